This is an optimization exercise on Yosys and OpenROAD, whose aim is small area, a short achievable clock period and few clock cycles per item, not a production implementation. Where RTL was checked, it was by simulation tests only, not by an equivalence proof against the original. The runs stand in the order in which they began. Some may have run side by side, so a run need not build on the results above it, and the first need not be the original design. The series may have gaps, and a smaller design here may also do less where the tests do not look. Only the layout flow was run in runs 2, 3, 7 and 8; the RTL was not checked for function there. The flow treats the clock pin as an ideal source, which a real chip does not have. Power is estimated from default activity; no workload was simulated.

==> flow/design.v <==
module sensor_sampler #(
    parameter integer SA = 16,    
    parameter integer SG = 131    
) (
    input  wire        clk,
    input  wire        rst,
    input  wire        cmd_valid,
    input  wire [7:0]  cmd_data,
    output wire        cmd_ready,
    output reg         resp_valid,
    output reg         resp_kind,       
    output wire [15:0] resp_value,
    input  wire        resp_ready,
    output reg         bus_dir,         
    output reg         tx_valid,
    output wire [7:0]  tx_data,
    input  wire        tx_ready,        
    input  wire        rx_valid,
    input  wire [7:0]  rx_data,
    output wire        rx_ready,
    output reg         txt_valid,
    output reg  [7:0]  txt_data,
    input  wire        txt_ready
);
    reg         cmd_rdy;
    reg         rxst;           
    reg         post;           
    reg         txst;           
    reg         getw;           
    reg         dump;
    reg         cvalid;         
    reg         pl;             
    reg         pb;             
    reg  [3:0]  k;              
    reg  [1:0]  aptr, gptr;     
    reg  [2:0]  line;
    reg  [4:0]  pos;
    reg  [1:0]  didx;
    reg         vph;
    reg  [15:0] S;              
    reg  [11:0] A0, A1, A2;     
    reg  [8:0]  G0, G1, G2;     
    assign cmd_ready  = cmd_rdy;
    assign resp_value = S;
    assign tx_data    = 8'h3C;
    assign rx_ready   = rxst;
    wire cmd_fire = cmd_valid & cmd_rdy;
    wire rx_fire  = rx_valid & rxst;
    wire tx_fire  = tx_valid & tx_ready;
    wire resp_take = resp_valid & resp_ready;
    wire is_sd  = (cmd_data[7:2] == 6'd0) & (cmd_data[1] ^ cmd_data[0]);
    wire is_get = (cmd_data[7:3] == 5'b00010) & ~(cmd_data[2] & cmd_data[1]);
    wire is_ill = ~is_sd & ~is_get;
    wire [7:0]  hb   = txt_data;            
    wire        hs   = hb[7];
    wire [11:0] ax   = {hb, S[7:4]} ^ {12{hs}};
    wire [11:0] amag = ax + {11'd0, hs & (S[3:0] == 4'd0)};
    wire [11:0] anew = {hs & (amag != 12'd0), amag[10:0]};
    wire [7:0] dv_r0 = pb ? S[15:8] : {1'b0, hb[6:0] ^ {7{hs}}};
    wire [3:0] dv_b  = pb ? S[7:4]  : (S[7:4] ^ {4{hs}});
    function [8:0] dstep(input [7:0] r, input b);
        reg [8:0] t;
        begin
            t = {r, b};
            if (t >= 9'd131) dstep = {1'b1, t[7:0] - 8'd131};
            else             dstep = {1'b0, t[7:0]};
        end
    endfunction
    wire [8:0] d1 = dstep(dv_r0,    dv_b[3]);
    wire [8:0] d2 = dstep(d1[7:0],  dv_b[2]);
    wire [8:0] d3 = dstep(d2[7:0],  dv_b[1]);
    wire [8:0] d4 = dstep(d3[7:0],  dv_b[0]);
    wire [3:0] dq = {d1[8], d2[8], d3[8], d4[8]};
    wire [7:0] gq = {S[3:0], dq} + {7'd0, resp_kind & (d4[7:0] == 8'd130)};
    wire [8:0] gnew = {resp_kind & (gq != 8'd0), gq};
    wire [2:0]  tgt  = txt_data[2:0];
    wire        tgrp = tgt[2] | (tgt[1] & tgt[0]);
    wire [1:0]  tidx = tgrp ? {tgt[2] & tgt[0], tgt[2] & ~tgt[0]} : tgt[1:0];
    wire        thit = tgrp ? (gptr == tidx) : (aptr == tidx);
    wire        tsg  = tgrp ? G2[8] : A2[11];
    wire [10:0] tmg  = tgrp ? {3'd0, G2[7:0]} : A2[10:0];
    wire [10:0] tcv  = (tmg ^ {11{tsg}}) + {10'd0, tsg};
    function [3:0] add3(input [3:0] d, input en);
        add3 = (en && d >= 4'd5) ? d + 4'd3 : d;
    endfunction
    wire [15:0] ddc = {S[15:12], add3(S[11:8], k[3]), add3(S[7:4], k[3] | k[2]),
                       add3(S[3:0], 1'b1)};
    wire [15:0] dds = {ddc[14:0], ddc[15]};
    wire        dd_done = (k == 4'd12);
    wire [2:0] ch = line - 3'd1;
    reg  [3:0] klen;
    always @(*) begin
        case (ch)
            3'd3:    klen = 4'd9;
            3'd4:    klen = 4'd10;
            3'd5:    klen = 4'd8;
            default: klen = 4'd5;
        endcase
    end
    wire [4:0] vpos = {1'b0, klen} + 5'd5;
    function [7:0] key_char(input [2:0] c, input [3:0] i);
        begin
            key_char = " ";
            if (c < 3'd3) begin
                case (i)
                    4'd0: key_char = "A";
                    4'd1: key_char = "c";
                    4'd2: key_char = "c";
                    4'd3: key_char = " ";
                    default: key_char = (c == 3'd0) ? "X" : (c == 3'd1) ? "Y" : "Z";
                endcase
            end else begin
                case (i)
                    4'd0: key_char = "G";
                    4'd1: key_char = "y";
                    4'd2: key_char = "r";
                    4'd3: key_char = "o";
                    4'd4: key_char = " ";
                    default:
                        case (c)
                            3'd3: key_char = (i == 4'd5) ? "R" : (i == 4'd6) ? "o" : "l";
                            3'd4: key_char = (i == 4'd5) ? "P" : (i == 4'd6) ? "i" :
                                             (i == 4'd7) ? "t" : (i == 4'd8) ? "c" : "h";
                            default: key_char = (i == 4'd5) ? "Y" : (i == 4'd6) ? "a" : "w";
                        endcase
                endcase
            end
        end
    endfunction
    reg  [7:0] fchr;
    reg        lend;        
    always @(*) begin
        fchr = 8'h0A;
        lend = 1'b0;
        if (line == 3'd0 || line == 3'd7) begin
            if (pos == 5'd0) fchr = (line == 3'd0) ? "{" : "}";
            else             lend = (line == 3'd0);
        end else if (pos == 5'd0) fchr = 8'h09;
        else if (pos == 5'd1) fchr = 8'h22;
        else if (pos < {1'b0, klen} + 5'd2) fchr = key_char(ch, pos[3:0] - 4'd2);
        else if (pos == {1'b0, klen} + 5'd2) fchr = 8'h22;
        else if (pos == {1'b0, klen} + 5'd3) fchr = ":";
        else if (pos == {1'b0, klen} + 5'd4) fchr = " ";
        else if (pos == vpos + 5'd1 && line != 3'd6) fchr = ",";
        else lend = 1'b1;
    end
    wire       at_val  = (line != 3'd0) && (line != 3'd7) && (pos == vpos);
    wire       at_end  = (line == 3'd7) && (pos == 5'd2);
    wire [1:0] first   = (S[15:12] != 4'd0) ? 2'd3 : (S[11:8] != 4'd0) ? 2'd2 :
                         (S[7:4] != 4'd0) ? 2'd1 : 2'd0;
    wire       emit_neg = ~vph & resp_kind;
    wire [1:0] dsel    = vph ? didx : first;
    reg  [3:0] dig;
    always @(*) begin
        case (dsel)
            2'd0: dig = S[3:0];
            2'd1: dig = S[7:4];
            2'd2: dig = S[11:8];
            default: dig = S[15:12];
        endcase
    end
    wire       txt_adv = txst & (~txt_valid | txt_ready);
    wire       val_ok  = dd_done;
    wire       val_end = ~emit_neg & (dsel == 2'd0);    
    wire       ddl_txt = txt_adv & at_val & val_ok & val_end & (line != 3'd6);
    wire       ddl_first = txst & (k == 4'd13) & ~pl;
    wire       ddl     = ddl_txt | ddl_first;
    wire       ddl_gyro = ddl_txt & (line >= 3'd3);
    wire rot_a = (ddl & ~ddl_gyro) | (getw & cvalid & ~thit & ~tgrp);
    wire rot_g = ddl_gyro | (getw & cvalid & ~thit & tgrp);
    wire push_a = pl & ~k[3];
    wire push_g = pb;
    always @(posedge clk) begin
        if (push_a | rot_a) begin
            A0 <= push_a ? anew : A2;
            A1 <= A0;
            A2 <= A1;
        end
        if (push_g | rot_g) begin
            G0 <= push_g ? gnew : G2;
            G1 <= G0;
            G2 <= G1;
        end
    end
    always @(posedge clk) begin
        if (rst) begin
            cmd_rdy    <= 1'b1;
            resp_valid <= 1'b0;
            tx_valid   <= 1'b0;
            bus_dir    <= 1'b0;
            txt_valid  <= 1'b0;
            rxst       <= 1'b0;
            post       <= 1'b0;
            txst       <= 1'b0;
            getw       <= 1'b0;
            cvalid     <= 1'b0;
            pl         <= 1'b0;
            pb         <= 1'b0;
        end else begin
            if (resp_take) begin
                resp_valid <= 1'b0;
                cmd_rdy    <= 1'b1;
            end
            if (cmd_fire) begin
                cmd_rdy        <= 1'b0;
                S              <= 16'h0004;
                resp_kind      <= 1'b0;
                txt_data[2:0]  <= cmd_data[2:0];
                dump           <= cmd_data[1];
                tx_valid       <= is_sd;
                bus_dir        <= is_sd;
                getw           <= is_get;
                resp_valid     <= is_ill;
            end
            if (getw) begin
                if (!cvalid || thit) begin
                    getw       <= 1'b0;
                    resp_valid <= 1'b1;
                    resp_kind  <= 1'b1;
                    S          <= cvalid ? {{5{tsg}}, tcv} : 16'd0;
                end else if (tgrp) begin
                    gptr <= (gptr == 2'd2) ? 2'd0 : gptr + 2'd1;
                end else begin
                    aptr <= (aptr == 2'd2) ? 2'd0 : aptr + 2'd1;
                end
            end
            if (tx_fire)
                tx_valid <= 1'b0;
            if (bus_dir && !tx_valid && tx_ready) begin
                bus_dir <= 1'b0;
                rxst    <= 1'b1;
                k       <= 4'd0;
                aptr    <= 2'd0;
                gptr    <= 2'd0;
            end
            if (pl) begin
                pl <= 1'b0;
                if (k[3]) begin
                    S         <= {d4[7:0], S[3:0] ^ {4{hs}}, dq};
                    resp_kind <= hs;
                    pb        <= 1'b1;
                end
            end
            if (pb)
                pb <= 1'b0;
            if (rx_fire) begin
                k <= k + 4'd1;
                if (k[0]) begin
                    S[7:0] <= rx_data;
                    pl     <= 1'b1;
                end else if (k != 4'd12) begin
                    txt_data <= rx_data;
                end else begin
                    rxst <= 1'b0;
                    if (dump) begin
                        txst      <= 1'b1;
                        txt_valid <= 1'b1;
                        txt_data  <= "{";
                        line      <= 3'd0;
                        pos       <= 5'd1;
                        vph       <= 1'b0;
                    end else begin
                        post <= 1'b1;
                    end
                end
            end
            if (post && !pl) begin
                post       <= 1'b0;
                cvalid     <= 1'b1;
                resp_valid <= 1'b1;
                resp_kind  <= 1'b0;
                S          <= 16'd0;
            end
            if (txst && k != 4'd12 && k != 4'd13)
                k <= k + 4'd1;
            if (txst && k < 4'd12)
                S <= dds;
            if (ddl) begin
                if (ddl_gyro) begin
                    S         <= {G2[4:0], 8'd0, G2[7:5]};
                    k         <= 4'd7;
                    resp_kind <= G2[8];
                end else begin
                    S         <= {A2[8:0], 4'd0, A2[11] & (A2[10:0] == 11'd0), A2[10:9]};
                    k         <= 4'd3;
                    resp_kind <= A2[11];
                end
            end
            if (txt_adv) begin
                if (at_end) begin
                    txst       <= 1'b0;
                    txt_valid  <= 1'b0;
                    cvalid     <= 1'b1;
                    resp_valid <= 1'b1;
                    resp_kind  <= 1'b0;
                    S          <= 16'd0;
                end else if (at_val) begin
                    if (!val_ok) begin
                        txt_valid <= 1'b0;
                    end else begin
                        txt_valid <= 1'b1;
                        if (emit_neg) begin
                            txt_data <= "-";
                            vph      <= 1'b1;
                            didx     <= first;
                        end else begin
                            txt_data <= {4'h3, dig};
                            if (dsel == 2'd0) begin
                                vph <= 1'b0;
                                pos <= pos + 5'd1;
                            end else begin
                                vph  <= 1'b1;
                                didx <= dsel - 2'd1;
                            end
                        end
                    end
                end else begin
                    txt_valid <= 1'b1;
                    txt_data  <= fchr;
                    if (lend) begin
                        line <= line + 3'd1;
                        pos  <= 5'd0;
                    end else begin
                        pos <= pos + 5'd1;
                    end
                end
            end
        end
    end
endmodule
==> flow/run.sh <==
#!/bin/bash
# synth_recipe.tcl (not shown) runs the flow's synth.tcl, then flattens the netlist and writes it again
# the make line also repeats each setting of config.mk as NAME=value (left out here)
make -C /OpenROAD-flow-scripts/flow DESIGN_CONFIG=/design/flow/config.mk WORK_HOME=/design/flow/orfs CLKGATE_MAP_FILE= SYNTH_SCRIPT=/design/flow/synth_recipe.tcl finish
==> flow/config.mk <==
export PLATFORM = sky130hd
export DESIGN_NAME = sensor_sampler
export DESIGN_NICKNAME = sensor_sampler
export VERILOG_FILES = /design/flow/design.v
export SDC_FILE = /design/flow/constraint.sdc
export NUM_CORES = 4
export LEC_CHECK = 0
export CAP_MARGIN = 20
export CORE_MARGIN = 2
export CORE_UTILIZATION = 40
export SLEW_MARGIN = 20
==> flow/constraint.sdc <==
create_clock -name core_clock -period 40.0 [get_ports {clk}]
set_input_delay 8.0000 -clock core_clock [delete_from_list [all_inputs] [get_ports {clk}]]
set_output_delay 8.0000 -clock core_clock [all_outputs]
set_load 0.01 [all_outputs]
==> results of run 1 <==
[per-layer routing]
layer  vias to the layer above  share of wire
met5                         -              0
met4                         0          0.023
met3                        46          0.069
met2                       393           0.45
met1                      4529           0.46
li1                       4514              -
[worst paths after layout]
path	from	endpoint	slack, ns	cells after the start
min	A0[5]$_DFFE_PP_	A1[5]$_DFFE_PP_	0.41	0
max reg2reg	txt_data[7]$_DFFE_PN_	G0[8]$_DFFE_PP_	30.12	31
min reg2reg	A0[5]$_DFFE_PP_	A1[5]$_DFFE_PP_	0.41	0
max	txt_ready	G2[2]$_DFFE_PP_	29.60	7
[cell families after synthesis]
family / count (synthesis)
and+or+nand+nor: 432
AOI/OAI and AO/OA: 355
buffers and inverters: 125
DFF: 120
xor gates and xnor gates: 80
adders and majority gates: 46
muxes: 46
other: 2
[layout make-up]
| cell class | count | area, um^2 |
|---|---|---|
| inverters | 46 | 175 |
| clock buffers | 21 | 440 |
| well taps | 330 | 413 |
| multi-input cells | 967 | 6400 |
| repair buffers | 66 | 628 |
| clock inverters | 10 | 105 |
| fillers | 2479 | 13700 |
| flip-flops and latches | 120 | 3480 |
[power groups by stage]
stage	logic (mW)	registers, mW	clock network, mW
5_1_grt	0.144	0.149	0.153
3_5_place_dp	0.129	0.151	0
2_1_floorplan	0.0977	0.146	0
4_1_cts	0.129	0.149	0.148
6_report	0.131	0.149	0.147
3_3_place_gp	0.128	0.151	0
[flip-flops by register name, summed over array words and instances (netlist names), 2 cells and up]
register  cells
A0           12
A1           12
A2           12
G0            9
G1            9
G2            9
S            16
aptr          2
didx          2
gptr          2
k             4
line          3
pos           5
txt_data      8
[metrics by stage]
stage | cell area, um^2 | power [mW] | utilization
after CTS | 11600 | 0.426 | 0.460
after global routing | 11600 | 0.447 | 0.460
after detailed placement | 11100 | 0.280 | 0.438
after global placement | 11100 | 0.280 | 0.438
final | 11600 | 0.427 | 0.460
after floorplan | 10400 | 0.244 | -
[synthesized netlist by cell type, types with 9 or more instances]
cell / count / area, um^2
nand3_1: 30 / 150
nor3_1: 35 / 175
nand2_1: 126 / 473
buf_4: 10 / 75.1
o211ai_1: 12 / 90.1
xnor2_1: 56 / 490
nand2b_1: 19 / 119
clkbuf_1: 54 / 203
inv_1: 43 / 161
a211oi_1: 20 / 150
a31oi_1: 18 / 113
ha_1: 46 / 576
dfxtp_1: 12 / 240
o31ai_1: 15 / 113
xor2_1: 23 / 201
o21ai_0: 80 / 400
nor2b_1: 13 / 81.3
nor3b_1: 9 / 67.6
or2_2: 9 / 56.3
a21oi_1: 82 / 410
edfxtp_1: 108 / 3240
o22ai_1: 12 / 75.1
a221oi_1: 16 / 140
nor2_1: 105 / 394
nand4_1: 12 / 75.1
and3_1: 13 / 81.3
and2_1: 12 / 75.1
mux2i_1: 36 / 360
[cell usage in the layout, fill, tap and decap left out, drive strengths merged, types with 16 or more instances in the layout]
cell type / synthesis / routed
nand2: 126 / 126
edfxtp: 108 / 108
nor2: 105 / 105
o21ai: 85 / 85
a21oi: 83 / 83
xnor2: 57 / 57
clkdlybuf4s50: 0 / 53
ha: 46 / 46
inv: 46 / 46
mux2i: 37 / 37
nor3: 35 / 35
nand3: 30 / 30
xor2: 23 / 23
a211oi: 22 / 22
clkbuf: 54 / 21
nand2b: 19 / 19
a31oi: 18 / 18
o31ai: 17 / 17
a221oi: 16 / 16
==> results.txt, run 1 <==
initial antenna violation count 0; Post-CTS Setup Inserts 0; H-tree Lvls 4; synthesized-area fraction occupied by adder cells 0.0555; Post-Synthesis Cell Area 10400 um^2; Placed Instances 1529; Seq/Total Area, Yosys 0.336; post-CTS resize count 0; fraction of layout cells with a size suffix above 1 0.0724; IO Count between 60 and 70; DRC violations left 0; clock-pin slew on the worst setup and hold paths roughly 0.06 ns; xor/xnor share of the synthesized area 0.0683; endpoints failing hold 0; clock sinks 120; Setup WS post-layout approximately 30 ns; n_diodes 0; crit-path leading delay family compound AO/OA/AOI/OAI gates; Comb power frac 0.307; simple-gate area share of the yosys netlist 0.208; Core Area about 25000 um^2; vias per cell between 6 and 7; Clk pwr share 0.344; post-synthesis compound-gate area fraction 0.235; number of global-route vias before repair roughly 8.8k; ys async rst share 0; Max IR drop VDD 23.7 uV; DR iter-0 viols just over 1k; Max Clock Skew ~0.010 ns; GRT Residual Overflow 0; Slew Limit Fails 0; GR Layer Usage met3 0.0437; GP Congestion between 0.9 and 1; largest net degree at the start of global routing 45; Post-DRT Antenna Nets 0; Gate Count Post-Synth ~1.2k; Most Crowded Layer GR met2; drt wl/cell between 20 and 25 um; GRT Total Usage 0.239; Clock Latency Late Sink approximately 0.43 ns; prevailing post-synth register cell edfxtp_1; Root Driver clkbuf_16; CP required about 40 ns; non-filler cells, final 1560; synth unique cells between 90 and 100; port bufs 53; Sequential Power Share 0.349; yosys warns 1; nets@finish 1287; setup TNS 0 ns; Pint about 0.28 mW; WHS approximately 0.4 ns; # setup viols final 0; crit path kind input pin to register; total CTS buffers 17; Final min period between 10 and 15 ns; Fmax achieved just under 100 MHz; CTS Hold Bufs 0; FF+latch count, synth 120; Worst Setup End Kind register; Avg Inst Size Synth 8.59 um^2; CTS tree built; row count 58; CP max-delay cell a2111oi_0; GR Layer Usage met1 0.340; DIE WIDTH around 160 um; DRT Pass-1 Iters 6; Worst Path Max Fanout 27; Pleak 4.11 nW; fin crit share 0.260; status no timing/DRC/antenna violations; GRT met2 Usage 0.370; Worst Hold Class register to register; Setup crit start kind input pin; Place WS slightly below 30 ns; drt total wl ~32000 um; RSZ-0062 raised after global routing false; EDFF count, synth between 100 and 150; Worst Path Arrival roughly 10 ns; Area Overhead vs Synth 12.4%; main combinational cell family by area after synthesis compound AO/OA/AOI/OAI gates; worst path cell trace clkdlybuf4s50_1 -> o21ai_0 -> a2111oi_0 -> nor2b_1 -> buf_4 -> nor2_1 -> nand2_2; multiplexer area fraction after synthesis 0.0462; Sw Ratio 0.339; CP bufs+invs 2; MaxCap Viol Count 0; die area roughly 27000 um^2; Worst-Margin Slew 1.06 ns; crit-path max cell delay 0.70 ns; DIE HEIGHT ~160 um; P_sw ~0.14 mW; hpwl dp 23600 um; Rel. slew slack 0.290; worst-case clock buffer depth 2; global-route wire length before repair ~50000 um; Vias around 9.5k; PwrDens 36.6 nW/um^2; Initial Utilization 0.409
Testbench counts, summed over its fixed seeds: cycles 46,515, commands 1,280.
==> inputs of run 2 (changes only) <==
==> flow/design.v (replaced) <==
module sensor_sampler #(
    parameter integer SA = 16,    
    parameter integer SG = 131    
) (
    input  wire        clk,
    input  wire        rst,
    input  wire        cmd_valid,
    input  wire [7:0]  cmd_data,
    output wire        cmd_ready,
    output reg         resp_valid,
    output reg         resp_kind,       
    output wire [15:0] resp_value,
    input  wire        resp_ready,
    output reg         bus_dir,         
    output reg         tx_valid,
    output wire [7:0]  tx_data,
    input  wire        tx_ready,        
    input  wire        rx_valid,
    input  wire [7:0]  rx_data,
    output wire        rx_ready,
    output reg         txt_valid,
    output reg  [7:0]  txt_data,
    input  wire        txt_ready
);
    reg         cmd_rdy;
    reg         rxst;           
    reg         post;           
    reg         txst;           
    reg         getw;           
    reg         dump;
    reg         cvalid;         
    reg         pl;             
    reg         pb;             
    reg  [3:0]  k;              
    reg  [1:0]  aptr, gptr;     
    reg  [2:0]  chn;            
    reg         q;              
    reg         f;              
    reg  [1:0]  didx;           
    reg         vph;            
    reg  [15:0] S;              
    reg  [11:0] A0, A1, A2;     
    reg  [8:0]  G0, G1, G2;     
    assign cmd_ready  = cmd_rdy;
    assign resp_value = S;
    assign tx_data    = 8'h3C;
    assign rx_ready   = rxst;
    function [11:0] inc12(input [11:0] a, input ci);
        integer j;
        reg c;
        begin
            c = ci;
            for (j = 0; j < 12; j = j + 1) begin
                inc12[j] = a[j] ^ c;
                c = c & a[j];
            end
        end
    endfunction
    wire cmd_fire  = cmd_valid & cmd_rdy;
    wire rx_fire   = rx_valid & rxst;
    wire tx_fire   = tx_valid & tx_ready;
    wire resp_take = resp_valid & resp_ready;
    wire is_sd  = (cmd_data[7:2] == 6'd0) & (cmd_data[1] ^ cmd_data[0]);
    wire is_get = (cmd_data[7:3] == 5'b00010) & ~(cmd_data[2] & cmd_data[1]);
    wire is_ill = ~is_sd & ~is_get;
    wire [7:0]  hb   = txt_data;            
    wire        hs   = hb[7];
    wire [11:0] ax   = {hb, S[7:4]} ^ {12{hs}};
    wire [11:0] amag = inc12(ax, hs & (S[3:0] == 4'd0));
    wire [11:0] anew = {hs & (amag != 12'd0), amag[10:0]};
    wire [7:0] dv_r0 = pb ? S[15:8] : amag[11:4];
    wire [3:0] dv_b  = pb ? S[7:4]  : amag[3:0];
    wire [3:0] lneg  = inc12({8'd0, S[3:0] ^ {4{hs}}}, hs);    
    function [7:0] add125(input [7:0] a);
        integer j;
        reg c;
        reg [7:0] b;
        begin
            b = 8'd125;
            c = 1'b0;
            for (j = 0; j < 8; j = j + 1) begin
                add125[j] = a[j] ^ b[j] ^ c;
                c = (a[j] & b[j]) | (c & (a[j] ^ b[j]));
            end
        end
    endfunction
    function [8:0] dstep(input [7:0] r, input b);
        reg [8:0] t;
        begin
            t = {r, b};
            if (t[8] | (t[7] & (|t[6:2] | (t[1] & t[0]))))
                dstep = {1'b1, add125(t[7:0])};
            else
                dstep = {1'b0, t[7:0]};
        end
    endfunction
    wire [8:0]  d1 = dstep(dv_r0,    dv_b[3]);
    wire [8:0]  d2 = dstep(d1[7:0],  dv_b[2]);
    wire [8:0]  d3 = dstep(d2[7:0],  dv_b[1]);
    wire [8:0]  d4 = dstep(d3[7:0],  dv_b[0]);
    wire [3:0]  dq = {d1[8], d2[8], d3[8], d4[8]};
    wire [7:0]  gq   = {S[3:0], dq};
    wire [8:0]  gnew = {resp_kind & (gq != 8'd0), gq};
    wire [2:0]  tgt  = txt_data[2:0];
    wire        tgrp = tgt[2] | (tgt[1] & tgt[0]);
    wire [1:0]  tidx = tgrp ? {tgt[2] & tgt[0], tgt[2] & ~tgt[0]} : tgt[1:0];
    wire        thit = tgrp ? (gptr == tidx) : (aptr == tidx);
    wire        tsg  = tgrp ? G2[8] : A2[11];
    wire [10:0] tmg  = tgrp ? {3'd0, G2[7:0]} : A2[10:0];
    wire [11:0] tcv  = inc12({1'b0, tmg ^ {11{tsg}}}, tsg);
    function [3:0] add3(input [3:0] d, input en);
        if (!en) add3 = d;
        else case (d)
            4'd5: add3 = 4'd8;
            4'd6: add3 = 4'd9;
            4'd7: add3 = 4'd10;
            4'd8: add3 = 4'd11;
            4'd9: add3 = 4'd12;
            default: add3 = d;
        endcase
    endfunction
    wire [15:0] ddc = {S[15:12], add3(S[11:8], k[3]), add3(S[7:4], k[3] | k[2]),
                       add3(S[3:0], 1'b1)};
    wire [15:0] dds = {ddc[14:0], ddc[15]};
    wire        dd_run  = txst & ~(k[3] & k[2]);
    wire        dd_done = k[3] & k[2] & ~k[0];
    wire [3:0]  k1 = inc12({8'd0, k}, 1'b1);
    wire [1:0] first = (S[15:12] != 4'd0) ? 2'd3 : (S[11:8] != 4'd0) ? 2'd2 :
                       (S[7:4] != 4'd0) ? 2'd1 : 2'd0;
    wire [1:0] dsel  = vph ? didx : first;
    reg  [3:0] dig;
    always @(*) begin
        case (dsel)
            2'd0: dig = S[3:0];
            2'd1: dig = S[7:4];
            2'd2: dig = S[11:8];
            default: dig = S[15:12];
        endcase
    end
    wire chg = chn[2] | (chn[1] & chn[0]);      
    wire s_nchr0 = ((~txt_data[3] & q & ~f) |
        (txt_data[1] & ~txt_data[5] & ~txt_data[6]) |
        (~txt_data[0] & ~txt_data[3] & txt_data[6]) |
        (~txt_data[2] & chn[0] & chn[2] & q & f) |
        (~txt_data[0] & chn[0] & ~chn[1] & q));
    wire s_nchr1 = ~((txt_data[4] & ~txt_data[6] & ~chn[1]) |
        (txt_data[4] & ~txt_data[6] & ~chn[2]) |
        (txt_data[1] & txt_data[3] & ~txt_data[4]) |
        (~txt_data[0] & ~txt_data[1] & ~txt_data[2] & ~txt_data[3] & ~chn[1]) |
        (txt_data[0] & txt_data[1] & ~txt_data[4] & f) |
        (txt_data[2] & ~txt_data[5]) |
        (~txt_data[0] & ~chn[1] & ~chn[2] & ~f) |
        (txt_data[0] & txt_data[3] & chn[2] & q & f) |
        (~txt_data[4] & txt_data[6] & chn[1] & f) |
        (~txt_data[6] & ~chn[0] & chn[1] & ~f));
    wire s_nchr2 = ((~txt_data[3] & txt_data[4] & ~chn[2]) |
        (~txt_data[3] & txt_data[4] & ~chn[1] & ~q) |
        (~txt_data[1] & txt_data[4] & chn[0] & ~q) |
        (~txt_data[0] & ~txt_data[2] & txt_data[5] & chn[2] & ~f) |
        (~txt_data[1] & txt_data[4] & ~chn[2] & ~q) |
        (txt_data[0] & ~txt_data[1] & ~txt_data[4] & txt_data[5]) |
        (txt_data[6] & chn[0] & chn[1] & f) |
        (~txt_data[4] & chn[1] & chn[2]) |
        (txt_data[4] & chn[2] & ~q & ~f) |
        (txt_data[1] & ~txt_data[2] & chn[0] & chn[1] & q));
    wire s_nchr3 = ((~txt_data[3] & ~q) |
        (~txt_data[1] & txt_data[5] & ~q) |
        (txt_data[1] & ~txt_data[4] & ~txt_data[5]) |
        (~txt_data[2] & ~txt_data[3] & txt_data[4]) |
        (txt_data[2] & ~txt_data[4] & f) |
        (~txt_data[0] & ~txt_data[1] & chn[0] & ~chn[1]) |
        (~txt_data[1] & txt_data[5] & ~chn[0] & ~chn[2]) |
        (txt_data[6] & ~q) |
        (txt_data[1] & ~txt_data[2] & txt_data[6] & chn[2]));
    wire s_nchr4 = ~((txt_data[4] & ~q) |
        (txt_data[1] & txt_data[5] & q) |
        (~txt_data[2] & ~txt_data[5] & ~chn[2]) |
        (~txt_data[1] & txt_data[2]) |
        (~txt_data[2] & ~txt_data[5] & ~chn[1]) |
        (~txt_data[0] & txt_data[6]));
    wire s_nchr5 = ~((~txt_data[6] & q) |
        (txt_data[4] & chn[1] & chn[2]) |
        (~txt_data[0] & txt_data[3] & ~txt_data[4] & ~chn[2] & ~q) |
        (~txt_data[0] & txt_data[3] & ~txt_data[4] & ~txt_data[6] & ~chn[1]) |
        (txt_data[6] & ~q));
    wire s_nchr6 = ((~txt_data[2] & q & ~f) |
        (~txt_data[1] & ~txt_data[3] & q) |
        (~txt_data[3] & ~txt_data[5]) |
        (txt_data[0] & ~txt_data[2] & txt_data[6] & chn[2]) |
        (txt_data[2] & chn[1] & q & f) |
        (~txt_data[4] & chn[1] & chn[2]));
    wire s_val = ((vph) |
        (~txt_data[1] & ~txt_data[3] & ~txt_data[4] & ~q));
    wire s_end = ((chn[0] & chn[1] & chn[2]));
    wire s_nq = ~((txt_data[5] & ~q) |
        (~txt_data[0] & ~txt_data[2] & txt_data[3]) |
        (~txt_data[0] & ~txt_data[1] & ~f) |
        (txt_data[0] & txt_data[1] & txt_data[4]) |
        (txt_data[4] & ~chn[1] & ~chn[2]));
    wire s_nf = ~((~txt_data[6] & ~f) |
        (txt_data[0] & ~txt_data[4] & ~txt_data[5]) |
        (txt_data[4] & ~f) |
        (~txt_data[1] & txt_data[2] & ~txt_data[4] & q));
    wire s_ch7 = ((txt_data[2] & txt_data[6] & ~q));
    wire [7:0] nchr  = {1'b0, s_nchr6, s_nchr5, s_nchr4, s_nchr3, s_nchr2, s_nchr1, s_nchr0};
    wire       n_val = s_val;
    wire       n_end = s_end;
    wire       n_ch7 = s_ch7;
    wire txt_adv  = txst & (~txt_valid | txt_ready);
    wire emit_neg = ~vph & resp_kind;
    wire ddl      = txst & k[3] & k[2] & k[0] & ~pl & ~(chn[2] & chn[1]);
    wire ddl_gyro = ddl & (chn[2] | (chn[1] & chn[0]));
    wire [2:0] chn1 = inc12({9'd0, chn}, 1'b1);
    wire rot_a  = (ddl & ~ddl_gyro) | (getw & cvalid & ~thit & ~tgrp);
    wire rot_g  = ddl_gyro | (getw & cvalid & ~thit & tgrp);
    wire push_a = pl & ~k[3];
    wire push_g = pb;
    always @(posedge clk) begin
        if (push_a | rot_a) begin
            A0 <= push_a ? anew : A2;
            A1 <= A0;
            A2 <= A1;
        end
        if (push_g | rot_g) begin
            G0 <= push_g ? gnew : G2;
            G1 <= G0;
            G2 <= G1;
        end
    end
    always @(posedge clk) begin
        if (rst) begin
            cmd_rdy    <= 1'b1;
            resp_valid <= 1'b0;
            tx_valid   <= 1'b0;
            bus_dir    <= 1'b0;
            txt_valid  <= 1'b0;
            rxst       <= 1'b0;
            post       <= 1'b0;
            txst       <= 1'b0;
            getw       <= 1'b0;
            cvalid     <= 1'b0;
            pl         <= 1'b0;
            pb         <= 1'b0;
        end else begin
            if (resp_take) begin
                resp_valid <= 1'b0;
                cmd_rdy    <= 1'b1;
            end
            if (cmd_fire) begin
                cmd_rdy        <= 1'b0;
                S              <= 16'h0004;
                resp_kind      <= 1'b0;
                txt_data[2:0]  <= cmd_data[2:0];
                dump           <= cmd_data[1];
                tx_valid       <= is_sd;
                bus_dir        <= is_sd;
                getw           <= is_get;
                resp_valid     <= is_ill;
            end
            if (getw) begin
                if (!cvalid || thit) begin
                    getw       <= 1'b0;
                    resp_valid <= 1'b1;
                    resp_kind  <= 1'b1;
                    S          <= cvalid ? {{5{tsg}}, tcv[10:0]} : 16'd0;
                end else if (tgrp) begin
                    gptr <= {gptr[0], ~gptr[1] & ~gptr[0]};
                end else begin
                    aptr <= {aptr[0], ~aptr[1] & ~aptr[0]};
                end
            end
            if (tx_fire)
                tx_valid <= 1'b0;
            if (bus_dir && !tx_valid && tx_ready) begin
                bus_dir <= 1'b0;
                rxst    <= 1'b1;
                k       <= 4'd0;
                aptr    <= 2'd0;
                gptr    <= 2'd0;
            end
            if (pl) begin
                pl <= 1'b0;
                if (k[3]) begin
                    S         <= {d4[7:0], lneg, dq};
                    resp_kind <= hs;
                    pb        <= 1'b1;
                end
            end
            if (pb)
                pb <= 1'b0;
            if (rx_fire) begin
                k <= k1;
                if (k[0]) begin
                    S[7:0] <= rx_data;
                    pl     <= 1'b1;
                end else if (k != 4'd12) begin
                    txt_data <= rx_data;
                end else begin
                    rxst <= 1'b0;
                    if (dump) begin
                        txst      <= 1'b1;
                        txt_valid <= 1'b1;
                        txt_data  <= "{";
                        chn       <= 3'd0;
                        vph       <= 1'b0;
                        q         <= 1'b0;
                        f         <= 1'b0;
                    end else begin
                        post <= 1'b1;
                    end
                end
            end
            if (post && !pl) begin
                post       <= 1'b0;
                cvalid     <= 1'b1;
                resp_valid <= 1'b1;
                resp_kind  <= 1'b0;
                S          <= 16'd0;
            end
            if (dd_run) begin
                k <= k1;
                S <= dds;
            end
            if (ddl) begin
                if (ddl_gyro) begin
                    S         <= {G2[4:0], 8'd0, G2[7:5]};
                    k         <= 4'd7;
                    resp_kind <= G2[8];
                end else begin
                    S         <= {A2[8:0], 4'd0, A2[11] & (A2[10:0] == 11'd0), A2[10:9]};
                    k         <= 4'd3;
                    resp_kind <= A2[11];
                end
            end
            if (txt_adv) begin
                q <= s_nq;
                f <= s_nf;
                if (n_ch7)  chn <= 3'd7;
                if (n_end) begin
                    txst       <= 1'b0;
                    txt_valid  <= 1'b0;
                    cvalid     <= 1'b1;
                    resp_valid <= 1'b1;
                    resp_kind  <= 1'b0;
                    S          <= 16'd0;
                end else if (n_val) begin
                    if (!dd_done) begin
                        txt_valid <= 1'b0;
                    end else begin
                        txt_valid <= 1'b1;
                        if (emit_neg) begin
                            txt_data <= "-";
                            vph      <= 1'b1;
                            didx     <= first;
                        end else begin
                            txt_data <= {4'h3, dig};
                            if (dsel == 2'd0) begin
                                vph <= 1'b0;
                                chn <= chn1;
                                k   <= 4'd13;
                            end else begin
                                vph  <= 1'b1;
                                didx <= {dsel[1] & dsel[0], ~dsel[0]};
                            end
                        end
                    end
                end else begin
                    txt_valid <= 1'b1;
                    txt_data  <= nchr;
                end
            end
        end
    end
endmodule
--- a/flow/config.mk
+++ b/flow/config.mk
@@ -5,6 +5,7 @@
 export SDC_FILE = /design/flow/constraint.sdc
 export NUM_CORES = 4
 export LEC_CHECK = 0
+export ABC_AREA = 1
 export CAP_MARGIN = 20
 export CORE_MARGIN = 2
 export CORE_UTILIZATION = 40
==> results.txt, run 2 <==
vias per cell 5.62 (-7.5%); synthesized-area fraction occupied by adder cells 0.0789 (+0.0234); Setup WS post-layout 29.84 ns (+0.235 ns); Post-DRT Antenna Nets 0 (unchanged); clock-pin slew on the worst setup and hold paths 0.06 ns (about the same); drt total wl 28000 um (-12%); status no timing/DRC/antenna violations; drt wl/cell 20.3 um (-0.27%); # setup viols final 0 (unchanged); Worst Path Arrival 10.36 ns (-0.09 ns); Max Clock Skew 0.00905 ns (-0.00127 ns); DRC violations left 0 (unchanged); Clock Latency Late Sink 0.43 ns (about the same); PwrDens 44.2 nW/um^2 (+21%); Worst-Margin Slew 1.11 ns (+0.0454 ns); top cells by area in the synthesized netlist edfxtp_1 (38%), nand2_1 (10%), ha_1 (7.9%), inv_1 (6.6%), o21ai_0 (4.5%); hpwl dp 21200 um (-10%); crit path kind input pin to register; largest area contributor in the synthesized netlist edfxtp_1; largest register by flop count S; non-filler cells, final 1375 (-12%); CP required 40.20 ns (+0.15 ns); yosys warns 1 (unchanged); Pleak 4.14 nW (+0.71%); EDFF count, synth 105 (-2.8%); ys async rst share 0 (unchanged); P_sw 0.153 mW (+5.6%); Rel. slew slack 0.257 (-0.0333); DRT Pass-1 Iters 8 (+2); nets@finish 1163 (-9.6%); total CTS buffers 17 (unchanged); Pint 0.276 mW (-2.1%); Placed Instances 1343 (-12%); Post-synth top cells nand2_1 (224), inv_1 (147), edfxtp_1 (105), o21ai_0 (75), nor2_1 (73); Sw Ratio 0.356 (+0.0171); post-synthesis compound-gate area fraction 0.169 (-0.0663); CTS tree built; DIE HEIGHT 149 um (-9.7%); DR iter-0 viols 831 (-18%); row count 53 (-8.6%); worst-case clock buffer depth 2 (unchanged); Area Overhead vs Synth 15.5%; Worst Hold Class register to register; top-area cell type share of the netlist area 0.375 (+0.0624); Root Driver clkbuf_16; dpl cell area 9130 um^2 (-18%); Place WS 29.44 ns (+0.569 ns); commonest non-fill, non-tap cell in the layout nand2_1; endpoints failing hold 0 (unchanged); number of global-route vias before repair 7246 (-18%); RSZ-0062 raised after global routing false; path depth of the worst reg2reg path 46 (+48%); GRT Total Usage 0.258 (+0.0189); post-CTS resize count 0 (unchanged); GP Congestion 0.947 (+0.65%); Vias 7734 (-18%); Worst Path Max Fanout 18 (-33%); IO Count 62 (unchanged); Post-CTS Setup Inserts 0 (unchanged); Seq/Total Area, Yosys 0.404 (+0.0678); Avg Inst Size Synth 8.04 um^2 (-6.5%); initial antenna violation count 0 (unchanged); largest net degree at the start of global routing 37 (-18%); simple-gate area share of the yosys netlist 0.211 (+0.00276); prevailing post-synth register cell edfxtp_1; Fmax achieved 98.4 MHz (+2.3%); die area 22200 um^2 (-19%); count leader, synth nand2_1; most frequent cells in the layout nand2_1 (224), inv_1 (147), edfxtp_1 (105), o21ai_0 (74), nor2_1 (73); Comb power frac 0.310 (+0.003); Design Area, Final 9710 um^2 (-17%); clock sinks 117 (-2.5%); DIE WIDTH 149 um (-9.7%); port bufs 53 (unchanged); Worst Setup End Kind register; fillers 2130 (-14%); Post-Synthesis Cell Area 8400 um^2 (-19%); synth unique cells 53 (-45%); Sequential Power Share 0.336 (-0.013); WHS 0.416 ns (+0.00656 ns); Setup crit start kind input pin; Slew Limit Fails 0 (unchanged); max reg flops 16 (unchanged); xor/xnor share of the synthesized area 0.0392 (-0.0292); area of the multi-input gates 4210 um^2 (-34%); Final min period 10.16 ns (-0.235 ns); Clk pwr share 0.354 (+0.010); Core Area 20800 um^2 (-18%); hold depth 0 (unchanged); MaxCap Viol Count 0 (unchanged); fraction of layout cells with a size suffix above 1 0.0673 (-0.00508); FF/Latch Area 3390 um^2 (-2.6%); Initial Utilization 0.403 (-0.00575); fin crit share 0.254 (-0.00588); GRT Residual Overflow 0 (unchanged); Gate Count Post-Synth 1045 (-13%); CTS Hold Bufs 0 (unchanged); H-tree Lvls 4 (unchanged); main combinational cell family by area after synthesis simple AND/OR/NAND/NOR gates; setup TNS 0 ns (unchanged); n_diodes 0 (unchanged); Max IR drop VDD 34.9 uV (+47%); global-route wire length before repair 42600 um (-15%); FF+latch count, synth 117 (-2.5%); multiplexer area fraction after synthesis 0 (-0.0462)
## run 2: final cells by class
class / instances / area share
clock buffer: 18 / 0.0442
clock inverter: 14 / 0.0155
inverter: 159 / 0.0615
multi-input combinational: 732 / 0.434
sequential: 117 / 0.350
tap: 275 / 0.0354
timing repair buffer: 60 / 0.0601
## run 2: layer usage
| layer | routed length [um] | part of all wire | track usage |
|---|---|---|---|
| met3 | 2110 | 0.076 | 0.0407 |
| met4 | 1160 | 0.042 | 0.125 |
| met1 | 12200 | 0.44 | 0.361 |
| met5 | 0 | 0 | 0 |
| met2 | 12500 | 0.45 | 0.391 |
## run 2: worst max-delay path: stages
cell and delay (ns):
clkdlybuf4s50_1 0.45, nand2_1 0.38, inv_1 0.58, o21ai_0 0.16, a21oi_1 0.16, o21ai_0 0.10, o21ai_0 0.13, a211oi_1 0.10
a2111oi_0 0.30
## run 2: final timing paths
path                                  startpoint                to  slack [ns]
worst max-delay path                   cmd_valid    S[2]$_DFFE_PN_       29.84
worst min-delay path            A0[11]$_DFFE_PP_  A1[11]$_DFFE_PP_        0.42
worst min register to register  A0[11]$_DFFE_PP_  A1[11]$_DFFE_PP_        0.42
worst max register to register    S[0]$_DFFE_PN_   S[15]$_DFFE_PN_       31.95
## run 2: cell families after synthesis
logic type / count (synthesis)
adder cells (fa/ha/maj): 53
other: 2
flip-flops: 117
buffers and inverters: 202
XOR/XNOR: 35
AO/OA/AOI/OAI: 226
AND/OR/NAND/NOR: 410
## run 2: power groups by stage
stage | Sequential, mW | Combinational [mW] | Clock [mW]
final | 0.144 | 0.133 | 0.152
after global routing | 0.145 | 0.149 | 0.158
after CTS | 0.144 | 0.132 | 0.152
after detailed placement | 0.147 | 0.131 | 0
after global placement | 0.147 | 0.130 | 0
after floorplan | 0.142 | 0.0976 | 0
## run 2: per-stage QoR
step,util,total power [mW]
finish,0.466,0.429
detailed placement,0.438,0.278
global route,0.466,0.452
global placement,0.438,0.276
floorplan,-,0.240
CTS,0.466,0.428
==> inputs of run 3 (changes only) <==
==> flow/design.v (replaced) <==
module sensor_sampler #(
    parameter integer SA = 16,    
    parameter integer SG = 131    
) (
    input  wire        clk,
    input  wire        rst,
    input  wire        cmd_valid,
    input  wire [7:0]  cmd_data,
    output wire        cmd_ready,
    output reg         resp_valid,
    output reg         resp_kind,       
    output wire [15:0] resp_value,
    input  wire        resp_ready,
    output reg         bus_dir,         
    output reg         tx_valid,
    output wire [7:0]  tx_data,
    input  wire        tx_ready,        
    input  wire        rx_valid,
    input  wire [7:0]  rx_data,
    output wire        rx_ready,
    output reg         txt_valid,
    output wire [7:0]  txt_data,
    input  wire        txt_ready
);
    reg         cmd_rdy;
    reg         rxst;           
    reg         post;           
    reg         txst;           
    reg         getw;           
    reg         dump;
    reg         cvalid;         
    reg         pl;             
    reg         pb;             
    reg  [3:0]  k;              
    reg  [1:0]  ph;             
    reg         rx_rdy;
    reg  [2:0]  chn;            
    reg         q;              
    reg         f;              
    reg  [1:0]  didx;           
    reg         vph;            
    reg  [15:0] S;              
    reg  [7:0]  tq;             
    reg         ddp;            
    reg  [11:0] A0, A1, A2;     
    reg  [8:0]  G0, G1, G2;     
    assign cmd_ready  = cmd_rdy;
    assign resp_value = S;
    assign tx_data    = 8'h3C;
    assign rx_ready   = rx_rdy;
    assign txt_data   = {1'b0, tq[6:0]};    
    function [11:0] inc12(input [11:0] a, input ci);
        integer j;
        reg c;
        begin
            c = ci;
            for (j = 0; j < 12; j = j + 1) begin
                inc12[j] = a[j] ^ c;
                c = c & a[j];
            end
        end
    endfunction
    wire cmd_fire  = cmd_valid & cmd_rdy;
    wire rx_fire   = rx_valid & rx_rdy;
    wire tx_fire   = tx_valid & tx_ready;
    wire resp_take = resp_valid & resp_ready;
    wire is_sd  = (tq[7:2] == 6'd0) & (tq[1] ^ tq[0]);
    wire is_get = (tq[7:3] == 5'b00010) & ~(tq[2] & tq[1]);
    wire is_ill = ~is_sd & ~is_get;
    wire [7:0]  hb   = tq;            
    wire        hs   = hb[7];
    wire [11:0] ax   = {hb, S[7:4]} ^ {12{hs}};
    wire [11:0] amag = inc12(ax, hs & (S[3:0] == 4'd0));
    wire [11:0] anew = {hs & (amag != 12'd0), amag[10:0]};
    wire [7:0] dv_r0 = pb ? S[15:8] : amag[11:4];
    wire [3:0] dv_b  = pb ? S[7:4]  : amag[3:0];
    wire [3:0] lneg  = inc12({8'd0, S[3:0] ^ {4{hs}}}, hs);    
    function [7:0] add125(input [7:0] a);
        integer j;
        reg c;
        reg [7:0] b;
        begin
            b = 8'd125;
            c = 1'b0;
            for (j = 0; j < 8; j = j + 1) begin
                add125[j] = a[j] ^ b[j] ^ c;
                c = (a[j] & b[j]) | (c & (a[j] ^ b[j]));
            end
        end
    endfunction
    function [8:0] dstep(input [7:0] r, input b);
        reg [8:0] t;
        begin
            t = {r, b};
            if (t[8] | (t[7] & (|t[6:2] | (t[1] & t[0]))))
                dstep = {1'b1, add125(t[7:0])};
            else
                dstep = {1'b0, t[7:0]};
        end
    endfunction
    wire [8:0]  d1 = dstep(dv_r0,    dv_b[3]);
    wire [8:0]  d2 = dstep(d1[7:0],  dv_b[2]);
    wire [8:0]  d3 = dstep(d2[7:0],  dv_b[1]);
    wire [8:0]  d4 = dstep(d3[7:0],  dv_b[0]);
    wire [3:0]  dq = {d1[8], d2[8], d3[8], d4[8]};
    wire [7:0]  gq   = {S[3:0], dq};
    wire [8:0]  gnew = {resp_kind & (gq != 8'd0), gq};
    wire [2:0]  tgt  = tq[2:0];
    wire        tgrp = tgt[2] | (tgt[1] & tgt[0]);
    function [1:0] ctag(input [2:0] c);
        case (c)
            3'd0, 3'd4: ctag = 2'd0;
            3'd2, 3'd3: ctag = 2'd1;
            default:    ctag = 2'd2;
        endcase
    endfunction
    wire        thit = (ph == ctag(tgt));
    wire        tsg  = tgrp ? G2[8] : A2[11];
    wire [10:0] tmg  = tgrp ? {3'd0, G2[7:0]} : A2[10:0];
    wire [11:0] tcv  = inc12({1'b0, tmg ^ {11{tsg}}}, tsg);
    function [3:0] add3(input [3:0] d, input en);
        if (!en) add3 = d;
        else case (d)
            4'd5: add3 = 4'd8;
            4'd6: add3 = 4'd9;
            4'd7: add3 = 4'd10;
            4'd8: add3 = 4'd11;
            4'd9: add3 = 4'd12;
            default: add3 = d;
        endcase
    endfunction
    wire [15:0] ddc = {S[15:12], add3(S[11:8], k[3]), add3(S[7:4], k[3] | k[2]),
                       add3(S[3:0], 1'b1)};
    wire [15:0] dds = {ddc[14:0], ddc[15]};
    wire        dd_run  = txst & ~(k[3] & k[2]);
    wire        dd_done = k[3] & k[2] & ~k[0];
    wire [3:0]  k1 = inc12({8'd0, k}, 1'b1);
    wire [1:0] first = (S[15:12] != 4'd0) ? 2'd3 : (S[11:8] != 4'd0) ? 2'd2 :
                       (S[7:4] != 4'd0) ? 2'd1 : 2'd0;
    wire [1:0] dsel  = vph ? didx : first;
    reg  [3:0] dig;
    always @(*) begin
        case (dsel)
            2'd0: dig = S[3:0];
            2'd1: dig = S[7:4];
            2'd2: dig = S[11:8];
            default: dig = S[15:12];
        endcase
    end
    wire chg = chn[2] | (chn[1] & chn[0]);      
    wire s_nchr0 = ((~tq[3] & q & ~f) |
        (tq[1] & ~tq[5] & ~tq[6]) |
        (~tq[0] & ~tq[3] & tq[6]) |
        (~tq[2] & chn[0] & chn[2] & q & f) |
        (~tq[0] & chn[0] & ~chn[1] & q));
    wire s_nchr1 = ~((tq[4] & ~tq[6] & ~chn[1]) |
        (tq[4] & ~tq[6] & ~chn[2]) |
        (tq[1] & tq[3] & ~tq[4]) |
        (~tq[0] & ~tq[1] & ~tq[2] & ~tq[3] & ~chn[1]) |
        (tq[0] & tq[1] & ~tq[4] & f) |
        (tq[2] & ~tq[5]) |
        (~tq[0] & ~chn[1] & ~chn[2] & ~f) |
        (tq[0] & tq[3] & chn[2] & q & f) |
        (~tq[4] & tq[6] & chn[1] & f) |
        (~tq[6] & ~chn[0] & chn[1] & ~f));
    wire s_nchr2 = ((~tq[3] & tq[4] & ~chn[2]) |
        (~tq[3] & tq[4] & ~chn[1] & ~q) |
        (~tq[1] & tq[4] & chn[0] & ~q) |
        (~tq[0] & ~tq[2] & tq[5] & chn[2] & ~f) |
        (~tq[1] & tq[4] & ~chn[2] & ~q) |
        (tq[0] & ~tq[1] & ~tq[4] & tq[5]) |
        (tq[6] & chn[0] & chn[1] & f) |
        (~tq[4] & chn[1] & chn[2]) |
        (tq[4] & chn[2] & ~q & ~f) |
        (tq[1] & ~tq[2] & chn[0] & chn[1] & q));
    wire s_nchr3 = ((~tq[3] & ~q) |
        (~tq[1] & tq[5] & ~q) |
        (tq[1] & ~tq[4] & ~tq[5]) |
        (~tq[2] & ~tq[3] & tq[4]) |
        (tq[2] & ~tq[4] & f) |
        (~tq[0] & ~tq[1] & chn[0] & ~chn[1]) |
        (~tq[1] & tq[5] & ~chn[0] & ~chn[2]) |
        (tq[6] & ~q) |
        (tq[1] & ~tq[2] & tq[6] & chn[2]));
    wire s_nchr4 = ~((tq[4] & ~q) |
        (tq[1] & tq[5] & q) |
        (~tq[2] & ~tq[5] & ~chn[2]) |
        (~tq[1] & tq[2]) |
        (~tq[2] & ~tq[5] & ~chn[1]) |
        (~tq[0] & tq[6]));
    wire s_nchr5 = ~((~tq[6] & q) |
        (tq[4] & chn[1] & chn[2]) |
        (~tq[0] & tq[3] & ~tq[4] & ~chn[2] & ~q) |
        (~tq[0] & tq[3] & ~tq[4] & ~tq[6] & ~chn[1]) |
        (tq[6] & ~q));
    wire s_nchr6 = ((~tq[2] & q & ~f) |
        (~tq[1] & ~tq[3] & q) |
        (~tq[3] & ~tq[5]) |
        (tq[0] & ~tq[2] & tq[6] & chn[2]) |
        (tq[2] & chn[1] & q & f) |
        (~tq[4] & chn[1] & chn[2]));
    wire s_val = ((vph) |
        (~tq[1] & ~tq[3] & ~tq[4] & ~q));
    wire s_end = ((chn[0] & chn[1] & chn[2]));
    wire s_nq = ~((tq[5] & ~q) |
        (~tq[0] & ~tq[2] & tq[3]) |
        (~tq[0] & ~tq[1] & ~f) |
        (tq[0] & tq[1] & tq[4]) |
        (tq[4] & ~chn[1] & ~chn[2]));
    wire s_nf = ~((~tq[6] & ~f) |
        (tq[0] & ~tq[4] & ~tq[5]) |
        (tq[4] & ~f) |
        (~tq[1] & tq[2] & ~tq[4] & q));
    wire s_ch7 = ((tq[2] & tq[6] & ~q));
    wire [7:0] nchr  = {1'b0, s_nchr6, s_nchr5, s_nchr4, s_nchr3, s_nchr2, s_nchr1, s_nchr0};
    wire       n_val = s_val;
    wire       n_end = s_end;
    wire       n_ch7 = s_ch7;
    wire emit_neg = ~vph & resp_kind;
    wire ddl      = txst & ddp & ~pl & (~pb | push_g) &
                    ~(chn[2] & chn[1]) & (ph == ctag(chn));
    wire ddl_gyro = ddl & (chn[2] | (chn[1] & chn[0]));
    wire [2:0] chn1 = inc12({9'd0, chn}, 1'b1);
    wire [1:0] tag_a = {k[2] & ~k[1], k[2] & k[1]};             
    wire [1:0] tag_g = {k[2], ~k[2] & ~k[1]};                    
    wire [1:0] ph1   = {ph[0], ~ph[1] & ~ph[0]};                 
    wire       push_a = pl & ~k[3] & (ph == tag_a);
    wire       push_g = pb & (ph == tag_g);
    wire       stepa  = pl & k[3];
    wire       cap0   = rx_fire & (k == 4'd1);                   
    wire [1:0] phn    = cap0 ? 2'd0 : ph1;
    wire       cap_a  = rx_fire & k[0] & ~k[3];                  
    wire [1:0] ntag_a = cap_a ? {~k[2] & k[1], k[2] & ~k[1]} : tag_a;    
    wire       npa    = cap_a | (pl & ~k[3] & ~push_a);
    wire       npb    = stepa | (pb & ~push_g);
    wire       rxst_n = (rxst & ~(rx_fire & (k == 4'd12))) | (bus_dir & ~tx_valid & tx_ready);
    wire       block  = (npa & (phn != ntag_a)) | (npb & (phn != tag_g));
    wire txw_go    = bus_dir & ~tx_valid & tx_ready;    
    wire cap_l     = rx_fire & k[0];                    
    wire delim     = rx_fire & (k == 4'd12);            
    wire start_txt = delim & dump;
    wire busy      = tx_valid | bus_dir | rxst | post | txst | getw;
    wire get_res   = (getw | (cmd_fire & is_get)) & (~cvalid | thit);
    wire post_done = post & ~pl & (~pb | push_g);
    wire t_stall = n_val & ~dd_done;
    wire t_vgo   = n_val & dd_done;
    wire t_last  = t_vgo & ~emit_neg & (dsel == 2'd0);
    wire t_end   = n_end;
    wire adv     = txst & (~txt_valid | txt_ready);
    wire txt_fin = adv & t_end;
    wire chn6    = chn[2] & chn[1];                
    wire rx0     = rxst & (k == 4'd0);             
    always @(posedge clk) begin
        A0 <= push_a ? anew : A2;
        A1 <= A0;
        A2 <= A1;
        G0 <= push_g ? gnew : G2;
        G1 <= G0;
        G2 <= G1;
        ph     <= phn;
        rx_rdy <= rxst_n & ~block & ~rst;
    end
    always @(posedge clk)
        cmd_rdy <= ~rst & cmd_valid & ~cmd_fire & (resp_take | (~resp_valid & ~busy));
    always @(posedge clk)
        if (rst | resp_take | cmd_fire | get_res | post_done | txt_fin)
            resp_valid <= ~rst & ~resp_valid & (~cmd_fire | is_ill | get_res);
    always @(posedge clk)
        if (rst | cmd_fire | tx_fire)
            tx_valid <= ~rst & ~tx_valid & is_sd;
    always @(posedge clk)
        if (rst | cmd_fire | txw_go)
            bus_dir <= ~rst & ~bus_dir & is_sd;
    always @(posedge clk)
        if (rst | cmd_fire | get_res)
            getw <= ~rst & ~getw & is_get & cvalid & ~thit;
    always @(posedge clk)
        if (rst | txw_go | delim)
            rxst <= ~rst & ~rxst;
    always @(posedge clk)
        if (rst | (delim & ~dump) | post_done)
            post <= ~rst & ~post;
    always @(posedge clk)
        if (rst | start_txt | txt_fin)
            txst <= ~rst & ~txst;
    always @(posedge clk)
        if (rst | post_done | (txst & chn6))
            cvalid <= ~rst;
    always @(posedge clk)
        if (rst | cap_l | push_a | stepa)
            pl <= ~rst & cap_l;
    always @(posedge clk)
        if (rst | stepa | push_g)
            pb <= ~rst & stepa;
    always @(posedge clk)
        if (rst | start_txt | adv)
            txt_valid <= ~rst & (~txst | ~(t_end | t_stall));
    always @(posedge clk)
        if (cmd_fire)
            dump <= tq[1];
    wire [15:0] s_load = ddl_gyro ? {G2[4:0], 8'd0, G2[7:5]}
                                  : {A2[8:0], 4'd0, A2[11] & (A2[10:0] == 11'd0), A2[10:9]};
    wire        t_sign = ddl_gyro ? G2[8] : A2[11];
    always @(posedge clk)
        if (cmd_fire | get_res | stepa | post_done | ddl | (txst & chn6))
            resp_kind <= txst ? (ddl & t_sign) : rxst ? hs : post ? 1'b0 : (getw | is_get);
    reg [15:0] s_d;
    always @(*) begin
        if (txst)
            s_d = dd_run ? dds : ddl ? s_load : 16'd0;
        else if (rxst)
            s_d = stepa ? {d4[7:0], lneg, dq} : {rx_data, rx_data};
        else if (post)
            s_d = 16'd0;
        else if (getw | is_get)
            s_d = cvalid ? {{5{tsg}}, tcv[10:0]} : 16'd0;
        else
            s_d = 16'h0004;
    end
    always @(posedge clk)
        if (cmd_fire | get_res | cap_l | stepa | post_done | dd_run | ddl | (txst & chn6))
            S <= s_d;
    always @(posedge clk)
        if (txw_go | rx_fire | dd_run | ddl)
            k <= txst ? (ddl ? (ddl_gyro ? 4'd7 : 4'd3) : k1)
                      : (rxst ? k1 : 4'd0);
    always @(posedge clk)
        if (rx0 | (adv & t_last) | ddl)
            ddp <= ~ddl;
    always @(posedge clk)
        if (~busy | (rx_fire & ~k[0]) | (adv & ~t_end & ~t_stall))
            tq <= txst ? (n_val ? (emit_neg ? "-" : {4'h3, dig}) : nchr)
                      : rxst ? ((k == 4'd12) ? "{" : rx_data)
                             : cmd_data;
    always @(posedge clk)
        if (rx0 | (adv & (t_last | n_ch7)))
            chn <= txst ? (n_ch7 ? 3'd7 : chn1) : 3'd0;
    always @(posedge clk)
        if (rx0 | adv) begin
            q <= txst & s_nq;
            f <= txst & s_nf;
        end
    always @(posedge clk)
        if (rx0 | (adv & t_vgo))
            vph <= txst & (emit_neg | (dsel != 2'd0));
    always @(posedge clk)
        if (adv & t_vgo)
            didx <= emit_neg ? first : {dsel[1] & dsel[0], ~dsel[0]};
endmodule
==> flow/flow/run.sh (new file) <==
#!/bin/bash
# Standard layout with plain buf_1 port buffers, and a buffer between each
# port register and its internal loads (flow/isolate.tcl, before resizing).
cp standard.sh standard_sh.txt
export BUFFER_PORTS_ARGS="-buffer_cell sky130_fd_sc_hd__buf_1"
export PRE_RESIZE_TCL="$(pwd)/flow/isolate.tcl"
bash standard.sh > standard.log 2>&1
==> flow/flow/isolate.tcl (new file) <==
# Port-register isolation: a register that drives an output port through its
# port buffer also drives internal logic.  Give the internal loads a buffer of
# their own, so that the register output sees only two loads.
set n 0
foreach port [get_ports -filter "direction == output"] {
  set net [get_nets -quiet [get_full_name $port]]
  if {$net eq ""} { continue }
  set drv [get_pins -quiet -of_objects $net -filter "direction == output"]
  if {[llength $drv] != 1} { continue }
  set inst [get_cells -of_objects $drv]
  set in_pins [get_pins -of_objects $inst -filter "direction == input"]
  if {[llength $in_pins] != 1} { continue }
  set in_net [get_nets -of_objects $in_pins]
  set internal {}
  foreach l [get_pins -quiet -of_objects $in_net -filter "direction == input"] {
    if {[get_full_name $l] ne [get_full_name $in_pins]} { lappend internal $l }
  }
  if {[llength $internal] >= 2} {
    insert_buffer -buffer_cell sky130_fd_sc_hd__buf_1 -net $in_net -load_pins $internal
    incr n
  }
}
puts "isolate.tcl: inserted $n buffers"
==> flow/standard.sh (new file) <==
#!/bin/bash
# synth_recipe.tcl (not shown) runs the flow's synth.tcl, then flattens the netlist and writes it again
# the make line also repeats each setting of config.mk as NAME=value (left out here)
make -C /OpenROAD-flow-scripts/flow DESIGN_CONFIG=/design/flow/config.mk WORK_HOME=/design/flow/orfs CLKGATE_MAP_FILE= SYNTH_SCRIPT=/design/flow/synth_recipe.tcl "${@:-finish}"
--- a/flow/config.mk
+++ b/flow/config.mk
@@ -6,7 +6,7 @@
 export NUM_CORES = 4
 export LEC_CHECK = 0
 export ABC_AREA = 1
-export CAP_MARGIN = 20
+export CAP_MARGIN = 60
 export CORE_MARGIN = 2
 export CORE_UTILIZATION = 40
-export SLEW_MARGIN = 20
+export SLEW_MARGIN = 60
removed: flow/run.sh
==> results.txt, run 3 <==
CP required 40.31 ns (+0.11 ns); prevailing post-synth register cell dfxtp_1; crit-path leading delay family compound AO/OA/AOI/OAI gates; Post-Synthesis Cell Area 7870 um^2 (-6.3%); clock-pin slew on the worst setup and hold paths 0.06 ns (about the same); Slew Limit Fails 0 (unchanged); synth unique cells 56 (+5.7%); drt total wl 25200 um (-9.8%); endpoints failing hold 0 (unchanged); status no timing/DRC/antenna violations; Core Area 19400 um^2 (-6.8%); fin crit share 0.230 (-0.0237); max reg flops 16 (unchanged); Initial Utilization 0.406 (+0.00233); vias per cell 5.41 (-3.8%); CP bufs+invs 2 (unchanged); count leader, synth nand2_1; Seq/Total Area, Yosys 0.361 (-0.0428); crit-path max cell delay 0.27 ns (-0.31 ns); multiplexer area fraction after synthesis 0 (unchanged); port bufs 52 (-1.9%); total CTS buffers 17 (unchanged); Clock Latency Late Sink 0.43 ns (about the same); DIE WIDTH 144 um (-3.1%); crit path kind input pin to register; # setup viols final 0 (unchanged); clock sinks 117 (unchanged); most frequent cells in the layout nand2_1 (193), inv_1 (154), nor2_1 (82), o21ai_0 (78), buf_1 (77); DRC violations left 0 (unchanged); Worst Path Arrival 9.52 ns (-0.84 ns); worst-case clock buffer depth 2 (unchanged); row count 51 (-3.8%); IO Count 62 (unchanged); FF+latch count, synth 117 (unchanged); Root Driver clkbuf_16; simple-gate area share of the yosys netlist 0.239 (+0.0278); main combinational cell family by area after synthesis simple AND/OR/NAND/NOR gates; die area 20800 um^2 (-6.1%); CP max-delay cell nor2_1; GRT Total Usage 0.252 (-0.00616); post-synthesis compound-gate area fraction 0.153 (-0.0160); CTS Hold Bufs 0 (unchanged); DR iter-0 viols 836 (+0.60%); Worst Hold Class register to register; setup TNS 0 ns (unchanged); Worst Path Max Fanout 5 (-13); RSZ-0062 raised after global routing false; drt wl/cell 18.2 um (-10%); Avg Inst Size Synth 7.64 um^2 (-5.0%); Final min period 9.21 ns (-0.949 ns); Max Clock Skew 0.00612 ns (-0.00293 ns); Rel. slew slack 0.600 (+0.343); commonest non-fill, non-tap cell in the layout nand2_1; GP Congestion 0.963 (+1.7%); top cells by area in the synthesized netlist edfxtp_1 (19%), dfxtp_1 (17%), ha_1 (9.7%), nand2_1 (9.2%), inv_1 (7.3%); largest area contributor in the synthesized netlist edfxtp_1; hpwl dp 20200 um (-5.0%); ys async rst share 0 (unchanged); fraction of layout cells with a size suffix above 1 0.0883 (+0.0210); EDFF count, synth 50 (-52%); xor/xnor share of the synthesized area 0.0480 (+0.00883); post-CTS resize count 0 (unchanged); Worst Setup End Kind register; CTS tree built; number of global-route vias before repair 7053 (-2.7%); synthesized-area fraction occupied by adder cells 0.0969 (+0.0180); Gate Count Post-Synth 1031 (-1.3%); worst path cell trace buf_1 -> nand2_1 -> inv_1 -> nand2_1 -> nor2_1 -> o21ai_0 -> a21oi_1 -> xor2_1 -> a21oi_1 -> a2111oi_0; largest register by flop count S; MaxCap Viol Count 0 (unchanged); Area Overhead vs Synth 14.2%; Post-DRT Antenna Nets 0 (unchanged); H-tree Lvls 4 (unchanged); Fmax achieved 109 MHz (+10%); yosys warns 1 (unchanged); DIE HEIGHT 144 um (-3.1%); top-area cell type share of the netlist area 0.191 (-0.185); global-route wire length before repair 39100 um (-8.1%); initial antenna violation count 0 (unchanged); DRT Pass-1 Iters 6 (-2); nets@finish 1192 (+2.5%); largest net degree at the start of global routing 26 (-30%); Post-synth top cells nand2_1 (193), inv_1 (154), nor2_1 (84), o21ai_0 (81), dfxtp_1 (67); GRT Residual Overflow 0 (unchanged); Vias 7499 (-3.0%); n_diodes 0 (unchanged); Worst-Margin Slew 0.600 ns (-0.506 ns); Post-CTS Setup Inserts 0 (unchanged); Setup crit start kind input pin
run 3: cell types whose count changed after synthesis, sizes merged, moves of 8 or more:
cell	change
edfxtp	-55
dfxtp	+55
a21oi	+11
o21ai	-8
nor2	+15
nand2	-23
ha	+8
o22ai	-9
run 3: area by class of cell:
class / count / area [um^2]
clock inverter: 15 / 130
inverter: 162 / 611
multi-input combinational: 722 / 4290
timing repair buffer: 88 / 367
clock buffer: 17 / 425
fill: 1983 / 10400
tap: 265 / 332
sequential: 117 / 2840
run 3: cell families (layout without fill, tap and decap cells):
family / Yosys count / count (layout)
AO/OA/AOI/OAI: 201 / 201
XOR/XNOR: 38 / 38
adder cells (fa/ha/maj): 61 / 61
buffers and inverters: 199 / 282
flip-flops: 117 / 117
other: 2 / 9
AND/OR/NAND/NOR: 413 / 413
run 3: worst paths after layout:
kind,startpoint,to,slack [ns],cells after the start
worst max-delay path,rx_valid,rx_rdy$_DFF_P_,30.79,10
worst max register to register,S[2]$_DFFE_PP_,S[14]$_DFFE_PP_,31.91,43
worst min register to register,G0[4]$_DFF_P_,G1[4]$_DFF_P_,0.33,0
worst min-delay path,G0[4]$_DFF_P_,G1[4]$_DFF_P_,0.33,0
run 3: per-stage QoR:
| stage | utilization | std cells | hold WS [ns] | area, um^2 | setup slack [ns] |
|---|---|---|---|---|---|
| after floorplan | - | 1038 | 0.310 | 7900 | 30.66 |
| after global placement | 0.426 | 1322 | 0.310 | 8270 | 30.23 |
| after detailed placement | 0.433 | 1352 | 0.312 | 8410 | 30.43 |
| after CTS | 0.462 | 1384 | 0.325 | 8960 | 30.86 |
| after global routing | 0.464 | 1386 | 0.331 | 8990 | 30.42 |
| final | 0.464 | 1386 | 0.325 | 8990 | 30.79 |
run 3: per-layer routing:
layer	share of wire	vias to the layer above	global-route usage	routed length, um
li1	-	3586	-	-
met5	0	-	0	0
met2	0.44	396	0.384	11000
met1	0.43	3449	0.338	10800
met3	0.10	68	0.0623	2550
met4	0.038	0	0.111	947
Power of run 3 is left out: the tool's default activity adds up to more than one toggle a clock period on the data nets, which glitch-free logic cannot reach.
==> inputs of run 4 (changes only) <==
--- a/flow/design.v
+++ b/flow/design.v
@@ -229,18 +229,25 @@
     wire       stepa  = pl & k[3];
     wire       cap0   = rx_fire & (k == 4'd1);                   
     wire [1:0] phn    = cap0 ? 2'd0 : ph1;
-    wire       cap_a  = rx_fire & k[0] & ~k[3];                  
-    wire [1:0] ntag_a = cap_a ? {~k[2] & k[1], k[2] & ~k[1]} : tag_a;    
-    wire       npa    = cap_a | (pl & ~k[3] & ~push_a);
+    wire [1:0] phf    = (k == 4'd1) ? 2'd0 : ph1;                 
+    wire       acap   = k[0] & ~k[3];                            
+    wire [1:0] ktag   = {~k[2] & k[1], k[2] & ~k[1]};            
+    wire       apw    = pl & ~k[3] & ~push_a;                    
     wire       npb    = stepa | (pb & ~push_g);
-    wire       rxst_n = (rxst & ~(rx_fire & (k == 4'd12))) | (bus_dir & ~tx_valid & tx_ready);
-    wire       block  = (npa & (phn != ntag_a)) | (npb & (phn != tag_g));
+    wire       ok_n   = ~(apw & (ph1 != tag_a)) & ~(npb & (ph1 != tag_g));
+    wire       ok_f   = (k != 4'd12) &
+                        ~(acap & (phf != ktag)) & ~(apw & (phf != tag_a)) &
+                        ~(npb & (phf != tag_g));
     wire txw_go    = bus_dir & ~tx_valid & tx_ready;    
     wire cap_l     = rx_fire & k[0];                    
     wire delim     = rx_fire & (k == 4'd12);            
     wire start_txt = delim & dump;
     wire busy      = tx_valid | bus_dir | rxst | post | txst | getw;
     wire get_res   = (getw | (cmd_fire & is_get)) & (~cvalid | thit);
+    wire getw_res  = getw & (~cvalid | thit);
+    wire idle      = ~busy & ~resp_valid;        
+    wire s_rx      = rxst & k[0] & ~(pb & ~push_g);
+    wire tq_rx     = rxst & ~k[0] & ~(pl & ~push_a & ~stepa);
     wire post_done = post & ~pl & (~pb | push_g);
     wire t_stall = n_val & ~dd_done;
     wire t_vgo   = n_val & dd_done;
@@ -258,7 +265,8 @@
         G1 <= G0;
         G2 <= G1;
         ph     <= phn;
-        rx_rdy <= rxst_n & ~block & ~rst;
+        rx_rdy <= ~rst & ((bus_dir & ~tx_valid & tx_ready) |
+                          (rxst & (rx_fire ? ok_f : ok_n)));
     end
     always @(posedge clk)
         cmd_rdy <= ~rst & cmd_valid & ~cmd_fire & (resp_take | (~resp_valid & ~busy));
@@ -296,13 +304,13 @@
         if (rst | start_txt | adv)
             txt_valid <= ~rst & (~txst | ~(t_end | t_stall));
     always @(posedge clk)
-        if (cmd_fire)
+        if (idle)
             dump <= tq[1];
     wire [15:0] s_load = ddl_gyro ? {G2[4:0], 8'd0, G2[7:5]}
                                   : {A2[8:0], 4'd0, A2[11] & (A2[10:0] == 11'd0), A2[10:9]};
     wire        t_sign = ddl_gyro ? G2[8] : A2[11];
     always @(posedge clk)
-        if (cmd_fire | get_res | stepa | post_done | ddl | (txst & chn6))
+        if (idle | getw_res | stepa | post_done | ddl | (txst & chn6))
             resp_kind <= txst ? (ddl & t_sign) : rxst ? hs : post ? 1'b0 : (getw | is_get);
     reg [15:0] s_d;
     always @(*) begin
@@ -318,7 +326,7 @@
             s_d = 16'h0004;
     end
     always @(posedge clk)
-        if (cmd_fire | get_res | cap_l | stepa | post_done | dd_run | ddl | (txst & chn6))
+        if (idle | getw_res | s_rx | stepa | post_done | dd_run | ddl | (txst & chn6))
             S <= s_d;
     always @(posedge clk)
         if (txw_go | rx_fire | dd_run | ddl)
@@ -328,7 +336,7 @@
         if (rx0 | (adv & t_last) | ddl)
             ddp <= ~ddl;
     always @(posedge clk)
-        if (~busy | (rx_fire & ~k[0]) | (adv & ~t_end & ~t_stall))
+        if (~busy | tq_rx | (adv & ~t_end & ~t_stall))
             tq <= txst ? (n_val ? (emit_neg ? "-" : {4'h3, dig}) : nchr)
                       : rxst ? ((k == 4'd12) ? "{" : rx_data)
                              : cmd_data;
==> results.txt, run 4 <==
Worst Path Max Fanout 2 (-3); initial antenna violation count 1 (+1); Top Layer Used met4; Fmax achieved 110 MHz (+1.1%); Worst Hold End G2[3]$_DFF_P_; H-tree Lvls 4 (unchanged); clock sinks 117 (unchanged); port bufs 52 (unchanged); hold path startpoint G1[3]$_DFF_P_; largest area contributor in the synthesized netlist edfxtp_1; crit path kind register to output port; Core Area 19500 um^2 (+0.66%); DIE WIDTH 145 um (+0.60%); Seq/Total Area, Yosys 0.357 (-0.00442); r2r startpoint S[3]$_DFFE_PP_; worst-case clock buffer depth 2 (unchanged); crit-path max cell delay 0.51 ns (+0.24 ns); Root Driver clkbuf_16; Setup crit start kind register; FF+latch count, synth 117 (unchanged); MaxCap Viol Count 0 (unchanged); Clock Latency Late Sink 0.42 ns (about the same); WHS 0.325 ns (+0.0000560 ns); commonest non-fill, non-tap cell in the layout nand2_1; Worst Hold Class register to register; DIE HEIGHT 145 um (+0.60%); die area 21100 um^2 (+1.2%); status no timing/DRC/antenna violations; Worst-Margin Slew 0.585 ns (-0.0152 ns); path depth of the worst reg2reg path 44 (+2.3%); post-CTS resize count 0 (unchanged); Max Clock Skew 0.0103 ns (+0.00414 ns); total CTS buffers 17 (unchanged); DR WL met2 11200 um (+2.4%); endpoints failing hold 0 (unchanged); RSZ-0062 raised after global routing false; Post-Synthesis Cell Area 7970 um^2 (+1.2%); drt wl/cell 18.0 um (-1.4%); GRT Total Usage 0.242 (-0.0102); global-route wire length before repair 39600 um (+1.1%); Setup WS post-layout 30.89 ns (+0.101 ns); CP max-delay cell edfxtp_1; row count 51 (unchanged); met3 WL post-DR 2060 um (-20%); DRT Pass-1 Iters 7 (+1); vias per cell 5.44 (+0.61%); Post-synth top cells nand2_1 (196), inv_1 (159), nor2_1 (91), o21ai_0 (88), dfxtp_1 (67); Gate Count Post-Synth 1055 (+2.3%); Post-CTS Setup Inserts 0 (unchanged); worst path cell trace buf_1; hold depth 0 (unchanged); top cells by area in the synthesized netlist edfxtp_1 (19%), dfxtp_1 (17%), ha_1 (9.6%), nand2_1 (9.2%), inv_1 (7.5%); reg2reg end S[15]$_DFFE_PP_; DRC violations left 0 (unchanged); drt total wl 25200 um (about the same); EDFF count, synth 50 (unchanged); Avg Inst Size Synth 7.55 um^2 (-1.1%); Final min period 9.11 ns (-0.101 ns); Place WS 30.54 ns (+0.111 ns); Rel. slew slack 0.607 (+0.00710); count leader, synth nand2_1; ys async rst share 0 (unchanged); non-filler cells, final 1405 (+1.4%); Slew Limit Fails 0 (unchanged); yosys warns 1 (unchanged); setup TNS 0 ns (unchanged); fin crit share 0.228 (-0.00252); CP required 32.00 ns (-8.31 ns); GP Congestion 0.958 (-0.58%); hpwl dp 19800 um (-1.9%); Worst Path Arrival 1.11 ns (-8.41 ns); CP bufs+invs 1 (-1); Post-DRT Antenna Nets 0 (unchanged); Vias 7648 (+2.0%); Initial Utilization 0.408 (+0.00235); largest net degree at the start of global routing 26 (unchanged); clock-pin slew on the worst setup and hold paths 0.06 ns (about the same); Worst Setup End Kind output port; IO Count 62 (unchanged); most frequent cells in the layout nand2_1 (194), inv_1 (158), nor2_1 (91), o21ai_0 (88), buf_1 (76); crit-path leading delay family flip-flops; Placed Instances 1373 (+1.6%); GRT Residual Overflow 0 (unchanged); top-area cell type share of the netlist area 0.188 (-0.00234); DR iter-0 viols 696 (-17%); CTS Hold Bufs 0 (unchanged); max reg flops 16 (unchanged); number of global-route vias before repair 7089 (+0.51%); M1 WL 10800 um (+0.84%); synth unique cells 56 (unchanged); n_diodes 0 (unchanged); CTS tree built; register-to-register setup slack 32.19 ns (+0.28 ns); nets@finish 1211 (+1.6%); fraction of layout cells with a size suffix above 1 0.0737 (-0.0146); Area Overhead vs Synth 14.3% (about the same); prevailing post-synth register cell dfxtp_1; # setup viols final 0 (unchanged); largest register by flop count S
==> run 4: kinds of logic (layout without fill, tap and decap cells) <==
kind of cell             after synthesis  after routing  share of synthesized area
AND/OR/NAND/NOR                      408            408                      0.226
other                                  2              9                   0.000942
buffers and inverters                206            284                      0.104
flip-flops                           117            117                      0.357
adder cells (fa/ha/maj)               61             61                     0.0958
XOR/XNOR                              36             36                     0.0452
AO/OA/AOI/OAI                        225            225                      0.171
==> run 4: cell type report <==
cell class	instances	area, um^2
Timing Repair Buffer	86	357
Fill cell	1977	10400
Inverter	166	628
Multi-Input combinational cell	739	4380
Tap cell	265	332
Sequential cell	117	2840
Clock inverter	14	136
Clock buffer	18	429
==> run 4: worst max path at each step <==
stage | start | endpoint | slack [ns] | cells after the start
2_1_floorplan | txt_ready | chn[0]$_SDFFCE_PN0P_ | 30.96 | 6
3_3_place_gp | rst | resp_valid$_DFFE_PP_ | 30.53 | 7
3_5_place_dp | rst | resp_valid$_DFFE_PP_ | 30.54 | 7
4_1_cts | S[5]$_DFFE_PP_ | resp_value[5] | 30.89 | 1
5_1_grt | S[5]$_DFFE_PP_ | resp_value[5] | 30.89 | 1
6_report | S[5]$_DFFE_PP_ | resp_value[5] | 30.89 | 1
==> run 4: metrics by stage <==
step / utilization / cell area (um^2)
floorplan: - / 8000
global placement: 0.428 / 8360
detailed placement: 0.437 / 8520
CTS: 0.466 / 9090
global route: 0.466 / 9110
finish: 0.466 / 9110
==> run 4: per-layer routing <==
metal | GRT usage | up-vias
met1 | 0.320 | 3510
met2 | 0.375 | 378
met4 | 0.112 | 0
li1 | - | 3688
met3 | 0.0553 | 72
met5 | 0 | -
Testbench counts for the RTL of run 4, summed over its fixed seeds: cycles 46,044, commands 1,280.
Power of run 4 is left out for the same reason.
==> inputs of run 5 (changes only) <==
--- a/flow/config.mk
+++ b/flow/config.mk
@@ -9,4 +9,5 @@
 export CAP_MARGIN = 60
 export CORE_MARGIN = 2
 export CORE_UTILIZATION = 40
+export CTS_BUF_LIST = sky130_fd_sc_hd__clkbuf_8
 export SLEW_MARGIN = 60
==> results.txt, run 5 <==
status no timing/DRC/antenna violations; fraction of layout cells with a size suffix above 1 0.0728 (-0.000877); EDFF count, synth 50 (unchanged); CP max-delay cell edfxtp_1; most frequent cells in the layout nand2_1 (194), inv_1 (159), nor2_1 (91), o21ai_0 (88), buf_1 (76); global-route wire length before repair 39400 um (-0.51%); DIE WIDTH 145 um (unchanged); yosys warns 1 (unchanged); H-tree Lvls 4 (unchanged); Final min period 9.15 ns (+0.0360 ns); prevailing post-synth register cell dfxtp_1; die area 21100 um^2 (unchanged); nets@finish 1211 (unchanged); CTS tree built; largest area contributor in the synthesized netlist edfxtp_1; Fmax achieved 109 MHz (-0.39%); crit-path leading delay family flip-flops; Rel. slew slack 0.584 (-0.0230); vias per cell 5.44 (-0.14%); clock-pin slew on the worst setup and hold paths 0.08 ns (+0.02 ns); CP required 32.00 ns (about the same); Seq/Total Area, Yosys 0.357 (unchanged); fillers 1996 (+0.96%); Worst-Margin Slew 0.619 ns (+0.0343 ns); Area Overhead vs Synth 11.8%; GP Congestion 0.958 (unchanged); drt total wl 25000 um (-0.92%); top cells by area in the synthesized netlist edfxtp_1 (19%), dfxtp_1 (17%), ha_1 (9.6%), nand2_1 (9.2%), inv_1 (7.5%); Worst Path Arrival 1.15 ns (+0.04 ns); # setup viols final 0 (unchanged); largest net degree at the start of global routing 26 (unchanged); GRT Residual Overflow 0 (unchanged); fin crit share 0.229 (+0.000900); DRC violations left 0 (unchanged); hpwl dp 19800 um (unchanged); DIE HEIGHT 145 um (unchanged); Post-synth top cells nand2_1 (196), inv_1 (159), nor2_1 (91), o21ai_0 (88), dfxtp_1 (67); Avg Inst Size Synth 7.55 um^2 (unchanged); Clock Latency Late Sink 0.46 ns (+0.04 ns); Place WS 30.54 ns (unchanged); Setup WS post-layout 30.85 ns (-0.0360 ns); worst path cell trace buf_1; drt wl/cell 17.8 um (-0.92%); Initial Utilization 0.408 (unchanged); IO Count 62 (unchanged); FF+latch count, synth 117 (unchanged); number of global-route vias before repair 6986 (-1.5%); Root Driver clkbuf_8; RSZ-0062 raised after global routing false; initial antenna violation count 0 (-1); Setup crit start kind register; post-CTS resize count 0 (unchanged); Worst Path Max Fanout 2 (unchanged); MaxCap Viol Count 0 (unchanged); Post-CTS Setup Inserts 0 (unchanged); Core Area 19500 um^2 (unchanged); Gate Count Post-Synth 1055 (unchanged); CTS Hold Bufs 0 (unchanged); endpoints failing hold 0 (unchanged); synth unique cells 56 (unchanged); setup TNS 0 ns (unchanged); Post-DRT Antenna Nets 0 (unchanged); top-area cell type share of the netlist area 0.188 (unchanged); max reg flops 16 (unchanged); DR iter-0 viols 731 (+5.0%); row count 51 (unchanged); Worst Hold Class register to register; commonest non-fill, non-tap cell in the layout nand2_1; GRT Total Usage 0.240 (-0.00181); CP bufs+invs 1 (unchanged); Slew Limit Fails 0 (unchanged); total CTS buffers 17 (unchanged); Vias 7637 (-0.14%); Post-Synthesis Cell Area 7970 um^2 (unchanged); Max Clock Skew 0.0135 ns (+0.00327 ns); n_diodes 0 (unchanged); count leader, synth nand2_1; worst-case clock buffer depth 2 (unchanged); DRT Pass-1 Iters 5 (-2); largest register by flop count S; ys async rst share 0 (unchanged); port bufs 52 (unchanged); clock sinks 117 (unchanged); crit-path max cell delay 0.51 ns (about the same); crit path kind register to output port; Worst Setup End Kind output port
-- run 5: final timing paths --
check                       from         endpoint  slack [ns]  depth (start not counted)
setup reg to reg  S[3]$_DFFE_PP_  S[15]$_DFFE_PP_       32.20                         44
setup / recovery  S[5]$_DFFE_PP_    resp_value[5]       30.85                          1
hold reg to reg    G1[6]$_DFF_P_    G2[6]$_DFF_P_        0.33                          0
hold / removal     G1[6]$_DFF_P_    G2[6]$_DFF_P_        0.33                          0
-- run 5: cell families after synthesis --
| kind of cell | share of synthesized area |
|---|---|
| adder cells (fa/ha/maj) | 0.0958 |
| XOR/XNOR | 0.0452 |
| other | 0.000942 |
| flip-flops | 0.357 |
| AO/OA/AOI/OAI | 0.171 |
| AND/OR/NAND/NOR | 0.226 |
| buffers and inverters | 0.104 |
-- run 5: final cells by class --
cell class	instances	area (um^2)	area share
clock buffers	17	234	0.0263
clock inverters	15	140	0.0157
inverters	166	628	0.0705
multi-input cells	739	4380	0.491
flip-flops and latches	117	2840	0.319
well taps	265	332	0.0372
repair buffers	86	357	0.0400
-- run 5: routing by layer --
| layer | wire (um) | share of wire | track usage |
|---|---|---|---|
| met5 | 0 | 0 | 0 |
| met4 | 996 | 0.040 | 0.101 |
| met3 | 2000 | 0.080 | 0.0462 |
| met2 | 11200 | 0.45 | 0.374 |
| met1 | 10800 | 0.43 | 0.326 |
-- run 5: per-stage QoR --
stage	instances	util	cell area [um^2]	hold WS [ns]
after CTS	1405	0.456	8900	0.329
after floorplan	1062	-	8000	0.310
final	1405	0.456	8910	0.326
after detailed placement	1373	0.437	8520	0.312
after global routing	1405	0.456	8910	0.331
after global placement	1344	0.428	8360	0.310
Power of run 5 is left out for the same reason.
==> inputs of run 6 (changes only) <==
==> flow/flow/run.sh (replaced) <==
#!/bin/bash
# Standard layout with:
#  - plain buf_1 port buffers;
#  - a buffer between each port register and its internal loads
#    (flow/isolate.tcl, before resizing);
#  - a clock tree of clkbuf_8 cells without dummy loads.
cp standard.sh standard_sh.txt
export BUFFER_PORTS_ARGS="-buffer_cell sky130_fd_sc_hd__buf_1"
export PRE_RESIZE_TCL="$(pwd)/flow/isolate.tcl"
export CTS_ARGS="-sink_clustering_enable -repair_clock_nets -buf_list sky130_fd_sc_hd__clkbuf_8 -dont_use_dummy_load"
bash standard.sh > standard.log 2>&1
--- a/flow/config.mk
+++ b/flow/config.mk
@@ -9,5 +9,4 @@
 export CAP_MARGIN = 60
 export CORE_MARGIN = 2
 export CORE_UTILIZATION = 40
-export CTS_BUF_LIST = sky130_fd_sc_hd__clkbuf_8
 export SLEW_MARGIN = 60
==> results.txt, run 6 <==
clock-pin slew on the worst setup and hold paths 0.06 ns (-0.02 ns); drt wl/cell 18.0 um (+0.99%); Area Overhead vs Synth 10.1%; largest register by flop count S; Worst Path Arrival 1.12 ns (-0.03 ns); Worst Path Max Fanout 2 (unchanged); Final Util 0.449 (-0.00679); number of global-route vias before repair 6969 (-0.24%); Max Clock Skew 0.0298 ns (+0.0163 ns); FF+latch count, synth 117 (unchanged); Fmax achieved 110 MHz (+0.30%); endpoints failing hold 0 (unchanged); drt total wl 25000 um (about the same); Post-synth top cells nand2_1 (196), inv_1 (159), nor2_1 (91), o21ai_0 (88), dfxtp_1 (67); Worst Setup End Kind output port; DR iter-0 viols 724 (-0.96%); port bufs 52 (unchanged); max reg flops 16 (unchanged); CP required 32.00 ns (about the same); fraction of layout cells with a size suffix above 1 0.0622 (-0.0106); count leader, synth nand2_1; Post-CTS Setup Inserts 0 (unchanged); Gate Count Post-Synth 1055 (unchanged); commonest non-fill, non-tap cell in the layout nand2_1; DIE HEIGHT 145 um (unchanged); worst-case clock buffer depth 2 (unchanged); GRT Total Usage 0.240 (about the same); # setup viols final 0 (unchanged); MaxCap Viol Count 0 (unchanged); DRC violations left 0 (unchanged); die area 21100 um^2 (unchanged); worst path cell trace buf_1; top-area cell type share of the netlist area 0.188 (unchanged); crit-path max cell delay 0.50 ns (about the same); IO Count 62 (unchanged); fin crit share 0.228 (-0.000675); hpwl dp 19800 um (unchanged); post-CTS resize count 0 (unchanged); largest area contributor in the synthesized netlist edfxtp_1; GRT Residual Overflow 0 (unchanged); prevailing post-synth register cell dfxtp_1; Post-DRT Antenna Nets 0 (unchanged); Vias 7527 (-1.4%); DIE WIDTH 145 um (unchanged); Slew Limit Fails 0 (unchanged); row count 51 (unchanged); vias per cell 5.42 (-0.38%); Seq/Total Area, Yosys 0.357 (unchanged); nets@finish 1211 (unchanged); CP max-delay cell edfxtp_1; crit path kind register to output port; Worst-Margin Slew 0.597 ns (-0.0225 ns); top cells by area in the synthesized netlist edfxtp_1 (19%), dfxtp_1 (17%), ha_1 (9.6%), nand2_1 (9.2%), inv_1 (7.5%); Core Area 19500 um^2 (unchanged); Post-Synthesis Cell Area 7970 um^2 (unchanged); DRT Pass-1 Iters 5 (unchanged); largest net degree at the start of global routing 26 (unchanged); total CTS buffers 17 (unchanged); status no timing/DRC/antenna violations; n_diodes 0 (unchanged); synth unique cells 56 (unchanged); Setup crit start kind register; CP bufs+invs 1 (unchanged); Avg Inst Size Synth 7.55 um^2 (unchanged); CTS Hold Bufs 0 (unchanged); Worst Hold Class register to register; Initial Utilization 0.408 (unchanged); initial antenna violation count 0 (unchanged); Clock Latency Late Sink 0.46 ns (about the same); CTS tree built; EDFF count, synth 50 (unchanged); dpl cell area 8520 um^2 (unchanged); Root Driver clkbuf_8; H-tree Lvls 4 (unchanged); clock sinks 117 (unchanged); ys async rst share 0 (unchanged); Final min period 9.12 ns (-0.0270 ns); RSZ-0062 raised after global routing false; global-route wire length before repair 39200 um (-0.51%); GP Congestion 0.958 (unchanged); crit-path leading delay family flip-flops; setup TNS 0 ns (unchanged); yosys warns 1 (unchanged); most frequent cells in the layout nand2_1 (194), inv_1 (158), nor2_1 (91), o21ai_0 (88), buf_1 (76); Design Area, Final 8780 um^2 (-1.5%); Rel. slew slack 0.599 (+0.0151)
==> run 6: cell counts after synthesis <==
No cell type changed its count.
==> run 6: through the flow <==
stage	setup WS, ns	std cells	hold slack [ns]
3_3_place_gp	30.53	1344	0.310
6_report	30.88	1390	0.317
4_1_cts	30.87	1390	0.325
5_1_grt	30.86	1390	0.326
2_1_floorplan	30.96	1062	0.310
3_5_place_dp	30.54	1373	0.312
==> run 6: cell type report <==
class / instances / area (um^2)
Clock buffer: 17 / 234
Tap cell: 265 / 332
Timing Repair Buffer: 86 / 357
Inverter: 166 / 628
Multi-Input combinational cell: 739 / 4380
Fill cell: 2004 / 10800
Sequential cell: 117 / 2840
==> run 6: path summary, 6_finish.rpt <==
path / startpoint / endpoint / slack (ns) / cells past startpoint
setup reg to reg: S[3]$_DFFE_PP_ / S[15]$_DFFE_PP_ / 32.21 / 44
hold reg to reg: G1[6]$_DFF_P_ / G2[6]$_DFF_P_ / 0.32 / 0
hold / removal: G1[6]$_DFF_P_ / G2[6]$_DFF_P_ / 0.32 / 0
setup / recovery: S[5]$_DFFE_PP_ / resp_value[5] / 30.88 / 1
==> run 6: kinds of logic after synthesis <==
logic type	count (synthesis)	share of synthesized area
other	2	0.000942
adders and majority gates	61	0.0958
DFF	117	0.357
and+or+nand+nor	408	0.226
buffers and inverters	206	0.104
xor gates and xnor gates	36	0.0452
AOI/OAI and AO/OA	225	0.171
==> run 6: per-layer routing <==
layer,vias to the layer above,share of wire,track usage
met5,-,0,0
met4,0,0.040,0.109
met3,72,0.072,0.0500
met2,358,0.44,0.370
met1,3432,0.44,0.323
li1,3665,-,-
Power of run 6 is left out for the same reason.
==> inputs of run 7 (changes only) <==
--- a/flow/design.v
+++ b/flow/design.v
@@ -69,8 +69,13 @@
     wire is_ill = ~is_sd & ~is_get;
     wire [7:0]  hb   = tq;            
     wire        hs   = hb[7];
-    wire [11:0] ax   = {hb, S[7:4]} ^ {12{hs}};
-    wire [11:0] amag = inc12(ax, hs & (S[3:0] == 4'd0));
+    wire [2:0]  tgt  = tq[2:0];
+    wire        tgrp = txst ? (chn[2] | (chn[1] & chn[0])) : (tgt[2] | (tgt[1] & tgt[0]));
+    wire        tsg  = tgrp ? G2[8] : A2[11];
+    wire [10:0] tmg  = tgrp ? {3'd0, G2[7:0]} : A2[10:0];
+    wire        isg  = rxst ? hs : tsg;
+    wire [11:0] ax   = (rxst ? {hb, S[7:4]} : {tsg, tmg}) ^ {12{isg}};
+    wire [11:0] amag = inc12(ax, rxst ? (hs & (S[3:0] == 4'd0)) : tsg);
     wire [11:0] anew = {hs & (amag != 12'd0), amag[10:0]};
     wire [7:0] dv_r0 = pb ? S[15:8] : amag[11:4];
     wire [3:0] dv_b  = pb ? S[7:4]  : amag[3:0];
@@ -105,8 +110,6 @@
     wire [3:0]  dq = {d1[8], d2[8], d3[8], d4[8]};
     wire [7:0]  gq   = {S[3:0], dq};
     wire [8:0]  gnew = {resp_kind & (gq != 8'd0), gq};
-    wire [2:0]  tgt  = tq[2:0];
-    wire        tgrp = tgt[2] | (tgt[1] & tgt[0]);
     function [1:0] ctag(input [2:0] c);
         case (c)
             3'd0, 3'd4: ctag = 2'd0;
@@ -115,9 +118,7 @@
         endcase
     endfunction
     wire        thit = (ph == ctag(tgt));
-    wire        tsg  = tgrp ? G2[8] : A2[11];
-    wire [10:0] tmg  = tgrp ? {3'd0, G2[7:0]} : A2[10:0];
-    wire [11:0] tcv  = inc12({1'b0, tmg ^ {11{tsg}}}, tsg);
+    wire [11:0] tcv  = amag;
     function [3:0] add3(input [3:0] d, input en);
         if (!en) add3 = d;
         else case (d)
@@ -219,7 +220,6 @@
     wire emit_neg = ~vph & resp_kind;
     wire ddl      = txst & ddp & ~pl & (~pb | push_g) &
                     ~(chn[2] & chn[1]) & (ph == ctag(chn));
-    wire ddl_gyro = ddl & (chn[2] | (chn[1] & chn[0]));
     wire [2:0] chn1 = inc12({9'd0, chn}, 1'b1);
     wire [1:0] tag_a = {k[2] & ~k[1], k[2] & k[1]};             
     wire [1:0] tag_g = {k[2], ~k[2] & ~k[1]};                    
@@ -306,9 +306,8 @@
     always @(posedge clk)
         if (idle)
             dump <= tq[1];
-    wire [15:0] s_load = ddl_gyro ? {G2[4:0], 8'd0, G2[7:5]}
-                                  : {A2[8:0], 4'd0, A2[11] & (A2[10:0] == 11'd0), A2[10:9]};
-    wire        t_sign = ddl_gyro ? G2[8] : A2[11];
+    wire [15:0] s_load = {tmg[8:0], 4'd0, tsg & (tmg == 11'd0), tmg[10:9]};
+    wire        t_sign = tsg;
     always @(posedge clk)
         if (idle | getw_res | stepa | post_done | ddl | (txst & chn6))
             resp_kind <= txst ? (ddl & t_sign) : rxst ? hs : post ? 1'b0 : (getw | is_get);
@@ -330,7 +329,7 @@
             S <= s_d;
     always @(posedge clk)
         if (txw_go | rx_fire | dd_run | ddl)
-            k <= txst ? (ddl ? (ddl_gyro ? 4'd7 : 4'd3) : k1)
+            k <= txst ? (ddl ? 4'd3 : k1)
                       : (rxst ? k1 : 4'd0);
     always @(posedge clk)
         if (rx0 | (adv & t_last) | ddl)
==> results.txt, run 7 <==
CP required 40.14 ns (+8.14 ns); most frequent cells in the layout nand2_1 (199), inv_1 (162), o21ai_0 (99), nor2_1 (87), buf_1 (77); Post-synth top cells nand2_1 (200), inv_1 (163), o21ai_0 (101), nor2_1 (88), dfxtp_1 (67); fraction of layout cells with a size suffix above 1 0.0664 (+0.00415); hpwl dp 20400 um (+3.0%); MaxCap Viol Count 0 (unchanged); vias per cell 5.42 (+0.18%); hold path startpoint A0[7]$_DFF_P_; simple-gate area share of the yosys netlist 0.240 (+0.0137); synthesized-area fraction occupied by adder cells 0.0818 (-0.0139); Area Overhead vs Synth 9.32%; Max Clock Skew 0.0302 ns (+0.000357 ns); r2r startpoint chn[1]$_SDFFCE_PN0P_; CP max-delay cell edfxtp_1; Post-Synthesis Cell Area 7800 um^2 (-2.2%); GRT Total Usage 0.250 (+0.00984); yosys warns 1 (unchanged); largest net degree at the start of global routing 41 (+58%); H-tree Lvls 4 (unchanged); drt total wl 25600 um (+2.3%); IO Count 62 (unchanged); clock-pin slew on the worst setup and hold paths 0.07 ns (about the same); DRT Pass-1 Iters 5 (unchanged); initial antenna violation count 0 (unchanged); nets@finish 1191 (-1.7%); Setup crit start kind register; Final Util 0.442 (-0.00710); global-route wire length before repair 38800 um (-0.83%); Vias 7486 (-0.54%); top-area cell type share of the netlist area 0.193 (+0.00417); path depth of the worst reg2reg path 50 (+14%); Worst Setup End Kind register; clock sinks 117 (unchanged); reg2reg end S[15]$_DFFE_PP_; ys async rst share 0 (unchanged); row count 51 (unchanged); Fmax achieved 100 MHz (-8.5%); die area 20600 um^2 (-2.1%); Rel. slew slack 0.623 (+0.0238); crit-path max cell delay 0.54 ns (+0.04 ns); xor/xnor share of the synthesized area 0.0369 (-0.00831); Worst Hold Class register to register; Worst Path Arrival 10.11 ns (+8.99 ns); Placed Instances 1363 (-0.73%); DIE HEIGHT 144 um (-1.1%); DRC violations left 0 (unchanged); n_diodes 0 (unchanged); Setup WS post-layout 30.03 ns (-0.852 ns); Worst Path Max Fanout 16 (+14); drt wl/cell 18.5 um (+3.1%); non-filler cells, final 1380 (-0.72%); synth unique cells 56 (unchanged); max reg flops 16 (unchanged); Post-DRT Antenna Nets 0 (unchanged); setup TNS 0 ns (unchanged); commonest non-fill, non-tap cell in the layout nand2_1; port bufs 52 (unchanged); GRT Residual Overflow 0 (unchanged); top cells by area in the synthesized netlist edfxtp_1 (19%), dfxtp_1 (17%), nand2_1 (9.6%), ha_1 (8.2%), inv_1 (7.8%); Gate Count Post-Synth 1048 (-0.66%); Initial Utilization 0.405 (-0.00355); CTS tree built; post-synthesis compound-gate area fraction 0.162 (-0.00857); main combinational cell family by area after synthesis simple AND/OR/NAND/NOR gates; Worst-Margin Slew 0.564 ns (-0.0332 ns); crit path to S[15]$_DFFE_PP_; EDFF count, synth 50 (unchanged); Post-CTS Setup Inserts 0 (unchanged); crit path kind register to register; Root Driver clkbuf_8; endpoints failing hold 0 (unchanged); # setup viols final 0 (unchanged); Core Area 19300 um^2 (-1.3%); total CTS buffers 17 (unchanged); post-CTS resize count 0 (unchanged); Critical path origin chn[1]$_SDFFCE_PN0P_; Avg Inst Size Synth 7.44 um^2 (-1.5%); multiplexer area fraction after synthesis 0.00385 (+0.00385); largest area contributor in the synthesized netlist edfxtp_1; Slew Limit Fails 0 (unchanged); CTS Hold Bufs 0 (unchanged); number of global-route vias before repair 6928 (-0.59%); RSZ-0062 raised after global routing false; Clock Latency Late Sink 0.44 ns (-0.02 ns); largest register by flop count S; Seq/Total Area, Yosys 0.365 (+0.00790); prevailing post-synth register cell dfxtp_1; Worst path most repeated cell ha_1; count leader, synth nand2_1; DIE WIDTH 144 um (-1.1%); FF+latch count, synth 117 (unchanged); Final min period 9.97 ns (+0.852 ns); register-to-register setup slack 30.03 ns (-2.18 ns); worst-case clock buffer depth 2 (unchanged); DR iter-0 viols 933 (+29%); Place WS 30.17 ns (-0.369 ns); fin crit share 0.249 (+0.0213); GP Congestion 0.967 (+0.94%); status no timing/DRC/antenna violations
run 7: changes by cell type after synthesis, sizes merged, moves of 5 or more:
| cell | delta |
|---|---|
| o21ai | +9 |
| ha | -10 |
| o221ai | +5 |
| a21oi | -13 |
| nand3 | -10 |
| xor2 | -11 |
| nand2 | +15 |
run 7: metal layers:
| metal | part of all wire | vias to the layer above | wire (um) | GRT usage |
|---|---|---|---|---|
| met5 | 0 | - | 0 | 0 |
| met4 | 0.029 | 0 | 732 | 0.0934 |
| met3 | 0.077 | 59 | 1960 | 0.0493 |
| met2 | 0.43 | 384 | 11100 | 0.377 |
| met1 | 0.46 | 3442 | 11800 | 0.352 |
| li1 | - | 3601 | - | - |
run 7: cell families after synthesis:
kind of cell,Yosys count
buffers and inverters,210
muxes,3
xor gates and xnor gates,29
and+or+nand+nor,421
other,2
AOI/OAI and AO/OA,215
adders and majority gates,51
DFF,117
run 7: per-stage QoR:
stage	hold slack, ns	instance area, um^2
finish	0.311	8520
CTS	0.311	8520
global route	0.313	8520
detailed placement	0.312	8290
global placement	0.310	8160
floorplan	0.310	7820
run 7: layout make-up:
class / count / area [um^2]
tap: 265 / 332
fill: 2027 / 10700
multi-input combinational: 728 / 4150
inverter: 169 / 634
timing repair buffer: 84 / 337
clock buffer: 17 / 234
sequential: 117 / 2840
run 7: worst min path at each step:
stage	slack, ns	endpoint	cells after the start
after floorplan	0.31	A1[0]$_DFF_P_	0
after global placement	0.31	A2[4]$_DFF_P_	0
after detailed placement	0.31	A2[10]$_DFF_P_	0
after CTS	0.31	A1[5]$_DFF_P_	0
after global routing	0.31	G2[6]$_DFF_P_	0
final	0.31	A1[7]$_DFF_P_	0
run 7: worst max-delay path, delay by kind of cell, from the launching register on:
kind            cells  cell delay (ns)
fa+ha+maj          24             4.78
buf+inv             5             0.51
flops               1             0.54
compound gates      4             1.16
xor+xnor            3             0.57
simple gates       14             2.14
Power of run 7 is left out for the same reason.
==> inputs of run 8 (changes only) <==
--- a/flow/config.mk
+++ b/flow/config.mk
@@ -6,7 +6,7 @@
 export NUM_CORES = 4
 export LEC_CHECK = 0
 export ABC_AREA = 1
-export CAP_MARGIN = 60
+export CAP_MARGIN = 20
 export CORE_MARGIN = 2
 export CORE_UTILIZATION = 40
-export SLEW_MARGIN = 60
+export SLEW_MARGIN = 20
==> results.txt, run 8 <==
DRT Pass-1 Iters 7 (+2); hpwl dp 20300 um (-0.51%); Worst-Margin Slew 0.948 ns (+0.384 ns); Slew Limit Fails 0 (unchanged); Worst Setup End Kind register; global-route wire length before repair 39000 um (+0.37%); IO Count 62 (unchanged); Critical path origin tq[1]$_DFFE_PP_; total CTS buffers 17 (unchanged); Worst Path Arrival 10.27 ns (+0.16 ns); nets@finish 1190 (-0.084%); crit-path max cell delay 0.56 ns (+0.02 ns); largest register by flop count S; Setup crit start kind register; count leader, synth nand2_1; Fmax achieved 100 MHz (about the same); Vias 7443 (-0.57%); worst-case clock buffer depth 2 (unchanged); Final Util 0.441 (-0.00149); DRC violations left 0 (unchanged); die area 20600 um^2 (unchanged); Initial Utilization 0.405 (unchanged); Worst Hold Class register to register; dpl cell area 8260 um^2 (-0.32%); Worst path most repeated cell ha_1; endpoints failing hold 0 (unchanged); drt wl/cell 18.5 um (-0.21%); GRT met2 Usage 0.381 (+0.00376); clock sinks 117 (unchanged); Post-synth top cells nand2_1 (200), inv_1 (163), o21ai_0 (101), nor2_1 (88), dfxtp_1 (67); fraction of layout cells with a size suffix above 1 0.0592 (-0.00712); Max Clock Skew 0.0310 ns (+0.000813 ns); fin crit share 0.249 (about the same); post-CTS resize count 0 (unchanged); crit path kind register to register; Rel. slew slack 0.366 (-0.257); number of global-route vias before repair 6902 (-0.38%); reg2reg end S[15]$_DFFE_PP_; n_diodes 0 (unchanged); CP max-delay cell buf_1; GP Congestion 0.967 (unchanged); largest area contributor in the synthesized netlist edfxtp_1; yosys warns 1 (unchanged); Area Overhead vs Synth 8.95%; GR Layer Usage met3 0.0560 (+0.00666); Final min period 9.97 ns (+0.00310 ns); FF+latch count, synth 117 (unchanged); Gate Count Post-Synth 1048 (unchanged); top cells by area in the synthesized netlist edfxtp_1 (19%), dfxtp_1 (17%), nand2_1 (9.6%), ha_1 (8.2%), inv_1 (7.8%); Design Area, Final 8500 um^2 (-0.34%); # setup viols final 0 (unchanged); top-area cell type share of the netlist area 0.193 (unchanged); GRT Total Usage 0.250 (+0.000671); Seq/Total Area, Yosys 0.365 (unchanged); MaxCap Viol Count 0 (unchanged); GR Layer Usage met1 0.351 (-0.00106); CTS Hold Bufs 0 (unchanged); r2r startpoint tq[1]$_DFFE_PP_; path depth of the worst reg2reg path 48 (-4.0%); largest net degree at the start of global routing 41 (unchanged); setup TNS 0 ns (unchanged); ys async rst share 0 (unchanged); status no timing/DRC/antenna violations; most frequent cells in the layout nand2_1 (200), inv_1 (163), o21ai_0 (101), nor2_1 (88), buf_1 (79); clock-pin slew on the worst setup and hold paths 0.08 ns (about the same); WHS 0.305 ns (-0.00595 ns); Post-CTS Setup Inserts 0 (unchanged); hold path startpoint G1[6]$_DFF_P_; Avg Inst Size Synth 7.44 um^2 (unchanged); GRT Residual Overflow 0 (unchanged); port bufs 52 (unchanged); vias per cell 5.40 (-0.50%); CTS tree built; register-to-register setup slack 30.03 ns (about the same); Root Driver clkbuf_8; Worst Path Max Fanout 16 (unchanged); DIE HEIGHT 144 um (unchanged); DR iter-0 viols 913 (-2.1%); row count 51 (unchanged); Clock Latency Late Sink 0.45 ns (about the same); EDFF count, synth 50 (unchanged); Post-Synthesis Cell Area 7800 um^2 (unchanged); prevailing post-synth register cell dfxtp_1; commonest non-fill, non-tap cell in the layout nand2_1; RSZ-0062 raised after global routing false; Most Crowded Layer GR met2; crit path to S[15]$_DFFE_PP_; max reg flops 16 (unchanged); H-tree Lvls 4 (unchanged); synth unique cells 56 (unchanged); initial antenna violation count 0 (unchanged); Core Area 19300 um^2 (unchanged); DIE WIDTH 144 um (unchanged); Post-DRT Antenna Nets 0 (unchanged); drt total wl 25500 um (-0.28%); CP required 40.30 ns (+0.16 ns)
==> run 8: worst min-delay path by stage <==
| stage | cells after the start | slack (ns) | end |
|---|---|---|---|
| 2_1_floorplan | 0 | 0.31 | A1[0]$_DFF_P_ |
| 3_3_place_gp | 0 | 0.31 | A2[4]$_DFF_P_ |
| 3_5_place_dp | 0 | 0.31 | A2[1]$_DFF_P_ |
| 4_1_cts | 0 | 0.31 | A2[10]$_DFF_P_ |
| 5_1_grt | 0 | 0.30 | G2[6]$_DFF_P_ |
| 6_report | 0 | 0.31 | G2[6]$_DFF_P_ |
==> run 8: critical path, delay by kind of cell (launching register included) <==
kind                       cells  cell delay [ns]
xor gates and xnor gates       3             0.57
AOI/OAI and AO/OA              6             1.45
DFF                            1             0.41
adders and majority gates     23             4.67
and+or+nand+nor               11             1.76
buffers and inverters          5             1.00
==> run 8: area by class of cell <==
| cell class | count | area [um^2] |
|---|---|---|
| Fill cell | 2029 | 10800 |
| Multi-Input combinational cell | 728 | 4130 |
| Sequential cell | 117 | 2840 |
| Inverter | 169 | 634 |
| Tap cell | 265 | 332 |
| Timing Repair Buffer | 83 | 327 |
| Clock buffer | 17 | 234 |
==> run 8: cell families (layout without fill, tap and decap cells) <==
kind of cell	Yosys count	count (layout)	share of synthesized area
mux	3	3	0.00385
flops	117	117	0.365
other cells	2	9	0.000963
compound gates	215	215	0.162
buf+inv	210	269	0.110
fa+ha+maj	51	51	0.0818
simple gates	421	421	0.240
xor+xnor	29	29	0.0369
==> run 8: per-stage QoR <==
stage	cells	setup slack, ns
2_1_floorplan	1055	30.93
3_3_place_gp	1335	30.43
3_5_place_dp	1362	30.09
4_1_cts	1379	30.09
5_1_grt	1379	29.28
6_report	1379	30.03
==> run 8: routing by layer <==
layer  vias up  wire length (um)
met4         0               689
li1       3594                 -
met3        56              2090
met2       358             11100
met5         -                 0
met1      3435             11600
Power of run 8 is left out for the same reason.
==> inputs of run 9 (changes only) <==
--- a/flow/design.v
+++ b/flow/design.v
@@ -73,9 +73,8 @@
     wire        tgrp = txst ? (chn[2] | (chn[1] & chn[0])) : (tgt[2] | (tgt[1] & tgt[0]));
     wire        tsg  = tgrp ? G2[8] : A2[11];
     wire [10:0] tmg  = tgrp ? {3'd0, G2[7:0]} : A2[10:0];
-    wire        isg  = rxst ? hs : tsg;
-    wire [11:0] ax   = (rxst ? {hb, S[7:4]} : {tsg, tmg}) ^ {12{isg}};
-    wire [11:0] amag = inc12(ax, rxst ? (hs & (S[3:0] == 4'd0)) : tsg);
+    wire [11:0] ax   = {hb, S[7:4]} ^ {12{hs}};
+    wire [11:0] amag = inc12(ax, hs & (S[3:0] == 4'd0));
     wire [11:0] anew = {hs & (amag != 12'd0), amag[10:0]};
     wire [7:0] dv_r0 = pb ? S[15:8] : amag[11:4];
     wire [3:0] dv_b  = pb ? S[7:4]  : amag[3:0];
@@ -118,7 +117,7 @@
         endcase
     endfunction
     wire        thit = (ph == ctag(tgt));
-    wire [11:0] tcv  = amag;
+    wire [11:0] tcv  = inc12({1'b0, tmg ^ {11{tsg}}}, tsg);
     function [3:0] add3(input [3:0] d, input en);
         if (!en) add3 = d;
         else case (d)
--- a/flow/config.mk
+++ b/flow/config.mk
@@ -6,7 +6,8 @@
 export NUM_CORES = 4
 export LEC_CHECK = 0
 export ABC_AREA = 1
-export CAP_MARGIN = 20
+export CAP_MARGIN = 60
 export CORE_MARGIN = 2
-export CORE_UTILIZATION = 40
-export SLEW_MARGIN = 20
+export CORE_UTILIZATION = 60
+export PLACE_DENSITY = 0.75
+export SLEW_MARGIN = 60
==> results.txt, run 9 <==
fin crit share 0.227 (-0.0220); Post-Synthesis Cell Area 7900 um^2 (+1.3%); DR WL met2 10000 um (-10%); fraction of layout cells with a size suffix above 1 0.0716 (+0.0124); prevailing post-synth register cell dfxtp_1; worst-case clock buffer depth 2 (unchanged); Core Area 12700 um^2 (-34%); commonest non-fill, non-tap cell in the layout nand2_1; Avg Inst Size Synth 7.76 um^2 (+4.3%); synth unique cells 58 (+3.6%); Vias 7463 (+0.27%); setup TNS 0 ns (unchanged); top-area cell type share of the netlist area 0.190 (-0.00250); Rel. slew slack 0.558 (+0.191); most frequent cells in the layout nand2_1 (183), inv_1 (140), nor2_1 (83), buf_1 (78), o21ai_0 (73); row count 41 (-20%); Post-CTS Setup Inserts 0 (unchanged); DRT Pass-1 Iters 6 (-1); die area 14100 um^2 (-32%); H-tree Lvls 4 (unchanged); largest net degree at the start of global routing 26 (-37%); hpwl dp 18600 um (-8.5%); number of global-route vias before repair 6912 (+0.14%); total CTS buffers 17 (unchanged); IO Count 62 (unchanged); yosys warns 1 (unchanged); endpoints failing hold 0 (unchanged); Setup crit start kind register; CP required 32.00 ns (-8.30 ns); Gate Count Post-Synth 1018 (-2.9%); DIE WIDTH 119 um (-17%); RSZ-0062 raised after global routing false; DRC violations left 0 (unchanged); met3 WL post-DR 2690 um (+29%); n_diodes 0 (unchanged); count leader, synth nand2_1; Worst Path Max Fanout 2 (-14); crit-path leading delay family flip-flops; Worst Hold Class register to register; worst path cell trace buf_1; clock sinks 117 (unchanged); drt total wl 23900 um (-6.3%); crit path kind register to output port; Seq/Total Area, Yosys 0.360 (-0.00473); Slew Limit Fails 0 (unchanged); CP max-delay cell edfxtp_1; Area Overhead vs Synth 7.89%; largest register by flop count S; Clock Latency Late Sink 0.46 ns (about the same); Final Util 0.670 (+0.229); CP bufs+invs 1 (-4); drt wl/cell 18.9 um (+2.5%); Worst Path Arrival 1.10 ns (-9.17 ns); CTS tree built; Post-DRT Antenna Nets 0 (unchanged); CTS Hold Bufs 0 (unchanged); Worst-Margin Slew 0.657 ns (-0.291 ns); DR iter-0 viols 1012 (+11%); GP Congestion 1.09 (+13%); nets@finish 1175 (-1.3%); FF/Latch Area 2840 um^2 (unchanged); Final min period 9.10 ns (-0.880 ns); area of the multi-input gates 4310 um^2 (+4.3%); vias per cell 5.92 (+9.7%); FF+latch count, synth 117 (unchanged); Fmax achieved 110 MHz (+9.7%); Worst Setup End Kind output port; status no timing/DRC/antenna violations; max reg flops 16 (unchanged); top cells by area in the synthesized netlist edfxtp_1 (19%), dfxtp_1 (17%), ha_1 (9.7%), nand2_1 (8.8%), inv_1 (6.7%); DIE HEIGHT 119 um (-17%); Post-synth top cells nand2_1 (185), inv_1 (140), nor2_1 (85), o21ai_0 (74), dfxtp_1 (67); global-route wire length before repair 37400 um (-4.1%); largest area contributor in the synthesized netlist edfxtp_1; MaxCap Viol Count 0 (unchanged); port bufs 52 (unchanged); clock-pin slew on the worst setup and hold paths 0.08 ns (about the same); post-CTS resize count 0 (unchanged); # setup viols final 0 (unchanged); ys async rst share 0 (unchanged); initial antenna violation count 0 (unchanged); Max Clock Skew 0.0364 ns (+0.00537 ns); crit-path max cell delay 0.48 ns (-0.08 ns); Initial Utilization 0.621 (+0.216); Root Driver clkbuf_8; EDFF count, synth 50 (unchanged); M1 WL 10600 um (-8.8%); GRT Residual Overflow 0 (unchanged); fillers 1169 (-42%); Top Layer Used met4; GRT Total Usage 0.345 (+0.0949)
-- run 9: cell types whose count changed in the layout (fill, tap and decap cells not counted), sizes merged, moves of 5 or more --
cell   previous run  this run
a21oi            47        58
buf              83        88
ha               51        61
inv             166       144
nand2           222       206
nor2             97        89
o21ai           107        83
xor2             19        30
-- run 9: worst paths after layout --
path / startpoint / end / depth (start not counted) / slack (ns)
setup / recovery: S[14]$_DFFE_PP_ / resp_value[14] / 1 / 30.90
hold / removal: G1[4]$_DFF_P_ / G2[4]$_DFF_P_ / 0 / 0.31
setup reg to reg: S[3]$_DFFE_PP_ / S[15]$_DFFE_PP_ / 44 / 32.00
hold reg to reg: G1[4]$_DFF_P_ / G2[4]$_DFF_P_ / 0 / 0.31
-- run 9: per-layer routing --
| metal | vias to the layer above | track usage |
|---|---|---|
| li1 | 3543 | - |
| met1 | 3398 | 0.504 |
| met2 | 466 | 0.504 |
| met3 | 56 | 0.0719 |
| met4 | 0 | 0.123 |
| met5 | - | 0 |
-- run 9: cells by family after synthesis --
group / Yosys count / synth area share
and+or+nand+nor: 396 / 0.227
AOI/OAI and AO/OA: 207 / 0.160
buffers and inverters: 190 / 0.100
DFF: 117 / 0.360
adders and majority gates: 61 / 0.0966
xor gates and xnor gates: 38 / 0.0464
muxes: 7 / 0.00887
other: 2 / 0.000951
-- run 9: area by class of cell --
cell class	count	area share
clock buffer	17	0.0275
inverter	149	0.0658
multi-input combinational	718	0.505
sequential	117	0.334
tap	172	0.0252
timing repair buffer	88	0.0429
-- run 9: through the flow --
step / hold WS, ns / area (um^2) / setup WS, ns / instances
finish: 0.310 / 8520 / 30.90 / 1261
global route: 0.316 / 8520 / 30.84 / 1261
CTS: 0.314 / 8520 / 30.92 / 1261
detailed placement: 0.312 / 8280 / 30.52 / 1244
global placement: 0.310 / 8140 / 30.54 / 1213
floorplan: 0.310 / 7930 / 30.92 / 1025
Testbench counts for the RTL of run 9, summed over its fixed seeds: cycles 46,044, commands 1,280.
Power of run 9 is left out for the same reason.
==> inputs of run 10 (changes only) <==
--- a/flow/config.mk
+++ b/flow/config.mk
@@ -8,6 +8,5 @@
 export ABC_AREA = 1
 export CAP_MARGIN = 60
 export CORE_MARGIN = 2
-export CORE_UTILIZATION = 60
-export PLACE_DENSITY = 0.75
+export CORE_UTILIZATION = 40
 export SLEW_MARGIN = 60
==> results.txt, run 10 <==
status no timing/DRC/antenna violations; Initial Utilization 0.407 (-0.214); die area 20900 um^2 (+48%); CP bufs+invs 1 (unchanged); Worst-Margin Slew 0.541 ns (-0.115 ns); hold depth 0 (unchanged); commonest non-fill, non-tap cell in the layout nand2_1; Setup crit start kind register; # setup viols final 0 (unchanged); largest area contributor in the synthesized netlist edfxtp_1; fraction of layout cells with a size suffix above 1 0.0716 (unchanged); RSZ-0062 raised after global routing false; GRT Residual Overflow 0 (unchanged); port bufs 52 (unchanged); worst path cell trace buf_1; H-tree Lvls 4 (unchanged); ys async rst share 0 (unchanged); number of global-route vias before repair 6742 (-2.5%); Seq/Total Area, Yosys 0.360 (unchanged); GP Congestion 0.927 (-15%); endpoints failing hold 0 (unchanged); crit path kind register to output port; crit-path leading delay family flip-flops; Post-Synthesis Cell Area 7900 um^2 (unchanged); yosys warns 1 (unchanged); GRT Total Usage 0.238 (-0.107); top-area cell type share of the netlist area 0.190 (unchanged); CP required 32.00 ns (about the same); largest net degree at the start of global routing 26 (unchanged); synth unique cells 58 (unchanged); MaxCap Viol Count 0 (unchanged); CTS tree built; initial antenna violation count 0 (unchanged); global-route wire length before repair 37100 um (-0.78%); Post-CTS Setup Inserts 0 (unchanged); path depth of the worst reg2reg path 45 (+2.3%); IO Count 62 (unchanged); hpwl dp 19200 um (+3.7%); Root Driver clkbuf_8; n_diodes 0 (unchanged); top cells by area in the synthesized netlist edfxtp_1 (19%), dfxtp_1 (17%), ha_1 (9.7%), nand2_1 (8.8%), inv_1 (6.7%); fillers 2016 (+72%); setup TNS 0 ns (unchanged); drt wl/cell 17.8 um (-6.1%); EDFF count, synth 50 (unchanged); Vias 7296 (-2.2%); Slew Limit Fails 0 (unchanged); Max Clock Skew 0.0260 ns (-0.0104 ns); Worst Setup End Kind output port; Fmax achieved 110 MHz (-0.23%); Area Overhead vs Synth 9.46%; post-CTS resize count 0 (unchanged); area of the multi-input gates 4310 um^2 (unchanged); Final min period 9.12 ns (+0.0206 ns); DIE HEIGHT 145 um (+22%); vias per cell 5.39 (-9.0%); worst-case clock buffer depth 2 (unchanged); crit-path max cell delay 0.50 ns (+0.02 ns); total CTS buffers 17 (unchanged); Clock Latency Late Sink 0.45 ns (about the same); FF/Latch Area 2840 um^2 (unchanged); max reg flops 16 (unchanged); FF+latch count, synth 117 (unchanged); Worst Hold Class register to register; clock-pin slew on the worst setup and hold paths 0.07 ns (about the same); row count 51 (+24%); clock sinks 117 (unchanged); Worst Path Arrival 1.12 ns (+0.02 ns); Rel. slew slack 0.638 (+0.0805); Post-DRT Antenna Nets 0 (unchanged); Core Area 19400 um^2 (+52%); DRT Pass-1 Iters 7 (+1); drt total wl 24100 um (+0.83%); DRC violations left 0 (unchanged); Avg Inst Size Synth 7.76 um^2 (unchanged); Post-synth top cells nand2_1 (185), inv_1 (140), nor2_1 (85), o21ai_0 (74), dfxtp_1 (67); DR iter-0 viols 519 (-49%); Worst Path Max Fanout 2 (unchanged); count leader, synth nand2_1; CP max-delay cell edfxtp_1; nets@finish 1175 (unchanged); most frequent cells in the layout nand2_1 (183), inv_1 (140), nor2_1 (83), buf_1 (77), o21ai_0 (71); largest register by flop count S; Gate Count Post-Synth 1018 (unchanged); prevailing post-synth register cell dfxtp_1; DIE WIDTH 145 um (+22%); CP Depth 1 (unchanged); CTS Hold Bufs 0 (unchanged); fin crit share 0.228 (+0.000515)
## run 10: cell counts after synthesis
Identical to the previous run, type by type.
## run 10: per-layer routing
layer | share of wire | up-vias | GRT usage | wire (um)
met1 | 0.44 | 3369 | 0.310 | 10500
met2 | 0.45 | 332 | 0.384 | 10900
met3 | 0.075 | 54 | 0.0523 | 1820
li1 | - | 3541 | - | -
met4 | 0.039 | 0 | 0.0981 | 934
met5 | 0 | - | 0 | 0
## run 10: cell families (layout without fill, tap and decap cells)
family | Yosys count | after routing | synth area share
xor gates and xnor gates | 38 | 38 | 0.0464
adders and majority gates | 61 | 61 | 0.0966
DFF | 117 | 117 | 0.360
and+or+nand+nor | 396 | 396 | 0.227
muxes | 7 | 7 | 0.00887
other | 2 | 9 | 0.000951
AOI/OAI and AO/OA | 207 | 207 | 0.160
buffers and inverters | 190 | 254 | 0.100
## run 10: area by class of cell
cell class	count	area share
clock buffer	17	0.0271
inverter	149	0.0647
multi-input combinational	718	0.498
sequential	117	0.329
tap	265	0.0383
timing repair buffer	88	0.0433
## run 10: stage by stage
step           instances   util  hold WS (ns)  instance area, um^2  setup WS [ns]
4_1_cts             1354  0.446         0.315                 8640          30.88
2_1_floorplan       1025      -         0.310                 7930          30.92
6_report            1354  0.446         0.310                 8650          30.88
3_3_place_gp        1305  0.425         0.310                 8250          30.49
3_5_place_dp        1337  0.434         0.312                 8410          30.45
5_1_grt             1354  0.446         0.328                 8650          30.87
## run 10: path summary, 6_finish.rpt
check | startpoint | end | slack [ns]
max | S[5]$_DFFE_PP_ | resp_value[5] | 30.88
min | G1[4]$_DFF_P_ | G2[4]$_DFF_P_ | 0.31
max reg2reg | S[3]$_DFFE_PP_ | S[15]$_DFFE_PP_ | 32.15
min reg2reg | G1[4]$_DFF_P_ | G2[4]$_DFF_P_ | 0.31
Power of run 10 is left out for the same reason.
==> inputs of run 11 (changes only) <==
==> flow/flow/run.sh (replaced) <==
#!/bin/bash
# Standard layout with:
#  - plain buf_1 port buffers;
#  - a buffer between each port register and its internal loads
#    (flow/isolate.tcl, before resizing);
#  - a two-level clkbuf_8 clock tree (flow/mycts.tcl, before CTS).
cp standard.sh standard_sh.txt
export BUFFER_PORTS_ARGS="-buffer_cell sky130_fd_sc_hd__buf_1"
export PRE_RESIZE_TCL="$(pwd)/flow/isolate.tcl"
export PRE_CTS_TCL="$(pwd)/flow/mycts.tcl"
export CTS_ARGS="-sink_clustering_enable -repair_clock_nets -buf_list sky130_fd_sc_hd__clkbuf_8 -dont_use_dummy_load"
bash standard.sh > standard.log 2>&1
==> flow/flow/mycts.tcl (new file) <==
# Two-level clock tree built before TritonCTS: the register clock pins are
# split into NLEAF clusters by k-means on their placement, each cluster gets
# a clkbuf_8 at its centroid, and one clkbuf_8 root drives the leaves (so the
# clock port drives a single cell).  TritonCTS then finds nothing to do.
# manual two-level clock tree: NLEAF clkbuf_8 leaves by k-means on the
# register clock pins, one clkbuf_8 root
proc mycts {nleaf} {
  set block [ord::get_db_block]
  set pins {}
  set pts {}
  set dbnet [$block findNet clk]
  foreach it [$dbnet getITerms] {
    if {![$it isInputSignal]} { continue }
    set dbi [$it getInst]
    set bb [$dbi getBBox]
    lappend pins [get_pins -of_objects [get_cells [$dbi getName]] -filter "lib_pin_name == [[$it getMTerm] getName]"]
    lappend pts [list [expr {([$bb xMin]+[$bb xMax])/2.0}] [expr {([$bb yMin]+[$bb yMax])/2.0}]]
  }
  set n [llength $pins]
  # init centers: spread by sorting on x then y
  set cx {}; set cy {}
  set idx [lsort -integer [list]]
  for {set c 0} {$c < $nleaf} {incr c} {
    set i [expr {int(($c + 0.5) * $n / $nleaf)}]
    set order [lsort -real -index 0 $pts]
    lappend cx [lindex [lindex $order $i] 0]; lappend cy [lindex [lindex $order $i] 1]
  }
  for {set it 0} {$it < 30} {incr it} {
    set asg {}
    foreach pt $pts {
      set best 0; set bd 1e30
      for {set c 0} {$c < $nleaf} {incr c} {
        set d [expr {abs([lindex $pt 0]-[lindex $cx $c]) + abs([lindex $pt 1]-[lindex $cy $c])}]
        if {$d < $bd} { set bd $d; set best $c }
      }
      lappend asg $best
    }
    set sx [lrepeat $nleaf 0.0]; set sy [lrepeat $nleaf 0.0]; set sn [lrepeat $nleaf 0]
    foreach pt $pts a $asg {
      lset sx $a [expr {[lindex $sx $a] + [lindex $pt 0]}]
      lset sy $a [expr {[lindex $sy $a] + [lindex $pt 1]}]
      lset sn $a [expr {[lindex $sn $a] + 1}]
    }
    for {set c 0} {$c < $nleaf} {incr c} {
      if {[lindex $sn $c] > 0} {
        lset cx $c [expr {[lindex $sx $c] / [lindex $sn $c]}]
        lset cy $c [expr {[lindex $sy $c] / [lindex $sn $c]}]
      }
    }
  }
  set leaves {}
  for {set c 0} {$c < $nleaf} {incr c} {
    set lp {}
    foreach p $pins a $asg { if {$a == $c} { lappend lp $p } }
    if {[llength $lp] == 0} { continue }
    puts "mycts: leaf $c [llength $lp] sinks"
    set loc [list [expr {[lindex $cx $c] / 1000.0}] [expr {[lindex $cy $c] / 1000.0}]]
    insert_buffer -buffer_cell sky130_fd_sc_hd__clkbuf_8 -net [get_nets clk] -load_pins $lp -location $loc -buffer_name cts_leaf_$c -net_name clk_leaf_$c
    lappend leaves cts_leaf_$c
  }
}
proc mycts_root {} {
  set lp [get_pins -of_objects [get_nets clk] -filter "direction == input"]
  insert_buffer -buffer_cell sky130_fd_sc_hd__clkbuf_8 -net [get_nets clk] -load_pins $lp -buffer_name cts_root -net_name clk_root
}

mycts 10
mycts_root
--- a/flow/config.mk
+++ b/flow/config.mk
@@ -6,7 +6,7 @@
 export NUM_CORES = 4
 export LEC_CHECK = 0
 export ABC_AREA = 1
-export CAP_MARGIN = 60
+export CAP_MARGIN = 20
 export CORE_MARGIN = 2
 export CORE_UTILIZATION = 40
-export SLEW_MARGIN = 60
+export SLEW_MARGIN = 20
==> results.txt, run 11 <==
Rel. slew slack 0.329 (-0.309); DRT Pass-1 Iters 5 (-2); n_diodes 0 (unchanged); DR iter-0 viols 536 (+3.3%); port bufs 52 (unchanged); setup TNS 0 ns (unchanged); nets@finish 1164 (-0.94%); Worst-Margin Slew 1.01 ns (+0.465 ns); Worst Path Max Fanout 12 (+10); fillers 2036 (+0.99%); GP Congestion 0.927 (unchanged); Max Clock Skew 0.0257 ns (-0.000313 ns); Setup crit start kind input pin; Post-CTS Setup Inserts 0 (unchanged); largest net degree at the start of global routing 26 (unchanged); Clock Latency Late Sink 0.44 ns (about the same); Initial Utilization 0.407 (unchanged); Post-Synthesis Cell Area 7900 um^2 (unchanged); Vias 7244 (-0.71%); crit-path max cell delay 0.42 ns (-0.08 ns); initial antenna violation count 0 (unchanged); endpoints failing hold 0 (unchanged); FF+latch count, synth 117 (unchanged); MaxCap Viol Count 0 (unchanged); fraction of layout cells with a size suffix above 1 0.0547 (-0.0169); CTS Hold Bufs 0 (unchanged); drt total wl 24000 um (-0.33%); most frequent cells in the layout nand2_1 (185), inv_1 (140), nor2_1 (85), buf_1 (79), o21ai_0 (74); crit path kind input pin to register; synth unique cells 58 (unchanged); status no timing/DRC/antenna violations; crit-path leading delay family buffers and inverters; Fmax achieved 109 MHz (-0.21%); Gate Count Post-Synth 1018 (unchanged); Worst Setup End Kind register; top-area cell type share of the netlist area 0.190 (unchanged); DRC violations left 0 (unchanged); row count 51 (unchanged); clock-pin slew on the worst setup and hold paths 0.09 ns (+0.02 ns); max reg flops 16 (unchanged); global-route wire length before repair 37200 um (+0.35%); EDFF count, synth 50 (unchanged); fin crit share 0.228 (+0.000472); commonest non-fill, non-tap cell in the layout nand2_1; CP max-delay cell buf_1; Worst Hold Class register to register; IO Count 62 (unchanged); largest area contributor in the synthesized netlist edfxtp_1; Area Overhead vs Synth 7.62%; Post-synth top cells nand2_1 (185), inv_1 (140), nor2_1 (85), o21ai_0 (74), dfxtp_1 (67); ys async rst share 0 (unchanged); Slew Limit Fails 0 (unchanged); Worst Path Arrival 9.27 ns (+8.15 ns); top cells by area in the synthesized netlist edfxtp_1 (19%), dfxtp_1 (17%), ha_1 (9.7%), nand2_1 (8.8%), inv_1 (6.7%); GRT Residual Overflow 0 (unchanged); yosys warns 1 (unchanged); Post-DRT Antenna Nets 0 (unchanged); # setup viols final 0 (unchanged); vias per cell 5.39 (+0.10%); drt wl/cell 17.9 um (+0.49%); RSZ-0062 raised after global routing false; largest register by flop count S; Core Area 19400 um^2 (unchanged); worst path cell trace buf_1 -> clkinv_1 -> nand2_1 -> inv_1 -> nand2_1 -> a21oi_1 -> nand3_1; GRT Total Usage 0.230 (-0.00878); count leader, synth nand2_1; prevailing post-synth register cell dfxtp_1; hpwl dp 19100 um (-0.67%); DIE HEIGHT 145 um (unchanged); post-CTS resize count 0 (unchanged); Seq/Total Area, Yosys 0.360 (unchanged); Final min period 9.13 ns (+0.0189 ns); Worst path most repeated cell nand2_1; number of global-route vias before repair 6715 (-0.40%); DIE WIDTH 145 um (unchanged); die area 20900 um^2 (unchanged); CP bufs+invs 3 (+2); CP required 40.14 ns (+8.14 ns); Avg Inst Size Synth 7.76 um^2 (unchanged)
## run 11: cell types whose count changed in the layout (fill, tap and decap cells not counted), sizes merged
cell and change:
inv -1, clkbuf -7, buf -4, clkinv +1
## run 11: area by class of cell, without the clock buffers
cell class              count  area [um^2]  area share
inverters                 149          559      0.0658
multi-input cells         718         4290       0.505
flip-flops and latches    117         2840       0.334
well taps                 265          332      0.0390
repair buffers             83          327      0.0384
## run 11: final timing paths
kind                            slack [ns]                start              endpoint  depth (start not counted)
worst max-delay path                 30.87                  rst  resp_valid$_DFFE_PP_                          7
worst min-delay path                  0.33        G0[8]$_DFF_P_         G1[8]$_DFF_P_                          0
worst max register to register       31.92  tq[7]$_SDFFCE_PP0P_        S[0]$_DFFE_PP_                         41
worst min register to register        0.33        G0[8]$_DFF_P_         G1[8]$_DFF_P_                          0
## run 11: cell families after synthesis
| kind of cell | share of synthesized area |
|---|---|
| compound gates | 0.160 |
| xor+xnor | 0.0464 |
| fa+ha+maj | 0.0966 |
| buf+inv | 0.100 |
| flops | 0.360 |
| mux | 0.00887 |
| other cells | 0.000951 |
| simple gates | 0.227 |
## run 11: metrics by stage
step | instance area [um^2] | util | hold slack (ns) | setup WS [ns] | instances
2_1_floorplan | 7930 | - | 0.310 | 30.92 | 1025
3_3_place_gp | 8250 | 0.425 | 0.310 | 30.49 | 1305
3_5_place_dp | 8350 | 0.430 | 0.312 | 30.47 | 1332
4_1_cts | 8500 | 0.438 | 0.312 | 30.47 | 1343
5_1_grt | 8500 | 0.438 | 0.333 | 30.73 | 1343
6_report | 8500 | 0.438 | 0.327 | 30.87 | 1343
## run 11: worst reg2reg max path: cells and delay by family (launching register included)
family	cells	cell delay [ns]
adders and majority gates	18	3.70
and+or+nand+nor	11	1.47
DFF	1	0.80
xor gates and xnor gates	2	0.49
AOI/OAI and AO/OA	4	0.71
buffers and inverters	6	0.74
## run 11: metal layers
metal | vias up | share of wire | routed length (um) | global-route usage
li1 | 3523 | - | - | -
met1 | 3341 | 0.44 | 10500 | 0.317
met2 | 321 | 0.45 | 10800 | 0.381
met3 | 59 | 0.073 | 1760 | 0.0192
met4 | 0 | 0.040 | 963 | 0.0751
met5 | - | 0 | 0 | 0
Power of run 11 is left out for the same reason.
==> inputs of run 12 (changes only) <==
--- a/flow/config.mk
+++ b/flow/config.mk
@@ -6,7 +6,7 @@
 export NUM_CORES = 4
 export LEC_CHECK = 0
 export ABC_AREA = 1
-export CAP_MARGIN = 20
+export CAP_MARGIN = 60
 export CORE_MARGIN = 2
 export CORE_UTILIZATION = 40
-export SLEW_MARGIN = 20
+export SLEW_MARGIN = 60
==> results.txt, run 12 <==
status no timing/DRC/antenna violations; DR iter-0 viols 494 (-7.8%); Rel. slew slack 0.631 (+0.302); FF+latch count, synth 117 (unchanged); Setup crit start kind register; MaxCap Viol Count 0 (unchanged); GRT Residual Overflow 0 (unchanged); port bufs 52 (unchanged); largest net degree at the start of global routing 26 (unchanged); prevailing post-synth register cell dfxtp_1; max reg flops 16 (unchanged); drt total wl 23900 um (-0.39%); Seq/Total Area, Yosys 0.360 (unchanged); CP required 32.00 ns (-8.14 ns); Core Area 19400 um^2 (unchanged); commonest non-fill, non-tap cell in the layout nand2_1; area of the multi-input gates 4310 um^2 (+0.35%); fin crit share 0.227 (-0.00132); count leader, synth nand2_1; Fmax achieved 110 MHz (+0.58%); CP max-delay cell edfxtp_1; Setup WS post-layout 30.92 ns (+0.0529 ns); Area Overhead vs Synth 8.41%; CTS Hold Bufs 0 (unchanged); number of global-route vias before repair 6737 (+0.33%); Slew Limit Fails 0 (unchanged); synth unique cells 58 (unchanged); drt wl/cell 17.7 um (-0.76%); Vias 7216 (-0.39%); CP bufs+invs 1 (-2); initial antenna violation count 0 (unchanged); Worst Path Max Fanout 2 (-10); yosys warns 1 (unchanged); # setup viols final 0 (unchanged); DRT Pass-1 Iters 5 (unchanged); fillers 2022 (-0.69%); ys async rst share 0 (unchanged); Place WS 30.45 ns (-0.0198 ns); n_diodes 0 (unchanged); Post-DRT Antenna Nets 0 (unchanged); largest register by flop count S; Gate Count Post-Synth 1018 (unchanged); clock-pin slew on the worst setup and hold paths 0.10 ns (about the same); EDFF count, synth 50 (unchanged); die area 20900 um^2 (unchanged); DIE HEIGHT 145 um (unchanged); top cells by area in the synthesized netlist edfxtp_1 (19%), dfxtp_1 (17%), ha_1 (9.7%), nand2_1 (8.8%), inv_1 (6.7%); Clock Latency Late Sink 0.42 ns (-0.02 ns); GRT Total Usage 0.228 (-0.00133); Final min period 9.08 ns (-0.0529 ns); worst path cell trace buf_1; Worst Path Arrival 1.08 ns (-8.19 ns); Worst Hold Class register to register; post-CTS resize count 0 (unchanged); nets@finish 1169 (+0.43%); top-area cell type share of the netlist area 0.190 (unchanged); Initial Utilization 0.407 (unchanged); endpoints failing hold 0 (unchanged); Post-Synthesis Cell Area 7900 um^2 (unchanged); crit-path leading delay family flip-flops; Post-synth top cells nand2_1 (185), inv_1 (140), nor2_1 (85), o21ai_0 (74), dfxtp_1 (67); FF/Latch Area 2840 um^2 (unchanged); fraction of layout cells with a size suffix above 1 0.0665 (+0.0118); setup TNS 0 ns (unchanged); row count 51 (unchanged); global-route wire length before repair 36800 um (-1.0%); RSZ-0062 raised after global routing false; hpwl dp 19200 um (+0.68%); DRC violations left 0 (unchanged); DIE WIDTH 145 um (unchanged); crit-path max cell delay 0.49 ns (+0.07 ns); GP Congestion 0.927 (unchanged); Post-CTS Setup Inserts 0 (unchanged); IO Count 62 (unchanged); Worst Setup End Kind output port; Worst-Margin Slew 0.554 ns (-0.453 ns); most frequent cells in the layout nand2_1 (183), inv_1 (140), nor2_1 (83), buf_1 (77), o21ai_0 (71); WHS 0.325 ns (-0.00173 ns); Avg Inst Size Synth 7.76 um^2 (unchanged); largest area contributor in the synthesized netlist edfxtp_1; vias per cell 5.35 (-0.76%); Max Clock Skew 0.0380 ns (+0.0123 ns); crit path kind register to output port
==> run 12: cell count changes in the layout (fill, tap and decap cells not counted), sizes merged <==
cell / delta
inv: +1
buf: +4
clkbuf: +1
clkinv: -1
==> run 12: cell type report, without the clock buffers <==
cell class,count,share of cell area
Tap cell,265,0.0387
Inverter,149,0.0653
Timing Repair Buffer,88,0.0437
Sequential cell,117,0.332
Multi-Input combinational cell,718,0.503
==> run 12: per-stage QoR <==
| step | cell area, um^2 | utilization | std cells |
|---|---|---|---|
| 6_report | 8560 | 0.441 | 1348 |
| 4_1_cts | 8560 | 0.441 | 1348 |
| 2_1_floorplan | 7930 | - | 1025 |
| 3_3_place_gp | 8250 | 0.425 | 1305 |
| 3_5_place_dp | 8410 | 0.434 | 1337 |
| 5_1_grt | 8560 | 0.441 | 1348 |
==> run 12: final timing paths <==
| check | start | to | slack [ns] | cells after the start |
|---|---|---|---|---|
| setup reg to reg | tq[7]$_SDFFCE_PP0P_ | S[0]$_DFFE_PP_ | 32.13 | 42 |
| hold / removal | G1[4]$_DFF_P_ | G2[4]$_DFF_P_ | 0.32 | 0 |
| hold reg to reg | G1[4]$_DFF_P_ | G2[4]$_DFF_P_ | 0.32 | 0 |
| setup / recovery | S[14]$_DFFE_PP_ | resp_value[14] | 30.92 | 1 |
==> run 12: per-layer routing <==
metal,up-vias,part of all wire,track usage
li1,3533,-,-
met1,3278,0.42,0.301
met4,0,0.044,0.0812
met2,340,0.44,0.375
met5,-,0,0
met3,65,0.088,0.0427
==> run 12: logic make-up (layout without fill, tap and decap cells) <==
kind of cell	count (synthesis)	in the layout	synth area share
adder cells (fa/ha/maj)	61	61	0.0966
multiplexers	7	7	0.00887
flip-flops	117	117	0.360
other	2	9	0.000951
XOR/XNOR	38	38	0.0464
AND/OR/NAND/NOR	396	396	0.227
buffers and inverters	190	248	0.100
AO/OA/AOI/OAI	207	207	0.160
Power of run 12 is left out for the same reason.
==> inputs of run 13 (changes only) <==
--- a/flow/design.v
+++ b/flow/design.v
@@ -228,15 +228,13 @@
     wire       stepa  = pl & k[3];
     wire       cap0   = rx_fire & (k == 4'd1);                   
     wire [1:0] phn    = cap0 ? 2'd0 : ph1;
-    wire [1:0] phf    = (k == 4'd1) ? 2'd0 : ph1;                 
     wire       acap   = k[0] & ~k[3];                            
     wire [1:0] ktag   = {~k[2] & k[1], k[2] & ~k[1]};            
     wire       apw    = pl & ~k[3] & ~push_a;                    
     wire       npb    = stepa | (pb & ~push_g);
     wire       ok_n   = ~(apw & (ph1 != tag_a)) & ~(npb & (ph1 != tag_g));
     wire       ok_f   = (k != 4'd12) &
-                        ~(acap & (phf != ktag)) & ~(apw & (phf != tag_a)) &
-                        ~(npb & (phf != tag_g));
+                        (acap ? ((k == 4'd1) | (ph1 == ktag)) : ~(stepa & (ph1 != tag_g)));
     wire txw_go    = bus_dir & ~tx_valid & tx_ready;    
     wire cap_l     = rx_fire & k[0];                    
     wire delim     = rx_fire & (k == 4'd12);            
==> flow/flow/run.sh (replaced) <==
#!/bin/bash
# Standard layout with:
#  - plain buf_1 port buffers;
#  - a buffer between each port register and its internal loads
#    (flow/isolate.tcl, before resizing);
#  - a clock tree of clkbuf_8 cells without dummy loads.
cp standard.sh standard_sh.txt
export BUFFER_PORTS_ARGS="-buffer_cell sky130_fd_sc_hd__buf_1"
export PRE_RESIZE_TCL="$(pwd)/flow/isolate.tcl"
export CTS_ARGS="-sink_clustering_enable -repair_clock_nets -buf_list sky130_fd_sc_hd__clkbuf_8 -dont_use_dummy_load"
bash standard.sh > standard.log 2>&1
removed: flow/flow/mycts.tcl
==> results.txt, run 13 <==
Seq/Total Area, Yosys 0.365 (+0.00473); crit-path max cell delay 0.48 ns (about the same); GRT Total Usage 0.243 (+0.0145); Post-DRT Antenna Nets 0 (unchanged); drt wl/cell 18.0 um (+1.4%); total CTS buffers 17; FF/Latch Area 2840 um^2 (unchanged); Rel. slew slack 0.617 (-0.0135); area of the multi-input gates 4210 um^2 (-2.2%); Area Overhead vs Synth 9.76%; xor/xnor share of the synthesized area 0.0456 (-0.000834); nets@finish 1163 (-0.51%); number of global-route vias before repair 6685 (-0.77%); register-to-register setup slack 31.86 ns (-0.27 ns); count leader, synth nand2_1; port bufs 52 (unchanged); largest net degree at the start of global routing 27 (+3.8%); Max Clock Skew 0.0235 ns (-0.0146 ns); Post-Synthesis Cell Area 7800 um^2 (-1.3%); r2r startpoint tq[7]$_SDFFCE_PP0P_; path depth of the worst reg2reg path 41 (-2.4%); fin crit share 0.227 (+0.000235); dpl cell area 8300 um^2 (-1.3%); IO Count 62 (unchanged); post-synthesis compound-gate area fraction 0.149 (-0.0107); Worst-Margin Slew 0.568 ns (+0.0143 ns); multiplexer area fraction after synthesis 0.00899 (+0.000117); Initial Utilization 0.405 (-0.00263); GP Congestion 0.963 (+3.9%); n_diodes 0 (unchanged); max reg flops 16 (unchanged); synthesized-area fraction occupied by adder cells 0.0979 (+0.00127); worst-case clock buffer depth 2; Slew Limit Fails 0 (unchanged); initial antenna violation count 0 (unchanged); DR iter-0 viols 773 (+56%); Post-CTS Setup Inserts 0 (unchanged); RSZ-0062 raised after global routing false; Fmax achieved 110 MHz (-0.10%); top-area cell type share of the netlist area 0.193 (+0.00250); fillers 2032 (+0.49%); CP required 32.00 ns (about the same); clock sinks between 100 and 150; post-CTS resize count 0 (unchanged); MaxCap Viol Count 0 (unchanged); drt total wl 24200 um (+0.98%); Gate Count Post-Synth 1010 (-0.79%); GR Layer Usage met3 0.0437 (+0.000937); CTS tree built; status no timing/DRC/antenna violations; EDFF count, synth 50 (unchanged); hold path startpoint A1[0]$_DFF_P_; Worst Path Max Fanout 2 (unchanged); Root Driver clkbuf_8; DIE HEIGHT 144 um (-0.63%); CP bufs+invs 1 (unchanged); Setup crit start kind register; fraction of layout cells with a size suffix above 1 0.0789 (+0.0124); clock-pin slew on the worst setup and hold paths 0.07 ns (-0.03 ns); die area 20600 um^2 (-1.3%); Post-synth top cells nand2_1 (185), inv_1 (147), nor2_1 (78), o21ai_0 (72), dfxtp_1 (67); hold depth 0 (unchanged); CP max-delay cell edfxtp_1; top cells by area in the synthesized netlist edfxtp_1 (19%), dfxtp_1 (17%), ha_1 (9.8%), nand2_1 (8.9%), inv_1 (7.1%); simple-gate area share of the yosys netlist 0.230 (+0.00283); vias per cell 5.42 (+1.3%); crit path kind register to output port; DRT Pass-1 Iters 6 (+1); Worst Hold End A2[0]$_DFF_P_; CTS Hold Bufs 0 (unchanged); Vias 7277 (+0.85%); DIE WIDTH 144 um (-0.63%); main combinational cell family by area after synthesis simple AND/OR/NAND/NOR gates; Worst Path Arrival 1.09 ns (about the same); Most Crowded Layer GR met2; most frequent cells in the layout nand2_1 (183), inv_1 (145), nor2_1 (75), buf_1 (75), o21ai_0 (68); Core Area 19300 um^2 (-0.66%); largest area contributor in the synthesized netlist edfxtp_1; GR Layer Usage met1 0.354 (+0.0526); GRT met2 Usage 0.360 (-0.0145); FF+latch count, synth 117 (unchanged); endpoints failing hold 0 (unchanged); Worst Setup End Kind output port; commonest non-fill, non-tap cell in the layout nand2_1; synth unique cells 56 (-3.4%); row count 51 (unchanged); Final min period 9.09 ns (+0.00940 ns); worst path cell trace buf_1; Avg Inst Size Synth 7.72 um^2 (-0.52%); global-route wire length before repair 37400 um (+1.5%); Design Area, Final 8560 um^2 (about the same); Clock Latency Late Sink 0.46 ns (+0.04 ns); hpwl dp 19200 um (-0.17%); largest register by flop count S; Worst Hold Class register to register; prevailing post-synth register cell dfxtp_1; setup TNS 0 ns (unchanged); # setup viols final 0 (unchanged); ys async rst share 0 (unchanged); yosys warns 1 (unchanged); crit-path leading delay family flip-flops; reg2reg end S[15]$_DFFE_PP_; GRT Residual Overflow 0 (unchanged); DRC violations left 0 (unchanged); H-tree Lvls 4
run 13: layer usage:
layer	routed length (um)	share of wire
met1	11000	0.45
met2	10400	0.43
met3	2120	0.088
met4	619	0.026
met5	0	0
run 13: worst register-to-register path: cells and delay by family, from the launching register on:
kind,cells,cell delay [ns]
AOI/OAI and AO/OA,3,0.73
xor gates and xnor gates,3,0.58
adders and majority gates,22,4.44
buffers and inverters,3,0.56
DFF,1,0.59
and+or+nand+nor,10,0.97
run 13: cell type report:
cell class,instances,area share
Clock buffer,17,0.0273
Inverter,152,0.0668
Multi-Input combinational cell,704,0.492
Sequential cell,117,0.332
Tap cell,265,0.0387
Timing Repair Buffer,87,0.0431
run 13: metrics by stage:
stage	std cells	hold WS, ns	setup WS, ns	utilization
floorplan	1017	0.310	30.96	-
global placement	1292	0.310	30.53	0.422
detailed placement	1324	0.312	30.51	0.431
CTS	1341	0.310	30.90	0.443
global route	1342	0.325	30.82	0.444
finish	1342	0.312	30.91	0.444
run 13: worst max path at each step:
| stage | cells after the start | end | slack [ns] | startpoint |
|---|---|---|---|---|
| final | 1 | resp_value[1] | 30.91 | S[1]$_DFFE_PP_ |
| after global routing | 7 | resp_valid$_DFFE_PP_ | 30.82 | rst |
| after CTS | 1 | resp_value[1] | 30.90 | S[1]$_DFFE_PP_ |
| after detailed placement | 7 | resp_valid$_DFFE_PP_ | 30.51 | rst |
| after global placement | 7 | resp_valid$_DFFE_PP_ | 30.53 | rst |
| after floorplan | 6 | chn[0]$_SDFFCE_PN0P_ | 30.96 | txt_ready |
run 13: cell families after synthesis:
group	after synthesis
AO/OA/AOI/OAI	191
XOR/XNOR	38
adder cells (fa/ha/maj)	61
buffers and inverters	196
flip-flops	117
multiplexers	7
other	2
AND/OR/NAND/NOR	398
Testbench counts for the RTL of run 13, summed over its fixed seeds: cycles 46,044, commands 1,280.
Power of run 13 is left out for the same reason.
==> inputs of run 14 (changes only) <==
==> flow/flow/run.sh (replaced) <==
#!/bin/bash
# Standard layout with:
#  - plain buf_1 port buffers;
#  - a buffer between each port register and its internal loads
#    (flow/isolate.tcl, before resizing);
#  - a two-level clkbuf_8 clock tree, 12 leaves (flow/mycts.tcl, before CTS).
cp standard.sh standard_sh.txt
export BUFFER_PORTS_ARGS="-buffer_cell sky130_fd_sc_hd__buf_1"
export PRE_RESIZE_TCL="$(pwd)/flow/isolate.tcl"
export PRE_CTS_TCL="$(pwd)/flow/mycts.tcl"
export CTS_ARGS="-sink_clustering_enable -repair_clock_nets -buf_list sky130_fd_sc_hd__clkbuf_8 -dont_use_dummy_load"
bash standard.sh > standard.log 2>&1
==> flow/flow/mycts.tcl (new file) <==
# Two-level clock tree built before TritonCTS: the register clock pins are
# split into NLEAF clusters (k-means on their placement, at most CAP pins per
# cluster), each cluster gets a clkbuf_8 at its centroid, and one clkbuf_8
# root drives the leaves, so the clock port drives a single cell.  TritonCTS
# then finds nothing left to do.
proc mycts {nleaf} {
  set block [ord::get_db_block]
  set pins {}
  set pts {}
  set dbnet [$block findNet clk]
  foreach it [$dbnet getITerms] {
    if {![$it isInputSignal]} { continue }
    set dbi [$it getInst]
    set bb [$dbi getBBox]
    lappend pins [get_pins -of_objects [get_cells [$dbi getName]] -filter "lib_pin_name == [[$it getMTerm] getName]"]
    lappend pts [list [expr {([$bb xMin]+[$bb xMax])/2.0}] [expr {([$bb yMin]+[$bb yMax])/2.0}]]
  }
  set n [llength $pins]
  set cap [expr {($n + $nleaf - 1) / $nleaf + 1}]
  set order [lsort -real -index 0 $pts]
  set cx {}; set cy {}
  for {set c 0} {$c < $nleaf} {incr c} {
    set i [expr {int(($c + 0.5) * $n / $nleaf)}]
    lappend cx [lindex [lindex $order $i] 0]; lappend cy [lindex [lindex $order $i] 1]
  }
  for {set it 0} {$it < 40} {incr it} {
    # capacity-limited assignment: points with the clearest preference first
    set prefs {}
    set i 0
    foreach pt $pts {
      set ds {}
      for {set c 0} {$c < $nleaf} {incr c} {
        lappend ds [list $c [expr {abs([lindex $pt 0]-[lindex $cx $c]) + abs([lindex $pt 1]-[lindex $cy $c])}]]
      }
      set ds [lsort -real -index 1 $ds]
      lappend prefs [list $i [lindex [lindex $ds 0] 1] $ds]
      incr i
    }
    set prefs [lsort -real -index 1 $prefs]
    set cnt [lrepeat $nleaf 0]
    set asg [lrepeat $n 0]
    foreach p $prefs {
      foreach cd [lindex $p 2] {
        set c [lindex $cd 0]
        if {[lindex $cnt $c] < $cap} {
          lset asg [lindex $p 0] $c
          lset cnt $c [expr {[lindex $cnt $c] + 1}]
          break
        }
      }
    }
    set sx [lrepeat $nleaf 0.0]; set sy [lrepeat $nleaf 0.0]; set sn [lrepeat $nleaf 0]
    foreach pt $pts a $asg {
      lset sx $a [expr {[lindex $sx $a] + [lindex $pt 0]}]
      lset sy $a [expr {[lindex $sy $a] + [lindex $pt 1]}]
      lset sn $a [expr {[lindex $sn $a] + 1}]
    }
    for {set c 0} {$c < $nleaf} {incr c} {
      if {[lindex $sn $c] > 0} {
        lset cx $c [expr {[lindex $sx $c] / [lindex $sn $c]}]
        lset cy $c [expr {[lindex $sy $c] / [lindex $sn $c]}]
      }
    }
  }
  set dbu [$block getDbUnitsPerMicron]
  set leafpins {}
  for {set c 0} {$c < $nleaf} {incr c} {
    set lp {}
    foreach p $pins a $asg { if {$a == $c} { lappend lp $p } }
    if {[llength $lp] == 0} { continue }
    puts "mycts: leaf $c [llength $lp] sinks"
    set loc [list [expr {[lindex $cx $c] / $dbu}] [expr {[lindex $cy $c] / $dbu}]]
    insert_buffer -buffer_cell sky130_fd_sc_hd__clkbuf_8 -net [get_nets clk] -load_pins $lp -location $loc -buffer_name cts_leaf_$c -net_name clk_leaf_$c
    lappend leafpins [lindex $lp 0]
  }
  set lp [get_pins -of_objects [get_nets clk] -filter "direction == input"]
  insert_buffer -buffer_cell sky130_fd_sc_hd__clkbuf_8 -net [get_nets clk] -load_pins $lp -buffer_name cts_root -net_name clk_root
}
mycts 12
==> results.txt, run 14 <==
ys async rst share 0 (unchanged); multiplexer area fraction after synthesis 0.00899 (unchanged); crit-path leading delay family flip-flops; GRT met2 Usage 0.354 (-0.00627); Slew Limit Fails 0 (unchanged); hpwl dp 19200 um (unchanged); EDFF count, synth 50 (unchanged); GRT Residual Overflow 0 (unchanged); DRC violations left 0 (unchanged); Worst Hold Class register to register; status no timing/DRC/antenna violations; path depth of the worst reg2reg path 44 (+7.3%); nets@finish 1159 (-0.34%); Post-synth top cells nand2_1 (185), inv_1 (147), nor2_1 (78), o21ai_0 (72), dfxtp_1 (67); GR Layer Usage met1 0.353 (-0.00104); Most Crowded Layer GR met2; yosys warns 1 (unchanged); initial antenna violation count 0 (unchanged); post-synthesis compound-gate area fraction 0.149 (unchanged); synth unique cells 56 (unchanged); crit path kind register to output port; dpl cell area 8300 um^2 (unchanged); hold depth 0 (unchanged); setup TNS 0 ns (unchanged); vias per cell 5.43 (about the same); CP bufs+invs 1 (unchanged); DIE HEIGHT 144 um (unchanged); global-route wire length before repair 37200 um (-0.59%); port bufs 52 (unchanged); Max Clock Skew 0.0341 ns (+0.0106 ns); clock-pin slew on the worst setup and hold paths 0.08 ns (about the same); Worst-Margin Slew 0.594 ns (+0.0265 ns); CP required 32.00 ns (about the same); Vias 7262 (-0.21%); FF+latch count, synth 117 (unchanged); Design Area, Final 8500 um^2 (-0.67%); xor/xnor share of the synthesized area 0.0456 (unchanged); Gate Count Post-Synth 1010 (unchanged); synthesized-area fraction occupied by adder cells 0.0979 (unchanged); Setup crit start kind register; Area Overhead vs Synth 9.02%; commonest non-fill, non-tap cell in the layout nand2_1; GRT Total Usage 0.232 (-0.0105); DRT Pass-1 Iters 5 (-1); largest area contributor in the synthesized netlist edfxtp_1; prevailing post-synth register cell dfxtp_1; largest net degree at the start of global routing 27 (unchanged); die area 20600 um^2 (unchanged); drt total wl 24000 um (-0.75%); post-CTS resize count 0 (unchanged); DR iter-0 viols 693 (-10%); row count 51 (unchanged); Seq/Total Area, Yosys 0.365 (unchanged); Post-Synthesis Cell Area 7800 um^2 (unchanged); count leader, synth nand2_1; Worst Path Max Fanout 2 (unchanged); Worst Setup End Kind output port; CP max-delay cell edfxtp_1; Avg Inst Size Synth 7.72 um^2 (unchanged); CP Depth 1 (unchanged); RSZ-0062 raised after global routing false; GP Congestion 0.963 (unchanged); Fmax achieved 110 MHz (about the same); endpoints failing hold 0 (unchanged); top-area cell type share of the netlist area 0.193 (unchanged); largest register by flop count S; Clock Latency Late Sink 0.45 ns (about the same); crit-path max cell delay 0.47 ns (about the same); drt wl/cell 17.9 um (-0.46%); Final min period 9.09 ns (+0.00140 ns); main combinational cell family by area after synthesis simple AND/OR/NAND/NOR gates; max reg flops 16 (unchanged); fin crit share 0.227 (about the same); CTS Hold Bufs 0 (unchanged); Worst Path Arrival 1.09 ns (about the same); Rel. slew slack 0.600 (-0.0179); fraction of layout cells with a size suffix above 1 0.0746 (-0.00437); MaxCap Viol Count 0 (unchanged); most frequent cells in the layout nand2_1 (183), inv_1 (145), nor2_1 (76), buf_1 (75), o21ai_0 (68); # setup viols final 0 (unchanged); simple-gate area share of the yosys netlist 0.230 (unchanged); Core Area 19300 um^2 (unchanged); worst path cell trace buf_1; Post-DRT Antenna Nets 0 (unchanged); Final Util 0.441 (-0.00299); DIE WIDTH 144 um (unchanged); top cells by area in the synthesized netlist edfxtp_1 (19%), dfxtp_1 (17%), ha_1 (9.8%), nand2_1 (8.9%), inv_1 (7.1%); n_diodes 0 (unchanged); Post-CTS Setup Inserts 0 (unchanged); GR Layer Usage met3 0.0250 (-0.0187); Initial Utilization 0.405 (unchanged); number of global-route vias before repair 6646 (-0.58%); IO Count 62 (unchanged)
-- run 14: cells by family after synthesis --
kind of cell / count (synthesis)
simple gates: 398
mux: 7
other cells: 2
xor+xnor: 38
buf+inv: 196
flops: 117
fa+ha+maj: 61
compound gates: 191
-- run 14: final timing paths --
kind              slack (ns)           startpoint         endpoint
setup reg to reg       31.86  tq[7]$_SDFFCE_PP0P_  S[15]$_DFFE_PP_
setup / recovery       30.91  resp_kind$_DFFE_PP_        resp_kind
hold / removal          0.32        A0[3]$_DFF_P_    A1[3]$_DFF_P_
hold reg to reg         0.32        A0[3]$_DFF_P_    A1[3]$_DFF_P_
-- run 14: metrics by stage --
stage | hold slack (ns) | setup slack (ns) | std cells
after CTS | 0.312 | 30.50 | 1337
after global routing | 0.333 | 30.82 | 1338
after global placement | 0.310 | 30.53 | 1292
after detailed placement | 0.312 | 30.51 | 1324
after floorplan | 0.310 | 30.96 | 1017
final | 0.324 | 30.91 | 1338
-- run 14: area by class of cell, without the clock buffers --
| class | instances | area [um^2] |
|---|---|---|
| fillers | 2040 | 10800 |
| multi-input cells | 704 | 4210 |
| flip-flops and latches | 117 | 2840 |
| inverters | 152 | 572 |
| repair buffers | 87 | 369 |
| well taps | 265 | 332 |
-- run 14: routing by layer --
| metal | wire [um] | up-vias |
|---|---|---|
| li1 | - | 3495 |
| met1 | 10800 | 3332 |
| met2 | 10100 | 387 |
| met3 | 2340 | 48 |
| met4 | 689 | 0 |
| met5 | 0 | - |
Power of run 14 is left out for the same reason.

[what the ideal ports hide]
In the flow no input, the clock included, has a driving cell. The finished layouts below were timed again as built, in two steps.
Step 1: set_driving_cell puts a clkbuf_16 on clk and a buf_2 on each other input, an assumption about the parent block.
Step 2 also shifts input and output timing later by t, the mid clock arrival at the registers, as if the neighbouring blocks saw the same clock.
a / b / c = no drivers / after step 1 / after step 2; a / b = the first two.
| run | t (ns) | setup slack, ns | slew at the worst register clock pin (ns) |
|---|---|---|---|
| run 1 | 0.469 | 29.604 / 29.629 / 29.160 | 0.06 / 0.06 |
| run 2 | 0.467 | 29.839 / 29.859 / 29.392 | 0.06 / 0.06 |
| run 3 | 0.471 | 30.788 / 30.806 / 30.336 | 0.06 / 0.06 |
| run 4 | 0.466 | 30.889 / 30.844 / 30.654 | 0.06 / 0.06 |
| run 5 | 0.492 | 30.853 / 30.814 / 30.670 | 0.08 / 0.08 |
| run 6 | 0.476 | 30.880 / 30.843 / 30.644 | 0.08 / 0.08 |
| run 7 | 0.458 | 30.028 / 30.028 / 30.028 | 0.08 / 0.08 |
| run 8 | 0.473 | 30.025 / 30.025 / 30.025 | 0.08 / 0.08 |
| run 9 | 0.484 | 30.905 / 30.867 / 30.464 | 0.08 / 0.08 |
| run 10 | 0.477 | 30.884 / 30.844 / 30.582 | 0.08 / 0.08 |
| run 11 | 0.458 | 30.865 / 30.867 / 30.413 | 0.09 / 0.09 |
| run 12 | 0.438 | 30.918 / 30.885 / 30.562 | 0.10 / 0.10 |
| run 13 | 0.486 | 30.909 / 30.870 / 30.502 | 0.07 / 0.07 |
| run 14 | 0.461 | 30.907 / 30.877 / 30.490 | 0.08 / 0.08 |
After both steps every run listed still meets setup and hold.
